Context: an optimization exercise on an open-source flow, tuned for a short achievable clock period and few clock cycles. The choices shown serve that exercise and are no tape-out recipe.
At most, simulation tests tie the RTL to the original design; equivalence was not proved.
Order is by start time. A run may have started before the one above it ended, and the first run may already hold edits.
Some runs may be left out. An edit can pass the tests and still lose a function that they never use.
For runs 5 and 6, only the layout was checked, not whether the RTL still works.

**flow/run.sh**
```bash
#!/bin/bash
# synth_recipe.tcl (not shown) runs the flow's synth.tcl, then flattens the netlist and writes it again
# the make line also repeats each setting of config.mk as NAME=value (left out here)
make -C /OpenROAD-flow-scripts/flow DESIGN_CONFIG=/design/flow/config.mk WORK_HOME=/design/flow/orfs CLKGATE_MAP_FILE= SYNTH_SCRIPT=/design/flow/synth_recipe.tcl finish
```
**flow/design.v**
```verilog
module tiny16_alu (
    input  wire [4:0]  op,
    input  wire [15:0] a,       
    input  wire [15:0] b,       
    input  wire [2:0]  sh,      
    output reg  [15:0] y,
    output reg         z,
    output reg         n,
    output reg         c,
    output reg         v
);
    localparam OP_LDI  = 5'h02, OP_MOV  = 5'h03, OP_ADD  = 5'h04, OP_SUB  = 5'h05,
               OP_AND  = 5'h06, OP_OR   = 5'h07, OP_XOR  = 5'h08, OP_NOT  = 5'h09,
               OP_SHL  = 5'h0A, OP_SHR  = 5'h0B, OP_ADDI = 5'h0C, OP_CMPI = 5'h0D,
               OP_CMP  = 5'h0E;
    wire [16:0] sum  = {1'b0, a} + {1'b0, b};
    wire [16:0] diff = {1'b0, a} + {1'b0, ~b} + 17'd1;
    wire [31:0] shl  = {16'h0000, a} << sh;
    wire [31:0] shr  = {a, 16'h0000} >> sh;
    always @(*) begin
        y = 16'h0000;
        c = 1'b0;
        v = 1'b0;
        case (op)
            OP_LDI, OP_MOV: y = b;
            OP_ADD, OP_ADDI: begin
                y = sum[15:0];
                c = sum[16];
                v = (a[15] == b[15]) && (sum[15] != a[15]);
            end
            OP_SUB, OP_CMP, OP_CMPI: begin
                y = diff[15:0];
                c = diff[16];
                v = (a[15] != b[15]) && (diff[15] != a[15]);
            end
            OP_AND: y = a & b;
            OP_OR:  y = a | b;
            OP_XOR: y = a ^ b;
            OP_NOT: y = ~a;
            OP_SHL: begin
                y = shl[15:0];
                c = (sh == 3'd0) ? 1'b0 : shl[16];
            end
            OP_SHR: begin
                y = shr[31:16];
                c = (sh == 3'd0) ? 1'b0 : shr[15];
            end
            default: y = b;
        endcase
        z = (y == 16'h0000);
        n = y[15];
    end
endmodule
module tiny16_mmio (
    input  wire        clk,
    input  wire        rst,
    input  wire [7:0]  rd_addr,
    output reg  [7:0]  rd_data,
    input  wire        wr_en,
    input  wire [7:0]  wr_addr,
    input  wire [7:0]  wr_data,
    input  wire        tick,
    output reg         uart_valid,
    output reg  [7:0]  uart_data
);
    reg [15:0] timer;
    reg [15:0] timercmp;
    reg        irq_pending;
    always @(*) begin
        case (rd_addr)
            8'h00:   rd_data = 8'h00;
            8'h01:   rd_data = 8'hFF;
            8'h10:   rd_data = timer[7:0];
            8'h11:   rd_data = timer[15:8];
            8'h12:   rd_data = timercmp[7:0];
            8'h13:   rd_data = timercmp[15:8];
            8'h14:   rd_data = {7'b0, irq_pending};
            default: rd_data = 8'h00;
        endcase
    end
    reg [15:0] timer_w;
    reg [15:0] cmp_w;
    reg        irq_w;
    reg [15:0] timer_t;
    always @(*) begin
        timer_w = timer;
        cmp_w   = timercmp;
        irq_w   = irq_pending;
        if (wr_en) begin
            case (wr_addr)
                8'h10: timer_w[7:0]  = wr_data;
                8'h11: timer_w[15:8] = wr_data;
                8'h12: cmp_w[7:0]    = wr_data;
                8'h13: cmp_w[15:8]   = wr_data;
                8'h14: if (wr_data == 8'h01) irq_w = 1'b0;
                default: ;
            endcase
        end
        timer_t = timer_w + 16'd1;
    end
    always @(posedge clk) begin
        if (rst) begin
            timer       <= 16'h0000;
            timercmp    <= 16'h0000;
            irq_pending <= 1'b0;
            uart_valid  <= 1'b0;
            uart_data   <= 8'h00;
        end else begin
            timercmp   <= cmp_w;
            uart_valid <= wr_en && (wr_addr == 8'h00);
            if (wr_en && (wr_addr == 8'h00))
                uart_data <= wr_data;
            if (tick) begin
                timer <= timer_t;
                if (cmp_w != 16'h0000 && timer_t >= cmp_w)
                    irq_pending <= 1'b1;
                else
                    irq_pending <= irq_w;
            end else begin
                timer       <= timer_w;
                irq_pending <= irq_w;
            end
        end
    end
endmodule
module tiny16_lsu (
    input  wire        clk,
    input  wire        rst,
    input  wire        go,
    input  wire [15:0] addr,
    input  wire        wide,      
    input  wire        we,
    input  wire [15:0] wdata,
    output reg         done,
    output reg  [15:0] rdata,
    output reg         mem_valid,
    output reg  [14:0] mem_addr,
    output reg  [1:0]  mem_wstrb,
    output reg  [15:0] mem_wdata,
    input  wire        mem_ready,
    input  wire [15:0] mem_rdata,
    output wire [7:0]  mmio_addr,
    input  wire [7:0]  mmio_rdata,
    output reg         mmio_we,
    output reg  [7:0]  mmio_wdata
);
    reg       phase;      
    reg [7:0] lo_byte;    
    wire        word_mode = wide && !addr[0] && (addr[15:8] != 8'hFF);
    wire [15:0] cur_addr  = phase ? (addr + 16'd1) : addr;
    wire        cur_mmio  = (cur_addr[15:8] == 8'hFF);
    wire [7:0]  cur_wbyte = phase ? wdata[15:8] : wdata[7:0];
    assign mmio_addr = cur_addr[7:0];
    reg       byte_done;
    reg [7:0] byte_rd;
    always @(*) begin
        mem_valid  = 1'b0;
        mem_addr   = cur_addr[15:1];
        mem_wstrb  = 2'b00;
        mem_wdata  = {cur_wbyte, cur_wbyte};
        mmio_we    = 1'b0;
        mmio_wdata = cur_wbyte;
        byte_done  = 1'b0;
        byte_rd    = 8'h00;
        done       = 1'b0;
        rdata      = 16'h0000;
        if (word_mode) begin
            mem_valid = go;
            mem_addr  = addr[15:1];
            mem_wstrb = we ? 2'b11 : 2'b00;
            mem_wdata = wdata;
            done      = go && mem_ready;
            rdata     = mem_rdata;
        end else begin
            if (cur_mmio) begin
                mmio_we   = go && we;
                byte_done = go;
                byte_rd   = mmio_rdata;
            end else begin
                mem_valid = go;
                mem_wstrb = we ? (cur_addr[0] ? 2'b10 : 2'b01) : 2'b00;
                byte_done = go && mem_ready;
                byte_rd   = cur_addr[0] ? mem_rdata[15:8] : mem_rdata[7:0];
            end
            done  = byte_done && (phase || !wide);
            rdata = wide ? {byte_rd, lo_byte} : {8'h00, byte_rd};
        end
    end
    always @(posedge clk) begin
        if (rst) begin
            phase   <= 1'b0;
            lo_byte <= 8'h00;
        end else if (!word_mode && byte_done) begin
            if (wide && !phase) begin
                phase   <= 1'b1;
                lo_byte <= byte_rd;
            end else begin
                phase <= 1'b0;
            end
        end
    end
endmodule
module tiny16 (
    input  wire        clk,
    input  wire        rst,
    input  wire [15:0] start_pc,
    output wire        mem_valid,
    output wire [14:0] mem_addr,
    output wire [1:0]  mem_wstrb,
    output wire [15:0] mem_wdata,
    input  wire        mem_ready,
    input  wire [15:0] mem_rdata,
    output wire        uart_valid,
    output wire [7:0]  uart_data,
    output reg         halted,
    output reg         fault,
    output reg  [15:0] fault_pc,
    output reg  [4:0]  fault_op
);
    localparam OP_NOP  = 5'h00, OP_HALT = 5'h01, OP_LDI  = 5'h02, OP_MOV  = 5'h03,
               OP_ADD  = 5'h04, OP_SUB  = 5'h05, OP_AND  = 5'h06, OP_OR   = 5'h07,
               OP_XOR  = 5'h08, OP_NOT  = 5'h09, OP_SHL  = 5'h0A, OP_SHR  = 5'h0B,
               OP_ADDI = 5'h0C, OP_CMPI = 5'h0D, OP_CMP  = 5'h0E, OP_LD   = 5'h0F,
               OP_ST   = 5'h10, OP_LDB  = 5'h11, OP_STB  = 5'h12, OP_LDS  = 5'h13,
               OP_STS  = 5'h14, OP_JMP  = 5'h15, OP_JZ   = 5'h16, OP_JNZ  = 5'h17,
               OP_JC   = 5'h18, OP_JN   = 5'h19, OP_CALL = 5'h1A, OP_RET  = 5'h1B,
               OP_IN   = 5'h1C, OP_OUT  = 5'h1D;
    localparam S_FETCH = 3'd0, S_DECODE = 3'd1, S_FETCHK = 3'd2, S_EXEC = 3'd3,
               S_MEM   = 3'd4, S_HALT   = 3'd5;
    reg [2:0]  state;
    reg [15:0] pc;
    reg [15:0] ir;
    reg [15:0] k;
    reg [15:0] x [0:7];
    reg        fz, fn, fc, fv;
    reg [15:0] m_addr;
    reg        m_wide;
    reg        m_we;
    reg [15:0] m_wdata;
    wire [4:0]  op  = ir[15:11];
    wire [2:0]  rd  = ir[10:8];
    wire [2:0]  rs  = ir[7:5];
    wire [15:0] xd  = x[rd];
    wire [15:0] xs  = x[rs];
    wire [15:0] imm8  = {{8{ir[7]}}, ir[7:0]};
    wire [15:0] imm5  = {{11{ir[4]}}, ir[4:0]};
    wire op_illegal = (op == 5'h1E) || (op == 5'h1F);
    wire op_wide    = (op == OP_LDI) || (op == OP_LD) || (op == OP_ST) || (op == OP_LDB) ||
                      (op == OP_STB) || (op == OP_JMP) || (op == OP_JZ) || (op == OP_JNZ) ||
                      (op == OP_JC) || (op == OP_JN) || (op == OP_CALL) || (op == OP_IN) ||
                      (op == OP_OUT);
    wire k_mmio     = (k[15:8] == 8'hFF);
    reg  [15:0] alu_b;
    wire [15:0] alu_y;
    wire        alu_z, alu_n, alu_c, alu_v;
    always @(*) begin
        case (op)
            OP_LDI:                   alu_b = k;
            OP_ADDI, OP_CMPI:         alu_b = imm8;
            default:                  alu_b = xs;
        endcase
    end
    tiny16_alu u_alu (
        .op(op), .a(xd), .b(alu_b), .sh(ir[2:0]),
        .y(alu_y), .z(alu_z), .n(alu_n), .c(alu_c), .v(alu_v)
    );
    reg         lsu_go;
    reg  [15:0] lsu_addr;
    reg         lsu_wide;
    reg         lsu_we;
    reg  [15:0] lsu_wdata;
    wire        lsu_done;
    wire [15:0] lsu_rdata;
    wire [7:0]  mmio_addr;
    wire [7:0]  mmio_rdata;
    wire        mmio_we;
    wire [7:0]  mmio_wdata;
    reg         retire;
    always @(*) begin
        lsu_go    = 1'b0;
        lsu_addr  = pc;
        lsu_wide  = 1'b1;
        lsu_we    = 1'b0;
        lsu_wdata = m_wdata;
        case (state)
            S_FETCH, S_FETCHK: lsu_go = 1'b1;
            S_MEM: begin
                lsu_go    = 1'b1;
                lsu_addr  = m_addr;
                lsu_wide  = m_wide;
                lsu_we    = m_we;
            end
            default: ;
        endcase
    end
    tiny16_lsu u_lsu (
        .clk(clk), .rst(rst),
        .go(lsu_go), .addr(lsu_addr), .wide(lsu_wide), .we(lsu_we), .wdata(lsu_wdata),
        .done(lsu_done), .rdata(lsu_rdata),
        .mem_valid(mem_valid), .mem_addr(mem_addr), .mem_wstrb(mem_wstrb),
        .mem_wdata(mem_wdata), .mem_ready(mem_ready), .mem_rdata(mem_rdata),
        .mmio_addr(mmio_addr), .mmio_rdata(mmio_rdata), .mmio_we(mmio_we),
        .mmio_wdata(mmio_wdata)
    );
    tiny16_mmio u_mmio (
        .clk(clk), .rst(rst),
        .rd_addr(mmio_addr), .rd_data(mmio_rdata),
        .wr_en(mmio_we), .wr_addr(mmio_addr), .wr_data(mmio_wdata),
        .tick(retire),
        .uart_valid(uart_valid), .uart_data(uart_data)
    );
    always @(*) begin
        retire = 1'b0;
        if (state == S_MEM)
            retire = lsu_done;
        else if (state == S_EXEC)
            retire = !((op == OP_LD) || (op == OP_ST) || (op == OP_LDB) || (op == OP_STB) ||
                       (op == OP_LDS) || (op == OP_STS) || (op == OP_CALL) || (op == OP_RET) ||
                       (op == OP_IN) || (op == OP_OUT));
    end
    integer i;
    always @(posedge clk) begin
        if (rst) begin
            state    <= S_FETCH;
            pc       <= start_pc;
            ir       <= 16'h0000;
            k        <= 16'h0000;
            for (i = 0; i < 7; i = i + 1)
                x[i] <= 16'h0000;
            x[7]     <= 16'h7FFC;
            fz       <= 1'b0;
            fn       <= 1'b0;
            fc       <= 1'b0;
            fv       <= 1'b0;
            halted   <= 1'b0;
            fault    <= 1'b0;
            fault_pc <= 16'h0000;
            fault_op <= 5'h00;
            m_addr   <= 16'h0000;
            m_wide   <= 1'b0;
            m_we     <= 1'b0;
            m_wdata  <= 16'h0000;
        end else begin
            case (state)
                S_FETCH: begin
                    if (lsu_done) begin
                        ir    <= lsu_rdata;
                        pc    <= pc + 16'd2;
                        state <= S_DECODE;
                    end
                end
                S_DECODE: begin
                    if (op_illegal) begin
                        halted   <= 1'b1;
                        fault    <= 1'b1;
                        fault_pc <= pc - 16'd2;
                        fault_op <= op;
                        state    <= S_HALT;
                    end else if (op_wide) begin
                        state <= S_FETCHK;
                    end else begin
                        state <= S_EXEC;
                    end
                end
                S_FETCHK: begin
                    if (lsu_done) begin
                        k     <= lsu_rdata;
                        pc    <= pc + 16'd2;
                        state <= S_EXEC;
                    end
                end
                S_EXEC: begin
                    state <= S_FETCH;
                    case (op)
                        OP_NOP: ;
                        OP_HALT: begin
                            halted <= 1'b1;
                            state  <= S_HALT;
                        end
                        OP_LDI, OP_MOV, OP_ADD, OP_SUB, OP_AND, OP_OR, OP_XOR, OP_NOT,
                        OP_SHL, OP_SHR, OP_ADDI: begin
                            x[rd] <= alu_y;
                            fz <= alu_z; fn <= alu_n; fc <= alu_c; fv <= alu_v;
                        end
                        OP_CMPI, OP_CMP: begin
                            fz <= alu_z; fn <= alu_n; fc <= alu_c; fv <= alu_v;
                        end
                        OP_LD, OP_IN: begin
                            m_addr <= k;
                            m_wide <= !((op == OP_IN) && k_mmio);
                            m_we   <= 1'b0;
                            state  <= S_MEM;
                        end
                        OP_LDB: begin
                            m_addr <= k;
                            m_wide <= 1'b0;
                            m_we   <= 1'b0;
                            state  <= S_MEM;
                        end
                        OP_ST, OP_OUT: begin
                            m_addr  <= k;
                            m_wide  <= !((op == OP_OUT) && k_mmio);
                            m_we    <= 1'b1;
                            m_wdata <= xs;
                            state   <= S_MEM;
                        end
                        OP_STB: begin
                            m_addr  <= k;
                            m_wide  <= 1'b0;
                            m_we    <= 1'b1;
                            m_wdata <= xs;
                            state   <= S_MEM;
                        end
                        OP_LDS: begin
                            m_addr <= xs + imm5;
                            m_wide <= 1'b1;
                            m_we   <= 1'b0;
                            state  <= S_MEM;
                        end
                        OP_STS: begin
                            m_addr  <= xd + imm5;
                            m_wide  <= 1'b1;
                            m_we    <= 1'b1;
                            m_wdata <= xs;
                            state   <= S_MEM;
                        end
                        OP_JMP: pc <= k;
                        OP_JZ:  if (fz)  pc <= k;
                        OP_JNZ: if (!fz) pc <= k;
                        OP_JC:  if (fc)  pc <= k;
                        OP_JN:  if (fn)  pc <= k;
                        OP_CALL: begin
                            x[7]    <= x[7] - 16'd2;
                            m_addr  <= x[7] - 16'd2;
                            m_wide  <= 1'b1;
                            m_we    <= 1'b1;
                            m_wdata <= pc;
                            state   <= S_MEM;
                        end
                        OP_RET: begin
                            m_addr <= x[7];
                            m_wide <= 1'b1;
                            m_we   <= 1'b0;
                            state  <= S_MEM;
                        end
                        default: ;
                    endcase
                end
                S_MEM: begin
                    if (lsu_done) begin
                        state <= S_FETCH;
                        case (op)
                            OP_LD, OP_LDB, OP_LDS, OP_IN: begin
                                x[rd] <= lsu_rdata;
                                fz <= (lsu_rdata == 16'h0000);
                                fn <= lsu_rdata[15];
                                fc <= 1'b0;
                                fv <= 1'b0;
                            end
                            OP_CALL: pc <= k;
                            OP_RET: begin
                                pc   <= lsu_rdata;
                                x[7] <= x[7] + 16'd2;
                            end
                            default: ;
                        endcase
                    end
                end
                default: state <= S_HALT;
            endcase
        end
    end
endmodule
```
**flow/constraint.sdc**
```tcl
create_clock -name core_clock -period 8.5 [get_ports {clk}]
set_input_delay 1.7000 -clock core_clock [delete_from_list [all_inputs] [get_ports {clk}]]
set_output_delay 1.7000 -clock core_clock [all_outputs]
set_load 0.01 [all_outputs]
```
**flow/config.mk**
```make
export PLATFORM = sky130hd
export DESIGN_NAME = tiny16
export DESIGN_NICKNAME = tiny16
export VERILOG_FILES = /design/flow/design.v
export SDC_FILE = /design/flow/constraint.sdc
export NUM_CORES = 4
export LEC_CHECK = 0
export CAP_MARGIN = 20
export CORE_MARGIN = 2
export CORE_UTILIZATION = 40
export PLACE_DENSITY = 0.6
export SLEW_MARGIN = 20
```
==> impl_metrics.py, run 1 <==
metrics = {
    "outcome": {
        "status": "finished clean",
    },
    "detailed_routing": {
        "drc": 0,
        "drt-pass1-iter-count": 7,
        "wl_mm": 97.91,
        "final_antenna_net_count": 0,
        "vias": 23520,
        "avgRoutedWirePerCell_um": 27.21,
        "routed_via_density": 6.537,
        "first_iter_violations": 3176,
    },
    "clocking": {
        "cts_tree": "built",
        "cts_root_buf": "clkbuf_16",
        "post_cts_buffers": 0,
        "cts_made_buffers": 37,
        "cts.clk_slew.worst_paths_ns": 0.06,
        "hold_buffers": 0,
        "h-tree-depth": 2,
        "clkLatencyLatePin_ns": 0.57,
        "cts_resized": 0,
        "numClockSinks": 296,
        "clockBufferDepth": 3,
    },
    "synthesis": {
        "yosysSeqAreaShare_pct": 31.20,
        "synthCells": 2802,
        "ys_ff_latch": 296,
        "synth_area_um2": 23610,
        "async_reset_ff_share_pct": 0,
        "yosysWarnings": 4,
        "synth_cell_types": 107,
        "dominantRegCellSynth": "dfxtp_1",
        "syn-num-nets": 2925,
        "synth_area_per_cell_um2": 8.427,
        "synth_edf_count": 144,
    },
    "timing": {
        "setup_viol": 0,
        "fin_crit_ns": 7.020,
        "maxSlewHeadroom_pct": 23.78,
        "rsz0062_at_grt": "false",
        "clock_skew_ns": 0.01983,
        "worstMarginPinSlew_ns": 1.136,
        "period_share_pct": 82.59,
        "max_freq_mhz": 142.4,
        "finalHoldViolCount": 0,
        "tns_ns": 0,
        "drv_slew": 0,
        "setup_ws_ns": 1.480,
    },
    "critical_path": {
        "required_ns": 8.88,
        "slowest_delay_ns": 0.91,
        "slowest_stage": "a2111oi_0",
        "cp.arrival_ns": 7.40,
        "cp_max_fo": 26,
        "worstSetupPathType": "flop to flop",
        "cp-start-kind": "flop",
        "critPathCaptureType": "flop",
        "path_cells": "buf_4, or4b_1, o21bai_1, nor2_1, a221oi_1, inv_1, ha_1, nor3_1, a2111oi_0, o21bai_1, a221oi_1, a21oi_1, nor2_1, a211oi_1, a21oi_1, a2bb2oi_1, mux2i_1, a22oi_1",
    },
    "cells_and_area": {
        "n_fill_cell": 5772,
        "final_cell_mix": "457 x nor2_1, 229 x a21oi_1, 214 x nand2_1",
        "multi_input_area_um2": 15090,
        "final_nets": 2917,
        "final_common_cell": "nor2_1",
        "layout-drive-gt1-share_pct": 10.17,
        "syn_to_final_growth_pct": 12.45,
        "fin_cells": 3598,
        "seqCellArea_um2": 7371,
    },
    "place": {
        "pre_cts_ws_ns": 1.763,
        "dp_hpwl_mm": 73.00,
        "dp.cells": 3528,
        "port_buffers": 100,
        "gp_congestion": 1.061,
    },
    "global_routing": {
        "grtUsageTotal_pct": 31.36,
        "grt_pass1_wl_mm": 143.9,
        "grt_pass1_vias": 22040,
        "grt.overflow.total": 0,
        "grt_max_degree": 67,
        "antenna_found_initial": 2,
    },
    "floorplanning": {
        "die-area_um2": 60990,
        "coreArea_um2": 58690,
        "floorplan.initialDensity_pct": 40.24,
        "die_h_um": 247.0,
        "rows": 89,
        "ios": 101,
        "die_width_um": 247.0,
    },
    "min_path": {
        "hold_class": "flop to flop",
    },
    "run": {
        "drv_cap": 0,
    },
}
area by class of cell:
type,count,share of cell area [%]
inverter,84,1.187
tap,773,3.642
antenna,2,0.01885
clock inverter,24,1.093
sequential,296,27.76
timing repair buffer,169,5.725
multi-input combinational,2206,56.83
clock buffer,44,3.746
layer usage:
| layer | vias up | wire length [µm] | track usage (%) | share of wire, % |
|---|---|---|---|---|
| met5 | - | 0 | 0 | 0 |
| met4 | 0 | 4441 | 13.13 | 4.5 |
| met3 | 277 | 11390 | 6.957 | 12 |
| met2 | 1599 | 42810 | 48.20 | 44 |
| met1 | 11290 | 39260 | 42.39 | 40 |
| li1 | 10350 | - | - | - |
path summary, 6_finish.rpt:
| check | startpoint | endpoint | slack [ns] | depth (start not counted) |
|---|---|---|---|---|
| setup / recovery | ir[14] | x[7][13] | 1.48 | 18 |
| setup reg to reg | ir[14] | x[7][13] | 1.48 | 18 |
| hold reg to reg | halted | halted | 0.45 | 2 |
| hold / removal | halted | halted | 0.45 | 2 |
critical path, delay by kind of cell (launching register included):
family | cells | cell delay, ns
AND/OR/NAND/NOR | 4 | 0.89
buffers and inverters | 2 | 0.37
flip-flops | 1 | 0.29
multiplexers | 1 | 0.45
AO/OA/AOI/OAI | 10 | 4.26
adder cells (fa/ha/maj) | 1 | 0.54
cells in the mapped netlist (all sizes together), types with 19 or more instances:
library cell	count	area [µm²]
a211oi	56	420.4
a21o	28	210.2
a21oi	234	1186
a221o	19	190.2
a221oi	19	183.9
a22oi	26	209.0
a31oi	22	137.6
and3	37	231.5
buf	48	251.5
clkbuf	168	630.6
dfxtp	152	3043
edfxtp	144	4324
ha	85	1064
inv	82	307.8
mux2	29	330.3
mux2i	127	1325
mux4	66	1486
nand2	214	803.3
nand2b	39	251.5
nand3	80	412.9
nand4	29	181.4
nor2	458	1719
nor2b	20	125.1
nor3	81	426.7
nor4	30	200.2
o21ai	98	494.2
o22ai	24	156.4
or3	26	162.7
xnor2	64	560.5
xor2	42	367.9
state kept, by name, indices dropped and copies added (netlist names), 3 cells and up, named ones only:
register / cells
pc: 16
m_addr: 16
u_mmio.uart_data: 8
ir: 16
u_mmio.timercmp: 16
fault_pc: 16
u_mmio.timer: 16
state: 3
fault_op: 5
k: 16
u_lsu.lo_byte: 8
m_wdata: 16
x: 128
per-stage QoR:
| step | hold slack (ns) | util, % | instance area (µm²) |
|---|---|---|---|
| after floorplan | 0.4294 | - | 23610 |
| after global placement | 0.4363 | 43.02 | 25250 |
| after detailed placement | 0.4386 | 43.04 | 25260 |
| after CTS | 0.4478 | 45.23 | 26540 |
| after global routing | 0.4765 | 45.24 | 26550 |
| final | 0.4474 | 45.25 | 26550 |
logic make-up after synthesis:
kind of cell	after synthesis	share of synthesized area (%)
AO/OA/AOI/OAI	716	20.57
XOR/XNOR	106	3.932
adder cells (fa/ha/maj)	88	4.758
buffers and inverters	300	5.071
flip-flops	296	31.20
multiplexers	222	13.31
AND/OR/NAND/NOR	1074	21.16
Testbench counts, summed over its fixed seeds: cycles 93,507.
Power of run 1 is not shown: the default activity estimate is doubtful for this run.
==> inputs of run 2 (changes only) <==
==> flow/design.v (replaced) <==
module tiny16_alu (
    input  wire [4:0]  op,
    input  wire [15:0] a,       
    input  wire [15:0] b,       
    input  wire [2:0]  sh,      
    output reg  [15:0] y,
    output reg         c,
    output reg         v
);
    localparam OP_MOV  = 5'h03, OP_ADD  = 5'h04, OP_SUB  = 5'h05,
               OP_AND  = 5'h06, OP_OR   = 5'h07, OP_XOR  = 5'h08, OP_NOT  = 5'h09,
               OP_SHL  = 5'h0A, OP_SHR  = 5'h0B, OP_ADDI = 5'h0C, OP_CMPI = 5'h0D,
               OP_CMP  = 5'h0E;
    wire        sub = (op == OP_SUB) || (op == OP_CMP) || (op == OP_CMPI);
    wire [15:0] bb  = sub ? ~b : b;
    wire [16:0] sum = {1'b0, a} + {1'b0, bb} + {16'd0, sub};
    wire [31:0] shl = {16'h0000, a} << sh;
    wire [31:0] shr = {a, 16'h0000} >> sh;
    always @(*) begin
        y = b;
        c = 1'b0;
        v = 1'b0;
        case (op)
            OP_ADD, OP_ADDI, OP_SUB, OP_CMP, OP_CMPI: begin
                y = sum[15:0];
                c = sum[16];
                v = (a[15] == bb[15]) && (sum[15] != a[15]);
            end
            OP_AND: y = a & b;
            OP_OR:  y = a | b;
            OP_XOR: y = a ^ b;
            OP_NOT: y = ~a;
            OP_SHL: begin
                y = shl[15:0];
                c = (sh == 3'd0) ? 1'b0 : shl[16];
            end
            OP_SHR: begin
                y = shr[31:16];
                c = (sh == 3'd0) ? 1'b0 : shr[15];
            end
            default: y = b;
        endcase
    end
endmodule
module tiny16_mmio (
    input  wire        clk,
    input  wire        rst,
    input  wire [7:0]  rd_addr,
    output reg  [7:0]  rd_data,
    input  wire        wr_en,
    input  wire [7:0]  wr_addr,
    input  wire [7:0]  wr_data,
    input  wire        tick,
    output reg         uart_valid,
    output reg  [7:0]  uart_data
);
    reg [15:0] timer;
    reg [15:0] timercmp;
    reg        irq_pending;
    always @(*) begin
        case (rd_addr)
            8'h00:   rd_data = 8'h00;
            8'h01:   rd_data = 8'hFF;
            8'h10:   rd_data = timer[7:0];
            8'h11:   rd_data = timer[15:8];
            8'h12:   rd_data = timercmp[7:0];
            8'h13:   rd_data = timercmp[15:8];
            8'h14:   rd_data = {7'b0, irq_pending};
            default: rd_data = 8'h00;
        endcase
    end
    reg [15:0] timer_w;
    reg [15:0] cmp_w;
    reg        irq_w;
    reg [15:0] timer_t;
    always @(*) begin
        timer_w = timer;
        cmp_w   = timercmp;
        irq_w   = irq_pending;
        if (wr_en) begin
            case (wr_addr)
                8'h10: timer_w[7:0]  = wr_data;
                8'h11: timer_w[15:8] = wr_data;
                8'h12: cmp_w[7:0]    = wr_data;
                8'h13: cmp_w[15:8]   = wr_data;
                8'h14: if (wr_data == 8'h01) irq_w = 1'b0;
                default: ;
            endcase
        end
        timer_t = timer_w + 16'd1;
    end
    always @(posedge clk) begin
        if (rst) begin
            timer       <= 16'h0000;
            timercmp    <= 16'h0000;
            irq_pending <= 1'b0;
            uart_valid  <= 1'b0;
            uart_data   <= 8'h00;
        end else begin
            timercmp   <= cmp_w;
            uart_valid <= wr_en && (wr_addr == 8'h00);
            if (wr_en && (wr_addr == 8'h00))
                uart_data <= wr_data;
            if (tick) begin
                timer <= timer_t;
                if (cmp_w != 16'h0000 && timer_t >= cmp_w)
                    irq_pending <= 1'b1;
                else
                    irq_pending <= irq_w;
            end else begin
                timer       <= timer_w;
                irq_pending <= irq_w;
            end
        end
    end
endmodule
module tiny16_lsu (
    input  wire [15:0] addr,      
    input  wire        wide,      
    input  wire        we,
    input  wire        phase,
    input  wire [15:0] wdata,
    input  wire [7:0]  lo_byte,   
    input  wire [15:0] mem_rdata,
    input  wire [7:0]  mmio_rdata,
    output wire        mmio,      
    output wire        word_mode,
    output wire        last,      
    output wire [1:0]  wstrb,
    output wire [15:0] bus_wdata,
    output wire [7:0]  rbyte,
    output wire [15:0] rdata
);
    assign mmio      = (addr[15:8] == 8'hFF);
    assign word_mode = wide && !phase && !addr[0] && !mmio;
    assign last      = word_mode || phase || !wide;
    wire [7:0] wb    = phase ? wdata[15:8] : wdata[7:0];
    assign wstrb     = (!we || mmio) ? 2'b00 : word_mode ? 2'b11 : addr[0] ? 2'b10 : 2'b01;
    assign bus_wdata = word_mode ? wdata : {wb, wb};
    assign rbyte     = mmio ? mmio_rdata : addr[0] ? mem_rdata[15:8] : mem_rdata[7:0];
    assign rdata     = word_mode ? mem_rdata : wide ? {rbyte, lo_byte} : {8'h00, rbyte};
endmodule
module tiny16 (
    input  wire        clk,
    input  wire        rst,
    input  wire [15:0] start_pc,
    output reg         mem_valid,
    output reg  [14:0] mem_addr,
    output reg  [1:0]  mem_wstrb,
    output reg  [15:0] mem_wdata,
    input  wire        mem_ready,
    input  wire [15:0] mem_rdata,
    output wire        uart_valid,
    output wire [7:0]  uart_data,
    output reg         halted,
    output reg         fault,
    output reg  [15:0] fault_pc,
    output reg  [4:0]  fault_op
);
    localparam OP_NOP  = 5'h00, OP_HALT = 5'h01, OP_LDI  = 5'h02, OP_MOV  = 5'h03,
               OP_ADD  = 5'h04, OP_SUB  = 5'h05, OP_AND  = 5'h06, OP_OR   = 5'h07,
               OP_XOR  = 5'h08, OP_NOT  = 5'h09, OP_SHL  = 5'h0A, OP_SHR  = 5'h0B,
               OP_ADDI = 5'h0C, OP_CMPI = 5'h0D, OP_CMP  = 5'h0E, OP_LD   = 5'h0F,
               OP_ST   = 5'h10, OP_LDB  = 5'h11, OP_STB  = 5'h12, OP_LDS  = 5'h13,
               OP_STS  = 5'h14, OP_JMP  = 5'h15, OP_JZ   = 5'h16, OP_JNZ  = 5'h17,
               OP_JC   = 5'h18, OP_JN   = 5'h19, OP_CALL = 5'h1A, OP_RET  = 5'h1B,
               OP_IN   = 5'h1C, OP_OUT  = 5'h1D;
    localparam S_F = 3'd0, S_D = 3'd1, S_M = 3'd2, S_KA = 3'd3, S_H = 3'd4;
    localparam D_REG = 3'd0, D_NONE = 3'd1, D_PC = 3'd2, D_IR = 3'd3, D_K = 3'd4;
    reg [2:0]  state;
    reg [15:0] pc;        
    reg [15:0] ipc;       
    reg [15:0] ir;
    reg [15:0] k;
    reg [15:0] x [0:7];
    reg [15:0] fy;        
    reg        fc, fv;
    reg [15:0] da;        
    reg [15:0] wd;        
    reg [7:0]  lo;
    reg        ph, m_wide, m_we, m_pre, m_inval;
    reg [2:0]  m_dest, m_rd;
    wire [4:0]  op   = ir[15:11];
    wire [2:0]  rd   = ir[10:8];
    wire [2:0]  rs   = ir[7:5];
    wire [15:0] xd   = x[rd];
    wire [15:0] xs   = x[rs];
    wire [15:0] imm8 = {{8{ir[7]}}, ir[7:0]};
    wire [15:0] imm5 = {{11{ir[4]}}, ir[4:0]};
    wire [15:0] sp   = x[7];
    wire fz = (fy == 16'h0000);
    wire fn = fy[15];
    wire c_illegal = (op[4:1] == 4'b1111);
    wire c_halt    = (op == OP_HALT);
    wire c_nop     = (op == OP_NOP);
    wire c_alu     = (op >= OP_MOV) && (op <= OP_CMP);
    wire c_wb      = c_alu && (op != OP_CMPI) && (op != OP_CMP);
    wire c_lds     = (op == OP_LDS);
    wire c_sts     = (op == OP_STS);
    wire c_ret     = (op == OP_RET);
    wire c_wide    = (op == OP_LDI) || (op == OP_LD) || (op == OP_ST) || (op == OP_LDB) ||
                     (op == OP_STB) || (op == OP_JMP) || (op == OP_JZ) || (op == OP_JNZ) ||
                     (op == OP_JC) || (op == OP_JN) || (op == OP_CALL) || (op == OP_IN) ||
                     (op == OP_OUT);
    wire pc_fast = !pc[0] && (pc[15:8] != 8'hFF);
    wire sp_fast = !sp[0] && (sp[15:8] != 8'hFF);
    wire [15:0] alu_y;
    wire        alu_c, alu_v;
    wire [15:0] alu_b = ((op == OP_ADDI) || (op == OP_CMPI)) ? imm8 : xs;
    tiny16_alu u_alu (.op(op), .a(xd), .b(alu_b), .sh(ir[2:0]), .y(alu_y), .c(alu_c), .v(alu_v));
    wire        m_mmio, m_word, m_last;
    wire [1:0]  m_wstrb;
    wire [15:0] m_wdata;
    wire [7:0]  m_rbyte;
    wire [15:0] m_result;
    wire [7:0]  mmio_rdata;
    reg         tick;
    tiny16_lsu u_lsu (
        .addr(da), .wide(m_wide), .we(m_we), .phase(ph), .wdata(wd), .lo_byte(lo),
        .mem_rdata(mem_rdata), .mmio_rdata(mmio_rdata),
        .mmio(m_mmio), .word_mode(m_word), .last(m_last), .wstrb(m_wstrb),
        .bus_wdata(m_wdata), .rbyte(m_rbyte), .rdata(m_result)
    );
    tiny16_mmio u_mmio (
        .clk(clk), .rst(rst),
        .rd_addr(da[7:0]), .rd_data(mmio_rdata),
        .wr_en((state == S_M) && m_we && m_mmio), .wr_addr(da[7:0]), .wr_data(m_wdata[7:0]),
        .tick(tick),
        .uart_valid(uart_valid), .uart_data(uart_data)
    );
    wire m_ovl = m_mmio && m_last && ((m_dest == D_REG) || (m_dest == D_NONE)) &&
                 !m_pre && pc_fast;
    wire m_hit = m_pre && m_we && !m_mmio && (da[15:1] == ipc[15:1]);
    wire        k_fast = (state == S_D);
    wire [15:0] kin    = k_fast ? mem_rdata : k;
    wire [15:0] pc_seq = k_fast ? pc + 16'd2 : pc;
    wire        kin_mmio = (kin[15:8] == 8'hFF);
    reg         taken;
    always @(*) begin
        case (op)
            OP_JZ:   taken = fz;
            OP_JNZ:  taken = !fz;
            OP_JC:   taken = fc;
            OP_JN:   taken = fn;
            default: taken = 1'b1;
        endcase
    end
    always @(*) begin
        mem_valid = 1'b0;
        mem_addr  = pc[15:1];
        mem_wstrb = 2'b00;
        mem_wdata = m_wdata;
        tick      = 1'b0;
        case (state)
            S_F: mem_valid = pc_fast;
            S_D: begin
                if (c_ret) begin
                    mem_valid = sp_fast;
                    mem_addr  = sp[15:1];
                    tick      = sp_fast && mem_ready;
                end else begin
                    mem_valid = pc_fast && !c_illegal && !c_halt;
                    tick      = c_alu || c_nop || c_halt ||
                                (pc_fast && mem_ready && (op == OP_LDI || op == OP_JMP ||
                                 op == OP_JZ || op == OP_JNZ || op == OP_JC || op == OP_JN));
                end
            end
            S_KA: tick = (op == OP_LDI || op == OP_JMP || op == OP_JZ || op == OP_JNZ ||
                          op == OP_JC || op == OP_JN);
            S_M: begin
                if (m_ovl) begin
                    mem_valid = 1'b1;
                end else begin
                    mem_valid = !m_mmio;
                    mem_addr  = da[15:1];
                    mem_wstrb = m_wstrb;
                end
                tick = m_last && (m_mmio || mem_ready) &&
                       ((m_dest == D_REG) || (m_dest == D_NONE) || (m_dest == D_PC));
            end
            default: ;
        endcase
    end
    integer i;
    task k_arrive;
        begin
            pc <= pc_seq;
            m_rd   <= rd;
            m_pre  <= 1'b0;
            m_inval <= 1'b0;
            ph     <= 1'b0;
            da     <= kin;
            wd     <= xs;
            m_wide <= 1'b1;
            m_we   <= 1'b0;
            m_dest <= D_REG;
            state  <= S_M;
            case (op)
                OP_LDI: begin
                    x[rd] <= kin;
                    fy <= kin; fc <= 1'b0; fv <= 1'b0;
                    state <= S_F;
                end
                OP_JMP, OP_JZ, OP_JNZ, OP_JC, OP_JN: begin
                    if (taken) pc <= kin;
                    state <= S_F;
                end
                OP_LD: ;
                OP_IN:  m_wide <= !kin_mmio;
                OP_LDB: m_wide <= 1'b0;
                OP_ST: begin
                    m_we <= 1'b1; m_dest <= D_NONE;
                end
                OP_OUT: begin
                    m_we <= 1'b1; m_dest <= D_NONE; m_wide <= !kin_mmio;
                end
                OP_STB: begin
                    m_we <= 1'b1; m_dest <= D_NONE; m_wide <= 1'b0;
                end
                default: begin  
                    da    <= sp - 16'd2;
                    x[7]  <= sp - 16'd2;
                    wd    <= pc_seq;
                    pc    <= kin;
                    m_we  <= 1'b1;
                    m_dest <= D_NONE;
                end
            endcase
        end
    endtask
    task m_next;
        begin
            if (m_pre) begin
                if (m_inval || m_hit) begin
                    pc    <= ipc;
                    state <= S_F;
                end else begin
                    state <= S_D;
                end
            end else if (m_ovl && mem_ready) begin
                ir    <= mem_rdata;
                ipc   <= pc;
                pc    <= pc + 16'd2;
                state <= S_D;
            end else begin
                state <= S_F;
            end
        end
    endtask
    always @(posedge clk) begin
        if (rst) begin
            state    <= S_F;
            pc       <= start_pc;
            ipc      <= 16'h0000;
            ir       <= 16'h0000;
            k        <= 16'h0000;
            for (i = 0; i < 7; i = i + 1)
                x[i] <= 16'h0000;
            x[7]     <= 16'h7FFC;
            fy       <= 16'h0001;
            fc       <= 1'b0;
            fv       <= 1'b0;
            halted   <= 1'b0;
            fault    <= 1'b0;
            fault_pc <= 16'h0000;
            fault_op <= 5'h00;
            da       <= 16'h0000;
            wd       <= 16'h0000;
            lo       <= 8'h00;
            ph       <= 1'b0;
            m_wide   <= 1'b0;
            m_we     <= 1'b0;
            m_pre    <= 1'b0;
            m_inval  <= 1'b0;
            m_dest   <= D_NONE;
            m_rd     <= 3'd0;
        end else begin
            case (state)
                S_F: begin
                    if (pc_fast) begin
                        if (mem_ready) begin
                            ir    <= mem_rdata;
                            ipc   <= pc;
                            pc    <= pc + 16'd2;
                            state <= S_D;
                        end
                    end else begin
                        da     <= pc;
                        ph     <= 1'b0;
                        m_wide <= 1'b1;
                        m_we   <= 1'b0;
                        m_pre  <= 1'b0;
                        m_dest <= D_IR;
                        state  <= S_M;
                    end
                end
                S_D: begin
                    if (c_illegal) begin
                        halted   <= 1'b1;
                        fault    <= 1'b1;
                        fault_pc <= ipc;
                        fault_op <= op;
                        state    <= S_H;
                    end else if (c_halt) begin
                        halted <= 1'b1;
                        state  <= S_H;
                    end else if (c_alu || c_nop) begin
                        if (c_alu) begin
                            fy <= alu_y; fc <= alu_c; fv <= alu_v;
                        end
                        if (c_wb)
                            x[rd] <= alu_y;
                        if (pc_fast && mem_ready) begin
                            ir  <= mem_rdata;
                            ipc <= pc;
                            pc  <= pc + 16'd2;
                        end else begin
                            state <= S_F;
                        end
                    end else if (c_wide) begin
                        if (pc_fast) begin
                            if (mem_ready)
                                k_arrive;
                        end else begin
                            da     <= pc;
                            ph     <= 1'b0;
                            m_wide <= 1'b1;
                            m_we   <= 1'b0;
                            m_pre  <= 1'b0;
                            m_dest <= D_K;
                            state  <= S_M;
                        end
                    end else if (c_ret) begin
                        if (sp_fast) begin
                            if (mem_ready) begin
                                pc    <= mem_rdata;
                                x[7]  <= sp + 16'd2;
                                state <= S_F;
                            end
                        end else begin
                            da     <= sp;
                            x[7]   <= sp + 16'd2;
                            ph     <= 1'b0;
                            m_wide <= 1'b1;
                            m_we   <= 1'b0;
                            m_pre  <= 1'b0;
                            m_dest <= D_PC;
                            state  <= S_M;
                        end
                    end else begin  
                        da      <= (c_sts ? xd : xs) + imm5;
                        wd      <= xs;
                        ph      <= 1'b0;
                        m_wide  <= 1'b1;
                        m_we    <= c_sts;
                        m_dest  <= c_sts ? D_NONE : D_REG;
                        m_rd    <= rd;
                        m_inval <= 1'b0;
                        if (pc_fast) begin
                            m_pre <= 1'b1;
                            if (mem_ready) begin
                                ir    <= mem_rdata;
                                ipc   <= pc;
                                pc    <= pc + 16'd2;
                                state <= S_M;
                            end
                        end else begin
                            m_pre <= 1'b0;
                            state <= S_M;
                        end
                    end
                end
                S_KA: k_arrive;
                S_M: begin
                    if (m_mmio || mem_ready) begin
                        if (!m_last) begin
                            ph <= 1'b1;
                            lo <= m_rbyte;
                            da <= da + 16'd1;
                            if (m_hit)
                                m_inval <= 1'b1;
                        end else begin
                            ph <= 1'b0;
                            case (m_dest)
                                D_IR: begin
                                    ir    <= m_result;
                                    ipc   <= pc;
                                    pc    <= pc + 16'd2;
                                    state <= S_D;
                                end
                                D_K: begin
                                    k     <= m_result;
                                    pc    <= pc + 16'd2;
                                    state <= S_KA;
                                end
                                D_PC: begin
                                    pc    <= m_result;
                                    state <= S_F;
                                end
                                D_REG: begin
                                    x[m_rd] <= m_result;
                                    fy <= m_result; fc <= 1'b0; fv <= 1'b0;
                                    m_next;
                                end
                                default: m_next;
                            endcase
                        end
                    end
                end
                default: state <= S_H;
            endcase
        end
    end
endmodule
==> run 2 against run 1 <==
Net effect:
- synthesized area up 12%
- non-clock buffer count up 49
- global-route usage up 4.2 points
- die area up 11%
- fmax up 15%
- register-to-register slack better by 0.94 ns
- sequential share of layout area down 0.57 points
- core utilization up 0.40 points
- largest cell class unchanged
- flip-flop and latch count up 38
- clock-buffer cell count up 9
- clock skew up 0.018 ns
- first-iteration DRC count up 33%
==> impl_metrics.py, run 2 <==
metrics = {
    "outcome": {
        "status": "finished clean",
    },
    "place": {
        "port_buffers": 100,
        "dp.cells": 3990,
        "dp_hpwl_mm": 88.58,
        "gp_congestion": 0.9946,
    },
    "critical_path": {
        "worstRegToRegCells": 18,
        "cp.arrival_ns": 6.38,
        "r2r-end": "x[3][14]",
        "worstSetupPathType": "flop to flop",
        "cp-start-kind": "flop",
        "r2r_slack_ns": 2.42,
        "critPathCaptureType": "flop",
        "cp-endpoint": "x[3][14]",
        "required_ns": 8.79,
        "cp_max_fo": 32,
    },
    "detailed_routing": {
        "routed_via_density": 6.761,
        "drc": 0,
        "avgRoutedWirePerCell_um": 30.51,
        "final_antenna_net_count": 0,
        "first_iter_violations": 4221,
        "vias": 27530,
        "wl_mm": 124.2,
        "drt-pass1-iter-count": 10,
    },
    "synthesis": {
        "synth_area_per_cell_um2": 8.353,
        "async_reset_ff_share_pct": 0,
        "synth_area_um2": 26370,
        "synth_common_cells": "502 x nor2_1, 283 x nand2_1, 274 x a21oi_1",
        "ys_ff_latch": 334,
        "synth_cell_types": 105,
        "yosysWarnings": 3,
        "synth_area_leaders": "edfxtp_1 16%, dfxtp_1 14%, nor2_1 7.1%",
        "yosysTopAreaCellShare_pct": 16.40,
        "yosysSeqAreaShare_pct": 30.82,
        "syn-num-nets": 3280,
        "synth_edf_count": 144,
        "dominantRegCellSynth": "dfxtp_1",
        "yosysMostFrequentCell": "nor2_1",
        "synthCells": 3157,
        "yosys.area.top_type": "edfxtp_1",
    },
    "floorplanning": {
        "die_width_um": 260.8,
        "die_h_um": 260.8,
        "coreArea_um2": 65510,
        "rows": 94,
        "die-area_um2": 68000,
        "floorplan.initialDensity_pct": 40.25,
        "ios": 101,
    },
    "timing": {
        "worstMarginPinSlew_ns": 1.311,
        "maxSlewHeadroom_pct": 12.58,
        "setup_viol": 0,
        "clock_skew_ns": 0.03780,
        "rsz0062_at_grt": "false",
        "fin_crit_ns": 6.084,
        "period_share_pct": 71.58,
        "drv_slew": 0,
        "max_freq_mhz": 164.4,
        "finalHoldViolCount": 0,
        "tns_ns": 0,
    },
    "run": {
        "drv_cap": 0,
    },
    "cells_and_area": {
        "final_common_cell": "nor2_1",
        "layout-drive-gt1-share_pct": 12.15,
        "largest_reg_flops": 128,
        "multi_input_area_um2": 17000,
        "syn_to_final_growth_pct": 13.41,
        "n_fill_cell": 6384,
        "final_nets": 3293,
        "seqCellArea_um2": 8132,
        "final_cell_mix": "497 x nor2_1, 283 x nand2_1, 269 x a21oi_1",
        "fin_cells": 4072,
        "largest-register": "x",
    },
    "min_path": {
        "hold_class": "flop to flop",
    },
    "global_routing": {
        "grt_max_degree": 91,
        "use_met2_pct": 52.61,
        "grt_pass1_wl_mm": 177.9,
        "grt_use_met3_pct": 10.53,
        "antenna_found_initial": 6,
        "grtUsageTotal_pct": 35.60,
        "grt.overflow.total": 0,
        "grt_pass1_vias": 25490,
        "grt-busiest-layer": "met2",
        "use_met1_pct": 47.81,
    },
    "clocking": {
        "clockBufferDepth": 3,
        "cts_made_buffers": 41,
        "hold_buffers": 0,
        "clkLatencyLatePin_ns": 0.60,
        "cts_tree": "built",
        "h-tree-depth": 2,
        "post_cts_buffers": 0,
        "cts_root_buf": "clkbuf_16",
        "numClockSinks": 334,
        "cts_resized": 0,
        "cts.clk_slew.worst_paths_ns": 0.06,
    },
}
## run 2: cell count changes after synthesis, sizes merged, moves of 24 or more
cell / change
a21oi: +41
clkbuf: +24
o21ai: +80
dfxtp: +38
a22oi: +42
nor2: +45
nand2: +70
nor3: -29
## run 2: metrics by stage
| step | hold WS, ns | utilization, % | cell area [µm²] | setup slack (ns) |
|---|---|---|---|---|
| global placement | 0.4446 | 43.28 | 28350 | 2.634 |
| detailed placement | 0.4461 | 43.30 | 28370 | 2.566 |
| finish | 0.4536 | 45.65 | 29910 | 2.416 |
| floorplan | 0.4319 | - | 26370 | 3.734 |
| CTS | 0.4546 | 45.57 | 29850 | 2.553 |
| global route | 0.4636 | 45.63 | 29890 | 2.157 |
## run 2: worst min-delay path by stage
stage | slack, ns | startpoint | cells after the start | to
final | 0.45 | fault_pc[5] | 2 | fault_pc[5]
after global routing | 0.46 | fault_pc[15] | 2 | fault_pc[15]
after CTS | 0.45 | fault_pc[5] | 2 | fault_pc[5]
after detailed placement | 0.45 | fault_pc[5] | 2 | fault_pc[5]
after global placement | 0.44 | fault_pc[9] | 2 | fault_pc[9]
after floorplan | 0.43 | fy[8] | 2 | fy[8]
## run 2: cell families after synthesis
logic type      count (synthesis)  synth area share, %
fa+ha+maj                      88                4.232
compound gates                930                23.36
flops                         334                30.82
simple gates                 1094                18.76
mux                           232                12.75
buf+inv                       329                5.096
xor+xnor                      150                4.982
## run 2: layout make-up
cell class / instances / share of cell area (%)
inverters: 81 / 1.033
multi-input cells: 2494 / 56.84
repair buffers: 218 / 6.305
well taps: 864 / 3.615
clock inverters: 22 / 0.9706
flip-flops and latches: 334 / 27.19
clock buffers: 53 / 3.991
diodes: 6 / 0.05020
## run 2: metal layers
layer,vias to the layer above,share of wire (%)
li1,11710,-
met2,1964,43
met1,13430,39
met4,12,5.2
met3,412,13
met5,-,0.062
## run 2: worst max-delay path, stage by stage, from the launching register on
cell	delay (ns)
dfxtp_2	0.36
buf_4	0.55
mux4_2	0.59
mux2i_1	0.61
nand2_1	0.11
a21boi_0	0.23
inv_1	0.18
xnor2_1	0.13
ha_1	0.29
a21o_1	0.20
a21o_1	0.21
a211o_1	0.36
a211oi_1	0.34
o41ai_1	0.19
xor2_1	0.17
a21oi_1	0.48
nand2_1	0.13
a31oi_2	0.53
nor2_1	0.11
Testbench counts for the RTL of run 2, summed over its fixed seeds: cycles 42,725.
Power of run 2 is not shown: the default activity estimate is doubtful for this run.
==> inputs of run 3 (changes only) <==
--- a/flow/config.mk
+++ b/flow/config.mk
@@ -5,8 +5,10 @@
 export SDC_FILE = /design/flow/constraint.sdc
 export NUM_CORES = 4
 export LEC_CHECK = 0
+export ABC_CLOCK_PERIOD_IN_PS = 3000
 export CAP_MARGIN = 20
 export CORE_MARGIN = 2
 export CORE_UTILIZATION = 40
 export PLACE_DENSITY = 0.6
+export SETUP_SLACK_MARGIN = 5.0
 export SLEW_MARGIN = 20
==> run 3 against run 2 <==
Net effect:
- via count grew 8.8%
- first-iteration DRC count grew 5.4%
- critical path depth is the same
- largest cell class unchanged
- highest routed layer unchanged
==> impl_metrics.py, run 3 <==
metrics = {
    "place": {
        "port_buffers": 100,
        "gp_congestion": 1.011,
        "dp.cells": 3982,
        "dp_hpwl_mm": 90.18,
    },
    "floorplanning": {
        "rows": 94,
        "coreArea_um2": 65510,
        "die-area_um2": 68000,
        "ios": 101,
        "die_width_um": 260.8,
        "floorplan.initialDensity_pct": 40.25,
        "die_h_um": 260.8,
    },
    "outcome": {
        "status": "finished clean",
    },
    "cells_and_area": {
        "layout-drive-gt1-share_pct": 32.74,
        "syn_to_final_growth_pct": 37.73,
        "fin_cells": 4436,
        "utilization_pct": 55.44,
        "final_common_cell": "nor2_1",
        "largest_reg_flops": 128,
        "largest-register": "x",
        "final_cell_mix": "419 x nor2_1, 344 x buf_4, 248 x nand2_1",
        "n_fill_cell": 5817,
        "final_nets": 3659,
    },
    "critical_path": {
        "cp_top_family": "compound AO/OA/AOI/OAI gates",
        "cp_max_fo": 7,
        "required_ns": 8.83,
        "slowest_stage": "mux4_2",
        "path_cells": "buf_6, mux4_2, mux2i_4, nand2_2, o21ai_4, xnor2_2, fa_2, a21o_1, a21o_1, a211o_4, a211oi_4, nor3_2, xor2_1, a21oi_2, nand2_2, a31oi_4, buf_12, nor2_1",
        "critPathBufInv": 2,
        "cp.arrival_ns": 4.86,
        "r2r_slack_ns": 3.97,
        "slowest_delay_ns": 0.52,
        "cp-start-kind": "flop",
        "critPathCaptureType": "flop",
        "worstSetupPathType": "flop to flop",
    },
    "clocking": {
        "cts.clk_slew.worst_paths_ns": 0.07,
        "numClockSinks": 334,
        "clkLatencyLatePin_ns": 0.60,
        "hold_buffers": 0,
        "clockBufferDepth": 3,
        "cts_tree": "built",
        "cts_made_buffers": 41,
        "cts_root_buf": "clkbuf_16",
        "h-tree-depth": 2,
    },
    "synthesis": {
        "synth_area_um2": 26370,
        "yosysWarnings": 3,
        "synth_area_leaders": "edfxtp_1 16%, dfxtp_1 14%, nor2_1 7.1%",
        "yosys.area.top_type": "edfxtp_1",
        "dominantRegCellSynth": "dfxtp_1",
        "yosysMostFrequentCell": "nor2_1",
        "ys_ff_latch": 334,
        "async_reset_ff_share_pct": 0,
        "yosysSeqAreaShare_pct": 30.82,
        "yosysTopAreaCellShare_pct": 16.40,
        "synth_common_cells": "502 x nor2_1, 283 x nand2_1, 274 x a21oi_1",
        "syn-num-nets": 3280,
        "synth_cell_types": 105,
        "synth_edf_count": 144,
        "synth_area_per_cell_um2": 8.353,
        "synthCells": 3157,
    },
    "global_routing": {
        "grt_pass1_vias": 27600,
        "grt_pass1_wl_mm": 191.5,
        "grt.overflow.total": 0,
        "grtUsageTotal_pct": 38.40,
        "antenna_found_initial": 8,
        "grt_max_degree": 97,
    },
    "timing": {
        "fin_crit_ns": 4.532,
        "drv_slew": 0,
        "worstMarginPinSlew_ns": 1.264,
        "maxSlewHeadroom_pct": 13.34,
        "max_freq_mhz": 220.7,
        "rsz0062_at_grt": "true",
        "finalHoldViolCount": 0,
        "period_share_pct": 53.32,
        "tns_ns": 0,
        "clock_skew_ns": 0.03838,
        "setup_viol": 0,
    },
    "detailed_routing": {
        "first_iter_violations": 4447,
        "wl_mm": 137.1,
        "avgRoutedWirePerCell_um": 30.91,
        "drc": 0,
        "vias": 29950,
        "drt-pass1-iter-count": 9,
        "routed_via_density": 6.751,
        "final_antenna_net_count": 0,
    },
    "run": {
        "drv_cap": 0,
    },
    "min_path": {
        "hold_class": "flop to flop",
    },
}
[run 3: cell types whose count changed in the layout (fill, tap and decap cells not counted), sizes merged, moves of 5 or more]
cell	previous run	this run
buf	119	496
dlygate4sd2	0	11
clkbuf	53	58
clkdlybuf4s50	99	48
nand2	284	292
bufbuf	0	10
[run 3: final cells by class]
cell class | instances | area (µm²) | share of cell area, %
well taps | 864 | 1081 | 2.976
clock buffers | 53 | 1115 | 3.069
inverters | 81 | 334.1 | 0.9198
diodes | 5 | 12.51 | 0.03445
flip-flops and latches | 334 | 8207 | 22.60
multi-input cells | 2506 | 19830 | 54.61
repair buffers | 572 | 5468 | 15.05
clock inverters | 21 | 270.3 | 0.7441
[run 3: layer usage]
metal | up-vias | global-route usage [%] | part of all wire, %
met4 | 4 | 21.38 | 6.7
met2 | 2358 | 57.21 | 43
met5 | - | 0 | 0.019
met3 | 563 | 11.21 | 13
met1 | 14490 | 49.76 | 37
li1 | 12530 | - | -
[run 3: kinds of logic (layout without fill, tap and decap cells)]
family / after synthesis / in the layout / share of synthesized area, %
other: 0 / 5 / 0
DFF: 334 / 334 / 30.82
buffers and inverters: 329 / 727 / 5.096
adders and majority gates: 88 / 88 / 4.232
xor gates and xnor gates: 150 / 150 / 4.982
AOI/OAI and AO/OA: 930 / 930 / 23.36
and+or+nand+nor: 1094 / 1106 / 18.76
muxes: 232 / 232 / 12.75
[run 3: tightest hold or removal path, cell delays in order, from the launching register on]
cell,delay (ns)
dfxtp_1,0.30
nand2_1,0.05
a21oi_1,0.05
[run 3: timing repair]
| action | 4_1_cts | 5_1_grt |
|---|---|---|
| pin swaps | 186 | 176 |
| endpoints found under the setup margin | 450 | 330 |
| gates cloned | 19 | 6 |
| setup buffers | 231 | 119 |
| gates resized for setup | 565 | 273 |
[run 3: final timing paths]
kind | start | to | cells after the start
setup / recovery | flop | x[6][12] | 18
hold / removal | fault_pc[15] | fault_pc[15] | 2
setup reg to reg | flop | x[6][12] | 18
hold reg to reg | fault_pc[15] | fault_pc[15] | 2
[run 3: per-stage QoR]
| step | setup WS, ns | instance area, µm² | hold WS (ns) |
|---|---|---|---|
| 4_1_cts | 4.054 | 34350 | 0.4576 |
| 6_report | 3.968 | 36320 | 0.4536 |
| 3_5_place_dp | 2.650 | 28890 | 0.4491 |
| 5_1_grt | 3.828 | 36310 | 0.4676 |
| 2_1_floorplan | 4.407 | 27210 | 0.4319 |
| 3_3_place_gp | 2.816 | 28870 | 0.4470 |
Power of run 3 is not shown: the default activity estimate is doubtful for this run.
==> inputs of run 4 (changes only) <==
==> flow/design.v (replaced) <==
module tiny16_add16 (
    input  wire [15:0] a,
    input  wire [15:0] b,
    input  wire        cin,
    output wire [15:0] s,
    output wire        co
);
    wire [15:0] p = a ^ b;
    wire [15:0] g0 = a & b;
    wire [15:0] G0 = {g0[15:1], g0[0] | (p[0] & cin)};
    wire [15:0] P0 = p;
    wire [15:0] G1, P1, G2, P2, G3, P3, G4, P4;
    genvar i;
    generate
        for (i = 0; i < 16; i = i + 1) begin : l1
            if (i >= 1) begin : c
                assign G1[i] = G0[i] | (P0[i] & G0[i-1]);
                assign P1[i] = P0[i] & P0[i-1];
            end else begin : n
                assign G1[i] = G0[i];
                assign P1[i] = P0[i];
            end
        end
        for (i = 0; i < 16; i = i + 1) begin : l2
            if (i >= 2) begin : c
                assign G2[i] = G1[i] | (P1[i] & G1[i-2]);
                assign P2[i] = P1[i] & P1[i-2];
            end else begin : n
                assign G2[i] = G1[i];
                assign P2[i] = P1[i];
            end
        end
        for (i = 0; i < 16; i = i + 1) begin : l3
            if (i >= 4) begin : c
                assign G3[i] = G2[i] | (P2[i] & G2[i-4]);
                assign P3[i] = P2[i] & P2[i-4];
            end else begin : n
                assign G3[i] = G2[i];
                assign P3[i] = P2[i];
            end
        end
        for (i = 0; i < 16; i = i + 1) begin : l4
            if (i >= 8) begin : c
                assign G4[i] = G3[i] | (P3[i] & G3[i-8]);
                assign P4[i] = P3[i] & P3[i-8];
            end else begin : n
                assign G4[i] = G3[i];
                assign P4[i] = P3[i];
            end
        end
    endgenerate
    wire [15:0] c = {G4[14:0], cin};
    assign s  = p ^ c;
    assign co = G4[15];
endmodule
module tiny16_inc16 (
    input  wire [15:0] a,
    input  wire        inc2,
    output wire [15:0] y
);
    wire [15:0] t = {a[15:1], a[0] | inc2};
    genvar i;
    generate
        for (i = 0; i < 16; i = i + 1) begin : b
            if (i == 0) begin : z
                assign y[0] = inc2 ? a[0] : ~a[0];
            end else begin : n
                assign y[i] = a[i] ^ (&t[i-1:0]);
            end
        end
    endgenerate
endmodule
module tiny16_dec2 (
    input  wire [15:0] a,
    output wire [15:0] y
);
    genvar i;
    generate
        for (i = 0; i < 16; i = i + 1) begin : b
            if (i == 0) begin : z
                assign y[0] = a[0];
            end else if (i == 1) begin : o
                assign y[1] = ~a[1];
            end else begin : n
                assign y[i] = a[i] ^ ~(|a[i-1:1]);
            end
        end
    endgenerate
endmodule
module tiny16_alu (
    input  wire        o_add,    
    input  wire        o_sub,    
    input  wire        o_and,
    input  wire        o_or,
    input  wire        o_xor,
    input  wire        o_not,
    input  wire        o_shl,
    input  wire        o_shr,
    input  wire        o_mov,
    input  wire [15:0] a,        
    input  wire [15:0] b,        
    input  wire [2:0]  sh,       
    output wire [15:0] y,
    output wire        c,
    output wire        v
);
    wire [15:0] bb = o_sub ? ~b : b;
    wire [15:0] sum;
    wire        co;
    tiny16_add16 u_add (.a(a), .b(bb), .cin(o_sub), .s(sum), .co(co));
    wire [31:0] shl = {16'h0000, a} << sh;
    wire [31:0] shr = {a, 16'h0000} >> sh;
    wire        sh0 = (sh == 3'd0);
    wire        arith = o_add | o_sub;
    assign y = ({16{arith}} & sum) |
               ({16{o_and}} & (a & b)) |
               ({16{o_or}}  & (a | b)) |
               ({16{o_xor}} & (a ^ b)) |
               ({16{o_not}} & ~a) |
               ({16{o_shl}} & shl[15:0]) |
               ({16{o_shr}} & shr[31:16]) |
               ({16{o_mov}} & b);
    assign c = (arith & co) | (o_shl & !sh0 & shl[16]) | (o_shr & !sh0 & shr[15]);
    assign v = arith & (a[15] == bb[15]) & (sum[15] != a[15]);
endmodule
module tiny16_mmio (
    input  wire        clk,
    input  wire        rst,
    input  wire [7:0]  rd_addr,
    output reg  [7:0]  rd_data,
    input  wire        wr_en,
    input  wire [7:0]  wr_addr,
    input  wire [7:0]  wr_data,
    input  wire        tick,
    output reg         uart_valid,
    output reg  [7:0]  uart_data
);
    reg [15:0] timer;
    reg [15:0] timercmp;
    reg        irq_pending;
    reg        irq_chk;      
    wire [15:0] ge_s;
    wire        ge;
    tiny16_add16 u_cmp (.a(timer), .b(~timercmp), .cin(1'b1), .s(ge_s), .co(ge));
    wire        irq_eff = irq_pending || (irq_chk && (timercmp != 16'h0000) && ge);
    always @(*) begin
        case (rd_addr)
            8'h00:   rd_data = 8'h00;
            8'h01:   rd_data = 8'hFF;
            8'h10:   rd_data = timer[7:0];
            8'h11:   rd_data = timer[15:8];
            8'h12:   rd_data = timercmp[7:0];
            8'h13:   rd_data = timercmp[15:8];
            8'h14:   rd_data = {7'b0, irq_eff};
            default: rd_data = 8'h00;
        endcase
    end
    reg [15:0] timer_w;
    reg [15:0] cmp_w;
    reg        irq_w;
    always @(*) begin
        timer_w = timer;
        cmp_w   = timercmp;
        irq_w   = irq_eff;
        if (wr_en) begin
            case (wr_addr)
                8'h10: timer_w[7:0]  = wr_data;
                8'h11: timer_w[15:8] = wr_data;
                8'h12: cmp_w[7:0]    = wr_data;
                8'h13: cmp_w[15:8]   = wr_data;
                8'h14: if (wr_data == 8'h01) irq_w = 1'b0;
                default: ;
            endcase
        end
    end
    wire [15:0] timer_t;
    tiny16_inc16 u_inc (.a(timer_w), .inc2(1'b0), .y(timer_t));
    always @(posedge clk) begin
        if (rst) begin
            timer       <= 16'h0000;
            timercmp    <= 16'h0000;
            irq_pending <= 1'b0;
            irq_chk     <= 1'b0;
            uart_valid  <= 1'b0;
            uart_data   <= 8'h00;
        end else begin
            timercmp   <= cmp_w;
            uart_valid <= wr_en && (wr_addr == 8'h00);
            if (wr_en && (wr_addr == 8'h00))
                uart_data <= wr_data;
            irq_chk     <= tick;
            irq_pending <= irq_w;
            timer       <= tick ? timer_t : timer_w;
        end
    end
endmodule
module tiny16_lsu (
    input  wire [15:0] addr,      
    input  wire        wide,      
    input  wire        we,
    input  wire        phase,
    input  wire [15:0] wdata,
    input  wire [7:0]  lo_byte,   
    input  wire [15:0] mem_rdata,
    input  wire [7:0]  mmio_rdata,
    output wire        mmio,      
    output wire        word_mode,
    output wire        last,      
    output wire [1:0]  wstrb,
    output wire [15:0] bus_wdata,
    output wire [7:0]  rbyte,
    output wire [15:0] rdata
);
    assign mmio      = (addr[15:8] == 8'hFF);
    assign word_mode = wide && !phase && !addr[0] && !mmio;
    assign last      = word_mode || phase || !wide;
    wire [7:0] wb    = phase ? wdata[15:8] : wdata[7:0];
    assign wstrb     = (!we || mmio) ? 2'b00 : word_mode ? 2'b11 : addr[0] ? 2'b10 : 2'b01;
    assign bus_wdata = word_mode ? wdata : {wb, wb};
    assign rbyte     = mmio ? mmio_rdata : addr[0] ? mem_rdata[15:8] : mem_rdata[7:0];
    assign rdata     = word_mode ? mem_rdata : wide ? {rbyte, lo_byte} : {8'h00, rbyte};
endmodule
module tiny16 (
    input  wire        clk,
    input  wire        rst,
    input  wire [15:0] start_pc,
    output reg         mem_valid,
    output reg  [14:0] mem_addr,
    output reg  [1:0]  mem_wstrb,
    output reg  [15:0] mem_wdata,
    input  wire        mem_ready,
    input  wire [15:0] mem_rdata,
    output wire        uart_valid,
    output wire [7:0]  uart_data,
    output reg         halted,
    output reg         fault,
    output reg  [15:0] fault_pc,
    output reg  [4:0]  fault_op
);
    localparam OP_NOP  = 5'h00, OP_HALT = 5'h01, OP_LDI  = 5'h02, OP_MOV  = 5'h03,
               OP_ADD  = 5'h04, OP_SUB  = 5'h05, OP_AND  = 5'h06, OP_OR   = 5'h07,
               OP_XOR  = 5'h08, OP_NOT  = 5'h09, OP_SHL  = 5'h0A, OP_SHR  = 5'h0B,
               OP_ADDI = 5'h0C, OP_CMPI = 5'h0D, OP_CMP  = 5'h0E, OP_LD   = 5'h0F,
               OP_ST   = 5'h10, OP_LDB  = 5'h11, OP_STB  = 5'h12, OP_LDS  = 5'h13,
               OP_STS  = 5'h14, OP_JMP  = 5'h15, OP_JZ   = 5'h16, OP_JNZ  = 5'h17,
               OP_JC   = 5'h18, OP_JN   = 5'h19, OP_CALL = 5'h1A, OP_RET  = 5'h1B,
               OP_IN   = 5'h1C, OP_OUT  = 5'h1D;
    localparam S_F = 3'd0, S_D = 3'd1, S_M = 3'd2, S_KA = 3'd3, S_H = 3'd4;
    reg [2:0]  state;
    reg [15:0] pc;        
    reg        pc_fast;   
    reg [15:0] ipc;       
    reg [15:0] ir;
    reg [15:0] k;
    reg [15:0] x [0:7];
    reg [15:0] fy;        
    reg        fc, fv;
    reg [7:0] d_rd, d_rs;
    reg d_illegal, d_halt, d_x1, d_alu, d_wb, d_wide, d_ret, d_lds, d_sts;
    reg d_ldi, d_jmp, d_call, d_ld, d_in, d_ldb, d_st, d_out, d_stb;
    reg d_jz, d_jnz, d_jc, d_jn;
    reg o_add, o_sub, o_and, o_or, o_xor, o_not, o_shl, o_shr, o_mov, o_imm;
    reg [15:0] da;        
    reg        da_mmio;   
    reg [15:0] wd;        
    reg [7:0]  lo;
    reg        ph, m_wide, m_we, m_pre, m_inval;
    reg        m_toreg, m_tonone, m_topc, m_toir, m_tok;
    reg [7:0]  m_rd;
    wire [2:0]  rd   = ir[10:8];
    wire [15:0] imm8 = {{8{ir[7]}}, ir[7:0]};
    wire [15:0] imm5 = {{11{ir[4]}}, ir[4:0]};
    wire [15:0] sp   = x[7];
    reg  [15:0] xd, xs;
    integer j;
    always @(*) begin
        xd = 16'h0000;
        xs = 16'h0000;
        for (j = 0; j < 8; j = j + 1) begin
            xd = xd | ({16{d_rd[j]}} & x[j]);
            xs = xs | ({16{d_rs[j]}} & x[j]);
        end
    end
    wire fz = (fy == 16'h0000);
    wire fn = fy[15];
    wire sp_fast = !sp[0] && (sp[15:8] != 8'hFF);
    wire [15:0] alu_y;
    wire        alu_c, alu_v;
    tiny16_alu u_alu (
        .o_add(o_add), .o_sub(o_sub), .o_and(o_and), .o_or(o_or), .o_xor(o_xor),
        .o_not(o_not), .o_shl(o_shl), .o_shr(o_shr), .o_mov(o_mov),
        .a(xd), .b(o_imm ? imm8 : xs), .sh(ir[2:0]), .y(alu_y), .c(alu_c), .v(alu_v)
    );
    wire [15:0] pc_p2, sp_p2, sp_m2, da_p1, ea;
    wire        ea_co;
    tiny16_inc16 u_pcinc (.a(pc), .inc2(1'b1), .y(pc_p2));
    tiny16_inc16 u_spinc (.a(sp), .inc2(1'b1), .y(sp_p2));
    tiny16_dec2  u_spdec (.a(sp), .y(sp_m2));
    tiny16_inc16 u_dainc (.a(da), .inc2(1'b0), .y(da_p1));
    tiny16_add16 u_ea (.a(d_sts ? xd : xs), .b(imm5), .cin(1'b0), .s(ea), .co(ea_co));
    wire        m_mmio, m_word, m_last;
    wire [1:0]  m_wstrb;
    wire [15:0] m_wdata;
    wire [7:0]  m_rbyte;
    wire [15:0] m_result;
    wire [7:0]  mmio_rdata;
    reg         tick;
    tiny16_lsu u_lsu (
        .addr(da), .wide(m_wide), .we(m_we), .phase(ph), .wdata(wd), .lo_byte(lo),
        .mem_rdata(mem_rdata), .mmio_rdata(mmio_rdata),
        .mmio(m_mmio), .word_mode(m_word), .last(m_last), .wstrb(m_wstrb),
        .bus_wdata(m_wdata), .rbyte(m_rbyte), .rdata(m_result)
    );
    tiny16_mmio u_mmio (
        .clk(clk), .rst(rst),
        .rd_addr(da[7:0]), .rd_data(mmio_rdata),
        .wr_en((state == S_M) && m_we && da_mmio), .wr_addr(da[7:0]), .wr_data(m_wdata[7:0]),
        .tick(tick),
        .uart_valid(uart_valid), .uart_data(uart_data)
    );
    wire m_ovl = da_mmio && (ph || !m_wide) && (m_toreg || m_tonone) && !m_pre && pc_fast;
    wire m_hit = m_pre && m_we && !da_mmio && (da[15:1] == ipc[15:1]);
    wire        k_fast   = (state == S_D);
    wire [15:0] kin      = k_fast ? mem_rdata : k;
    wire [15:0] pc_seq   = k_fast ? pc_p2 : pc;
    wire        kin_mmio = (kin[15:8] == 8'hFF);
    wire        taken    = d_jmp && !(d_jz && !fz) && !(d_jnz && fz) && !(d_jc && !fc) &&
                           !(d_jn && !fn);
    wire [15:0] ir_nx = m_toir ? m_result : mem_rdata;
    always @(*) begin
        mem_valid = 1'b0;
        mem_addr  = pc[15:1];
        mem_wstrb = 2'b00;
        mem_wdata = m_wdata;
        tick      = 1'b0;
        case (state)
            S_F: mem_valid = pc_fast;
            S_D: begin
                if (d_ret) begin
                    mem_valid = sp_fast;
                    mem_addr  = sp[15:1];
                    tick      = sp_fast && mem_ready;
                end else begin
                    mem_valid = pc_fast && !d_illegal && !d_halt;
                    tick      = d_x1 || d_halt || (pc_fast && mem_ready && (d_ldi || d_jmp));
                end
            end
            S_KA: tick = d_ldi || d_jmp;
            S_M: begin
                if (m_ovl) begin
                    mem_valid = 1'b1;
                end else begin
                    mem_valid = !da_mmio;
                    mem_addr  = da[15:1];
                    mem_wstrb = m_wstrb;
                end
                tick = m_last && (da_mmio || mem_ready) && (m_toreg || m_tonone || m_topc);
            end
            default: ;
        endcase
    end
    integer i;
    task set_pc(input [15:0] v);
        begin
            pc      <= v;
            pc_fast <= !v[0] && (v[15:8] != 8'hFF);
        end
    endtask
    task set_da(input [15:0] v);
        begin
            da      <= v;
            da_mmio <= (v[15:8] == 8'hFF);
        end
    endtask
    task set_dest(input [4:0] v);
        begin
            {m_toreg, m_tonone, m_topc, m_toir, m_tok} <= v;
        end
    endtask
    task load_ir(input [15:0] w, input [15:0] a);
        reg [4:0] o;
        begin
            o = w[15:11];
            ir        <= w;
            ipc       <= a;
            d_rd      <= 8'd1 << w[10:8];
            d_rs      <= 8'd1 << w[7:5];
            d_illegal <= (o[4:1] == 4'b1111);
            d_halt    <= (o == OP_HALT);
            d_x1      <= (o == OP_NOP) || ((o >= OP_MOV) && (o <= OP_CMP));
            d_alu     <= (o >= OP_MOV) && (o <= OP_CMP);
            d_wb      <= (o >= OP_MOV) && (o <= OP_ADDI);
            d_wide    <= (o == OP_LDI) || (o == OP_LD) || (o == OP_ST) || (o == OP_LDB) ||
                         (o == OP_STB) || ((o >= OP_JMP) && (o <= OP_CALL)) ||
                         (o == OP_IN) || (o == OP_OUT);
            d_ret     <= (o == OP_RET);
            d_lds     <= (o == OP_LDS);
            d_sts     <= (o == OP_STS);
            d_ldi     <= (o == OP_LDI);
            d_jmp     <= (o >= OP_JMP) && (o <= OP_JN);
            d_call    <= (o == OP_CALL);
            d_ld      <= (o == OP_LD);
            d_in      <= (o == OP_IN);
            d_ldb     <= (o == OP_LDB);
            d_st      <= (o == OP_ST);
            d_out     <= (o == OP_OUT);
            d_stb     <= (o == OP_STB);
            d_jz      <= (o == OP_JZ);
            d_jnz     <= (o == OP_JNZ);
            d_jc      <= (o == OP_JC);
            d_jn      <= (o == OP_JN);
            o_add     <= (o == OP_ADD) || (o == OP_ADDI);
            o_sub     <= (o == OP_SUB) || (o == OP_CMP) || (o == OP_CMPI);
            o_and     <= (o == OP_AND);
            o_or      <= (o == OP_OR);
            o_xor     <= (o == OP_XOR);
            o_not     <= (o == OP_NOT);
            o_shl     <= (o == OP_SHL);
            o_shr     <= (o == OP_SHR);
            o_mov     <= (o == OP_MOV);
            o_imm     <= (o == OP_ADDI) || (o == OP_CMPI);
        end
    endtask
    task k_arrive;
        begin
            set_pc(pc_seq);
            m_rd    <= d_rd;
            m_pre   <= 1'b0;
            m_inval <= 1'b0;
            ph      <= 1'b0;
            set_da(kin);
            wd      <= xs;
            m_wide  <= !d_ldb && !d_stb && !((d_in || d_out) && kin_mmio);
            m_we    <= d_st || d_stb || d_out || d_call;
            set_dest((d_st || d_stb || d_out || d_call) ? 5'b01000 : 5'b10000);
            state   <= S_M;
            if (d_ldi) begin
                for (i = 0; i < 8; i = i + 1)
                    if (d_rd[i]) x[i] <= kin;
                fy <= kin; fc <= 1'b0; fv <= 1'b0;
                state <= S_F;
            end
            if (d_jmp) begin
                if (taken) set_pc(kin);
                state <= S_F;
            end
            if (d_call) begin
                set_da(sp_m2);
                x[7] <= sp_m2;
                wd   <= pc_seq;
                set_pc(kin);
            end
        end
    endtask
    task m_next;
        begin
            if (m_pre) begin
                if (m_inval || m_hit) begin
                    set_pc(ipc);
                    state <= S_F;
                end else begin
                    state <= S_D;
                end
            end else if (m_ovl && mem_ready) begin
                load_ir(mem_rdata, pc);
                set_pc(pc_p2);
                state <= S_D;
            end else begin
                state <= S_F;
            end
        end
    endtask
    always @(posedge clk) begin
        if (rst) begin
            state    <= S_F;
            set_pc(start_pc);
            load_ir(16'h0000, 16'h0000);
            k        <= 16'h0000;
            for (i = 0; i < 7; i = i + 1)
                x[i] <= 16'h0000;
            x[7]     <= 16'h7FFC;
            fy       <= 16'h0001;
            fc       <= 1'b0;
            fv       <= 1'b0;
            halted   <= 1'b0;
            fault    <= 1'b0;
            fault_pc <= 16'h0000;
            fault_op <= 5'h00;
            set_da(16'h0000);
            wd       <= 16'h0000;
            lo       <= 8'h00;
            ph       <= 1'b0;
            m_wide   <= 1'b0;
            m_we     <= 1'b0;
            m_pre    <= 1'b0;
            m_inval  <= 1'b0;
            set_dest(5'b01000);
            m_rd     <= 8'd0;
        end else begin
            case (state)
                S_F: begin
                    if (pc_fast) begin
                        if (mem_ready) begin
                            load_ir(mem_rdata, pc);
                            set_pc(pc_p2);
                            state <= S_D;
                        end
                    end else begin
                        set_da(pc);
                        ph     <= 1'b0;
                        m_wide <= 1'b1;
                        m_we   <= 1'b0;
                        m_pre  <= 1'b0;
                        set_dest(5'b00010);
                        state  <= S_M;
                    end
                end
                S_D: begin
                    if (d_illegal) begin
                        halted   <= 1'b1;
                        fault    <= 1'b1;
                        fault_pc <= ipc;
                        fault_op <= ir[15:11];
                        state    <= S_H;
                    end else if (d_halt) begin
                        halted <= 1'b1;
                        state  <= S_H;
                    end else if (d_x1) begin
                        if (d_alu) begin
                            fy <= alu_y; fc <= alu_c; fv <= alu_v;
                        end
                        if (d_wb)
                            for (i = 0; i < 8; i = i + 1)
                                if (d_rd[i]) x[i] <= alu_y;
                        if (pc_fast && mem_ready) begin
                            load_ir(mem_rdata, pc);
                            set_pc(pc_p2);
                        end else begin
                            state <= S_F;
                        end
                    end else if (d_wide) begin
                        if (pc_fast) begin
                            if (mem_ready)
                                k_arrive;
                        end else begin
                            set_da(pc);
                            ph     <= 1'b0;
                            m_wide <= 1'b1;
                            m_we   <= 1'b0;
                            m_pre  <= 1'b0;
                            set_dest(5'b00001);
                            state  <= S_M;
                        end
                    end else if (d_ret) begin
                        if (sp_fast) begin
                            if (mem_ready) begin
                                set_pc(mem_rdata);
                                x[7]  <= sp_p2;
                                state <= S_F;
                            end
                        end else begin
                            set_da(sp);
                            x[7]   <= sp_p2;
                            ph     <= 1'b0;
                            m_wide <= 1'b1;
                            m_we   <= 1'b0;
                            m_pre  <= 1'b0;
                            set_dest(5'b00100);
                            state  <= S_M;
                        end
                    end else begin  
                        set_da(ea);
                        wd      <= xs;
                        ph      <= 1'b0;
                        m_wide  <= 1'b1;
                        m_we    <= d_sts;
                        set_dest(d_sts ? 5'b01000 : 5'b10000);
                        m_rd    <= d_rd;
                        m_inval <= 1'b0;
                        if (pc_fast) begin
                            m_pre <= 1'b1;
                            if (mem_ready) begin
                                load_ir(mem_rdata, pc);
                                set_pc(pc_p2);
                                state <= S_M;
                            end
                        end else begin
                            m_pre <= 1'b0;
                            state <= S_M;
                        end
                    end
                end
                S_KA: k_arrive;
                S_M: begin
                    if (da_mmio || mem_ready) begin
                        if (!m_last) begin
                            ph <= 1'b1;
                            lo <= m_rbyte;
                            set_da(da_p1);
                            if (m_hit)
                                m_inval <= 1'b1;
                        end else begin
                            ph <= 1'b0;
                            if (m_toir) begin
                                load_ir(ir_nx, pc);
                                set_pc(pc_p2);
                                state <= S_D;
                            end
                            if (m_tok) begin
                                k     <= m_result;
                                set_pc(pc_p2);
                                state <= S_KA;
                            end
                            if (m_topc) begin
                                set_pc(m_result);
                                state <= S_F;
                            end
                            if (m_toreg) begin
                                for (i = 0; i < 8; i = i + 1)
                                    if (m_rd[i]) x[i] <= m_result;
                                fy <= m_result; fc <= 1'b0; fv <= 1'b0;
                                m_next;
                            end
                            if (m_tonone)
                                m_next;
                        end
                    end
                end
                default: state <= S_H;
            endcase
        end
    end
endmodule
--- a/flow/config.mk
+++ b/flow/config.mk
@@ -5,7 +5,7 @@
 export SDC_FILE = /design/flow/constraint.sdc
 export NUM_CORES = 4
 export LEC_CHECK = 0
-export ABC_CLOCK_PERIOD_IN_PS = 3000
+export ABC_CLOCK_PERIOD_IN_PS = 2500
 export CAP_MARGIN = 20
 export CORE_MARGIN = 2
 export CORE_UTILIZATION = 40
==> run 4 against run 3 <==
Net effect:
- still clean on timing, DRC and antenna
- synthesized cell count grew 44%
- hold slack worse by 0.0029 ns
- synthesized area rose by 23%
- clock-buffer cell count up 21
- via count is 43% higher
- flip-flop and latch count is 47 higher
- largest cell class unchanged
==> impl_metrics.py, run 4 <==
metrics = {
    "detailed_routing": {
        "drc": 0,
        "final_antenna_net_count": 0,
        "drt-pass1-iter-count": 7,
        "wl_mm": 201.1,
        "first_iter_violations": 7449,
        "routed_via_density": 7.145,
        "vias": 42770,
        "avgRoutedWirePerCell_um": 33.59,
    },
    "critical_path": {
        "required_ns": 6.80,
        "cp-start-kind": "flop",
        "critPathCaptureType": "output pin",
        "r2r-start": "d_rs[4]",
        "cp_max_fo": 4,
        "worstSetupPathType": "flop to output pin",
        "cp-startpoint": "state[2]",
        "cp.arrival_ns": 2.56,
    },
    "timing": {
        "clock_skew_ns": 0.05261,
        "maxSlewHeadroom_pct": 15.97,
        "setup_viol": 0,
        "max_freq_mhz": 234.6,
        "finalHoldViolCount": 0,
        "period_share_pct": 50.15,
        "rsz0062_at_grt": "true",
        "tns_ns": 0,
        "fin_crit_ns": 4.263,
        "worstMarginPinSlew_ns": 1.257,
        "drv_slew": 0,
    },
    "outcome": {
        "status": "finished clean",
    },
    "synthesis": {
        "syn-num-nets": 4685,
        "yosysMostFrequentCell": "nor2_1",
        "synthCells": 4548,
        "synth_cell_types": 111,
        "dominantRegCellSynth": "dfxtp_1",
        "synth_common_cells": "541 x nor2_1, 496 x nand2_1, 449 x a21oi_1",
        "yosysSeqAreaShare_pct": 24.00,
        "synth_edf_count": 17,
        "yosysWarnings": 3,
        "synth_area_leaders": "dfxtp_1 22%, a21oi_1 6.9%, nor2_1 6.2%",
        "yosys.area.top_type": "dfxtp_1",
        "synth_area_um2": 32490,
        "yosysTopAreaCellShare_pct": 22.43,
        "ys_ff_latch": 381,
        "async_reset_ff_share_pct": 0,
        "synth_area_per_cell_um2": 7.145,
    },
    "floorplanning": {
        "die_width_um": 289.0,
        "die_h_um": 289.0,
        "die-area_um2": 83530,
        "rows": 104,
        "floorplan.initialDensity_pct": 40.41,
        "coreArea_um2": 80420,
        "ios": 101,
    },
    "cells_and_area": {
        "layout-drive-gt1-share_pct": 28.95,
        "final_cell_mix": "495 x nor2_1, 467 x nand2_1, 416 x buf_4",
        "final_common_cell": "nor2_1",
        "syn_to_final_growth_pct": 36.73,
        "largest_reg_flops": 128,
        "largest-register": "x",
        "final_nets": 5016,
    },
    "clocking": {
        "cts_root_buf": "clkbuf_16",
        "clockBufferDepth": 3,
        "numClockSinks": 381,
        "cts.clk_slew.worst_paths_ns": 0.06,
        "cts_made_buffers": 49,
        "h-tree-depth": 2,
        "cts_tree": "built",
        "clkLatencyLatePin_ns": 0.66,
    },
    "global_routing": {
        "antenna_found_initial": 14,
        "grt.overflow.total": 0,
        "grt_pass1_vias": 38060,
        "grt_max_degree": 65,
        "grtUsageTotal_pct": 45.69,
        "grt_pass1_wl_mm": 279.2,
    },
    "min_path": {
        "hold_class": "flop to flop",
        "min_from": "halted",
    },
    "run": {
        "drv_cap": 0,
    },
    "place": {
        "port_buffers": 100,
        "dp_hpwl_mm": 124.4,
        "gp_congestion": 1.066,
    },
}
-- run 4: final timing paths --
kind | to | slack, ns | cells after the start
min | halted | 0.45 | 2
max | mem_addr[2] | 4.24 | 8
min reg2reg | halted | 0.45 | 2
max reg2reg | x[0][10] | 4.27 | 18
-- run 4: cells by family after synthesis --
group	Yosys count	share of synthesized area, %
adders and majority gates	102	3.974
DFF	381	24.00
xor gates and xnor gates	127	3.423
AOI/OAI and AO/OA	1752	35.78
buffers and inverters	548	6.688
muxes	145	5.383
and+or+nand+nor	1493	20.75
-- run 4: final cells by class --
type	count	area, µm²
tap	1060	1326
clock buffer	74	1511
inverter	120	555.5
fill	7460	35990
multi-input combinational	3629	26060
timing repair buffer	697	6832
sequential	381	7931
timing repair inverter	1	5.005
antenna	10	25.02
clock inverter	14	180.2
-- run 4: worst max-delay path, cell delays in order (launching register included) --
cell and delay (ns):
dfxtp_2 0.35, buf_12 0.13, or3b_4 0.46, nor2_4 0.16
buf_6 0.13, nor2_4 0.04, buf_6 0.11, a221o_1 0.35
buf_2 0.16
-- run 4: what timing repair did --
item	CTS	global route
gates cloned	21	6
pin swaps	244	211
setup buffers	281	137
hold buffers	0	0
resized for setup	845	388
setup endpoints to repair	353	249
-- run 4: per-layer routing --
metal	GRT usage [%]	wire (µm)	vias up
li1	-	-	17650
met1	55.20	69250	19910
met2	63.60	78450	4011
met3	19.31	31600	1180
met4	35.41	21660	16
met5	0	119	-
-- run 4: per-stage QoR --
step | setup WS [ns] | util, % | hold WS (ns) | cell area [µm²] | cells
CTS | 4.261 | 51.70 | 0.4504 | 41580 | 5833
detailed placement | 2.758 | 43.14 | 0.4421 | 34690 | 5443
finish | 4.237 | 55.25 | 0.4506 | 44430 | 5986
global route | 4.212 | 55.22 | 0.4788 | 44410 | 5978
floorplan | 4.855 | - | 0.4241 | 33030 | 4548
global placement | 2.837 | 43.14 | 0.4340 | 34690 | 5443
Testbench counts for the RTL of run 4, summed over its fixed seeds: cycles 42,725.
Power of run 4 is not shown: the default activity estimate is doubtful for this run.
==> inputs of run 5 (changes only) <==
--- a/flow/design.v
+++ b/flow/design.v
@@ -139,6 +139,7 @@
     reg [15:0] timercmp;
     reg        irq_pending;
     reg        irq_chk;      
+    reg        tick_d;       
     wire [15:0] ge_s;
     wire        ge;
     tiny16_add16 u_cmp (.a(timer), .b(~timercmp), .cin(1'b1), .s(ge_s), .co(ge));
@@ -158,8 +159,10 @@
     reg [15:0] timer_w;
     reg [15:0] cmp_w;
     reg        irq_w;
+    wire [15:0] timer_t;
+    tiny16_inc16 u_inc (.a(timer), .inc2(1'b0), .y(timer_t));
     always @(*) begin
-        timer_w = timer;
+        timer_w = tick_d ? timer_t : timer;
         cmp_w   = timercmp;
         irq_w   = irq_eff;
         if (wr_en) begin
@@ -173,14 +176,13 @@
             endcase
         end
     end
-    wire [15:0] timer_t;
-    tiny16_inc16 u_inc (.a(timer_w), .inc2(1'b0), .y(timer_t));
     always @(posedge clk) begin
         if (rst) begin
             timer       <= 16'h0000;
             timercmp    <= 16'h0000;
             irq_pending <= 1'b0;
             irq_chk     <= 1'b0;
+            tick_d      <= 1'b0;
             uart_valid  <= 1'b0;
             uart_data   <= 8'h00;
         end else begin
@@ -188,9 +190,10 @@
             uart_valid <= wr_en && (wr_addr == 8'h00);
             if (wr_en && (wr_addr == 8'h00))
                 uart_data <= wr_data;
-            irq_chk     <= tick;
+            tick_d      <= tick;
+            irq_chk     <= tick_d;
             irq_pending <= irq_w;
-            timer       <= tick ? timer_t : timer_w;
+            timer       <= timer_w;
         end
     end
 endmodule
--- a/flow/config.mk
+++ b/flow/config.mk
@@ -7,6 +7,8 @@
 export LEC_CHECK = 0
 export ABC_CLOCK_PERIOD_IN_PS = 2500
 export CAP_MARGIN = 20
+export CELL_PAD_IN_SITES_DETAIL_PLACEMENT = 1
+export CELL_PAD_IN_SITES_GLOBAL_PLACEMENT = 2
 export CORE_MARGIN = 2
 export CORE_UTILIZATION = 40
 export PLACE_DENSITY = 0.6
==> run 5 against run 4 <==
Net effect:
- fmax fell by 2.1%
- design area decreased by 3.0%
- flip-flop and latch count is 1 higher
- worst setup slack got worse by 0.094 ns
- wire length is 6.3% higher
- critical path type is now flop to flop
- first-iteration DRC count fell by 6.4%
- global-route usage rose by 4.3 points
- sequential share of layout area is 0.63 points higher
- die area is 6.1% lower
- synthesized area is 6.2% lower
==> impl_metrics.py, run 5 <==
metrics = {
    "outcome": {
        "status": "finished clean",
    },
    "critical_path": {
        "worstSetupPathType": "flop to flop",
        "critPathCaptureType": "flop",
        "r2r_slack_ns": 4.14,
        "cp_max_fo": 7,
        "r2r-start": "d_rs[0]",
        "cp-start-kind": "flop",
        "r2r-end": "x[4][8]",
        "worstRegToRegCells": 24,
        "required_ns": 9.02,
        "cp.arrival_ns": 4.88,
    },
    "detailed_routing": {
        "first_iter_violations": 6970,
        "final_antenna_net_count": 0,
        "vias": 42110,
        "avgRoutedWirePerCell_um": 38.08,
        "routed_via_density": 7.503,
        "wl_mm": 213.7,
        "drt-pass1-iter-count": 10,
        "drc": 0,
    },
    "clocking": {
        "numClockSinks": 382,
        "cts_root_buf": "clkbuf_16",
        "cts_tree": "built",
        "h-tree-depth": 2,
        "clkLatencyLatePin_ns": 0.64,
        "clockBufferDepth": 3,
        "cts_made_buffers": 47,
        "cts.clk_slew.worst_paths_ns": 0.06,
    },
    "cells_and_area": {
        "largest-register": "x",
        "largest_reg_flops": 128,
        "final_nets": 4731,
        "final_cell_mix": "446 x nand2_1, 434 x nor2_1, 397 x buf_4",
        "final_common_cell": "nand2_1",
        "syn_to_final_growth_pct": 41.38,
        "layout-drive-gt1-share_pct": 30.93,
        "n_fill_cell": 8853,
    },
    "timing": {
        "finalHoldViolCount": 0,
        "worstMarginPinSlew_ns": 1.199,
        "setup_viol": 0,
        "drv_slew": 0,
        "maxSlewHeadroom_pct": 19.89,
        "clock_skew_ns": 0.05150,
        "rsz0062_at_grt": "true",
        "fin_crit_ns": 4.356,
        "max_freq_mhz": 229.6,
        "fin_hold_ws_ns": 0.4539,
        "period_share_pct": 51.25,
        "tns_ns": 0,
    },
    "global_routing": {
        "grtUsageTotal_pct": 50.00,
        "grt_use_met3_pct": 20.08,
        "grt_max_degree": 104,
        "grt_pass1_vias": 40180,
        "antenna_found_initial": 23,
        "grt_pass1_wl_mm": 288.5,
        "grt-busiest-layer": "met2",
        "use_met1_pct": 61.93,
        "grt.overflow.total": 0,
        "use_met2_pct": 71.46,
    },
    "floorplanning": {
        "ios": 101,
        "floorplan.initialDensity_pct": 40.26,
        "die_h_um": 280.0,
        "coreArea_um2": 75700,
        "die-area_um2": 78400,
        "die_width_um": 280.0,
        "rows": 101,
    },
    "min_path": {
        "hold_class": "flop to flop",
        "min_from": "fault_pc[2]",
        "min_path_cells": 2,
        "worstHoldEndpoint": "fault_pc[2]",
    },
    "synthesis": {
        "yosysMostFrequentCell": "nand2_1",
        "synth_area_um2": 30470,
        "yosys.area.top_type": "dfxtp_1",
        "synth_area_leaders": "dfxtp_1 24%, a21oi_1 6.6%, nand2_1 5.9%",
        "dominantRegCellSynth": "dfxtp_1",
        "yosysTopAreaCellShare_pct": 23.98,
        "synth_edf_count": 17,
        "synth_common_cells": "477 x nand2_1, 476 x nor2_1, 399 x a21oi_1",
        "syn-num-nets": 4341,
        "synth_cell_types": 104,
        "synthCells": 4204,
        "yosysWarnings": 3,
        "yosysSeqAreaShare_pct": 25.65,
        "async_reset_ff_share_pct": 0,
        "synth_area_per_cell_um2": 7.248,
        "ys_ff_latch": 382,
    },
    "place": {
        "dp_hpwl_mm": 128.8,
        "port_buffers": 100,
        "gp_congestion": 1.087,
    },
    "run": {
        "drv_cap": 0,
    },
}
run 5: cell types whose count changed in the layout (fill, tap and decap cells not counted), moves of 16 or more:
| cell | change |
|---|---|
| nor2_1 | -61 |
| o21ai_0 | -56 |
| a21oi_1 | -49 |
| a22o_1 | +37 |
| a31oi_1 | -23 |
| buf_6 | +22 |
| a222oi_1 | +21 |
| nand2_1 | -21 |
| buf_4 | -19 |
| inv_1 | +19 |
| o21ai_2 | +17 |
| o22ai_1 | -16 |
| xnor2_1 | -16 |
run 5: timing repair:
item,CTS,global route
hold buffers,0,0
setup endpoints to repair,358,290
pin swaps,224,210
hold endpoints to repair,0,0
setup buffers,333,139
resized for setup,916,378
gates cloned,24,4
run 5: logic make-up after synthesis:
| group | count (synthesis) | synth area share [%] |
|---|---|---|
| AO/OA/AOI/OAI | 1566 | 34.17 |
| XOR/XNOR | 123 | 3.535 |
| adder cells (fa/ha/maj) | 102 | 4.238 |
| buffers and inverters | 520 | 6.677 |
| flip-flops | 382 | 25.65 |
| multiplexers | 144 | 5.564 |
| AND/OR/NAND/NOR | 1367 | 20.17 |
run 5: layout make-up:
cell class                      instances  area, µm²  share of cell area [%]
Antenna cell                            5      12.51                 0.02904
Clock buffer                           64       1363                   3.163
Tap cell                              978       1224                   2.840
Sequential cell                       382       7964                   18.49
Clock inverter                         21      267.8                  0.6215
Timing Repair Buffer                  720       7403                   17.18
Inverter                              136      561.8                   1.304
Multi-Input combinational cell       3307      24290                   56.37
run 5: how the worst max path moves through the flow:
stage | start | end | slack [ns] | depth (start not counted)
floorplan | state[2] | mem_addr[12] | 4.91 | 9
global placement | mem_ready | d_rd[5] | 2.91 | 8
detailed placement | mem_ready | d_rd[5] | 2.91 | 8
CTS | state[2] | mem_addr[4] | 4.31 | 8
global route | d_rs[0] | x[4][8] | 4.20 | 24
finish | d_rs[0] | x[4][8] | 4.14 | 24
run 5: critical path, cell delays in order, from the launching register on:
cell       delay (ns)
dfxtp_4          0.39
buf_12           0.18
buf_6            0.13
a22oi_2          0.17
nand4_1          0.18
buf_12           0.19
o21a_4           0.24
inv_6            0.09
buf_6            0.10
buf_4            0.11
buf_6            0.09
buf_6            0.08
buf_6            0.08
buf_6            0.08
buf_6            0.10
buf_6            0.11
ha_4             0.13
inv_2            0.04
a222oi_1         0.51
o2111ai_2        0.26
a221oi_4         0.42
a2bb2oi_4        0.24
buf_12           0.15
clkbuf_16        0.15
a21oi_2          0.05
run 5: metal layers:
layer	routed length, µm	up-vias	part of all wire (%)
li1	-	16400	-
met1	76490	20570	36
met2	84670	3768	40
met3	32970	1337	15
met4	19360	36	9.1
met5	235	-	0.11
run 5: through the flow:
step	setup slack, ns	utilization, %	cell area (µm²)	std cells
2_1_floorplan	4.909	-	30860	4204
3_3_place_gp	2.911	42.76	32370	5022
3_5_place_dp	2.907	42.80	32400	5023
4_1_cts	4.314	53.15	40240	5465
5_1_grt	4.200	56.90	43070	5609
6_report	4.144	56.91	43080	5613
Power of run 5 is not shown: the default activity estimate is doubtful for this run.
==> inputs of run 6 (changes only) <==
==> flow/config.mk (replaced) <==
export PLATFORM = sky130hd
export DESIGN_NAME = tiny16
export DESIGN_NICKNAME = tiny16
export VERILOG_FILES = /design/flow/design.v
export SDC_FILE = /design/flow/constraint.sdc
export NUM_CORES = 4
export LEC_CHECK = 0
export ABC_CLOCK_PERIOD_IN_PS = 2500
export CAP_MARGIN = 20
export CORE_MARGIN = 2
export CORE_UTILIZATION = 35
export PLACE_DENSITY = 0.45
export SETUP_SLACK_MARGIN = 5.0
export SLEW_MARGIN = 20
==> run 6 against run 5 <==
Net effect:
- clock-buffer cell count rose by 4
- still clean
- largest cell class unchanged
- global-route usage shrank 9.9 points
- fmax hardly changed
- die area grew 14%
- flip-flop and latch count is the same
==> impl_metrics.py, run 6 <==
metrics = {
    "clocking": {
        "clockBufferDepth": 3,
        "clkLatencyLatePin_ns": 0.65,
        "numClockSinks": 382,
        "cts_tree": "built",
        "cts_made_buffers": 48,
        "cts.clk_slew.worst_paths_ns": 0.06,
        "hold_buffers": 0,
        "h-tree-depth": 2,
        "cts_root_buf": "clkbuf_16",
    },
    "critical_path": {
        "cp.arrival_ns": 2.66,
        "worstSetupPathType": "flop to output pin",
        "critPathCaptureType": "output pin",
        "required_ns": 6.80,
        "worstRegToRegCells": 20,
        "cp_max_fo": 14,
        "cp-start-kind": "flop",
        "r2r_slack_ns": 4.52,
        "r2r-start": "d_rd[3]",
        "r2r-end": "fy[12]",
    },
    "timing": {
        "finalHoldViolCount": 0,
        "maxSlewHeadroom_pct": 23.50,
        "tns_ns": 0,
        "setup_viol": 0,
        "fin_hold_ws_ns": 0.4461,
        "worstMarginPinSlew_ns": 1.116,
        "max_freq_mhz": 229.6,
        "fin_crit_ns": 4.355,
        "setup_ws_ns": 4.145,
        "clock_skew_ns": 0.06028,
        "period_share_pct": 51.24,
        "drv_slew": 0,
        "rsz0062_at_grt": "true",
    },
    "cells_and_area": {
        "final_cell_mix": "447 x nand2_1, 439 x nor2_1, 350 x buf_4",
        "final_common_cell": "nand2_1",
        "syn_to_final_growth_pct": 35.55,
        "largest-register": "x",
        "final_nets": 4623,
        "largest_reg_flops": 128,
        "layout-drive-gt1-share_pct": 26.57,
    },
    "global_routing": {
        "grt_max_degree": 148,
        "grt_pass1_vias": 34920,
        "grt.overflow.total": 0,
        "antenna_found_initial": 12,
        "grt_pass1_wl_mm": 263.0,
        "grtUsageTotal_pct": 40.08,
    },
    "floorplanning": {
        "coreArea_um2": 86480,
        "rows": 108,
        "die_width_um": 299.1,
        "die-area_um2": 89440,
        "floorplan.initialDensity_pct": 35.23,
        "ios": 101,
        "die_h_um": 299.1,
    },
    "detailed_routing": {
        "drt-pass1-iter-count": 10,
        "drc": 0,
        "wl_mm": 189.0,
        "final_antenna_net_count": 0,
        "first_iter_violations": 5833,
        "routed_via_density": 6.738,
        "vias": 38290,
        "avgRoutedWirePerCell_um": 33.27,
    },
    "min_path": {
        "hold_class": "flop to flop",
        "min_path_cells": 2,
        "worstHoldEndpoint": "fy[10]",
        "min_from": "fy[10]",
    },
    "outcome": {
        "status": "finished clean",
    },
    "synthesis": {
        "synth-simple-area-share_pct": 20.17,
        "syn-num-nets": 4341,
        "yosys.area.top_type": "dfxtp_1",
        "synth_area_um2": 30470,
        "yosysWarnings": 3,
        "synthCells": 4204,
        "yosysMostFrequentCell": "nand2_1",
        "synth_edf_count": 17,
        "synth_common_cells": "477 x nand2_1, 476 x nor2_1, 399 x a21oi_1",
        "synthMuxAreaShare_pct": 5.564,
        "yosysSeqAreaShare_pct": 25.65,
        "synth_area_per_cell_um2": 7.248,
        "synthAdderAreaFrac_pct": 4.237,
        "dominantRegCellSynth": "dfxtp_1",
        "synth_cell_types": 104,
        "synth_compound_area_share_pct": 34.17,
        "synth_comb_area_leader": "compound AO/OA/AOI/OAI gates",
        "async_reset_ff_share_pct": 0,
        "yosysTopAreaCellShare_pct": 23.98,
        "ys_ff_latch": 382,
        "synth_area_leaders": "dfxtp_1 24%, a21oi_1 6.6%, nand2_1 5.9%",
        "synth_xor_area_share_pct": 3.535,
    },
    "place": {
        "gp_congestion": 1.029,
        "pre_cts_ws_ns": 3.069,
        "port_buffers": 100,
        "dp_hpwl_mm": 122.3,
    },
    "run": {
        "drv_cap": 0,
    },
}
## run 6: cell families after synthesis
family | after synthesis
AOI/OAI and AO/OA | 1566
and+or+nand+nor | 1367
buffers and inverters | 520
DFF | 382
muxes | 144
xor gates and xnor gates | 123
adders and majority gates | 102
## run 6: per-stage QoR
step                      std cells  cell area [µm²]  utilization, %
after global routing           5675            41290           47.74
final                          5682            41300           47.76
after CTS                      5594            39630           45.82
after floorplan                4204            30860               -
after detailed placement       5216            32700           37.81
after global placement         5216            32690           37.80
## run 6: cell type report
cell class / instances / area [µm²]
tap: 1155 / 1445
fill: 8660 / 45180
timing repair buffer: 609 / 6247
clock inverter: 16 / 197.7
sequential: 382 / 7950
clock buffer: 68 / 1386
inverter: 136 / 546.8
multi-input combinational: 3309 / 23510
antenna: 7 / 17.52
## run 6: critical path, stage by stage (launching register included)
cell      delay (ns)
dfxtp_4         0.38
buf_12          0.14
or3b_4          0.30
nor2_4          0.05
buf_12          0.13
buf_4           0.13
buf_8           0.15
a222oi_1        0.50
inv_1           0.08
buf_2           0.15
## run 6: layer usage
layer  vias to the layer above  global-route usage (%)  routed length [µm]
met3                       673                   12.65               25200
li1                      16200                       -                   -
met5                         -                  0.6878                 128
met2                      2811                   56.08               75980
met4                        12                   21.89               12050
met1                     18590                   54.26               75680
## run 6: repair_timing
action / 4_1_cts / 5_1_grt
endpoints found under the setup margin: 383 / 283
pin swaps: 208 / 141
resized for setup: 800 / 252
setup buffers: 269 / 78
cloned: 25 / 3
## run 6: how the worst max path moves through the flow
stage,startpoint,end,slack (ns),cells past startpoint
detailed placement,mem_ready,d_rs[7],3.07,10
finish,state[0],mem_addr[2],4.14,9
global placement,mem_ready,d_rs[6],3.13,10
global route,state[0],mem_addr[13],4.11,9
CTS,state[0],mem_addr[2],4.17,8
floorplan,state[2],mem_addr[12],4.91,9
Power of run 6 is not shown: the default activity estimate is doubtful for this run.
==> inputs of run 7 (changes only) <==
==> flow/design.v (replaced) <==
module tiny16_add16 (
    input  wire [15:0] a,
    input  wire [15:0] b,
    input  wire        cin,
    output wire [15:0] s,
    output wire        co
);
    wire [15:0] p = a ^ b;
    wire [15:0] g0 = a & b;
    wire [15:0] G0 = {g0[15:1], g0[0] | (p[0] & cin)};
    wire [15:0] P0 = p;
    wire [15:0] G1, P1, G2, P2, G3, P3, G4, P4;
    genvar i;
    generate
        for (i = 0; i < 16; i = i + 1) begin : l1
            if (i >= 1) begin : c
                assign G1[i] = G0[i] | (P0[i] & G0[i-1]);
                assign P1[i] = P0[i] & P0[i-1];
            end else begin : n
                assign G1[i] = G0[i];
                assign P1[i] = P0[i];
            end
        end
        for (i = 0; i < 16; i = i + 1) begin : l2
            if (i >= 2) begin : c
                assign G2[i] = G1[i] | (P1[i] & G1[i-2]);
                assign P2[i] = P1[i] & P1[i-2];
            end else begin : n
                assign G2[i] = G1[i];
                assign P2[i] = P1[i];
            end
        end
        for (i = 0; i < 16; i = i + 1) begin : l3
            if (i >= 4) begin : c
                assign G3[i] = G2[i] | (P2[i] & G2[i-4]);
                assign P3[i] = P2[i] & P2[i-4];
            end else begin : n
                assign G3[i] = G2[i];
                assign P3[i] = P2[i];
            end
        end
        for (i = 0; i < 16; i = i + 1) begin : l4
            if (i >= 8) begin : c
                assign G4[i] = G3[i] | (P3[i] & G3[i-8]);
                assign P4[i] = P3[i] & P3[i-8];
            end else begin : n
                assign G4[i] = G3[i];
                assign P4[i] = P3[i];
            end
        end
    endgenerate
    wire [15:0] c = {G4[14:0], cin};
    assign s  = p ^ c;
    assign co = G4[15];
endmodule
module tiny16_inc16 (
    input  wire [15:0] a,
    input  wire        inc2,
    output wire [15:0] y
);
    wire [15:0] t = {a[15:1], a[0] | inc2};
    genvar i;
    generate
        for (i = 0; i < 16; i = i + 1) begin : b
            if (i == 0) begin : z
                assign y[0] = inc2 ? a[0] : ~a[0];
            end else begin : n
                assign y[i] = a[i] ^ (&t[i-1:0]);
            end
        end
    endgenerate
endmodule
module tiny16_dec2 (
    input  wire [15:0] a,
    output wire [15:0] y
);
    genvar i;
    generate
        for (i = 0; i < 16; i = i + 1) begin : b
            if (i == 0) begin : z
                assign y[0] = a[0];
            end else if (i == 1) begin : o
                assign y[1] = ~a[1];
            end else begin : n
                assign y[i] = a[i] ^ ~(|a[i-1:1]);
            end
        end
    endgenerate
endmodule
module tiny16_alu (
    input  wire        o_add,    
    input  wire        o_sub,    
    input  wire        o_and,
    input  wire        o_or,
    input  wire        o_xor,
    input  wire        o_not,
    input  wire        o_shl,
    input  wire        o_shr,
    input  wire        o_mov,
    input  wire [15:0] a,        
    input  wire [15:0] b,        
    input  wire [2:0]  sh,       
    output wire [15:0] y,
    output wire        c,
    output wire        v
);
    wire [15:0] bb = o_sub ? ~b : b;
    wire [15:0] sum;
    wire        co;
    tiny16_add16 u_add (.a(a), .b(bb), .cin(o_sub), .s(sum), .co(co));
    wire [31:0] shl = {16'h0000, a} << sh;
    wire [31:0] shr = {a, 16'h0000} >> sh;
    wire        sh0 = (sh == 3'd0);
    wire        arith = o_add | o_sub;
    wire [15:0] ylog = ({16{o_and}} & (a & b)) |
                       ({16{o_or}}  & (a | b)) |
                       ({16{o_xor}} & (a ^ b)) |
                       ({16{o_not}} & ~a) |
                       ({16{o_shl}} & shl[15:0]) |
                       ({16{o_shr}} & shr[31:16]) |
                       ({16{o_mov}} & b);
    assign y = arith ? sum : ylog;
    assign c = (arith & co) | (o_shl & !sh0 & shl[16]) | (o_shr & !sh0 & shr[15]);
    assign v = arith & (a[15] == bb[15]) & (sum[15] != a[15]);
endmodule
module tiny16_mmio (
    input  wire        clk,
    input  wire        rst,
    input  wire [7:0]  rd_addr,
    output reg  [7:0]  rd_data,
    input  wire        wr_en,
    input  wire [7:0]  wr_addr,
    input  wire [7:0]  wr_data,
    input  wire        tick,
    output reg         uart_valid,
    output reg  [7:0]  uart_data
);
    reg [15:0] timer;
    reg [15:0] timercmp;
    reg        irq_pending;
    reg        irq_chk;      
    reg        tick_d;       
    wire [15:0] ge_s;
    wire        ge;
    tiny16_add16 u_cmp (.a(timer), .b(~timercmp), .cin(1'b1), .s(ge_s), .co(ge));
    wire        irq_eff = irq_pending || (irq_chk && (timercmp != 16'h0000) && ge);
    always @(*) begin
        case (rd_addr)
            8'h00:   rd_data = 8'h00;
            8'h01:   rd_data = 8'hFF;
            8'h10:   rd_data = timer[7:0];
            8'h11:   rd_data = timer[15:8];
            8'h12:   rd_data = timercmp[7:0];
            8'h13:   rd_data = timercmp[15:8];
            8'h14:   rd_data = {7'b0, irq_eff};
            default: rd_data = 8'h00;
        endcase
    end
    reg [15:0] timer_w;
    reg [15:0] cmp_w;
    reg        irq_w;
    wire [15:0] timer_t;
    tiny16_inc16 u_inc (.a(timer), .inc2(1'b0), .y(timer_t));
    always @(*) begin
        timer_w = tick_d ? timer_t : timer;
        cmp_w   = timercmp;
        irq_w   = irq_eff;
        if (wr_en) begin
            case (wr_addr)
                8'h10: timer_w[7:0]  = wr_data;
                8'h11: timer_w[15:8] = wr_data;
                8'h12: cmp_w[7:0]    = wr_data;
                8'h13: cmp_w[15:8]   = wr_data;
                8'h14: if (wr_data == 8'h01) irq_w = 1'b0;
                default: ;
            endcase
        end
    end
    always @(posedge clk) begin
        if (rst) begin
            timer       <= 16'h0000;
            timercmp    <= 16'h0000;
            irq_pending <= 1'b0;
            irq_chk     <= 1'b0;
            tick_d      <= 1'b0;
            uart_valid  <= 1'b0;
            uart_data   <= 8'h00;
        end else begin
            timercmp   <= cmp_w;
            uart_valid <= wr_en && (wr_addr == 8'h00);
            if (wr_en && (wr_addr == 8'h00))
                uart_data <= wr_data;
            tick_d      <= tick;
            irq_chk     <= tick_d;
            irq_pending <= irq_w;
            timer       <= timer_w;
        end
    end
endmodule
module tiny16_lsu (
    input  wire [15:0] addr,      
    input  wire        wide,      
    input  wire        we,
    input  wire        phase,
    input  wire [15:0] wdata,
    input  wire [7:0]  lo_byte,   
    input  wire [15:0] mem_rdata,
    input  wire [7:0]  mmio_rdata,
    output wire        mmio,      
    output wire        word_mode,
    output wire        last,      
    output wire [1:0]  wstrb,
    output wire [15:0] bus_wdata,
    output wire [7:0]  rbyte,
    output wire [15:0] rdata
);
    assign mmio      = (addr[15:8] == 8'hFF);
    assign word_mode = wide && !phase && !addr[0] && !mmio;
    assign last      = word_mode || phase || !wide;
    wire [7:0] wb    = phase ? wdata[15:8] : wdata[7:0];
    assign wstrb     = (!we || mmio) ? 2'b00 : word_mode ? 2'b11 : addr[0] ? 2'b10 : 2'b01;
    assign bus_wdata = {addr[0] ? wdata[7:0] : wdata[15:8], wb};
    assign rbyte     = mmio ? mmio_rdata : addr[0] ? mem_rdata[15:8] : mem_rdata[7:0];
    assign rdata     = word_mode ? mem_rdata : wide ? {rbyte, lo_byte} : {8'h00, rbyte};
endmodule
module tiny16 (
    input  wire        clk,
    input  wire        rst,
    input  wire [15:0] start_pc,
    output reg         mem_valid,
    output reg  [14:0] mem_addr,
    output reg  [1:0]  mem_wstrb,
    output reg  [15:0] mem_wdata,
    input  wire        mem_ready,
    input  wire [15:0] mem_rdata,
    output wire        uart_valid,
    output wire [7:0]  uart_data,
    output reg         halted,
    output reg         fault,
    output reg  [15:0] fault_pc,
    output reg  [4:0]  fault_op
);
    localparam OP_NOP  = 5'h00, OP_HALT = 5'h01, OP_LDI  = 5'h02, OP_MOV  = 5'h03,
               OP_ADD  = 5'h04, OP_SUB  = 5'h05, OP_AND  = 5'h06, OP_OR   = 5'h07,
               OP_XOR  = 5'h08, OP_NOT  = 5'h09, OP_SHL  = 5'h0A, OP_SHR  = 5'h0B,
               OP_ADDI = 5'h0C, OP_CMPI = 5'h0D, OP_CMP  = 5'h0E, OP_LD   = 5'h0F,
               OP_ST   = 5'h10, OP_LDB  = 5'h11, OP_STB  = 5'h12, OP_LDS  = 5'h13,
               OP_STS  = 5'h14, OP_JMP  = 5'h15, OP_JZ   = 5'h16, OP_JNZ  = 5'h17,
               OP_JC   = 5'h18, OP_JN   = 5'h19, OP_CALL = 5'h1A, OP_RET  = 5'h1B,
               OP_IN   = 5'h1C, OP_OUT  = 5'h1D;
    localparam S_F = 3'd0, S_D = 3'd1, S_M = 3'd2, S_KA = 3'd3, S_H = 3'd4;
    reg [2:0]  state;
    reg [15:0] pc;        
    reg        pc_fast;   
    reg [15:0] ipc;       
    reg [15:0] ir;
    reg [15:0] k;
    reg [15:0] x [0:7];
    reg [15:0] fy;        
    reg        fc, fv;
    reg [7:0] d_rd, d_rs;
    reg d_illegal, d_halt, d_x1, d_alu, d_wb, d_wide, d_ret, d_lds, d_sts;
    reg d_ldi, d_jmp, d_call, d_ld, d_in, d_ldb, d_st, d_out, d_stb;
    reg d_jz, d_jnz, d_jc, d_jn;
    reg o_add, o_sub, o_and, o_or, o_xor, o_not, o_shl, o_shr, o_mov, o_imm;
    reg [15:0] da;        
    reg        da_mmio;   
    reg [15:0] wd;        
    reg [7:0]  lo;
    reg        ph, m_wide, m_we, m_pre, m_inval;
    reg        m_toreg, m_tonone, m_topc, m_toir, m_tok;
    reg [7:0]  m_rd;
    reg [2:0]  state_n;
    reg [15:0] pc_n;
    reg        pc_fast_n;
    reg [15:0] ipc_n, ir_n, k_n;
    reg [15:0] x_n [0:7];
    reg [15:0] fy_n;
    reg        fc_n, fv_n;
    reg        halted_n, fault_n;
    reg [15:0] fault_pc_n;
    reg [4:0]  fault_op_n;
    reg [7:0]  d_rd_n, d_rs_n;
    reg d_illegal_n, d_halt_n, d_x1_n, d_alu_n, d_wb_n, d_wide_n, d_ret_n, d_lds_n, d_sts_n;
    reg d_ldi_n, d_jmp_n, d_call_n, d_ld_n, d_in_n, d_ldb_n, d_st_n, d_out_n, d_stb_n;
    reg d_jz_n, d_jnz_n, d_jc_n, d_jn_n;
    reg o_add_n, o_sub_n, o_and_n, o_or_n, o_xor_n, o_not_n, o_shl_n, o_shr_n, o_mov_n, o_imm_n;
    reg [15:0] da_n;
    reg        da_mmio_n;
    reg [15:0] wd_n;
    reg [7:0]  lo_n;
    reg        ph_n, m_wide_n, m_we_n, m_pre_n, m_inval_n;
    reg        m_toreg_n, m_tonone_n, m_topc_n, m_toir_n, m_tok_n;
    reg [7:0]  m_rd_n;
    wire [15:0] imm8 = {{8{ir[7]}}, ir[7:0]};
    wire [15:0] imm5 = {{11{ir[4]}}, ir[4:0]};
    wire [15:0] sp   = x[7];
    reg  [15:0] xd, xs;
    integer j;
    always @(*) begin
        xd = 16'h0000;
        xs = 16'h0000;
        for (j = 0; j < 8; j = j + 1) begin
            xd = xd | ({16{d_rd[j]}} & x[j]);
            xs = xs | ({16{d_rs[j]}} & x[j]);
        end
    end
    wire fz = (fy == 16'h0000);
    wire fn = fy[15];
    wire [15:0] alu_y;
    wire        alu_c, alu_v;
    tiny16_alu u_alu (
        .o_add(o_add), .o_sub(o_sub), .o_and(o_and), .o_or(o_or), .o_xor(o_xor),
        .o_not(o_not), .o_shl(o_shl), .o_shr(o_shr), .o_mov(o_mov),
        .a(xd), .b(o_imm ? imm8 : xs), .sh(ir[2:0]), .y(alu_y), .c(alu_c), .v(alu_v)
    );
    wire [15:0] pc_p2, sp_p2, sp_m2, da_p1, ea;
    wire        ea_co;
    tiny16_inc16 u_pcinc (.a(pc), .inc2(1'b1), .y(pc_p2));
    tiny16_inc16 u_spinc (.a(sp), .inc2(1'b1), .y(sp_p2));
    tiny16_dec2  u_spdec (.a(sp), .y(sp_m2));
    tiny16_inc16 u_dainc (.a(da), .inc2(1'b0), .y(da_p1));
    tiny16_add16 u_ea (.a(d_sts ? xd : xs), .b(imm5), .cin(1'b0), .s(ea), .co(ea_co));
    wire        m_mmio, m_word, m_last;
    wire [1:0]  m_wstrb;
    wire [15:0] m_wdata;
    wire [7:0]  m_rbyte;
    wire [15:0] m_result;
    wire [7:0]  mmio_rdata;
    reg         tick;
    tiny16_lsu u_lsu (
        .addr(da), .wide(m_wide), .we(m_we), .phase(ph), .wdata(wd), .lo_byte(lo),
        .mem_rdata(mem_rdata), .mmio_rdata(mmio_rdata),
        .mmio(m_mmio), .word_mode(m_word), .last(m_last), .wstrb(m_wstrb),
        .bus_wdata(m_wdata), .rbyte(m_rbyte), .rdata(m_result)
    );
    tiny16_mmio u_mmio (
        .clk(clk), .rst(rst),
        .rd_addr(da[7:0]), .rd_data(mmio_rdata),
        .wr_en((state == S_M) && m_we && da_mmio), .wr_addr(da[7:0]), .wr_data(m_wdata[7:0]),
        .tick(tick),
        .uart_valid(uart_valid), .uart_data(uart_data)
    );
    wire m_ovl = da_mmio && (ph || !m_wide) && (m_toreg || m_tonone) && !m_pre && pc_fast;
    wire m_hit = m_pre && m_we && !da_mmio && (da[15:1] == ipc[15:1]);
    wire        k_fast   = (state == S_D);
    wire [15:0] kin      = k_fast ? mem_rdata : k;
    wire [15:0] pc_seq   = k_fast ? pc_p2 : pc;
    wire        kin_mmio = (kin[15:8] == 8'hFF);
    wire        taken    = d_jmp && !(d_jz && !fz) && !(d_jnz && fz) && !(d_jc && !fc) &&
                           !(d_jn && !fn);
    wire [15:0] ir_nx = m_toir ? m_result : mem_rdata;
    always @(*) begin
        tick = 1'b0;
        case (state)
            S_D:  tick = d_x1 || d_halt || (pc_fast && mem_ready && (d_ldi || d_jmp));
            S_KA: tick = d_ldi || d_jmp;
            S_M:  tick = m_last && (da_mmio || mem_ready) && (m_toreg || m_tonone || m_topc);
            default: ;
        endcase
    end
    integer i;
    task set_pc(input [15:0] v);
        begin
            pc_n      = v;
            pc_fast_n = !v[0] && (v[15:8] != 8'hFF);
        end
    endtask
    task set_da(input [15:0] v);
        begin
            da_n      = v;
            da_mmio_n = (v[15:8] == 8'hFF);
        end
    endtask
    task set_dest(input [4:0] v);
        begin
            {m_toreg_n, m_tonone_n, m_topc_n, m_toir_n, m_tok_n} = v;
        end
    endtask
    task load_ir(input [15:0] w, input [15:0] a);
        reg [4:0] o;
        begin
            o = w[15:11];
            ir_n        = w;
            ipc_n       = a;
            d_rd_n      = 8'd1 << w[10:8];
            d_rs_n      = 8'd1 << w[7:5];
            d_illegal_n = (o[4:1] == 4'b1111);
            d_halt_n    = (o == OP_HALT);
            d_x1_n      = (o == OP_NOP) || ((o >= OP_MOV) && (o <= OP_CMP));
            d_alu_n     = (o >= OP_MOV) && (o <= OP_CMP);
            d_wb_n      = (o >= OP_MOV) && (o <= OP_ADDI);
            d_wide_n    = (o == OP_LDI) || (o == OP_LD) || (o == OP_ST) || (o == OP_LDB) ||
                          (o == OP_STB) || ((o >= OP_JMP) && (o <= OP_CALL)) ||
                          (o == OP_IN) || (o == OP_OUT);
            d_ret_n     = (o == OP_RET);
            d_lds_n     = (o == OP_LDS);
            d_sts_n     = (o == OP_STS);
            d_ldi_n     = (o == OP_LDI);
            d_jmp_n     = (o >= OP_JMP) && (o <= OP_JN);
            d_call_n    = (o == OP_CALL);
            d_ld_n      = (o == OP_LD);
            d_in_n      = (o == OP_IN);
            d_ldb_n     = (o == OP_LDB);
            d_st_n      = (o == OP_ST);
            d_out_n     = (o == OP_OUT);
            d_stb_n     = (o == OP_STB);
            d_jz_n      = (o == OP_JZ);
            d_jnz_n     = (o == OP_JNZ);
            d_jc_n      = (o == OP_JC);
            d_jn_n      = (o == OP_JN);
            o_add_n     = (o == OP_ADD) || (o == OP_ADDI);
            o_sub_n     = (o == OP_SUB) || (o == OP_CMP) || (o == OP_CMPI);
            o_and_n     = (o == OP_AND);
            o_or_n      = (o == OP_OR);
            o_xor_n     = (o == OP_XOR);
            o_not_n     = (o == OP_NOT);
            o_shl_n     = (o == OP_SHL);
            o_shr_n     = (o == OP_SHR);
            o_mov_n     = (o == OP_MOV);
            o_imm_n     = (o == OP_ADDI) || (o == OP_CMPI);
        end
    endtask
    reg do_ka, do_mn;
    wire alu_go = (state == S_D) && d_x1 && !d_illegal && !d_halt;
    always @(*) begin
        state_n = state;
        pc_n = pc; pc_fast_n = pc_fast;
        ipc_n = ipc; ir_n = ir; k_n = k;
        for (i = 0; i < 8; i = i + 1)
            x_n[i] = x[i];
        fy_n = fy; fc_n = fc; fv_n = fv;
        halted_n = halted; fault_n = fault; fault_pc_n = fault_pc; fault_op_n = fault_op;
        d_rd_n = d_rd; d_rs_n = d_rs;
        d_illegal_n = d_illegal; d_halt_n = d_halt; d_x1_n = d_x1; d_alu_n = d_alu;
        d_wb_n = d_wb; d_wide_n = d_wide; d_ret_n = d_ret; d_lds_n = d_lds; d_sts_n = d_sts;
        d_ldi_n = d_ldi; d_jmp_n = d_jmp; d_call_n = d_call; d_ld_n = d_ld; d_in_n = d_in;
        d_ldb_n = d_ldb; d_st_n = d_st; d_out_n = d_out; d_stb_n = d_stb;
        d_jz_n = d_jz; d_jnz_n = d_jnz; d_jc_n = d_jc; d_jn_n = d_jn;
        o_add_n = o_add; o_sub_n = o_sub; o_and_n = o_and; o_or_n = o_or; o_xor_n = o_xor;
        o_not_n = o_not; o_shl_n = o_shl; o_shr_n = o_shr; o_mov_n = o_mov; o_imm_n = o_imm;
        da_n = da; da_mmio_n = da_mmio; wd_n = wd; lo_n = lo;
        ph_n = ph; m_wide_n = m_wide; m_we_n = m_we; m_pre_n = m_pre; m_inval_n = m_inval;
        m_toreg_n = m_toreg; m_tonone_n = m_tonone; m_topc_n = m_topc; m_toir_n = m_toir;
        m_tok_n = m_tok; m_rd_n = m_rd;
        do_ka = 1'b0;
        do_mn = 1'b0;
        case (state)
            S_F: begin
                if (pc_fast) begin
                    if (mem_ready) begin
                        load_ir(mem_rdata, pc);
                        set_pc(pc_p2);
                        state_n = S_D;
                    end
                end else begin
                    set_da(pc);
                    ph_n     = 1'b0;
                    m_wide_n = 1'b1;
                    m_we_n   = 1'b0;
                    m_pre_n  = 1'b0;
                    set_dest(5'b00010);
                    state_n  = S_M;
                end
            end
            S_D: begin
                if (d_illegal) begin
                    halted_n   = 1'b1;
                    fault_n    = 1'b1;
                    fault_pc_n = ipc;
                    fault_op_n = ir[15:11];
                    state_n    = S_H;
                end else if (d_halt) begin
                    halted_n = 1'b1;
                    state_n  = S_H;
                end else if (d_x1) begin
                    if (pc_fast && mem_ready) begin
                        load_ir(mem_rdata, pc);
                        set_pc(pc_p2);
                    end else begin
                        state_n = S_F;
                    end
                end else if (d_wide) begin
                    if (pc_fast) begin
                        if (mem_ready)
                            do_ka = 1'b1;
                    end else begin
                        set_da(pc);
                        ph_n     = 1'b0;
                        m_wide_n = 1'b1;
                        m_we_n   = 1'b0;
                        m_pre_n  = 1'b0;
                        set_dest(5'b00001);
                        state_n  = S_M;
                    end
                end else if (d_ret) begin
                    set_da(sp);
                    x_n[7]   = sp_p2;
                    ph_n     = 1'b0;
                    m_wide_n = 1'b1;
                    m_we_n   = 1'b0;
                    m_pre_n  = 1'b0;
                    set_dest(5'b00100);
                    state_n  = S_M;
                end else begin  
                    set_da(ea);
                    wd_n      = xs;
                    ph_n      = 1'b0;
                    m_wide_n  = 1'b1;
                    m_we_n    = d_sts;
                    set_dest(d_sts ? 5'b01000 : 5'b10000);
                    m_rd_n    = d_rd;
                    m_inval_n = 1'b0;
                    if (pc_fast) begin
                        m_pre_n = 1'b1;
                        if (mem_ready) begin
                            load_ir(mem_rdata, pc);
                            set_pc(pc_p2);
                            state_n = S_M;
                        end
                    end else begin
                        m_pre_n = 1'b0;
                        state_n = S_M;
                    end
                end
            end
            S_KA: do_ka = 1'b1;
            S_M: begin
                if (da_mmio || mem_ready) begin
                    if (!m_last) begin
                        ph_n = 1'b1;
                        lo_n = m_rbyte;
                        set_da(da_p1);
                        if (m_hit)
                            m_inval_n = 1'b1;
                    end else begin
                        ph_n = 1'b0;
                        if (m_toir) begin
                            load_ir(ir_nx, pc);
                            set_pc(pc_p2);
                            state_n = S_D;
                        end
                        if (m_tok) begin
                            k_n = m_result;
                            set_pc(pc_p2);
                            state_n = S_KA;
                        end
                        if (m_topc) begin
                            set_pc(m_result);
                            state_n = S_F;
                        end
                        if (m_toreg) begin
                            for (i = 0; i < 8; i = i + 1)
                                if (m_rd[i]) x_n[i] = m_result;
                            fy_n = m_result; fc_n = 1'b0; fv_n = 1'b0;
                            do_mn = 1'b1;
                        end
                        if (m_tonone)
                            do_mn = 1'b1;
                    end
                end
            end
            default: state_n = S_H;
        endcase
        if (do_ka) begin
                set_pc(pc_seq);
                m_rd_n    = d_rd;
                m_pre_n   = 1'b0;
                m_inval_n = 1'b0;
                ph_n      = 1'b0;
                set_da(kin);
                wd_n      = xs;
                m_wide_n  = !d_ldb && !d_stb && !((d_in || d_out) && kin_mmio);
                m_we_n    = d_st || d_stb || d_out || d_call;
                set_dest((d_st || d_stb || d_out || d_call) ? 5'b01000 : 5'b10000);
                state_n   = S_M;
                if (d_ldi) begin
                    for (i = 0; i < 8; i = i + 1)
                        if (d_rd[i]) x_n[i] = kin;
                    fy_n = kin; fc_n = 1'b0; fv_n = 1'b0;
                    state_n = S_F;
                end
                if (d_jmp) begin
                    if (taken) set_pc(kin);
                    state_n = S_F;
                end
                if (d_call) begin
                    set_da(sp_m2);
                    x_n[7] = sp_m2;
                    wd_n   = pc_seq;
                    set_pc(kin);
                end
        end
        if (do_mn) begin
                if (m_pre) begin
                    if (m_inval || m_hit) begin
                        set_pc(ipc);
                        state_n = S_F;
                    end else begin
                        state_n = S_D;
                    end
                end else if (m_ovl && mem_ready) begin
                    load_ir(mem_rdata, pc);
                    set_pc(pc_p2);
                    state_n = S_D;
                end else begin
                    state_n = S_F;
                end
        end
        if (alu_go) begin
            if (d_alu) begin
                fy_n = alu_y; fc_n = alu_c; fv_n = alu_v;
            end
            if (d_wb)
                for (i = 0; i < 8; i = i + 1)
                    if (d_rd[i]) x_n[i] = alu_y;
        end
    end
    wire        n_mmio, n_word, n_last;
    wire [1:0]  n_wstrb;
    wire [15:0] n_wdata;
    wire [7:0]  n_rbyte;
    wire [15:0] n_result;
    tiny16_lsu u_lsu_n (
        .addr(da_n), .wide(m_wide_n), .we(m_we_n), .phase(ph_n), .wdata(wd_n), .lo_byte(lo_n),
        .mem_rdata(16'h0000), .mmio_rdata(8'h00),
        .mmio(n_mmio), .word_mode(n_word), .last(n_last), .wstrb(n_wstrb),
        .bus_wdata(n_wdata), .rbyte(n_rbyte), .rdata(n_result)
    );
    wire n_ovl = da_mmio_n && (ph_n || !m_wide_n) && (m_toreg_n || m_tonone_n) && !m_pre_n &&
                 pc_fast_n;
    reg        req_valid;
    reg [14:0] req_addr;
    reg [1:0]  req_wstrb;
    always @(*) begin
        req_valid = 1'b0;
        req_addr  = pc_n[15:1];
        req_wstrb = 2'b00;
        case (state_n)
            S_F: req_valid = pc_fast_n;
            S_D: req_valid = pc_fast_n && !d_illegal_n && !d_halt_n && !d_ret_n;
            S_M: begin
                if (n_ovl) begin
                    req_valid = 1'b1;
                end else begin
                    req_valid = !da_mmio_n;
                    req_addr  = da_n[15:1];
                    req_wstrb = n_wstrb;
                end
            end
            default: ;
        endcase
    end
    always @(posedge clk) begin
        if (rst) begin
            state     <= S_F;
            pc        <= start_pc;
            pc_fast   <= !start_pc[0] && (start_pc[15:8] != 8'hFF);
            mem_valid <= !start_pc[0] && (start_pc[15:8] != 8'hFF);
            mem_addr  <= start_pc[15:1];
            mem_wstrb <= 2'b00;
            mem_wdata <= 16'h0000;
            ipc       <= 16'h0000;
            ir        <= 16'h0000;
            k         <= 16'h0000;
            for (i = 0; i < 7; i = i + 1)
                x[i] <= 16'h0000;
            x[7]      <= 16'h7FFC;
            fy        <= 16'h0001;
            fc        <= 1'b0;
            fv        <= 1'b0;
            halted    <= 1'b0;
            fault     <= 1'b0;
            fault_pc  <= 16'h0000;
            fault_op  <= 5'h00;
            d_rd <= 8'd1; d_rs <= 8'd1;
            d_illegal <= 1'b0; d_halt <= 1'b0; d_x1 <= 1'b1; d_alu <= 1'b0; d_wb <= 1'b0;
            d_wide <= 1'b0; d_ret <= 1'b0; d_lds <= 1'b0; d_sts <= 1'b0; d_ldi <= 1'b0;
            d_jmp <= 1'b0; d_call <= 1'b0; d_ld <= 1'b0; d_in <= 1'b0; d_ldb <= 1'b0;
            d_st <= 1'b0; d_out <= 1'b0; d_stb <= 1'b0;
            d_jz <= 1'b0; d_jnz <= 1'b0; d_jc <= 1'b0; d_jn <= 1'b0;
            o_add <= 1'b0; o_sub <= 1'b0; o_and <= 1'b0; o_or <= 1'b0; o_xor <= 1'b0;
            o_not <= 1'b0; o_shl <= 1'b0; o_shr <= 1'b0; o_mov <= 1'b0; o_imm <= 1'b0;
            da        <= 16'h0000;
            da_mmio   <= 1'b0;
            wd        <= 16'h0000;
            lo        <= 8'h00;
            ph        <= 1'b0;
            m_wide    <= 1'b0;
            m_we      <= 1'b0;
            m_pre     <= 1'b0;
            m_inval   <= 1'b0;
            m_toreg <= 1'b0; m_tonone <= 1'b1; m_topc <= 1'b0; m_toir <= 1'b0; m_tok <= 1'b0;
            m_rd      <= 8'd0;
        end else begin
            state     <= state_n;
            pc        <= pc_n;
            pc_fast   <= pc_fast_n;
            mem_valid <= req_valid;
            mem_addr  <= req_addr;
            mem_wstrb <= req_wstrb;
            mem_wdata <= n_wdata;
            ipc       <= ipc_n;
            ir        <= ir_n;
            k         <= k_n;
            for (i = 0; i < 8; i = i + 1)
                x[i] <= x_n[i];
            fy        <= fy_n;
            fc        <= fc_n;
            fv        <= fv_n;
            halted    <= halted_n;
            fault     <= fault_n;
            fault_pc  <= fault_pc_n;
            fault_op  <= fault_op_n;
            d_rd <= d_rd_n; d_rs <= d_rs_n;
            d_illegal <= d_illegal_n; d_halt <= d_halt_n; d_x1 <= d_x1_n; d_alu <= d_alu_n;
            d_wb <= d_wb_n; d_wide <= d_wide_n; d_ret <= d_ret_n; d_lds <= d_lds_n;
            d_sts <= d_sts_n; d_ldi <= d_ldi_n; d_jmp <= d_jmp_n; d_call <= d_call_n;
            d_ld <= d_ld_n; d_in <= d_in_n; d_ldb <= d_ldb_n; d_st <= d_st_n;
            d_out <= d_out_n; d_stb <= d_stb_n;
            d_jz <= d_jz_n; d_jnz <= d_jnz_n; d_jc <= d_jc_n; d_jn <= d_jn_n;
            o_add <= o_add_n; o_sub <= o_sub_n; o_and <= o_and_n; o_or <= o_or_n;
            o_xor <= o_xor_n; o_not <= o_not_n; o_shl <= o_shl_n; o_shr <= o_shr_n;
            o_mov <= o_mov_n; o_imm <= o_imm_n;
            da        <= da_n;
            da_mmio   <= da_mmio_n;
            wd        <= wd_n;
            lo        <= lo_n;
            ph        <= ph_n;
            m_wide    <= m_wide_n;
            m_we      <= m_we_n;
            m_pre     <= m_pre_n;
            m_inval   <= m_inval_n;
            m_toreg <= m_toreg_n; m_tonone <= m_tonone_n; m_topc <= m_topc_n;
            m_toir <= m_toir_n; m_tok <= m_tok_n;
            m_rd      <= m_rd_n;
        end
    end
endmodule
--- a/flow/config.mk
+++ b/flow/config.mk
@@ -8,7 +8,7 @@
 export ABC_CLOCK_PERIOD_IN_PS = 2500
 export CAP_MARGIN = 20
 export CORE_MARGIN = 2
-export CORE_UTILIZATION = 35
-export PLACE_DENSITY = 0.45
+export CORE_UTILIZATION = 40
+export PLACE_DENSITY = 0.6
 export SETUP_SLACK_MARGIN = 5.0
 export SLEW_MARGIN = 20
==> run 7 against run 6 <==
Net effect:
- first-iteration DRC count up 18%
- clock-buffer cell count is 1 lower
- synthesized cell count up 6.2%
- flip-flop and latch count is 34 higher
- design area up 3.1%
- non-clock buffer count fell by 16
- clock skew barely moved
- critical path depth up 11
- worst setup slack gained 0.19 ns
- via count is 5.6% higher
- wire length shrank 2.6%
- critical path type is now flop to flop
- largest cell class unchanged
==> impl_metrics.py, run 7 <==
metrics = {
    "outcome": {
        "status": "finished clean",
    },
    "timing": {
        "drv_slew": 0,
        "clock_skew_ns": 0.06071,
        "setup_ws_ns": 4.334,
        "period_share_pct": 49.01,
        "fin_crit_ns": 4.166,
        "tns_ns": 0,
        "setup_viol": 0,
        "worstMarginPinSlew_ns": 1.191,
        "max_freq_mhz": 240.1,
        "finalHoldViolCount": 0,
        "rsz0062_at_grt": "true",
        "maxSlewHeadroom_pct": 20.58,
    },
    "synthesis": {
        "synth_compound_area_share_pct": 34.34,
        "synth_area_per_cell_um2": 7.184,
        "synth_area_um2": 32060,
        "synthCells": 4463,
        "yosys.area.top_type": "dfxtp_1",
        "async_reset_ff_share_pct": 0,
        "dominantRegCellSynth": "dfxtp_1",
        "yosysSeqAreaShare_pct": 26.01,
        "yosysWarnings": 4,
        "synth_area_leaders": "dfxtp_1 26%, nor2_1 6.8%, a21oi_1 6.0%",
        "synth_xor_area_share_pct": 2.732,
        "ys_ff_latch": 416,
        "synth_common_cells": "585 x nor2_1, 482 x nand2_1, 415 x dfxtp_1",
        "synthMuxAreaShare_pct": 4.773,
        "synth_edf_count": 1,
        "synth_comb_area_leader": "compound AO/OA/AOI/OAI gates",
        "synthAdderAreaFrac_pct": 4.027,
        "synth_cell_types": 111,
        "yosysTopAreaCellShare_pct": 25.91,
        "synth-simple-area-share_pct": 21.51,
        "syn-num-nets": 4600,
        "yosysMostFrequentCell": "nor2_1",
    },
    "global_routing": {
        "grtUsageTotal_pct": 42.12,
        "grt.overflow.total": 0,
        "grt_pass1_vias": 36160,
        "grt_pass1_wl_mm": 257.0,
        "antenna_found_initial": 12,
        "grt_max_degree": 88,
    },
    "detailed_routing": {
        "wl_mm": 184.2,
        "avgRoutedWirePerCell_um": 31.93,
        "final_antenna_net_count": 0,
        "drt-pass1-iter-count": 10,
        "first_iter_violations": 6881,
        "routed_via_density": 7.013,
        "drc": 0,
        "vias": 40440,
    },
    "place": {
        "gp_congestion": 1.037,
        "dp.cells": 5320,
        "pre_cts_ws_ns": 2.961,
        "port_buffers": 100,
        "dp_hpwl_mm": 118.8,
    },
    "floorplanning": {
        "floorplan.initialDensity_pct": 40.52,
        "rows": 103,
        "die-area_um2": 82430,
        "die_width_um": 287.1,
        "ios": 101,
        "coreArea_um2": 79130,
        "die_h_um": 287.1,
    },
    "clocking": {
        "h-tree-depth": 2,
        "hold_buffers": 0,
        "cts_root_buf": "clkbuf_16",
        "clockBufferDepth": 3,
        "clkLatencyLatePin_ns": 0.66,
        "cts_made_buffers": 49,
        "numClockSinks": 416,
        "cts_tree": "built",
        "cts.clk_slew.worst_paths_ns": 0.06,
    },
    "cells_and_area": {
        "seqCellArea_um2": 8431,
        "utilization_pct": 53.80,
        "syn_to_final_growth_pct": 32.79,
        "layout-drive-gt1-share_pct": 26.42,
        "largest-register": "x",
        "n_fill_cell": 7413,
        "fin_cells": 5767,
        "final_nets": 4811,
        "final_common_cell": "nor2_1",
        "largest_reg_flops": 128,
        "final_cell_mix": "546 x nor2_1, 443 x nand2_1, 373 x dfxtp_1",
        "multi_input_area_um2": 24770,
    },
    "critical_path": {
        "cp.arrival_ns": 4.68,
        "slowest_delay_ns": 0.49,
        "worstSetupPathType": "flop to flop",
        "cp-start-kind": "flop",
        "path_common_cell": "a21oi_2",
        "critPathCaptureType": "flop",
        "required_ns": 9.01,
        "cp_max_fo": 8,
        "path_cells": "buf_12, a22oi_2, nand4_1, buf_6, nor2_4, a21oi_2, ha_2, inv_2, fa_2, nor2b_4, o31a_1, buf_4, o22a_4, a21oi_2, a311oi_4, a41o_1, a31oi_4, a21o_4, nand2_8, mux2_4",
        "slowest_stage": "dfxtp_4",
    },
    "min_path": {
        "hold_class": "flop to flop",
    },
    "run": {
        "drv_cap": 0,
    },
}
## run 7: changes by cell type after synthesis, sizes merged, moves of 34 or more
cell | previous run | this run
o211ai | 42 | 164
dfxtp | 365 | 415
o21ai | 352 | 317
clkbuf | 305 | 356
a22o | 53 | 19
nor2 | 476 | 588
a211oi | 105 | 168
## run 7: through the flow
| stage | hold slack [ns] | area [µm²] |
|---|---|---|
| final | 0.4483 | 42570 |
| after global routing | 0.4645 | 42560 |
| after CTS | 0.4491 | 40240 |
| after detailed placement | 0.4407 | 34180 |
| after global placement | 0.4333 | 34160 |
| after floorplan | 0.4274 | 32630 |
## run 7: metal layers
metal / routed length [µm] / track usage [%] / vias to the layer above
li1: - / - / 16950
met1: 66910 / 53.55 / 18890
met2: 70810 / 57.67 / 3577
met3: 31390 / 18.43 / 1010
met4: 14940 / 26.42 / 14
met5: 115 / 0 / -
## run 7: worst max-delay path: cells and delay by family, from the launching register on
family / cells / cell delay [ns]
compound gates: 9 / 1.69
fa+ha+maj: 2 / 0.58
buf+inv: 4 / 0.53
flops: 1 / 0.49
mux: 1 / 0.30
simple gates: 4 / 0.39
## run 7: logic make-up after synthesis
family	after synthesis
muxes	146
buffers and inverters	541
adders and majority gates	102
AOI/OAI and AO/OA	1629
and+or+nand+nor	1529
DFF	416
xor gates and xnor gates	100
## run 7: repair_timing
item                       in CTS  in global routing
setup buffers                 228                101
setup endpoints to repair     342                243
gates cloned                   18                  6
resized for setup             609                356
pin swaps                     144                179
## run 7: worst paths after layout
kind	startpoint	end	slack, ns	cells past startpoint
worst max-delay path	d_rs[6]	mem_addr[0]	4.33	20
worst min-delay path	m_rd[6]	m_rd[6]	0.45	2
worst max register to register	d_rs[6]	mem_addr[0]	4.33	20
worst min register to register	m_rd[6]	m_rd[6]	0.45	2
## run 7: cell type report
class | instances | share of cell area (%)
Clock inverter | 23 | 0.6260
Inverter | 103 | 1.008
Timing Repair inverter | 1 | 0.01176
Tap cell | 1050 | 3.086
Sequential cell | 416 | 19.80
Timing Repair Buffer | 593 | 13.94
Antenna cell | 4 | 0.02351
Multi-Input combinational cell | 3510 | 58.18
Clock buffer | 67 | 3.321
Testbench counts for the RTL of run 7, summed over its fixed seeds: cycles 43,113.
Power of run 7 is not shown: the default activity estimate is doubtful for this run.
==> inputs of run 8 (changes only) <==
--- a/flow/config.mk
+++ b/flow/config.mk
@@ -10,5 +10,6 @@
 export CORE_MARGIN = 2
 export CORE_UTILIZATION = 40
 export PLACE_DENSITY = 0.6
-export SETUP_SLACK_MARGIN = 5.0
+export SETUP_SLACK_MARGIN = 4.8
 export SLEW_MARGIN = 20
+export TNS_END_PERCENT = 10
==> run 8 against run 7 <==
Net effect:
- clock-buffer cell count shrank 2
- synthesized area unchanged
- worst setup slack gained 0.015 ns
- synthesized cell count did not move
- sequential share of layout area up 1.6 points
- fmax increased by 0.37%
- core utilization fell by 4.0 points
- critical path depth down 11
- via count is 3.2% lower
- flip-flop and latch count unchanged
- die area stayed put
- clock skew shrank 0.028 ns
==> impl_metrics.py, run 8 <==
metrics = {
    "critical_path": {
        "required_ns": 9.01,
        "worstRegToRegCells": 19,
        "cp.arrival_ns": 4.66,
        "critPathCaptureType": "flop",
        "cp_max_fo": 51,
        "cp-start-kind": "input pin",
        "r2r-start": "d_rs[3]",
        "r2r_slack_ns": 4.37,
        "r2r-end": "mem_addr[0]",
        "worstSetupPathType": "input pin to flop",
    },
    "clocking": {
        "cts_root_buf": "clkbuf_16",
        "cts_made_buffers": 51,
        "numClockSinks": 416,
        "cts.clk_slew.worst_paths_ns": 0.07,
        "clkLatencyLatePin_ns": 0.64,
        "hold_buffers": 0,
        "cts_tree": "built",
        "h-tree-depth": 2,
        "clockBufferDepth": 3,
    },
    "floorplanning": {
        "coreArea_um2": 79130,
        "rows": 103,
        "die_width_um": 287.1,
        "die_h_um": 287.1,
        "floorplan.initialDensity_pct": 40.52,
        "ios": 101,
        "die-area_um2": 82430,
    },
    "min_path": {
        "min_path_cells": 2,
        "min_from": "m_rd[2]",
        "worstHoldEndpoint": "m_rd[2]",
        "hold_class": "flop to flop",
    },
    "synthesis": {
        "ys_ff_latch": 416,
        "yosysTopAreaCellShare_pct": 25.91,
        "async_reset_ff_share_pct": 0,
        "synth_area_per_cell_um2": 7.184,
        "yosysSeqAreaShare_pct": 26.01,
        "yosysMostFrequentCell": "nor2_1",
        "synthCells": 4463,
        "syn-num-nets": 4600,
        "synth_area_um2": 32060,
        "synth_edf_count": 1,
        "synth_common_cells": "585 x nor2_1, 482 x nand2_1, 415 x dfxtp_1",
        "dominantRegCellSynth": "dfxtp_1",
        "yosysWarnings": 4,
        "synth_cell_types": 111,
        "yosys.area.top_type": "dfxtp_1",
        "synth_area_leaders": "dfxtp_1 26%, nor2_1 6.8%, a21oi_1 6.0%",
    },
    "cells_and_area": {
        "final_common_cell": "nor2_1",
        "layout-drive-gt1-share_pct": 18.64,
        "largest_reg_flops": 128,
        "fin_area_um2": 39380,
        "final_cell_mix": "565 x nor2_1, 467 x nand2_1, 382 x dfxtp_1",
        "syn_to_final_growth_pct": 22.81,
        "n_fill_cell": 7762,
        "fin_cells": 5619,
        "final_nets": 4667,
        "largest-register": "x",
    },
    "detailed_routing": {
        "drc": 0,
        "avgRoutedWirePerCell_um": 31.44,
        "drt-pass1-iter-count": 14,
        "routed_via_density": 6.969,
        "final_antenna_net_count": 0,
        "vias": 39160,
        "first_iter_violations": 7227,
        "wl_mm": 176.7,
    },
    "place": {
        "port_buffers": 100,
        "dp_hpwl_mm": 117.0,
        "postPlaceCellArea_um2": 34040,
        "dp.cells": 5318,
        "gp_congestion": 1.097,
    },
    "timing": {
        "setup_viol": 0,
        "tns_ns": 0,
        "maxSlewHeadroom_pct": 11.88,
        "rsz0062_at_grt": "true",
        "drv_slew": 0,
        "max_freq_mhz": 240.9,
        "clock_skew_ns": 0.03231,
        "finalHoldViolCount": 0,
        "period_share_pct": 48.83,
        "fin_crit_ns": 4.150,
        "worstMarginPinSlew_ns": 1.311,
    },
    "global_routing": {
        "grt_pass1_vias": 34650,
        "grt_max_degree": 193,
        "antenna_found_initial": 14,
        "grt_pass1_wl_mm": 246.6,
        "grt.overflow.total": 0,
        "grtUsageTotal_pct": 40.19,
    },
    "outcome": {
        "status": "finished clean",
    },
    "run": {
        "drv_cap": 0,
    },
}
run 8: changes by cell type in the layout (fill, tap and decap cells not counted), moves of 25 or more:
| cell | change |
|---|---|
| a211oi_2 | -39 |
| a211oi_1 | +39 |
| a21oi_2 | -25 |
| a21oi_1 | +35 |
| o21ai_0 | +45 |
| buf_6 | -43 |
| o21ai_2 | -27 |
| buf_4 | -64 |
run 8: how the worst max path moves through the flow:
stage,start,endpoint,slack [ns]
final,mem_ready,mem_wstrb[1],4.35
after floorplan,d_rd[5],mem_addr[0],4.77
after CTS,mem_rdata[1],d_rd[4],4.43
after global routing,d_rd[7],mem_wstrb[1],4.26
after global placement,mem_ready,mem_addr[2],3.11
after detailed placement,mem_ready,mem_valid,2.90
run 8: per-stage QoR:
step	utilization (%)	worst slack, ns	hold WS [ns]
2_1_floorplan	-	4.771	0.4274
3_3_place_gp	43.00	3.109	0.4329
3_5_place_dp	43.02	2.901	0.4411
4_1_cts	47.77	4.432	0.4483
5_1_grt	49.75	4.255	0.4634
6_report	49.76	4.350	0.4480
run 8: layout make-up:
| type | instances | area (µm²) | share of cell area (%) |
|---|---|---|---|
| well taps | 1050 | 1314 | 3.337 |
| repair buffers | 450 | 4208 | 10.69 |
| multi-input cells | 3508 | 23270 | 59.10 |
| clock buffers | 65 | 1431 | 3.635 |
| diodes | 4 | 10.01 | 0.02542 |
| flip-flops and latches | 416 | 8422 | 21.39 |
| clock inverters | 23 | 311.5 | 0.7912 |
| inverters | 103 | 409.1 | 1.039 |
run 8: cells by family (layout without fill, tap and decap cells):
family                   Yosys count  after routing  synth area share [%]
adder cells (fa/ha/maj)          102            102                 4.027
other                              0              4                     0
AO/OA/AOI/OAI                   1629           1630                 34.34
buffers and inverters            541            641                 6.611
XOR/XNOR                         100            100                 2.732
AND/OR/NAND/NOR                 1529           1530                 21.51
flip-flops                       416            416                 26.01
multiplexers                     146            146                 4.773
run 8: what timing repair did:
item	4_1_cts	5_1_grt
cloned	3	7
setup endpoints to repair	322	262
setup buffers	131	68
pin swaps	75	80
resized for setup	265	220
run 8: worst max-delay path: stages:
cell	delay, ns
clkdlybuf4s15_2	0.34
and4b_1	0.33
a21o_4	0.28
buf_12	0.33
nand2_1	0.11
nor4_2	0.99
nor3_1	0.32
o41ai_4	0.16
a211oi_1	0.08
run 8: per-layer routing:
metal	global-route usage [%]	vias up	wire (µm)
met2	54.92	3364	67520
li1	-	16650	-
met4	26.25	14	14490
met1	51.74	18240	65660
met3	16.02	892	28930
met5	0.2907	-	72
Power of run 8 is not shown: the default activity estimate is doubtful for this run.
==> inputs of run 9 (changes only) <==
--- a/flow/design.v
+++ b/flow/design.v
@@ -104,7 +104,7 @@
     output wire        c,
     output wire        v
 );
-    wire [15:0] bb = o_sub ? ~b : b;
+    wire [15:0] bb = b;
     wire [15:0] sum;
     wire        co;
     tiny16_add16 u_add (.a(a), .b(bb), .cin(o_sub), .s(sum), .co(co));
@@ -275,6 +275,7 @@
     reg        pc_fast_n;
     reg [15:0] ipc_n, ir_n, k_n;
     reg [15:0] x_n [0:7];
+    reg [15:0] xo_n [0:7];    
     reg [15:0] fy_n;
     reg        fc_n, fv_n;
     reg        halted_n, fault_n;
@@ -295,16 +296,9 @@
     wire [15:0] imm8 = {{8{ir[7]}}, ir[7:0]};
     wire [15:0] imm5 = {{11{ir[4]}}, ir[4:0]};
     wire [15:0] sp   = x[7];
-    reg  [15:0] xd, xs;
-    integer j;
-    always @(*) begin
-        xd = 16'h0000;
-        xs = 16'h0000;
-        for (j = 0; j < 8; j = j + 1) begin
-            xd = xd | ({16{d_rd[j]}} & x[j]);
-            xs = xs | ({16{d_rs[j]}} & x[j]);
-        end
-    end
+    reg  [15:0] opa, opb;
+    wire [15:0] xd = opa;
+    wire [15:0] xs = opb;    
     wire fz = (fy == 16'h0000);
     wire fn = fy[15];
     wire [15:0] alu_y;
@@ -312,7 +306,7 @@
     tiny16_alu u_alu (
         .o_add(o_add), .o_sub(o_sub), .o_and(o_and), .o_or(o_or), .o_xor(o_xor),
         .o_not(o_not), .o_shl(o_shl), .o_shr(o_shr), .o_mov(o_mov),
-        .a(xd), .b(o_imm ? imm8 : xs), .sh(ir[2:0]), .y(alu_y), .c(alu_c), .v(alu_v)
+        .a(opa), .b(opb), .sh(ir[2:0]), .y(alu_y), .c(alu_c), .v(alu_v)
     );
     wire [15:0] pc_p2, sp_p2, sp_m2, da_p1, ea;
     wire        ea_co;
@@ -337,7 +331,7 @@
     tiny16_mmio u_mmio (
         .clk(clk), .rst(rst),
         .rd_addr(da[7:0]), .rd_data(mmio_rdata),
-        .wr_en((state == S_M) && m_we && da_mmio), .wr_addr(da[7:0]), .wr_data(m_wdata[7:0]),
+        .wr_en((state == S_M) && m_we && da_mmio && !stall), .wr_addr(da[7:0]), .wr_data(m_wdata[7:0]),
         .tick(tick),
         .uart_valid(uart_valid), .uart_data(uart_data)
     );
@@ -350,12 +344,15 @@
     wire        taken    = d_jmp && !(d_jz && !fz) && !(d_jnz && fz) && !(d_jc && !fc) &&
                            !(d_jn && !fn);
     wire [15:0] ir_nx = m_toir ? m_result : mem_rdata;
+    wire stall = mem_valid && !mem_ready;
+    reg tick_raw;
+    always @(*) tick = tick_raw && !stall;
     always @(*) begin
-        tick = 1'b0;
+        tick_raw = 1'b0;
         case (state)
-            S_D:  tick = d_x1 || d_halt || (pc_fast && mem_ready && (d_ldi || d_jmp));
-            S_KA: tick = d_ldi || d_jmp;
-            S_M:  tick = m_last && (da_mmio || mem_ready) && (m_toreg || m_tonone || m_topc);
+            S_D:  tick_raw = d_x1 || d_halt || (pc_fast && (d_ldi || d_jmp));
+            S_KA: tick_raw = d_ldi || d_jmp;
+            S_M:  tick_raw = m_last && (m_toreg || m_tonone || m_topc);
             default: ;
         endcase
     end
@@ -421,7 +418,7 @@
             o_imm_n     = (o == OP_ADDI) || (o == OP_CMPI);
         end
     endtask
-    reg do_ka, do_mn;
+    reg do_ka, do_mn, sF_n, sD_n, bda_n, ovl_n;
     wire alu_go = (state == S_D) && d_x1 && !d_illegal && !d_halt;
     always @(*) begin
         state_n = state;
@@ -445,13 +442,17 @@
         m_tok_n = m_tok; m_rd_n = m_rd;
         do_ka = 1'b0;
         do_mn = 1'b0;
+        sF_n  = (state == S_F);
+        sD_n  = (state == S_D);
+        bda_n = (state == S_M);
+        ovl_n = 1'b0;
         case (state)
             S_F: begin
                 if (pc_fast) begin
-                    if (mem_ready) begin
+                    begin
                         load_ir(mem_rdata, pc);
                         set_pc(pc_p2);
-                        state_n = S_D;
+                        state_n = S_D; sF_n = 1'b0; sD_n = 1'b1; bda_n = 1'b0;
                     end
                 end else begin
                     set_da(pc);
@@ -460,7 +461,7 @@
                     m_we_n   = 1'b0;
                     m_pre_n  = 1'b0;
                     set_dest(5'b00010);
-                    state_n  = S_M;
+                    state_n = S_M; sF_n = 1'b0; sD_n = 1'b0; bda_n = 1'b1;
                 end
             end
             S_D: begin
@@ -469,21 +470,20 @@
                     fault_n    = 1'b1;
                     fault_pc_n = ipc;
                     fault_op_n = ir[15:11];
-                    state_n    = S_H;
+                    state_n = S_H; sF_n = 1'b0; sD_n = 1'b0; bda_n = 1'b0;
                 end else if (d_halt) begin
                     halted_n = 1'b1;
-                    state_n  = S_H;
+                    state_n = S_H; sF_n = 1'b0; sD_n = 1'b0; bda_n = 1'b0;
                 end else if (d_x1) begin
-                    if (pc_fast && mem_ready) begin
+                    if (pc_fast) begin
                         load_ir(mem_rdata, pc);
                         set_pc(pc_p2);
                     end else begin
-                        state_n = S_F;
+                        state_n = S_F; sF_n = 1'b1; sD_n = 1'b0; bda_n = 1'b0;
                     end
                 end else if (d_wide) begin
                     if (pc_fast) begin
-                        if (mem_ready)
-                            do_ka = 1'b1;
+                        do_ka = 1'b1;
                     end else begin
                         set_da(pc);
                         ph_n     = 1'b0;
@@ -491,7 +491,7 @@
                         m_we_n   = 1'b0;
                         m_pre_n  = 1'b0;
                         set_dest(5'b00001);
-                        state_n  = S_M;
+                        state_n = S_M; sF_n = 1'b0; sD_n = 1'b0; bda_n = 1'b1;
                     end
                 end else if (d_ret) begin
                     set_da(sp);
@@ -501,7 +501,7 @@
                     m_we_n   = 1'b0;
                     m_pre_n  = 1'b0;
                     set_dest(5'b00100);
-                    state_n  = S_M;
+                    state_n = S_M; sF_n = 1'b0; sD_n = 1'b0; bda_n = 1'b1;
                 end else begin  
                     set_da(ea);
                     wd_n      = xs;
@@ -513,24 +513,25 @@
                     m_inval_n = 1'b0;
                     if (pc_fast) begin
                         m_pre_n = 1'b1;
-                        if (mem_ready) begin
+                        begin
                             load_ir(mem_rdata, pc);
                             set_pc(pc_p2);
-                            state_n = S_M;
+                            state_n = S_M; sF_n = 1'b0; sD_n = 1'b0; bda_n = 1'b1;
                         end
                     end else begin
                         m_pre_n = 1'b0;
-                        state_n = S_M;
+                        state_n = S_M; sF_n = 1'b0; sD_n = 1'b0; bda_n = 1'b1;
                     end
                 end
             end
             S_KA: do_ka = 1'b1;
             S_M: begin
-                if (da_mmio || mem_ready) begin
+                begin
                     if (!m_last) begin
                         ph_n = 1'b1;
                         lo_n = m_rbyte;
                         set_da(da_p1);
+                        ovl_n = da_mmio_n && (m_toreg || m_tonone) && !m_pre && pc_fast;
                         if (m_hit)
                             m_inval_n = 1'b1;
                     end else begin
@@ -538,16 +539,16 @@
                         if (m_toir) begin
                             load_ir(ir_nx, pc);
                             set_pc(pc_p2);
-                            state_n = S_D;
+                            state_n = S_D; sF_n = 1'b0; sD_n = 1'b1; bda_n = 1'b0;
                         end
                         if (m_tok) begin
                             k_n = m_result;
                             set_pc(pc_p2);
-                            state_n = S_KA;
+                            state_n = S_KA; sF_n = 1'b0; sD_n = 1'b0; bda_n = 1'b0;
                         end
                         if (m_topc) begin
                             set_pc(m_result);
-                            state_n = S_F;
+                            state_n = S_F; sF_n = 1'b1; sD_n = 1'b0; bda_n = 1'b0;
                         end
                         if (m_toreg) begin
                             for (i = 0; i < 8; i = i + 1)
@@ -560,7 +561,7 @@
                     end
                 end
             end
-            default: state_n = S_H;
+            default: begin state_n = S_H; sF_n = 1'b0; sD_n = 1'b0; bda_n = 1'b0; end
         endcase
         if (do_ka) begin
                 set_pc(pc_seq);
@@ -573,16 +574,17 @@
                 m_wide_n  = !d_ldb && !d_stb && !((d_in || d_out) && kin_mmio);
                 m_we_n    = d_st || d_stb || d_out || d_call;
                 set_dest((d_st || d_stb || d_out || d_call) ? 5'b01000 : 5'b10000);
-                state_n   = S_M;
+                state_n = S_M; sF_n = 1'b0; sD_n = 1'b0; bda_n = 1'b1;
+                ovl_n = kin_mmio && (d_ldb || d_stb || d_in || d_out) && pc_fast_n;
                 if (d_ldi) begin
                     for (i = 0; i < 8; i = i + 1)
                         if (d_rd[i]) x_n[i] = kin;
                     fy_n = kin; fc_n = 1'b0; fv_n = 1'b0;
-                    state_n = S_F;
+                    state_n = S_F; sF_n = 1'b1; sD_n = 1'b0; bda_n = 1'b0;
                 end
                 if (d_jmp) begin
                     if (taken) set_pc(kin);
-                    state_n = S_F;
+                    state_n = S_F; sF_n = 1'b1; sD_n = 1'b0; bda_n = 1'b0;
                 end
                 if (d_call) begin
                     set_da(sp_m2);
@@ -595,18 +597,20 @@
                 if (m_pre) begin
                     if (m_inval || m_hit) begin
                         set_pc(ipc);
-                        state_n = S_F;
+                        state_n = S_F; sF_n = 1'b1; sD_n = 1'b0; bda_n = 1'b0;
                     end else begin
-                        state_n = S_D;
+                        state_n = S_D; sF_n = 1'b0; sD_n = 1'b1; bda_n = 1'b0;
                     end
-                end else if (m_ovl && mem_ready) begin
+                end else if (m_ovl) begin
                     load_ir(mem_rdata, pc);
                     set_pc(pc_p2);
-                    state_n = S_D;
+                    state_n = S_D; sF_n = 1'b0; sD_n = 1'b1; bda_n = 1'b0;
                 end else begin
-                    state_n = S_F;
+                    state_n = S_F; sF_n = 1'b1; sD_n = 1'b0; bda_n = 1'b0;
                 end
         end
+        for (i = 0; i < 8; i = i + 1)
+            xo_n[i] = x_n[i];
         if (alu_go) begin
             if (d_alu) begin
                 fy_n = alu_y; fc_n = alu_c; fv_n = alu_v;
@@ -616,6 +620,24 @@
                     if (d_rd[i]) x_n[i] = alu_y;
         end
     end
+    wire        alu_wb = alu_go && d_wb;
+    wire        fwd_a  = alu_wb && ((d_rd & d_rd_n) != 8'd0);
+    wire        fwd_b  = alu_wb && ((d_rd & d_rs_n) != 8'd0);
+    wire [15:0] imm8_n = {{8{ir_n[7]}}, ir_n[7:0]};
+    reg  [15:0] ra_n, rb_n;
+    integer j;
+    always @(*) begin
+        ra_n = 16'h0000;
+        rb_n = 16'h0000;
+        for (j = 0; j < 8; j = j + 1) begin
+            ra_n = ra_n | ({16{d_rd_n[j]}} & xo_n[j]);
+            rb_n = rb_n | ({16{d_rs_n[j]}} & xo_n[j]);
+        end
+    end
+    wire [15:0] opa_n = fwd_a ? alu_y : ra_n;
+    wire [15:0] opb_s = fwd_b ? alu_y : rb_n;
+    wire [15:0] opb_i = o_imm_n ? imm8_n : opb_s;
+    wire [15:0] opb_n = o_sub_n ? ~opb_i : opb_i;
     wire        n_mmio, n_word, n_last;
     wire [1:0]  n_wstrb;
     wire [15:0] n_wdata;
@@ -627,30 +649,12 @@
         .mmio(n_mmio), .word_mode(n_word), .last(n_last), .wstrb(n_wstrb),
         .bus_wdata(n_wdata), .rbyte(n_rbyte), .rdata(n_result)
     );
-    wire n_ovl = da_mmio_n && (ph_n || !m_wide_n) && (m_toreg_n || m_tonone_n) && !m_pre_n &&
-                 pc_fast_n;
-    reg        req_valid;
-    reg [14:0] req_addr;
-    reg [1:0]  req_wstrb;
-    always @(*) begin
-        req_valid = 1'b0;
-        req_addr  = pc_n[15:1];
-        req_wstrb = 2'b00;
-        case (state_n)
-            S_F: req_valid = pc_fast_n;
-            S_D: req_valid = pc_fast_n && !d_illegal_n && !d_halt_n && !d_ret_n;
-            S_M: begin
-                if (n_ovl) begin
-                    req_valid = 1'b1;
-                end else begin
-                    req_valid = !da_mmio_n;
-                    req_addr  = da_n[15:1];
-                    req_wstrb = n_wstrb;
-                end
-            end
-            default: ;
-        endcase
-    end
+    wire       req_da    = bda_n && !ovl_n;
+    wire       req_valid = bda_n ? (ovl_n || !da_mmio_n)
+                                 : (pc_fast_n && (sF_n || (sD_n && !d_illegal_n && !d_halt_n &&
+                                                            !d_ret_n)));
+    wire [14:0] req_addr  = req_da ? da_n[15:1] : pc_n[15:1];
+    wire [1:0]  req_wstrb = req_da ? n_wstrb : 2'b00;
     always @(posedge clk) begin
         if (rst) begin
             state     <= S_F;
@@ -666,6 +670,8 @@
             for (i = 0; i < 7; i = i + 1)
                 x[i] <= 16'h0000;
             x[7]      <= 16'h7FFC;
+            opa       <= 16'h0000;
+            opb       <= 16'h0000;
             fy        <= 16'h0001;
             fc        <= 1'b0;
             fv        <= 1'b0;
@@ -692,7 +698,7 @@
             m_inval   <= 1'b0;
             m_toreg <= 1'b0; m_tonone <= 1'b1; m_topc <= 1'b0; m_toir <= 1'b0; m_tok <= 1'b0;
             m_rd      <= 8'd0;
-        end else begin
+        end else if (!stall) begin
             state     <= state_n;
             pc        <= pc_n;
             pc_fast   <= pc_fast_n;
@@ -705,6 +711,8 @@
             k         <= k_n;
             for (i = 0; i < 8; i = i + 1)
                 x[i] <= x_n[i];
+            opa       <= opa_n;
+            opb       <= opb_n;
             fy        <= fy_n;
             fc        <= fc_n;
             fv        <= fv_n;
--- a/flow/config.mk
+++ b/flow/config.mk
@@ -10,6 +10,5 @@
 export CORE_MARGIN = 2
 export CORE_UTILIZATION = 40
 export PLACE_DENSITY = 0.6
-export SETUP_SLACK_MARGIN = 4.8
+export SETUP_SLACK_MARGIN = 5.0
 export SLEW_MARGIN = 20
-export TNS_END_PERCENT = 10
==> run 9 against run 8 <==
Net effect:
- final cell count grew 18%
- via count grew 22%
- clock skew grew 0.024 ns
- sequential share of layout area shrank 1.8 points
- synthesized cell count grew 15%
- flip-flop and latch count grew 32
- first-iteration DRC count grew 6.7%
- fmax grew 2.4%
- synthesized area grew 13%
- core utilization grew 3.6 points
- critical path type is now flop to flop
- largest cell class unchanged
==> impl_metrics.py, run 9 <==
metrics = {
    "synthesis": {
        "yosysSeqAreaShare_pct": 25.68,
        "async_reset_ff_share_pct": 0,
        "yosysTopAreaCellShare_pct": 22.94,
        "synth_common_cells": "703 x nor2_1, 629 x nand2_1, 424 x clkbuf_1",
        "synth_edf_count": 33,
        "yosysMostFrequentCell": "nor2_1",
        "synth_area_per_cell_um2": 7.043,
        "dominantRegCellSynth": "dfxtp_1",
        "synthCells": 5141,
        "synth_area_leaders": "dfxtp_1 23%, nor2_1 7.3%, nand2_1 6.5%",
        "synth_cell_types": 98,
        "syn-num-nets": 5264,
        "yosys.area.top_type": "dfxtp_1",
        "synth_area_um2": 36210,
        "ys_ff_latch": 448,
        "yosysWarnings": 5,
    },
    "floorplanning": {
        "die-area_um2": 92940,
        "die_width_um": 304.9,
        "rows": 110,
        "coreArea_um2": 89870,
        "ios": 101,
        "floorplan.initialDensity_pct": 40.29,
        "die_h_um": 304.9,
    },
    "global_routing": {
        "grt_pass1_wl_mm": 335.1,
        "grt.overflow.total": 0,
        "grt_max_degree": 110,
        "grtUsageTotal_pct": 49.88,
        "antenna_found_initial": 18,
        "grt_pass1_vias": 43230,
    },
    "critical_path": {
        "r2r-start": "da[0]",
        "critPathCaptureType": "flop",
        "cp-endpoint": "opb[3]",
        "worstRegToRegCells": 17,
        "worstSetupPathType": "flop to flop",
        "required_ns": 9.09,
        "r2r_slack_ns": 4.45,
        "cp.arrival_ns": 4.64,
        "cp_max_fo": 8,
        "r2r-end": "opb[3]",
        "cp-startpoint": "da[0]",
        "cp-start-kind": "flop",
    },
    "cells_and_area": {
        "largest_reg_flops": 128,
        "final_cell_mix": "665 x nor2_1, 594 x nand2_1, 397 x buf_4",
        "layout-drive-gt1-share_pct": 23.72,
        "utilization_pct": 53.32,
        "multi_input_area_um2": 28130,
        "final_nets": 5499,
        "n_fill_cell": 8649,
        "final_common_cell": "nor2_1",
        "largest-register": "x",
        "syn_to_final_growth_pct": 32.35,
        "seqCellArea_um2": 9408,
    },
    "timing": {
        "setup_viol": 0,
        "worstMarginPinSlew_ns": 1.234,
        "rsz0062_at_grt": "true",
        "max_freq_mhz": 246.7,
        "drv_slew": 0,
        "finalHoldViolCount": 0,
        "period_share_pct": 47.68,
        "tns_ns": 0,
        "fin_crit_ns": 4.053,
        "maxSlewHeadroom_pct": 17.37,
        "clock_skew_ns": 0.05583,
    },
    "run": {
        "drv_cap": 0,
    },
    "clocking": {
        "h-tree-depth": 2,
        "cts_tree": "built",
        "numClockSinks": 448,
        "cts_root_buf": "clkbuf_16",
        "clkLatencyLatePin_ns": 0.74,
        "hold_buffers": 0,
        "cts.clk_slew.worst_paths_ns": 0.06,
        "clockBufferDepth": 3,
        "cts_made_buffers": 55,
    },
    "detailed_routing": {
        "avgRoutedWirePerCell_um": 36.94,
        "drt-pass1-iter-count": 10,
        "final_antenna_net_count": 0,
        "wl_mm": 244.0,
        "routed_via_density": 7.229,
        "first_iter_violations": 7709,
        "drc": 0,
        "vias": 47760,
    },
    "place": {
        "gp_congestion": 1.066,
        "dp_hpwl_mm": 167.9,
        "port_buffers": 100,
    },
    "outcome": {
        "status": "finished clean",
    },
    "min_path": {
        "hold_class": "flop to flop",
    },
}
[run 9: worst min path at each step]
stage / cells past startpoint / from / end
2_1_floorplan: 2 / x[1][12] / x[1][12]
3_3_place_gp: 2 / x[3][12] / x[3][12]
3_5_place_dp: 2 / x[4][15] / x[4][15]
4_1_cts: 2 / fault_pc[12] / fault_pc[12]
5_1_grt: 2 / fault_pc[4] / fault_pc[4]
6_report: 2 / x[2][15] / x[2][15]
[run 9: metal layers]
layer	global-route usage [%]	up-vias	share of wire (%)
met5	0.2067	-	0.066
met4	42.38	12	11
met3	18.27	1368	14
met2	72.26	4046	40
met1	58.22	22650	35
li1	-	19680	-
[run 9: layout make-up]
type / instances / share of cell area [%]
repair buffers: 654 / 13.64
inverters: 110 / 0.8929
multi-input cells: 4107 / 58.71
clock inverters: 35 / 0.8433
diodes: 9 / 0.04699
flip-flops and latches: 448 / 19.63
well taps: 1176 / 3.070
clock buffers: 68 / 3.164
[run 9: what timing repair did]
item                       in CTS  in global routing
setup buffers                 203                137
pin swaps                     115                172
resized for setup             615                348
gates cloned                   16                  6
setup endpoints to repair     461                283
[run 9: per-stage QoR]
stage	worst slack (ns)	area [µm²]	hold WS [ns]	std cells
2_1_floorplan	4.166	36690	0.4199	5141
3_3_place_gp	2.339	38910	0.4358	6133
3_5_place_dp	2.242	38920	0.4418	6133
4_1_cts	4.538	45280	0.4536	6455
5_1_grt	4.380	47910	0.4702	6600
6_report	4.447	47920	0.4501	6607
[run 9: logic make-up after synthesis]
family / count (synthesis) / synth area share [%]
simple gates: 1894 / 23.08
compound gates: 1864 / 34.96
buf+inv: 593 / 6.261
flops: 448 / 25.68
mux: 166 / 4.786
xor+xnor: 88 / 2.129
fa+ha+maj: 88 / 3.103
[run 9: worst max-delay path, stage by stage, from the launching register on]
cell and delay (ns):
dfxtp_4 0.36, buf_12 0.13, buf_12 0.14, or3b_4 0.42
a21oi_4 0.29, buf_4 0.18, buf_4 0.11, o31ai_4 0.08
o21ai_4 0.35, nor3_4 0.06, or2_4 0.25, a2111o_1 0.50
o21ai_4 0.21, buf_12 0.15, buf_8 0.13, mux2i_2 0.24
o21a_1 0.17, o221ai_2 0.09
Testbench counts for the RTL of run 9, summed over its fixed seeds: cycles 43,113.
Power of run 9 is not shown: the default activity estimate is doubtful for this run.
==> inputs of run 10 (changes only) <==
--- a/flow/config.mk
+++ b/flow/config.mk
@@ -8,7 +8,7 @@
 export ABC_CLOCK_PERIOD_IN_PS = 2500
 export CAP_MARGIN = 20
 export CORE_MARGIN = 2
-export CORE_UTILIZATION = 40
-export PLACE_DENSITY = 0.6
+export CORE_UTILIZATION = 60
+export PLACE_DENSITY = 0.72
 export SETUP_SLACK_MARGIN = 5.0
 export SLEW_MARGIN = 20
==> run 10 against run 9 <==
Net effect:
- synthesized area stayed put
- synthesized cell count did not move
- the flow now stops in global routing
==> impl_metrics.py, run 10 <==
metrics = {
    "outcome": {
        "status": "stopped before the end",
        "haltStage": "global routing",
        "tool.error": "[ERROR GRT-0116] Global routing finished with congestion. Check the congestion regions in the DRC Viewer.",
    },
    "synthesis": {
        "synth_comb_area_leader": "compound AO/OA/AOI/OAI gates",
        "synthAdderAreaFrac_pct": 3.103,
        "synth-simple-area-share_pct": 23.08,
        "synth_common_cells": "703 x nor2_1, 629 x nand2_1, 424 x clkbuf_1",
        "synthMuxAreaShare_pct": 4.786,
        "synth_xor_area_share_pct": 2.129,
        "yosysTopAreaCellShare_pct": 22.94,
        "yosysMostFrequentCell": "nor2_1",
        "synthCells": 5141,
        "yosys.area.top_type": "dfxtp_1",
        "synth_area_per_cell_um2": 7.043,
        "synth_area_um2": 36210,
        "yosysSeqAreaShare_pct": 25.68,
        "synth_edf_count": 33,
        "synth_compound_area_share_pct": 34.96,
        "synth_cell_types": 98,
        "ys_ff_latch": 448,
        "dominantRegCellSynth": "dfxtp_1",
        "synth_area_leaders": "dfxtp_1 23%, nor2_1 7.3%, nand2_1 6.5%",
        "syn-num-nets": 5264,
        "yosysWarnings": 5,
        "async_reset_ff_share_pct": 0,
    },
    "global_routing": {
        "grt.overflow.total": 6,
        "grt_max_degree": 86,
        "grt_pass1_vias": 48260,
        "grt_pass1_wl_mm": 343.1,
        "grtUsageTotal_pct": 74.02,
    },
    "floorplanning": {
        "rows": 90,
        "die_h_um": 249.7,
        "ios": 101,
        "die_width_um": 249.7,
        "floorplan.initialDensity_pct": 60.33,
    },
    "clocking": {
        "h-tree-depth": 2,
        "cts_made_buffers": 51,
        "hold_buffers": 0,
        "clockBufferDepth": 3,
        "numClockSinks": 448,
        "cts_root_buf": "clkbuf_16",
    },
    "place": {
        "port_buffers": 100,
        "dp_hpwl_mm": 144.3,
        "gp_congestion": 1.200,
    },
}
## run 10: cell counts after synthesis
No cell type changed its count.
## run 10: kinds of logic after synthesis
logic type	after synthesis
AND/OR/NAND/NOR	1894
AO/OA/AOI/OAI	1864
buffers and inverters	593
flip-flops	448
multiplexers	166
XOR/XNOR	88
adder cells (fa/ha/maj)	88
## run 10: layer usage
layer  GRT overflow  global-route usage, %
met1              0                  77.46
met2              1                  90.69
met3              0                  56.58
met4              5                  68.71
met5              0                  24.56
## run 10: repair_timing
| item | 4_1_cts |
|---|---|
| cloned | 15 |
| endpoints found under the setup margin | 403 |
| pin swaps | 130 |
| setup buffers | 202 |
| gates resized for setup | 579 |
## run 10: per-stage QoR
step	cell area [µm²]	std cells	util, %	hold WS, ns	worst slack [ns]
after floorplan	36690	5141	-	0.4199	4.166
after global placement	38010	5699	63.32	0.4302	2.172
after CTS	44110	6012	73.50	0.4539	4.512
after detailed placement	38020	5700	63.35	0.4402	2.097
## run 10: how the worst max path moves through the flow
stage,startpoint,end,slack [ns],depth (start not counted)
floorplan,mem_rdata[14],opb[14],4.17,13
detailed placement,mem_rdata[10],opa[13],2.10,12
CTS,mem_rdata[6],opb[15],4.51,14
global placement,mem_rdata[10],opa[15],2.17,12
==> inputs of run 11 (changes only) <==
--- a/flow/config.mk
+++ b/flow/config.mk
@@ -8,7 +8,8 @@
 export ABC_CLOCK_PERIOD_IN_PS = 2500
 export CAP_MARGIN = 20
 export CORE_MARGIN = 2
-export CORE_UTILIZATION = 60
-export PLACE_DENSITY = 0.72
-export SETUP_SLACK_MARGIN = 5.0
+export CORE_UTILIZATION = 40
+export PLACE_DENSITY = 0.6
+export SETUP_SLACK_MARGIN = 4.6
 export SLEW_MARGIN = 20
+export TNS_END_PERCENT = 20
==> run 11 against run 10 <==
Net effect:
- synthesized area unchanged
- now clean on timing, DRC and antenna
- synthesized cell count stayed put
==> impl_metrics.py, run 11 <==
metrics = {
    "cells_and_area": {
        "largest_reg_flops": 128,
        "syn_to_final_growth_pct": 26.61,
        "final_common_cell": "nor2_1",
        "final_nets": 5402,
        "final_cell_mix": "677 x nor2_1, 610 x nand2_1, 383 x dfxtp_1",
        "fin_cells": 6504,
        "layout-drive-gt1-share_pct": 19.42,
        "largest-register": "x",
    },
    "place": {
        "port_buffers": 100,
        "pre_cts_ws_ns": 1.873,
        "dp.cells": 6132,
        "dp_hpwl_mm": 168.4,
        "gp_congestion": 1.076,
    },
    "global_routing": {
        "antenna_found_initial": 15,
        "grt_pass1_wl_mm": 335.3,
        "grt_max_degree": 173,
        "grt_pass1_vias": 42820,
        "grt.overflow.total": 0,
        "grtUsageTotal_pct": 50.05,
    },
    "timing": {
        "clock_skew_ns": 0.03276,
        "setup_ws_ns": 4.305,
        "finalHoldViolCount": 0,
        "tns_ns": 0,
        "setup_viol": 0,
        "max_freq_mhz": 238.4,
        "worstMarginPinSlew_ns": 1.389,
        "period_share_pct": 49.36,
        "drv_slew": 0,
        "rsz0062_at_grt": "true",
        "fin_crit_ns": 4.195,
        "maxSlewHeadroom_pct": 7.407,
    },
    "synthesis": {
        "async_reset_ff_share_pct": 0,
        "yosysMostFrequentCell": "nor2_1",
        "syn-num-nets": 5264,
        "yosys.area.top_type": "dfxtp_1",
        "synth_common_cells": "703 x nor2_1, 629 x nand2_1, 424 x clkbuf_1",
        "ys_ff_latch": 448,
        "synth_area_per_cell_um2": 7.043,
        "dominantRegCellSynth": "dfxtp_1",
        "synthCells": 5141,
        "yosysWarnings": 5,
        "synth_edf_count": 33,
        "yosysTopAreaCellShare_pct": 22.94,
        "yosysSeqAreaShare_pct": 25.68,
        "synth_area_leaders": "dfxtp_1 23%, nor2_1 7.3%, nand2_1 6.5%",
        "synth_cell_types": 98,
        "synth_area_um2": 36210,
    },
    "detailed_routing": {
        "wl_mm": 242.9,
        "drt-pass1-iter-count": 9,
        "routed_via_density": 7.166,
        "drc": 0,
        "avgRoutedWirePerCell_um": 37.35,
        "vias": 46610,
        "final_antenna_net_count": 0,
        "first_iter_violations": 7587,
    },
    "clocking": {
        "cts_made_buffers": 55,
        "numClockSinks": 448,
        "clockBufferDepth": 3,
        "hold_buffers": 0,
        "cts_tree": "built",
        "h-tree-depth": 2,
        "cts.clk_slew.worst_paths_ns": 0.06,
        "clkLatencyLatePin_ns": 0.71,
        "cts_root_buf": "clkbuf_16",
    },
    "critical_path": {
        "cp_max_fo": 7,
        "cp-start-kind": "flop",
        "critPathCaptureType": "flop",
        "worstRegToRegCells": 13,
        "r2r-start": "da[0]",
        "required_ns": 9.10,
        "cp.arrival_ns": 4.79,
        "worstSetupPathType": "flop to flop",
        "r2r_slack_ns": 4.30,
        "r2r-end": "opa[12]",
    },
    "floorplanning": {
        "ios": 101,
        "die-area_um2": 92940,
        "coreArea_um2": 89870,
        "die_width_um": 304.9,
        "rows": 110,
        "floorplan.initialDensity_pct": 40.29,
        "die_h_um": 304.9,
    },
    "run": {
        "drv_cap": 0,
    },
    "min_path": {
        "min_path_cells": 2,
        "worstHoldEndpoint": "fault_pc[4]",
        "min_from": "fault_pc[4]",
        "hold_class": "flop to flop",
    },
    "outcome": {
        "status": "finished clean",
    },
}
run 11: cell counts after synthesis:
Identical to the previous run, type by type.
run 11: kinds of logic (layout without fill, tap and decap cells):
group                    Yosys count  count (layout)  share of synthesized area [%]
flip-flops                       448             448                          25.68
other                              0               4                              0
buffers and inverters            593             771                          6.261
AND/OR/NAND/NOR                 1894            1898                          23.08
adder cells (fa/ha/maj)           88              88                          3.103
XOR/XNOR                          88              88                          2.129
AO/OA/AOI/OAI                   1864            1865                          34.96
multiplexers                     166             166                          4.786
run 11: worst max-delay path, cell delays in order, from the launching register on:
cell       delay, ns
dfxtp_4         0.36
buf_12          0.14
ha_4            0.18
a222oi_1        0.59
a2bb2oi_2       0.24
o21ai_4         0.12
a22o_1          0.23
buf_12          0.15
mux2i_1         0.13
o21ai_1         0.07
buf_4           0.17
a222oi_1        0.99
a31oi_2         0.35
a211o_1         0.33
run 11: layout make-up:
class | count | area (µm²)
fillers | 8884 | 44030
inverters | 110 | 422.9
repair buffers | 559 | 5499
clock inverters | 29 | 424.2
diodes | 4 | 10.01
multi-input cells | 4105 | 27150
clock buffers | 73 | 1494
well taps | 1176 | 1471
flip-flops and latches | 448 | 9371
run 11: layer usage:
metal	track usage (%)	vias up	wire length [µm]
met5	0	-	27
li1	-	19400	-
met1	57.56	22050	83430
met2	72.51	3777	98150
met3	15.75	1373	31150
met4	49.10	4	30190
run 11: how the worst max path moves through the flow:
| stage | startpoint | to | slack [ns] | cells past startpoint |
|---|---|---|---|---|
| 6_report | da[0] | opa[12] | 4.30 | 13 |
| 5_1_grt | da[0] | mem_addr[3] | 4.33 | 16 |
| 4_1_cts | d_sts | mem_valid | 4.46 | 17 |
| 3_5_place_dp | mem_rdata[9] | opa[11] | 1.87 | 12 |
| 3_3_place_gp | mem_rdata[9] | opa[11] | 1.95 | 12 |
| 2_1_floorplan | mem_rdata[14] | opb[14] | 4.17 | 13 |
run 11: through the flow:
step	util [%]	instance area [µm²]	hold slack, ns
after floorplan	-	36320	0.4199
after global placement	43.05	38690	0.4339
after detailed placement	43.06	38700	0.4425
after CTS	49.44	44430	0.4543
after global routing	51.00	45840	0.4789
final	51.01	45840	0.4535
run 11: repair_timing:
item,4_1_cts,5_1_grt
setup buffers,179,67
endpoints found under the setup margin,318,135
pin swaps,119,86
gates cloned,15,4
resized for setup,551,176
Power of run 11 is not shown: the default activity estimate is doubtful for this run.
==> inputs of run 12 (changes only) <==
==> flow/config.mk (replaced) <==
export PLATFORM = sky130hd
export DESIGN_NAME = tiny16
export DESIGN_NICKNAME = tiny16
export VERILOG_FILES = /design/flow/design.v
export SDC_FILE = /design/flow/constraint.sdc
export NUM_CORES = 4
export LEC_CHECK = 0
export ABC_CLOCK_PERIOD_IN_PS = 2000
export CAP_MARGIN = 20
export CORE_MARGIN = 2
export CORE_UTILIZATION = 40
export PLACE_DENSITY = 0.6
export SETUP_SLACK_MARGIN = 5.0
export SLEW_MARGIN = 20
==> run 12 against run 11 <==
Net effect:
- still clean
- register-to-register slack better by 0.14 ns
- critical path depth is 4 higher
- wire length is 0.45% higher
- sequential share of layout area is 0.81 points lower
- worst setup slack better by 0.14 ns
- hold slack worse by 0.0034 ns
- fmax is 3.5% higher
- flip-flop and latch count stayed put
- final cell count is 1.6% higher
- non-clock buffer count is 95 higher
==> impl_metrics.py, run 12 <==
metrics = {
    "clocking": {
        "cts_made_buffers": 55,
        "numClockSinks": 448,
        "clockBufferDepth": 3,
        "clkLatencyLatePin_ns": 0.74,
        "cts.clk_slew.worst_paths_ns": 0.06,
        "cts_root_buf": "clkbuf_16",
        "h-tree-depth": 2,
        "cts_tree": "built",
    },
    "timing": {
        "max_freq_mhz": 246.7,
        "fin_crit_ns": 4.053,
        "tns_ns": 0,
        "clock_skew_ns": 0.05583,
        "maxSlewHeadroom_pct": 17.37,
        "period_share_pct": 47.68,
        "rsz0062_at_grt": "true",
        "setup_viol": 0,
        "finalHoldViolCount": 0,
        "drv_slew": 0,
        "worstMarginPinSlew_ns": 1.234,
    },
    "place": {
        "dp.cells": 6133,
        "port_buffers": 100,
        "dp_hpwl_mm": 167.9,
        "gp_congestion": 1.066,
    },
    "run": {
        "drv_cap": 0,
    },
    "floorplanning": {
        "die_h_um": 304.9,
        "floorplan.initialDensity_pct": 40.29,
        "ios": 101,
        "die-area_um2": 92940,
        "rows": 110,
        "die_width_um": 304.9,
        "coreArea_um2": 89870,
    },
    "global_routing": {
        "grt_pass1_vias": 43230,
        "grt_max_degree": 110,
        "antenna_found_initial": 18,
        "grt_pass1_wl_mm": 335.1,
        "grtUsageTotal_pct": 49.88,
        "grt.overflow.total": 0,
    },
    "cells_and_area": {
        "final_nets": 5499,
        "fin_cells": 6607,
        "syn_to_final_growth_pct": 32.35,
        "layout-drive-gt1-share_pct": 23.72,
        "largest-register": "x",
        "largest_reg_flops": 128,
        "final_cell_mix": "665 x nor2_1, 594 x nand2_1, 397 x buf_4",
        "final_common_cell": "nor2_1",
    },
    "critical_path": {
        "slowest_stage": "a2111o_1",
        "slowest_delay_ns": 0.50,
        "cp-start-kind": "flop",
        "path_common_cell": "buf_12",
        "path_cells": "buf_12, buf_12, or3b_4, a21oi_4, buf_4, buf_4, o31ai_4, o21ai_4, nor3_4, or2_4, a2111o_1, o21ai_4, buf_12, buf_8, mux2i_2, o21a_1, o221ai_2",
        "cp_top_family": "compound AO/OA/AOI/OAI gates",
        "cp.arrival_ns": 4.64,
        "critPathBufInv": 6,
        "worstSetupPathType": "flop to flop",
        "cp_max_fo": 8,
        "required_ns": 9.09,
        "critPathCaptureType": "flop",
    },
    "detailed_routing": {
        "drc": 0,
        "wl_mm": 244.0,
        "final_antenna_net_count": 0,
        "routed_via_density": 7.229,
        "drt-pass1-iter-count": 10,
        "first_iter_violations": 7709,
        "vias": 47760,
        "avgRoutedWirePerCell_um": 36.94,
    },
    "synthesis": {
        "synth_area_leaders": "dfxtp_1 23%, nor2_1 7.3%, nand2_1 6.5%",
        "async_reset_ff_share_pct": 0,
        "yosys.area.top_type": "dfxtp_1",
        "synth_area_um2": 36210,
        "yosysMostFrequentCell": "nor2_1",
        "yosysWarnings": 5,
        "yosysSeqAreaShare_pct": 25.68,
        "synth_edf_count": 33,
        "synth_area_per_cell_um2": 7.043,
        "synth_common_cells": "703 x nor2_1, 629 x nand2_1, 424 x clkbuf_1",
        "synth_cell_types": 98,
        "synthCells": 5141,
        "yosysTopAreaCellShare_pct": 22.94,
        "syn-num-nets": 5264,
        "dominantRegCellSynth": "dfxtp_1",
        "ys_ff_latch": 448,
    },
    "min_path": {
        "hold_class": "flop to flop",
    },
    "outcome": {
        "status": "finished clean",
    },
}
==> run 12: cell counts after synthesis <==
No cell type changed its count.
==> run 12: cell type report <==
type / count / area [µm²]
Timing Repair Buffer: 654 / 6539
Sequential cell: 448 / 9408
Fill cell: 8649 / 41950
Antenna cell: 9 / 22.52
Multi-Input combinational cell: 4107 / 28130
Clock buffer: 68 / 1516
Inverter: 110 / 427.9
Clock inverter: 35 / 404.1
Tap cell: 1176 / 1471
==> run 12: metrics by stage <==
step	hold slack (ns)	instance area [µm²]	worst slack, ns	util, %
6_report	0.4501	47920	4.447	53.32
4_1_cts	0.4536	45280	4.538	50.38
3_3_place_gp	0.4358	38910	2.339	43.30
2_1_floorplan	0.4199	36690	4.166	-
5_1_grt	0.4702	47910	4.380	53.30
3_5_place_dp	0.4418	38920	2.242	43.30
==> run 12: tightest hold or removal path, delay by kind of cell (launching register included) <==
family	cells	cell delay [ns]
AOI/OAI and AO/OA	1	0.06
DFF	1	0.32
and+or+nand+nor	1	0.04
==> run 12: worst paths after layout <==
| check | startpoint | to | slack, ns | cells past startpoint |
|---|---|---|---|---|
| setup / recovery | da[0] | opb[3] | 4.45 | 17 |
| hold / removal | x[2][15] | x[2][15] | 0.45 | 2 |
| setup reg to reg | da[0] | opb[3] | 4.45 | 17 |
| hold reg to reg | x[2][15] | x[2][15] | 0.45 | 2 |
==> run 12: routing by layer <==
metal,GRT usage (%),wire length [µm],vias up
met3,18.27,33350,1368
met5,0.2067,161,-
li1,-,-,19680
met2,72.26,98380,4046
met1,58.22,85840,22650
met4,42.38,26310,12
==> run 12: cells by family (layout without fill, tap and decap cells) <==
logic type	count (synthesis)	count (layout)	share of synthesized area (%)
AOI/OAI and AO/OA	1864	1866	34.96
xor gates and xnor gates	88	88	2.129
adders and majority gates	88	88	3.103
buffers and inverters	593	867	6.261
DFF	448	448	25.68
muxes	166	166	4.786
other	0	9	0
and+or+nand+nor	1894	1899	23.08
==> run 12: timing repair <==
action,in CTS,in global routing
setup buffers,203,137
endpoints found under the hold margin,0,0
pin swaps,115,172
cloned,16,6
endpoints found under the setup margin,461,283
resized for setup,615,348
hold buffers,0,0
Power of run 12 is not shown: the default activity estimate is doubtful for this run.

[re-timing with driven ports]
How much do the figures lean on ideal ports? The routed layouts below were timed once more, with nothing changed but the port constraints. Step 1 assumes that a clkbuf_16 drives the clock port and a buf_2 every other input. Step 2 adds t to the input delays and takes it off the output delays; t is the mean of the earliest and latest rising clock arrival at the registers after step 1. Input paths then give back, and output paths get back, about the clock's delay inside the block. Three values: no drivers, after step 1, after step 2; two values: the first two.
run	t, ns	setup WS [ns]	worst hold slack (ns)
run 1	0.617	1.480 / 1.480 / 1.480	0.447 / 0.447 / 0.447
run 2	0.649	2.416 / 2.402 / 2.401	0.454 / 0.454 / 0.454
run 3	0.647	3.968 / 3.968 / 3.968	0.454 / 0.454 / 0.454
run 4	0.708	4.237 / 4.163 / 3.981	0.451 / 0.451 / 0.451
run 5	0.692	4.144 / 4.144 / 4.144	0.454 / 0.454 / 0.454
run 6	0.690	4.145 / 4.072 / 4.272	0.446 / 0.446 / 0.446
run 7	0.705	4.334 / 4.334 / 3.888	0.448 / 0.448 / 0.448
run 8	0.696	4.350 / 4.335 / 3.639	0.448 / 0.448 / 0.448
run 9	0.780	4.447 / 4.447 / 3.726	0.450 / 0.450 / 0.450
run 11	0.770	4.305 / 4.305 / 3.591	0.454 / 0.454 / 0.454
run 12	0.780	4.447 / 4.447 / 3.726	0.450 / 0.450 / 0.450
After both steps setup and hold are still met in every run listed.
